Background: an optimization exercise with open tools, aiming at small area, a short achievable clock period and few clock cycles. Do not read the settings as production practice.
At most, simulation tests tie the RTL to the original design; equivalence was not proved.
The runs stand in the order in which they began. Some may have run side by side, so a run need not build on the results above it, and the first need not be the original design.
Not every run is shown, and edits may drop behaviour that the tests do not exercise.
Only the layout flow was run in runs 3, 6, 8 to 10, 18 and 19; the RTL was not checked for function there. The flow treats the clock pin as an ideal source, which a real chip does not have.

==> flow/config.mk <==
export PLATFORM = sky130hd
export DESIGN_NAME = jc1_lane
export DESIGN_NICKNAME = jc1_lane
export VERILOG_FILES = /design/flow/design.v
export SDC_FILE = /design/flow/constraint.sdc
export NUM_CORES = 4
export LEC_CHECK = 0
export CAP_MARGIN = 20
export CORE_MARGIN = 2
export CORE_UTILIZATION = 20
export PLACE_DENSITY = 0.35
export SLEW_MARGIN = 20
==> flow/constraint.sdc <==
create_clock -name core_clock -period 13.0 [get_ports {clk}]
set_input_delay 2.6000 -clock core_clock [delete_from_list [all_inputs] [get_ports {clk}]]
set_output_delay 2.6000 -clock core_clock [all_outputs]
set_load 0.01 [all_outputs]
==> flow/design.v <==
module jc1_lane (
    input  wire       clk,
    input  wire       rst,         
    input  wire       cmd_valid,
    output wire       cmd_ready,
    input  wire [2:0] cmd_op,
    input  wire [7:0] cmd_data,
    output reg        res_valid,
    output reg  [7:0] res_data
);
    localparam OP_RESET  = 3'd0;
    localparam OP_STEP   = 3'd1;
    localparam OP_XOR    = 3'd2;
    localparam OP_WARMUP = 3'd3;
    localparam OP_PEEK_S = 3'd4;
    localparam OP_PEEK_P = 3'd5;
    localparam OP_PEEK_Q = 3'd6;
    localparam ST_IDLE = 2'd0;
    localparam ST_A    = 2'd1;    
    localparam ST_B    = 2'd2;    
    localparam ST_MISC = 2'd3;    
    reg [7:0] S [0:255];
    reg [7:0] p, q;
    reg [1:0] state;
    reg [2:0] op_r;
    reg [7:0] data_r;
    reg [7:0] cnt;                
    assign cmd_ready = (state == ST_IDLE);
    wire accept = cmd_valid && cmd_ready;
    wire [7:0] x_in = (op_r == OP_STEP)   ? data_r :
                      (op_r == OP_WARMUP) ? cnt    : 8'd0;
    wire [7:0] p_next = p + 8'd1;
    wire [7:0] raddr  = (state == ST_A) ? p_next :
                        (state == ST_B) ? q      : data_r;
    wire [7:0] rdata  = S[raddr];
    wire [7:0] t      = rdata + x_in;
    wire [7:0] q_next = q + t;
    reg  [7:0] t_r;
    wire [7:0] r      = t_r + rdata + p;
    reg        we;
    reg  [7:0] waddr;
    reg  [7:0] wdata;
    wire       clear = rst || (state == ST_MISC && op_r == OP_RESET);
    always @(*) begin
        we    = 1'b0;
        waddr = p;
        wdata = r;
        if (state == ST_A) begin
            we    = 1'b1;
            waddr = p_next;
            wdata = t;
        end else if (state == ST_B) begin
            we    = 1'b1;
        end
    end
    integer i;
    always @(posedge clk) begin
        for (i = 0; i < 256; i = i + 1) begin
            if (clear)
                S[i] <= 8'd0;
            else if (we && waddr == i[7:0])
                S[i] <= wdata;
        end
    end
    always @(posedge clk) begin
        if (rst) begin
            state     <= ST_IDLE;
            p         <= 8'd0;
            q         <= 8'd0;
            op_r      <= 3'd0;
            data_r    <= 8'd0;
            cnt       <= 8'd0;
            t_r       <= 8'd0;
            res_valid <= 1'b0;
            res_data  <= 8'd0;
        end else begin
            res_valid <= 1'b0;
            case (state)
                ST_IDLE: begin
                    if (accept) begin
                        op_r   <= cmd_op;
                        data_r <= cmd_data;
                        cnt    <= 8'd0;
                        if (cmd_op == OP_STEP || cmd_op == OP_XOR || cmd_op == OP_WARMUP)
                            state <= ST_A;
                        else
                            state <= ST_MISC;
                    end
                end
                ST_A: begin
                    t_r   <= t;
                    p     <= p_next;
                    q     <= q_next;
                    state <= ST_B;
                end
                ST_B: begin
                    if (op_r == OP_WARMUP && cnt != 8'd255) begin
                        cnt   <= cnt + 8'd1;
                        state <= ST_A;
                    end else begin
                        res_valid <= 1'b1;
                        res_data  <= (op_r == OP_STEP) ? r :
                                     (op_r == OP_XOR)  ? (data_r ^ r) : 8'd0;
                        state     <= ST_IDLE;
                    end
                end
                ST_MISC: begin
                    res_valid <= 1'b1;
                    case (op_r)
                        OP_RESET: begin
                            p        <= 8'd0;
                            q        <= 8'd0;
                            res_data <= 8'd0;
                        end
                        OP_PEEK_S: res_data <= rdata;
                        OP_PEEK_P: res_data <= p;
                        OP_PEEK_Q: res_data <= q;
                        default:   res_data <= 8'd0;
                    endcase
                    state <= ST_IDLE;
                end
            endcase
        end
    end
endmodule
==> flow/run.sh <==
#!/bin/bash
# synth_recipe.tcl (not shown) runs the flow's synth.tcl, then flattens the netlist and writes it again
# the make line also repeats each setting of config.mk as NAME=value (left out here)
make -C /OpenROAD-flow-scripts/flow DESIGN_CONFIG=/design/flow/config.mk WORK_HOME=/design/flow/orfs CLKGATE_MAP_FILE= SYNTH_SCRIPT=/design/flow/synth_recipe.tcl finish
==> results of run 1 <==
## worst max-delay path: cells and delay by family, from the launching register on
family / cells / cell delay [ps]
adder cells (fa/ha/maj): 4 / 1740
AND/OR/NAND/NOR: 7 / 3210
XOR/XNOR: 2 / 860
flip-flops: 1 / 330
buffers and inverters: 9 / 2530
multiplexers: 1 / 200
AO/OA/AOI/OAI: 9 / 3120
## logic make-up after synthesis
family / Yosys count / synth area share (%)
buffers and inverters: 1039 / 4.77
flip-flops: 2102 / 46.5
AO/OA/AOI/OAI: 3124 / 26.9
AND/OR/NAND/NOR: 3562 / 17.0
multiplexers: 347 / 3.87
adder cells (fa/ha/maj): 36 / 0.581
XOR/XNOR: 37 / 0.379
## final cells by class
cell class | count | area [µm²]
fillers | 48400 | 336000
multi-input cells | 7106 | 46500
flip-flops and latches | 2102 | 42100
repair buffers | 1116 | 9640
clock buffers | 423 | 8460
well taps | 5976 | 7480
clock inverters | 82 | 928
diodes | 152 | 380
inverters | 46 | 173
## cells in the final DEF (no fill, tap or decap), types with 111 or more instances in the layout
cell type and instances:
nor2_1 2192, mux2i_1 336, clkbuf_16 293, nand4_1 178, a221oi_1 160, a211oi_1 1310
dfxtp_1 2102, a211oi_2 243, buf_4 972, diode_2 152, nand2_1 390, nand3_1 190
o21ai_0 232, a22o_1 161, a22oi_1 314, a32oi_1 111, a21oi_1 275
## layer usage
metal	vias to the layer above	share of wire (%)	global-route usage [%]
met5	-	0.043	0
met4	58	9.4	33.1
met3	1983	9.3	10.9
met2	7963	40	58.1
met1	52800	41	52.6
li1	39000	-	-
## flip-flops by register name, indices dropped and copies added (netlist names)
register	count
S	2048
state	2
q	8
res_valid	1
op_r	3
t_r	8
cnt	8
res_data	8
p	8
data_r	8
## through the flow
step	hold slack [ps]	setup slack, ps	instances	util [%]
detailed placement	467	1490	16300	23.4
global route	491	1100	16900	25.5
global placement	459	278	16300	23.2
finish	478	729	17000	25.6
CTS	477	1430	16800	25.5
floorplan	445	6180	10200	-
## worst paths after layout
| check | start | to |
|---|---|---|
| min reg2reg | S[179][2] | S[179][2] |
| max | state[0] | S[76][7] |
| min | S[179][2] | S[179][2] |
| max reg2reg | state[0] | S[76][7] |
==> reports/metrics.csv, run 1 <==
metric;value;unit
post-detail-place hpwl;748;mm
Num CTS Buffers;289;
outcome;timing/DRC/antenna clean;
cells on worst reg2reg path;32;
# H-tree levels;5;
Warnings, synthesis;2;
Critical Path End Type;flip-flop;
total nets after synthesis;10300;
I/O Pins;24;
Commonest cells post-synth;2,345 x nor2_1, 2,102 x dfxtp_1, 1,312 x a211oi_1, 849 x clkbuf_1, 402 x nand2_1;
initial antenna violation count;256;
post-synth top area share;46.5;%
R2R Setup Slk;730;ps
Setup TNS Final;0;ps
via count;102000;
DP Area;106000;µm²
worst stage delay on the critical path;1220;ps
Critical Path AT;13130;ps
Rows;247;
DRC;0;
worst-skew pair later-pin latency;1040;ps
Slew Viols, Final;0;
Vias/cell;5.99;
cells after synthesis;10200;
Slew @ Worst Pin;1390;ps
Clock Path Buffers;4;
Wirelength per Cell;57.7;µm
crit path kind;reg2reg;
Design Area, Final;116000;µm²
fmax;81.5;MHz
Post-CTS Setup Inserts;0;
clock-pin slew on the worst setup and hold paths;60;ps
cell area after synthesis;90500;µm²
CTS tree;built;
crit-path max FO;21;
Max stage delay cell, worst path;nor4_1;
Total Routing Usage GR;41.2;%
startpoint types;flip-flop;
top cells by area, synth;dfxtp_1 47%, a211oi_1 11%, nor2_1 9.7%;
vias in the first global route;89100;
Most common cell on crit path;buf_4;
worst path required time;13860;ps
Final min period;12270;ps
largest net degree at the start of global routing;196;
count leader, synth;nor2_1;
# hold bufs at CTS;0;
fin nets;10700;
Antenna Nets Post-Route;0;
Initial Util;20.0;%
Synth cell types;99;
IO Port Bufs;23;
Clock Root Buffer;clkbuf_16;
1st-iter DRT viols;17300;
#FFs+latches synth;2102;
RSZ-0062 raised after global routing;no;
final WL;981;mm
first-pass GRT wire length;1190;mm
core area;452000;µm²
hold path cells;2;
die height;677;µm
Primary FF master, synth;dfxtp_1;
final worst-path cycle share;94.4;%
Final setup viols;0;
sequential share of the synthesized area;46.5;%
number of synthesized flops with an enable pin;0;
count of final hold-check violations;0;
CTS resizes;0;
area growth from synthesis to layout;27.8;%
Initial DRT Pass Iterations;6;
max cap viols;0;
GPL Wtd Cong;1.09;
CTS sink cnt;2102;
Hold WC Path Type;reg2reg;
Congestion Overflow GR;0;
Die W;677;µm
post-synth top area cell;dfxtp_1;
full die area;458000;µm²
slew margin rel.;6.72;%
share of post-route cells with drive strength above 1;20.6;%
syn avg cell area;8.83;µm²
skew final;68.8;ps
share of flip-flops with an asynchronous set or reset;0;%
Testbench counts, summed over its fixed seeds: cycles 45,425.
Power of run 1 is not shown: the default activity estimate is doubtful for this run.
==> inputs of run 2 (changes only) <==
==> flow/design.v (replaced) <==
module jc1_lane (
    input  wire       clk,
    input  wire       rst,         
    input  wire       cmd_valid,
    output wire       cmd_ready,
    input  wire [2:0] cmd_op,
    input  wire [7:0] cmd_data,
    output reg        res_valid,
    output reg  [7:0] res_data
);
    localparam OP_RESET  = 3'd0;
    localparam OP_STEP   = 3'd1;
    localparam OP_XOR    = 3'd2;
    localparam OP_WARMUP = 3'd3;
    localparam OP_PEEK_S = 3'd4;
    localparam OP_PEEK_P = 3'd5;
    localparam OP_PEEK_Q = 3'd6;
    reg  [2047:0] ring;                        
    wire [7:0]    r0   = ring[7:0];
    wire [7:0]    r255 = ring[2047:2040];
    reg  [7:0] B;                              
    reg  [7:0] p;
    reg  [7:0] dq;                             
    reg        al;                             
    reg        swp;                            
    reg  [7:0] vn;                             
    reg        rdy;
    reg        s1v;
    reg  [2:0] s1op;
    reg  [7:0] s1d;
    reg  [7:0] cnt;
    assign cmd_ready = rdy;
    wire accept = cmd_valid & rdy & ~rst;
    wire is_step   = (s1op == OP_STEP) | (s1op == OP_XOR) | (s1op == OP_WARMUP);
    wire fire      = s1v & (~is_step | al);
    wire fire_step = fire & is_step;
    wire last      = (s1op != OP_WARMUP) | (cnt == 8'd255);
    wire done      = fire & last;
    wire clear     = rst | (fire & (s1op == OP_RESET));
    wire [7:0] x  = (s1op == OP_STEP)   ? s1d :
                    (s1op == OP_WARMUP) ? cnt : 8'd0;
    wire [7:0] sv = swp ? 8'd0 : r0;           
    wire [7:0] t  = sv + x;
    wire [7:0] ks = dq + t;                    
    wire [7:0] kp = s1d + ~B;                  
    wire [7:0] k  = (s1op == OP_PEEK_S) ? kp : ks;
    wire       kv = (k >= vn);
    wire [7:0] q_cur = dq + p + 8'd2;
    reg        s2step;                         
    reg        s2resp;                         
    reg  [1:0] s2mode;                         
    reg  [7:0] s2x;
    reg  [7:0] s2tp;                           
    reg [15:0] s2lo;                           
    reg [15:0] s2hi;                           
    reg [7:0] grp [0:15];
    reg [7:0] sq;
    integer g, m;
    always @(*) begin
        for (g = 0; g < 16; g = g + 1) begin
            grp[g] = 8'd0;
            for (m = 0; m < 16; m = m + 1)
                grp[g] = grp[g] | ({8{s2lo[m]}} & ring[8*(16*g+m) +: 8]);
        end
        sq = 8'd0;
        for (g = 0; g < 16; g = g + 1)
            sq = sq | ({8{s2hi[g]}} & grp[g]);
    end
    wire [7:0] r = s2tp + sq;
    always @(posedge clk) begin
        ring[2031:0]    <= ring[2039:8];
        ring[2039:2032] <= s2step ? r : r255;
        ring[2047:2040] <= fire_step ? t : sv;
    end
    integer i;
    always @(posedge clk) begin
        if (clear) begin
            B   <= 8'd1;
            p   <= 8'd0;
            dq  <= 8'd254;
            al  <= 1'b1;
            swp <= 1'b1;
            vn  <= 8'd255;
        end else begin
            B   <= B + 8'd1;
            if (fire_step) begin
                p  <= p + 8'd1;
                dq <= ks - 8'd1;
            end
            al  <= fire_step | (B == p);
            swp <= (vn != 8'd0);
            if (vn != 8'd0)
                vn <= vn - 8'd1;
        end
        if (rst) begin
            s1v <= 1'b0;
            rdy <= 1'b1;
            cnt <= 8'd0;
        end else if (accept) begin
            s1v  <= 1'b1;
            s1op <= cmd_op;
            s1d  <= cmd_data;
            cnt  <= 8'd0;
            rdy  <= !((cmd_op == OP_STEP) | (cmd_op == OP_XOR) | (cmd_op == OP_WARMUP)) |
                    ((cmd_op != OP_WARMUP) & (clear | fire_step | (B == p)));
        end else if (!s1v || done) begin
            s1v <= 1'b0;
            rdy <= 1'b1;
        end else begin
            if (fire)
                cnt <= cnt + 8'd1;
            rdy <= (clear | fire_step | (B == p)) &
                   ((s1op != OP_WARMUP) | ((cnt + {7'd0, fire}) == 8'd255));
        end
        s2step <= ~rst & fire_step;
        s2resp <= ~rst & done;
        s2tp   <= t + p + 8'd1;
        for (i = 0; i < 16; i = i + 1) begin
            s2lo[i] <= (k[3:0] == i[3:0]);
            s2hi[i] <= (k[7:4] == i[3:0]) & kv;
        end
        case (s1op)
            OP_STEP:   begin s2mode <= 2'd1; s2x <= 8'd0;  end
            OP_XOR:    begin s2mode <= 2'd1; s2x <= s1d;   end
            OP_PEEK_S: begin s2mode <= 2'd2; s2x <= 8'd0;  end
            OP_PEEK_P: begin s2mode <= 2'd0; s2x <= p;     end
            OP_PEEK_Q: begin s2mode <= 2'd0; s2x <= q_cur; end
            default:   begin s2mode <= 2'd0; s2x <= 8'd0;  end
        endcase
        res_valid <= ~rst & s2resp;
        res_data  <= (s2mode == 2'd1) ? (r ^ s2x) :
                     (s2mode == 2'd2) ? sq : s2x;
    end
endmodule
==> reports/metrics.csv, run 2 <==
metric;value;unit;change
outcome;timing/DRC/antenna clean;;
final worst-path cycle share;41.6;%;-53 points
post-detail-place hpwl;106;mm;-86%
met2 Use GR;19.6;%;-38 points
Warnings, synthesis;2;;unchanged
top cells by area, synth;dfxtp_1 73%, a22oi_1 5.2%, a22o_1 4.8%;;
clock-pin slew on the worst setup and hold paths;60;ps;about the same
die height;548;µm;-19%
post-synth top area cell;dfxtp_1;;
worst-skew pair later-pin latency;870;ps;-170 ps
biggest regs;ring: 2048 flops, s2hi: 16 flops, s2lo: 16 flops;;
I/O Pins;24;;unchanged
initial antenna violation count;17;;-93%
#FFs+latches synth;2164;;+2.9%
core area;294000;µm²;-35%
count of final hold-check violations;0;;unchanged
count leader, synth;dfxtp_1;;
total nets after synthesis;4458;;-57%
Post-CTS Setup Inserts;0;;unchanged
Die W;548;µm;-19%
Rows;199;;-19%
Primary FF master, synth;dfxtp_1;;
Slew Viols, Final;0;;unchanged
sequential share of the synthesized area;73.3;%;+27 points
cell area after synthesis;59300;µm²;-34%
first-pass GRT wire length;274;mm;-77%
largest net degree at the start of global routing;84;;-57%
full die area;301000;µm²;-34%
Slew @ Worst Pin;988;ps;-406 ps
slew margin rel.;34.0;%;+27 points
max cap viols;0;;unchanged
cells after synthesis;4375;;-57%
worst path required time;13750;ps;-110 ps
number of synthesized flops with an enable pin;11;;+11
1st-iter DRT viols;2547;;-85%
via count;36200;;-64%
Total Routing Usage GR;12.4;%;-29 points
RSZ-0062 raised after global routing;no;;
CTS sink cnt;2164;;+2.9%
Wirelength per Cell;22.4;µm;-61%
GPL Wtd Cong;0.747;;-32%
startpoint types;flip-flop;;
CTS tree;built;;
# H-tree levels;4;;-1
number of flip-flops in the largest register;2048;;unchanged
met3 Usage GRT;2.23;%;-8.7 points
Critical Path AT;6150;ps;-6980 ps
area growth from synthesis to layout;20.1;%;
Congestion Overflow GR;0;;unchanged
skew final;62.1;ps;-6.78 ps
GR peak layer;met2;;
Initial DRT Pass Iterations;5;;-1
met1 layer usage reported by global route;17.0;%;-36 points
IO Port Bufs;23;;unchanged
share of flip-flops with an asynchronous set or reset;0;%;unchanged
Hold WC Path Type;reg2reg;;
Antenna Nets Post-Route;0;;unchanged
Reg with most FFs;ring;;
DRC;0;;unchanged
worst stage delay on the critical path;660;ps;-560 ps
vias in the first global route;38100;;-57%
syn avg cell area;13.5;µm²;+53%
fmax;185;MHz;+130%
Vias/cell;4.24;;-29%
Final setup viols;0;;unchanged
Synth cell types;68;;-31%
Num CTS Buffers;219;;-24%
Clock Path Buffers;3;;-1
Initial Util;20.1;%;+0.10 points
Final min period;5410;ps;-6860 ps
crit-path max FO;83;;+300%
final WL;191;mm;-81%
Max stage delay cell, worst path;or4b_1;;
share of post-route cells with drive strength above 1;9.78;%;-11 points
Clock Root Buffer;clkbuf_16;;
Commonest cells post-synth;2,153 x dfxtp_1, 409 x a22oi_1, 327 x a22o_1, 326 x a221oi_1, 130 x nand4_1;;
most common cell after layout, fill and taps aside;dfxtp_1;;
crit path kind;reg2reg;;
post-synth top area share;72.7;%;+26 points
Setup TNS Final;0;ps;unchanged
most frequent cells in the layout;2,131 x dfxtp_1, 409 x a22oi_1, 327 x a22o_1;;
Critical Path End Type;flip-flop;;
CTS resizes;0;;unchanged
crit path cell chain;buf_4 -> buf_12 -> a22o_1 -> a221oi_1 -> nand4_1 -> a22o_1 -> a221oi_1 -> or4b_1 -> ha_1 -> a211oi_1 -> nor2_1 -> o41ai_1 -> xnor2_1 -> xor2_1 -> mux2_2;;
fin nets;4517;;-58%
# hold bufs at CTS;0;;unchanged
run 2: cell type report:
type	instances	area, µm²
Inverter	49	184
Multi-Input combinational cell	1916	14400
Tap cell	3919	4900
Fill cell	30700	223000
Clock buffer	349	6680
Timing Repair Buffer	84	751
Sequential cell	2164	43500
Clock inverter	51	706
Antenna cell	3	7.51
run 2: kinds of logic after synthesis:
kind of cell,synth area share [%]
AOI/OAI and AO/OA,16.8
xor gates and xnor gates,1.22
adders and majority gates,1.55
buffers and inverters,2.40
DFF,73.3
muxes,0.511
and+or+nand+nor,4.25
run 2: final timing paths:
path / from / endpoint / slack [ps] / cells past startpoint
setup / recovery: s2lo[4] / ring[2039] / 7590 / 15
hold reg to reg: ring[765] / ring[757] / 310 / 0
setup reg to reg: s2lo[4] / ring[2039] / 7590 / 15
hold / removal: ring[765] / ring[757] / 310 / 0
run 2: critical path, delay by kind of cell (launching register included):
family          cells  cell delay, ps
flops               1             460
compound gates      6            1850
fa+ha+maj           1             390
buf+inv             2             720
mux                 1             280
simple gates        3            1040
xor+xnor            2             430
run 2: per-stage QoR:
stage	instance area, µm²	hold slack, ps	std cells	setup slack (ps)	util (%)
after floorplan	59300	331	4375	8570	-
final	71200	310	8535	7590	24.2
after CTS	71200	300	8532	7560	24.2
after detailed placement	63800	336	8132	7590	21.7
after global routing	71200	304	8534	7320	24.2
after global placement	63800	333	8132	7510	21.7
run 2: metal layers:
layer / vias up / share of wire [%]
li1: 16600 / -
met1: 18400 / 47
met2: 902 / 45
met3: 284 / 4.8
met4: 6 / 2.8
met5: - / 0.025
Testbench counts for the RTL of run 2, summed over its fixed seeds: cycles 19,259.
Power of run 2 is not shown: the default activity estimate is doubtful for this run.
==> inputs of run 3 (changes only) <==
--- a/flow/design.v
+++ b/flow/design.v
@@ -18,5 +18,6 @@
     reg  [2047:0] ring;                        
     wire [7:0]    r0   = ring[7:0];
-    wire [7:0]    r255 = ring[2047:2040];
+    wire [7:0]    r253 = ring[2031:2024];
+    wire [7:0]    r254 = ring[2039:2032];
     reg  [7:0] B;                              
     reg  [7:0] p;
@@ -30,4 +31,5 @@
     reg  [7:0] s1d;
     reg  [7:0] cnt;
+    reg        s2step;
     assign cmd_ready = rdy;
     wire accept = cmd_valid & rdy & ~rst;
@@ -47,11 +49,11 @@
     wire       kv = (k >= vn);
     wire [7:0] q_cur = dq + p + 8'd2;
-    reg        s2step;                         
     reg        s2resp;                         
     reg  [1:0] s2mode;                         
     reg  [7:0] s2x;
     reg  [7:0] s2tp;                           
-    reg [15:0] s2lo;                           
-    reg [15:0] s2hi;                           
+    reg        s2fwd;                          
+    reg [63:0] s2lo;                           
+    reg  [3:0] s2hi;                           
     reg [7:0] grp [0:15];
     reg [7:0] sq;
@@ -61,14 +63,23 @@
             grp[g] = 8'd0;
             for (m = 0; m < 16; m = m + 1)
-                grp[g] = grp[g] | ({8{s2lo[m]}} & ring[8*(16*g+m) +: 8]);
+                grp[g] = grp[g] | ({8{s2lo[16*(g/4)+m]}} & ring[8*(16*g+m) +: 8]);
         end
         sq = 8'd0;
         for (g = 0; g < 16; g = g + 1)
-            sq = sq | ({8{s2hi[g]}} & grp[g]);
+            sq = sq | ({8{s2hi[g%4]}} & grp[g]);
     end
-    wire [7:0] r = s2tp + sq;
+    reg        s3step;
+    reg        s3resp;
+    reg  [1:0] s3mode;
+    reg  [7:0] s3x;
+    reg  [7:0] s3tp;
+    reg        s3fwd;
+    reg  [7:0] s3sq;
+    wire [7:0] sqf = s3fwd ? r253 : s3sq;
+    wire [7:0] r   = s3tp + sqf;
     always @(posedge clk) begin
-        ring[2031:0]    <= ring[2039:8];
-        ring[2039:2032] <= s2step ? r : r255;
+        ring[2023:0]    <= ring[2031:8];
+        ring[2031:2024] <= s3step ? r : r254;
+        ring[2039:2032] <= ring[2047:2040];
         ring[2047:2040] <= fire_step ? t : sv;
     end
@@ -116,8 +127,9 @@
         s2resp <= ~rst & done;
         s2tp   <= t + p + 8'd1;
-        for (i = 0; i < 16; i = i + 1) begin
-            s2lo[i] <= (k[3:0] == i[3:0]);
-            s2hi[i] <= (k[7:4] == i[3:0]) & kv;
-        end
+        s2fwd  <= (k == 8'd254) & s2step;
+        for (i = 0; i < 64; i = i + 1)
+            s2lo[i] <= (k[7:6] == i[5:4]) & (k[3:0] == i[3:0]);
+        for (i = 0; i < 4; i = i + 1)
+            s2hi[i] <= (k[5:4] == i[1:0]) & kv;
         case (s1op)
             OP_STEP:   begin s2mode <= 2'd1; s2x <= 8'd0;  end
@@ -128,7 +140,14 @@
             default:   begin s2mode <= 2'd0; s2x <= 8'd0;  end
         endcase
-        res_valid <= ~rst & s2resp;
-        res_data  <= (s2mode == 2'd1) ? (r ^ s2x) :
-                     (s2mode == 2'd2) ? sq : s2x;
+        s3step <= ~rst & s2step;
+        s3resp <= ~rst & s2resp;
+        s3mode <= s2mode;
+        s3x    <= s2x;
+        s3tp   <= s2tp;
+        s3fwd  <= s2fwd;
+        s3sq   <= sq;
+        res_valid <= ~rst & s3resp;
+        res_data  <= (s3mode == 2'd1) ? (r ^ s3x) :
+                     (s3mode == 2'd2) ? sqf : s3x;
     end
 endmodule
==> reports/metrics.csv, run 3 <==
metric;value;unit;change
Critical Path End Type;flip-flop;;
max cap viols;0;;unchanged
Most common cell on crit path;ha_1;;
Die W;553;µm;+0.83%
GPL Wtd Cong;0.787;;+5.5%
Antenna Cells;0;;-3
Initial DRT Pass Iterations;5;;unchanged
worst path required time;13730;ps;-20 ps
Setup TNS Final;0;ps;unchanged
I/O Pins;24;;unchanged
clock-pin slew on the worst setup and hold paths;60;ps;about the same
count leader, synth;dfxtp_1;;
Congestion Overflow GR;0;;unchanged
share of post-route cells with drive strength above 1;11.7;%;+2.0 points
DRC;0;;unchanged
share of flip-flops with an asynchronous set or reset;0;%;unchanged
number of flip-flops in the largest register;2048;;unchanged
Post-Place Setup Slack;7960;ps;+366 ps
full die area;306000;µm²;+1.7%
first-pass GRT wire length;361;mm;+32%
largest net degree at the start of global routing;27;;-68%
IO Port Bufs;23;;unchanged
CP delay by family, top;compound AO/OA/AOI/OAI gates;;
crit path kind;reg2reg;;
crit path cell chain;mux2i_1 -> nor2_1 -> ha_1 -> fa_1 -> a21o_1 -> a21oi_1 -> xnor2_1 -> ha_1 -> o21a_1 -> a21o_1 -> a21oi_1 -> xor3_1 -> a211oi_4 -> inv_1 -> ha_1 -> nor2_1 -> a211o_1 -> nor3b_1;;
Seq. cell area;45000;µm²;+3.4%
number of synthesized flops with an enable pin;11;;unchanged
syn avg cell area;13.9;µm²;+2.9%
CTS tree;built;;
#FFs+latches synth;2230;;+3.0%
final WL;272;mm;+42%
most common cell after layout, fill and taps aside;dfxtp_1;;
worst stage delay on the critical path;680;ps;+20 ps
outcome;timing/DRC/antenna clean;;
Buf/Inv on CP;1;;-1
Wirelength per Cell;31.7;µm;+42%
Reg with most FFs;ring;;
WHS;299;ps;-10.7 ps
area of the multi-input gates;14500;µm²;+0.36%
Num CTS Buffers;222;;+1.4%
post-detail-place hpwl;161;mm;+52%
fmax;195;MHz;+5.4%
crit-path max FO;12;;-86%
Total Routing Usage GR;17.2;%;+4.8 points
1st-iter DRT viols;3982;;+56%
final worst-path cycle share;39.5;%;-2.1 points
post-synth top area cell;dfxtp_1;;
biggest regs;ring: 2048 flops, s2lo: 64 flops;;
post-synth top area share;73.7;%;+0.99 points
Final setup viols;0;;unchanged
die height;553;µm;+0.83%
Clock Path Buffers;3;;unchanged
skew final;70.9;ps;+8.81 ps
# H-tree levels;4;;unchanged
Critical Path AT;5860;ps;-290 ps
CTS sink cnt;2230;;+3.0%
area growth from synthesis to layout;21.2;%;
Slew @ Worst Pin;1030;ps;+45.2 ps
Max stage delay cell, worst path;edfxtp_1;;
slew margin rel.;31.1;%;-2.9 points
cells after synthesis;4323;;-1.2%
Warnings, synthesis;2;;unchanged
Rows;201;;+1.0%
Commonest cells post-synth;2,219 x dfxtp_1, 512 x a221oi_1, 512 x a22o_1, 192 x clkbuf_1, 136 x nand4_1;;
Synth cell types;66;;-2.9%
Slew Viols, Final;0;;unchanged
Primary FF master, synth;dfxtp_1;;
most frequent cells in the layout;2,151 x dfxtp_1, 512 x a22o_1, 511 x a221oi_1;;
Clock Root Buffer;clkbuf_16;;
Final min period;5130;ps;-277 ps
# hold bufs at CTS;0;;unchanged
core area;300000;µm²;+1.9%
sequential share of the synthesized area;74.3;%;+0.98 points
fin nets;4505;;-0.27%
Fill cells;31200;;+1.7%
worst-skew pair later-pin latency;890;ps;+20 ps
initial antenna violation count;24;;+7
top cells by area, synth;dfxtp_1 74%, a221oi_1 7.4%, a22o_1 7.4%;;
RSZ-0062 raised after global routing;no;;
via count;39100;;+8.2%
Antenna Nets Post-Route;0;;unchanged
Vias/cell;4.57;;+7.8%
cell area after synthesis;60300;µm²;+1.7%
CTS resizes;0;;unchanged
Post-CTS Setup Inserts;0;;unchanged
total nets after synthesis;4406;;-1.2%
final worst slack;7870;ps;+277 ps
startpoint types;flip-flop;;
vias in the first global route;39900;;+4.8%
Initial Util;20.1;%;-0.036 points
count of final hold-check violations;0;;unchanged
Hold WC Path Type;reg2reg;;
-- run 3: cell types whose count changed after synthesis, sizes merged, moves of 99 or more --
cell | before | now
clkbuf | 84 | 194
a22oi | 409 | 26
buf | 162 | 27
nand3 | 116 | 17
a221oi | 327 | 513
a22o | 327 | 512
-- run 3: final cells by class --
type	instances	area share (%)
Multi-Input combinational cell	1820	19.8
Inverter	52	0.267
Clock buffer	336	8.99
Clock inverter	77	1.48
Timing Repair Buffer	96	1.07
Tap cell	3958	6.78
Sequential cell	2230	61.6
-- run 3: through the flow --
stage                     utilization, %  std cells  cell area (µm²)
after global routing                24.4       8569            73100
after global placement              21.8       8155            65400
after CTS                           24.4       8568            73000
after floorplan                        -       4323            60300
final                               24.4       8569            73100
after detailed placement            21.8       8155            65400
-- run 3: layer usage --
| metal | track usage, % | routed length, µm | up-vias |
|---|---|---|---|
| met5 | 0 | 44 | - |
| met3 | 3.09 | 16900 | 451 |
| li1 | - | - | 16600 |
| met4 | 5.25 | 8380 | 6 |
| met2 | 27.1 | 121000 | 1631 |
| met1 | 23.7 | 125000 | 20500 |
-- run 3: worst reg2reg max path: stages (launching register included) --
cell and delay (ps):
edfxtp_1 680, mux2i_1 290, nor2_1 80, ha_1 240, fa_1 470, a21o_1 190
a21oi_1 240, xnor2_1 210, ha_1 330, o21a_1 210, a21o_1 180, a21oi_1 230
xor3_1 350, a211oi_4 360, inv_1 110, ha_1 290, nor2_1 40, a211o_1 320
nor3b_1 220
-- run 3: final timing paths --
| kind | from | end | slack [ps] | depth (start not counted) |
|---|---|---|---|---|
| hold reg to reg | ring[1358] | ring[1350] | 300 | 0 |
| hold / removal | ring[1358] | ring[1350] | 300 | 0 |
| setup reg to reg | s1op[1] | s2hi[1] | 7870 | 18 |
| setup / recovery | s1op[1] | s2hi[1] | 7870 | 18 |
-- run 3: cells by family after synthesis --
kind of cell,synth area share (%)
muxes,0.683
xor gates and xnor gates,1.23
AOI/OAI and AO/OA,16.5
adders and majority gates,1.52
buffers and inverters,1.73
and+or+nand+nor,4.05
DFF,74.3
Power of run 3 is not shown: the default activity estimate is doubtful for this run.
==> inputs of run 4 (changes only) <==
--- a/flow/design.v
+++ b/flow/design.v
@@ -29,23 +29,26 @@
     reg        s1v;
     reg  [2:0] s1op;
+    reg        s1step;                         
+    reg        s1peek;                         
+    reg        s1warm;                         
+    reg        s1rst;                          
     reg  [7:0] s1d;
-    reg  [7:0] cnt;
+    reg  [7:0] s1x;                            
     reg        s2step;
     assign cmd_ready = rdy;
     wire accept = cmd_valid & rdy & ~rst;
-    wire is_step   = (s1op == OP_STEP) | (s1op == OP_XOR) | (s1op == OP_WARMUP);
-    wire fire      = s1v & (~is_step | al);
-    wire fire_step = fire & is_step;
-    wire last      = (s1op != OP_WARMUP) | (cnt == 8'd255);
+    wire fire      = s1v & (~s1step | al);
+    wire fire_step = fire & s1step;
+    wire last      = ~s1warm | (s1x == 8'd255);
     wire done      = fire & last;
-    wire clear     = rst | (fire & (s1op == OP_RESET));
-    wire [7:0] x  = (s1op == OP_STEP)   ? s1d :
-                    (s1op == OP_WARMUP) ? cnt : 8'd0;
+    wire clear     = rst | (fire & s1rst);
     wire [7:0] sv = swp ? 8'd0 : r0;           
-    wire [7:0] t  = sv + x;
-    wire [7:0] ks = dq + t;                    
-    wire [7:0] kp = s1d + ~B;                  
-    wire [7:0] k  = (s1op == OP_PEEK_S) ? kp : ks;
-    wire       kv = (k >= vn);
+    wire [7:0] t  = sv + s1x;
+    wire [7:0] ka = s1peek ? s1d : dq;
+    wire [7:0] kb = s1peek ? ~B  : sv;
+    wire [7:0] kc = s1x;
+    wire [7:0] ksum = ka ^ kb ^ kc;
+    wire [7:0] kcar = (ka & kb) | (ka & kc) | (kb & kc);
+    wire [7:0] k    = ksum + {kcar[6:0], 1'b0};
     wire [7:0] q_cur = dq + p + 8'd2;
     reg        s2resp;                         
@@ -54,4 +57,5 @@
     reg  [7:0] s2tp;                           
     reg        s2fwd;                          
+    reg  [7:0] s2k;
     reg [63:0] s2lo;                           
     reg  [3:0] s2hi;                           
@@ -69,4 +73,5 @@
             sq = sq | ({8{s2hi[g%4]}} & grp[g]);
     end
+    wire kv = ~swp | (s2k > vn);
     reg        s3step;
     reg        s3resp;
@@ -75,6 +80,7 @@
     reg  [7:0] s3tp;
     reg        s3fwd;
+    reg        s3kv;
     reg  [7:0] s3sq;
-    wire [7:0] sqf = s3fwd ? r253 : s3sq;
+    wire [7:0] sqf = s3fwd ? r253 : (s3kv ? s3sq : 8'd0);
     wire [7:0] r   = s3tp + sqf;
     always @(posedge clk) begin
@@ -97,5 +103,5 @@
             if (fire_step) begin
                 p  <= p + 8'd1;
-                dq <= ks - 8'd1;
+                dq <= k - 8'd1;
             end
             al  <= fire_step | (B == p);
@@ -107,12 +113,15 @@
             s1v <= 1'b0;
             rdy <= 1'b1;
-            cnt <= 8'd0;
         end else if (accept) begin
-            s1v  <= 1'b1;
-            s1op <= cmd_op;
-            s1d  <= cmd_data;
-            cnt  <= 8'd0;
-            rdy  <= !((cmd_op == OP_STEP) | (cmd_op == OP_XOR) | (cmd_op == OP_WARMUP)) |
-                    ((cmd_op != OP_WARMUP) & (clear | fire_step | (B == p)));
+            s1v    <= 1'b1;
+            s1op   <= cmd_op;
+            s1step <= (cmd_op == OP_STEP) | (cmd_op == OP_XOR) | (cmd_op == OP_WARMUP);
+            s1peek <= (cmd_op == OP_PEEK_S);
+            s1warm <= (cmd_op == OP_WARMUP);
+            s1rst  <= (cmd_op == OP_RESET);
+            s1d    <= cmd_data;
+            s1x    <= (cmd_op == OP_STEP) ? cmd_data : 8'd0;
+            rdy    <= !((cmd_op == OP_STEP) | (cmd_op == OP_XOR) | (cmd_op == OP_WARMUP)) |
+                      ((cmd_op != OP_WARMUP) & (clear | fire_step | (B == p)));
         end else if (!s1v || done) begin
             s1v <= 1'b0;
@@ -120,7 +129,7 @@
         end else begin
             if (fire)
-                cnt <= cnt + 8'd1;
+                s1x <= s1x + 8'd1;
             rdy <= (clear | fire_step | (B == p)) &
-                   ((s1op != OP_WARMUP) | ((cnt + {7'd0, fire}) == 8'd255));
+                   (~s1warm | ((s1x + {7'd0, fire}) == 8'd255));
         end
         s2step <= ~rst & fire_step;
@@ -128,8 +137,9 @@
         s2tp   <= t + p + 8'd1;
         s2fwd  <= (k == 8'd254) & s2step;
+        s2k    <= k;
         for (i = 0; i < 64; i = i + 1)
             s2lo[i] <= (k[7:6] == i[5:4]) & (k[3:0] == i[3:0]);
         for (i = 0; i < 4; i = i + 1)
-            s2hi[i] <= (k[5:4] == i[1:0]) & kv;
+            s2hi[i] <= (k[5:4] == i[1:0]);
         case (s1op)
             OP_STEP:   begin s2mode <= 2'd1; s2x <= 8'd0;  end
@@ -146,4 +156,5 @@
         s3tp   <= s2tp;
         s3fwd  <= s2fwd;
+        s3kv   <= kv;
         s3sq   <= sq;
         res_valid <= ~rst & s3resp;
--- a/flow/config.mk
+++ b/flow/config.mk
@@ -8,5 +8,8 @@
 export CAP_MARGIN = 20
 export CORE_MARGIN = 2
-export CORE_UTILIZATION = 20
-export PLACE_DENSITY = 0.35
+export CORE_UTILIZATION = 50
+export CTS_BUF_LIST = sky130_fd_sc_hd__clkbuf_8
+export CTS_CLUSTER_DIAMETER = 40
+export CTS_CLUSTER_SIZE = 16
+export PLACE_DENSITY = 0.6
 export SLEW_MARGIN = 20
==> reports/metrics.csv, run 4 <==
metric;value;unit;change
GPL Wtd Cong;0.864;;+9.8%
share of post-route cells with drive strength above 1;10.4;%;-1.3 points
I/O Pins;24;;unchanged
Setup TNS Final;0;ps;unchanged
post-synth top area cell;dfxtp_1;;
top cells by area, synth;dfxtp_1 73%, a22o_1 7.7%, a221oi_1 7.4%;;
DRC;0;;unchanged
final worst-path cycle share;33.9;%;-5.6 points
worst path required time;10400;ps;-3330 ps
number of flip-flops in the largest register;2048;;unchanged
Warnings, synthesis;2;;unchanged
Wirelength per Cell;35.2;µm;+11%
Critical Path AT;1800;ps;-4060 ps
fmax;227;MHz;+17%
clock-pin slew on the worst setup and hold paths;90;ps;+30 ps
Die W;352;µm;-36%
final WL;216;mm;-20%
startpoint types;flip-flop;;
post-detail-place hpwl;117;mm;-27%
CTS resizes;0;;unchanged
count leader, synth;dfxtp_1;;
Reg with most FFs;ring;;
Clock Path Buffers;3;;unchanged
Synth cell types;60;;-9.1%
CP startpoint;res_data[5];;
Hold WC Path Type;reg2reg;;
Initial Util;50.4;%;+30 points
CTS tree;built;;
die height;352;µm;-36%
#FFs+latches synth;2243;;+0.58%
Slew @ Worst Pin;1360;ps;+322 ps
# hold bufs at CTS;0;;unchanged
Max stage delay cell, worst path;clkdlybuf4s50_1;;
Num CTS Buffers;194;;-13%
crit path kind;reg2out;;
IO Port Bufs;23;;unchanged
critical path depth in cells;1;;-17
# H-tree levels;4;;unchanged
syn avg cell area;14.0;µm²;+0.47%
R2R Path End;s2lo[28];;
Antenna Nets Post-Route;0;;unchanged
Primary FF master, synth;dfxtp_1;;
skew final;41.2;ps;-29.7 ps
Critical Path End Type;output pin;;
Vias/cell;6.42;;+41%
via count;39500;;+0.85%
cell area after synthesis;60600;µm²;+0.54%
most frequent cells in the layout;2,155 x dfxtp_1, 531 x a22o_1, 512 x a221oi_1;;
CP delay by family, top;buffers and inverters;;
Final min period;4400;ps;-729 ps
first-pass GRT wire length;296;mm;-18%
worst stage delay on the critical path;530;ps;-150 ps
Post-CTS Setup Inserts;0;;unchanged
biggest regs;ring: 2048 flops, s2lo: 64 flops;;
Slew Viols, Final;0;;unchanged
share of flip-flops with an asynchronous set or reset;0;%;unchanged
CTS sink cnt;2243;;+0.58%
1st-iter DRT viols;5740;;+44%
R2R Setup Slk;8830;ps;+960 ps
cells after synthesis;4326;;+0.069%
worst-skew pair later-pin latency;960;ps;+70 ps
post-synth top area share;73.3;%;-0.36 points
crit path cell chain;clkdlybuf4s50_1;;
Commonest cells post-synth;2,220 x dfxtp_1, 531 x a22o_1, 512 x a221oi_1, 173 x clkbuf_1, 133 x nand4_1;;
full die area;124000;µm²;-59%
RSZ-0062 raised after global routing;no;;
number of synthesized flops with an enable pin;23;;+12
sequential share of the synthesized area;74.5;%;+0.23 points
crit-path max FO;1;;-11
area growth from synthesis to layout;10.5;%;
count of final hold-check violations;0;;unchanged
most common cell after layout, fill and taps aside;dfxtp_1;;
worst r2r src;s1peek;;
fin nets;4470;;-0.78%
initial antenna violation count;9;;-63%
Congestion Overflow GR;0;;unchanged
Total Routing Usage GR;33.9;%;+17 points
total nets after synthesis;4410;;+0.091%
largest net degree at the start of global routing;33;;+22%
max cap viols;0;;unchanged
Initial DRT Pass Iterations;6;;+1
Buf/Inv on CP;1;;unchanged
Final setup viols;0;;unchanged
Rows;127;;-37%
core area;120000;µm²;-60%
slew margin rel.;9.52;%;-22 points
outcome;timing/DRC/antenna clean;;
Worst setup endpoint;res_data[5];;
cells on worst reg2reg path;11;;-7
Clock Root Buffer;clkbuf_8;;
vias in the first global route;38500;;-3.5%
run 4: cell types whose count changed after synthesis, moves of 10 or more:
cell / before / now
buf_1: 22 / 8
a21oi_1: 34 / 24
edfxtp_1: 11 / 23
a22o_1: 512 / 531
inv_1: 51 / 64
clkbuf_1: 192 / 173
buf_2: 2 / 36
run 4: worst min-delay path by stage:
stage                         start        end  slack [ps]  cells after the start
after floorplan               s2fwd      s3fwd         310                      0
after global placement       s2x[0]     s3x[0]         310                      0
after detailed placement    s2tp[3]    s3tp[3]         310                      0
after CTS                    s2x[4]     s3x[4]         330                      0
after global routing      ring[768]  ring[760]         340                      0
final                        s2x[4]     s3x[4]         330                      0
run 4: cell families after synthesis:
| group | share of synthesized area [%] |
|---|---|
| AOI/OAI and AO/OA | 16.4 |
| xor gates and xnor gates | 1.13 |
| adders and majority gates | 1.59 |
| buffers and inverters | 1.96 |
| DFF | 74.5 |
| muxes | 0.617 |
| and+or+nand+nor | 3.78 |
run 4: area by class of cell:
| cell class | count | area (µm²) |
|---|---|---|
| diodes | 5 | 12.5 |
| clock buffers | 224 | 3080 |
| clock inverters | 114 | 1350 |
| fillers | 9914 | 53200 |
| inverters | 66 | 248 |
| multi-input cells | 1791 | 14300 |
| flip-flops and latches | 2243 | 45200 |
| well taps | 1612 | 2020 |
| repair buffers | 90 | 733 |
run 4: metrics by stage:
step	hold slack (ps)	setup slack [ps]	cell area, µm²	utilization (%)	std cells
floorplan	310	9120	60600	-	4326
global placement	312	8100	62500	52.0	5802
detailed placement	312	8040	62500	52.0	5802
CTS	333	8540	66900	55.7	6140
global route	340	8470	66900	55.7	6141
finish	334	8600	66900	55.7	6145
run 4: layer usage:
layer / vias to the layer above / GRT usage, % / wire (µm)
met1: 19800 / 46.6 / 89400
met5: - / 0 / 53
met4: 8 / 15.3 / 10900
met3: 622 / 8.05 / 23400
li1: 16400 / - / -
met2: 2588 / 50.7 / 92600
Testbench counts for the RTL of run 4, summed over its fixed seeds: cycles 19,267.
Power of run 4 is not shown: the default activity estimate is doubtful for this run.
==> inputs of run 5 (changes only) <==
--- a/flow/config.mk
+++ b/flow/config.mk
@@ -9,7 +9,7 @@
 export CORE_MARGIN = 2
 export CORE_UTILIZATION = 50
-export CTS_BUF_LIST = sky130_fd_sc_hd__clkbuf_8
-export CTS_CLUSTER_DIAMETER = 40
-export CTS_CLUSTER_SIZE = 16
+export CTS_BUF_LIST = sky130_fd_sc_hd__clkbuf_16
+export CTS_CLUSTER_DIAMETER = 60
+export CTS_CLUSTER_SIZE = 30
 export PLACE_DENSITY = 0.6
 export SLEW_MARGIN = 20
==> reports/metrics.csv, run 5 <==
metric;value;unit;change
CTS resizes;0;;unchanged
Vias/cell;6.46;;+0.62%
vias in the first global route;37800;;-1.9%
core area;120000;µm²;unchanged
RSZ-0062 raised after global routing;no;;
WHS;326;ps;-8.37 ps
Critical Path AT;4850;ps;+3050 ps
cells after synthesis;4326;;unchanged
Antenna Nets Post-Route;0;;unchanged
Setup TNS Final;0;ps;unchanged
most frequent cells in the layout;2,154 x dfxtp_1, 531 x a22o_1, 512 x a221oi_1;;
Rows;127;;unchanged
sequential share of the synthesized area;74.5;%;unchanged
Most common cell on crit path;fa_1;;
post-synth top area cell;dfxtp_1;;
slew margin rel.;12.5;%;+2.9 points
clock-pin slew on the worst setup and hold paths;100;ps;about the same
syn avg cell area;14.0;µm²;unchanged
first-pass GRT wire length;294;mm;-0.72%
max cap viols;0;;unchanged
Synth cell types;60;;unchanged
Warnings, synthesis;2;;unchanged
area growth from synthesis to layout;10.6;%;about the same
DRC;0;;unchanged
CTS tree;built;;
Slew @ Worst Pin;1310;ps;-44.1 ps
Die W;352;µm;unchanged
# hold bufs at CTS;0;;unchanged
cell area after synthesis;60600;µm²;unchanged
via count;39000;;-1.3%
outcome;timing/DRC/antenna clean;;
largest net degree at the start of global routing;33;;unchanged
Slew Viols, Final;0;;unchanged
Initial Util;50.4;%;unchanged
worst stage delay on the critical path;900;ps;+370 ps
Primary FF master, synth;dfxtp_1;;
biggest regs;ring: 2048 flops, s2lo: 64 flops;;
post-detail-place hpwl;117;mm;unchanged
total nets after synthesis;4410;;unchanged
startpoint types;flip-flop;;
1st-iter DRT viols;5242;;-8.7%
fin nets;4396;;-1.7%
IO Port Bufs;23;;unchanged
# H-tree levels;3;;-1
Final min period;4240;ps;-163 ps
share of flip-flops with an asynchronous set or reset;0;%;unchanged
Num CTS Buffers;120;;-38%
Inst Count DP;5802;;unchanged
CTS sink cnt;2243;;unchanged
number of synthesized flops with an enable pin;23;;unchanged
top cells by area, synth;dfxtp_1 73%, a22o_1 7.7%, a221oi_1 7.4%;;
full die area;124000;µm²;unchanged
Clock Path Buffers;3;;unchanged
GPL Wtd Cong;0.864;;unchanged
crit path cell chain;mux2i_1 -> fa_1 -> inv_1 -> ha_1 -> fa_1 -> a21o_1 -> a21oi_1 -> o21ai_0 -> xor2_2 -> nand2b_1 -> nor2_1;;
Post-CTS Setup Inserts;0;;unchanged
final worst-path cycle share;32.6;%;-1.3 points
#FFs+latches synth;2243;;unchanged
Wirelength per Cell;35.6;µm;+1.1%
die height;352;µm;unchanged
post-route insts no fill;6030;;-1.9%
most common cell after layout, fill and taps aside;dfxtp_1;;
skew final;27.0;ps;-14.2 ps
CP delay by family, top;adder cells;;
final WL;214;mm;-0.79%
number of flip-flops in the largest register;2048;;unchanged
fmax;236;MHz;+3.8%
I/O Pins;24;;unchanged
crit path kind;reg2reg;;
Commonest cells post-synth;2,220 x dfxtp_1, 531 x a22o_1, 512 x a221oi_1, 173 x clkbuf_1, 133 x nand4_1;;
Final setup viols;0;;unchanged
count leader, synth;dfxtp_1;;
Reg with most FFs;ring;;
final core occ;55.8;%;about the same
Clock Root Buffer;clkbuf_16;;
count of final hold-check violations;0;;unchanged
initial antenna violation count;5;;-4
Hold WC Path Type;reg2reg;;
crit-path max FO;16;;+15
worst-skew pair later-pin latency;760;ps;-200 ps
post-synth top area share;73.3;%;unchanged
Congestion Overflow GR;0;;unchanged
Total Routing Usage GR;33.5;%;-0.34 points
worst path required time;13610;ps;+3210 ps
share of post-route cells with drive strength above 1;8.47;%;-1.9 points
Max stage delay cell, worst path;edfxtp_1;;
Initial DRT Pass Iterations;6;;unchanged
Buf/Inv on CP;1;;unchanged
Critical Path End Type;flip-flop;;
## run 5: cell counts after synthesis
Identical to the previous run, type by type.
## run 5: worst register-to-register path, cell delays in order (launching register included)
cell and delay [ps]:
edfxtp_1 900, mux2i_1 240, fa_1 560, inv_1 50, ha_1 220, fa_1 460
a21o_1 170, a21oi_1 200, o21ai_0 190, xor2_2 330, nand2b_1 670, nor2_1 110
## run 5: cell type report
type                            instances  area [µm²]
Antenna cell                            1        2.50
Clock buffer                          124        3100
Tap cell                             1612        2020
Timing Repair Buffer                   90         733
Inverter                               66         248
Fill cell                            9855       53100
Multi-Input combinational cell       1791       14300
Clock inverter                        103        1390
Sequential cell                      2243       45200
## run 5: metal layers
metal	share of wire (%)	vias to the layer above	wire (µm)	track usage [%]
li1	-	16300	-	-
met1	42	19700	89100	46.5
met2	43	2463	91800	50.5
met3	11	569	22900	7.78
met4	5.0	4	10700	13.9
met5	0.012	-	26	0
## run 5: through the flow
stage                     instance area (µm²)  worst slack [ps]
after floorplan                         60600              9120
after global placement                  62500              8100
after detailed placement                62500              8040
after CTS                               67000              8740
after global routing                    67000              8410
final                                   67000              8760
## run 5: cell families after synthesis
group           Yosys count  synth area share, %
fa+ha+maj                70                 1.59
mux                      36                0.617
xor+xnor                 77                 1.13
buf+inv                 292                 1.96
flops                  2243                 74.5
compound gates         1170                 16.4
simple gates            438                 3.78
## run 5: final timing paths
| check | startpoint | endpoint | slack [ps] | cells after the start |
|---|---|---|---|---|
| setup reg to reg | s1peek | s2lo[27] | 8760 | 11 |
| hold reg to reg | s2tp[1] | s3tp[1] | 330 | 0 |
| hold / removal | s2tp[1] | s3tp[1] | 330 | 0 |
| setup / recovery | s1peek | s2lo[27] | 8760 | 11 |
Power of run 5 is not shown: the default activity estimate is doubtful for this run.
==> inputs of run 6 (changes only) <==
--- a/flow/design.v
+++ b/flow/design.v
@@ -16,8 +16,22 @@
     localparam OP_PEEK_P = 3'd5;
     localparam OP_PEEK_Q = 3'd6;
+    function [7:0] add8(input [7:0] a, input [7:0] b, input cin);
+        reg [7:0] g, pr, g1, p1, g2, p2, g3;
+        begin
+            g  = a & b;
+            pr = a ^ b;
+            g1 = g  | (pr & {g[6:0], cin});
+            p1 = pr & {pr[6:0], 1'b1};
+            g2 = g1 | (p1 & {g1[5:0], {2{cin}}});
+            p2 = p1 & {p1[5:0], 2'b11};
+            g3 = g2 | (p2 & {g2[3:0], {4{cin}}});
+            add8 = pr ^ {g3[6:0], cin};
+        end
+    endfunction
     reg  [2047:0] ring;                        
     wire [7:0]    r0   = ring[7:0];
     wire [7:0]    r253 = ring[2031:2024];
     wire [7:0]    r254 = ring[2039:2032];
+    reg        rst_r;
     reg  [7:0] B;                              
     reg  [7:0] p;
@@ -37,19 +51,20 @@
     reg        s2step;
     assign cmd_ready = rdy;
-    wire accept = cmd_valid & rdy & ~rst;
     wire fire      = s1v & (~s1step | al);
     wire fire_step = fire & s1step;
     wire last      = ~s1warm | (s1x == 8'd255);
     wire done      = fire & last;
-    wire clear     = rst | (fire & s1rst);
+    wire clear     = rst_r | (fire & s1rst);
     wire [7:0] sv = swp ? 8'd0 : r0;           
-    wire [7:0] t  = sv + s1x;
-    wire [7:0] ka = s1peek ? s1d : dq;
-    wire [7:0] kb = s1peek ? ~B  : sv;
-    wire [7:0] kc = s1x;
-    wire [7:0] ksum = ka ^ kb ^ kc;
-    wire [7:0] kcar = (ka & kb) | (ka & kc) | (kb & kc);
-    wire [7:0] k    = ksum + {kcar[6:0], 1'b0};
+    wire [7:0] t  = add8(sv, s1x, 1'b0);
+    wire [7:0] cs_s = dq ^ sv ^ s1x;
+    wire [7:0] cs_c = (dq & sv) | (dq & s1x) | (sv & s1x);
+    wire [7:0] cs_d = {cs_c[6:0], 1'b0};
+    wire [7:0] ks   = add8(cs_s, cs_d, 1'b0);
+    wire [7:0] ksm1 = add8(~(cs_s ^ cs_d), {(cs_s[6:0] | cs_d[6:0]), 1'b0}, 1'b0);
+    wire [7:0] kp   = add8(s1d, ~B, 1'b0);
+    wire [7:0] k    = s1peek ? kp : ks;
     wire [7:0] q_cur = dq + p + 8'd2;
+    wire       al_n  = clear | fire_step | (B == p);
     reg        s2resp;                         
     reg  [1:0] s2mode;                         
@@ -60,16 +75,15 @@
     reg [63:0] s2lo;                           
     reg  [3:0] s2hi;                           
-    reg [7:0] grp [0:15];
+    reg [7:0] grp [0:3];
     reg [7:0] sq;
     integer g, m;
     always @(*) begin
-        for (g = 0; g < 16; g = g + 1) begin
+        sq = 8'd0;
+        for (g = 0; g < 4; g = g + 1) begin
             grp[g] = 8'd0;
-            for (m = 0; m < 16; m = m + 1)
-                grp[g] = grp[g] | ({8{s2lo[16*(g/4)+m]}} & ring[8*(16*g+m) +: 8]);
+            for (m = 0; m < 64; m = m + 1)
+                grp[g] = grp[g] | ({8{s2lo[m]}} & ring[8*(64*g+m) +: 8]);
+            sq = sq | ({8{s2hi[g]}} & grp[g]);
         end
-        sq = 8'd0;
-        for (g = 0; g < 16; g = g + 1)
-            sq = sq | ({8{s2hi[g%4]}} & grp[g]);
     end
     wire kv = ~swp | (s2k > vn);
@@ -83,5 +97,5 @@
     reg  [7:0] s3sq;
     wire [7:0] sqf = s3fwd ? r253 : (s3kv ? s3sq : 8'd0);
-    wire [7:0] r   = s3tp + sqf;
+    wire [7:0] r   = add8(s3tp, sqf, 1'b0);
     always @(posedge clk) begin
         ring[2023:0]    <= ring[2031:8];
@@ -90,6 +104,8 @@
         ring[2047:2040] <= fire_step ? t : sv;
     end
+    wire new_step = (cmd_op == OP_STEP) | (cmd_op == OP_XOR) | (cmd_op == OP_WARMUP);
     integer i;
     always @(posedge clk) begin
+        rst_r <= rst;
         if (clear) begin
             B   <= 8'd1;
@@ -103,7 +119,7 @@
             if (fire_step) begin
                 p  <= p + 8'd1;
-                dq <= k - 8'd1;
+                dq <= ksm1;
             end
-            al  <= fire_step | (B == p);
+            al  <= al_n;
             swp <= (vn != 8'd0);
             if (vn != 8'd0)
@@ -113,8 +129,14 @@
             s1v <= 1'b0;
             rdy <= 1'b1;
-        end else if (accept) begin
-            s1v    <= 1'b1;
+        end else if (rdy) begin
+            s1v <= cmd_valid;
+            rdy <= ~cmd_valid | ~new_step | ((cmd_op != OP_WARMUP) & al_n);
+        end else begin
+            s1v <= ~done;
+            rdy <= al_n & (~s1warm | ((s1x + {7'd0, fire}) == 8'd255));
+        end
+        if (rdy) begin
             s1op   <= cmd_op;
-            s1step <= (cmd_op == OP_STEP) | (cmd_op == OP_XOR) | (cmd_op == OP_WARMUP);
+            s1step <= new_step;
             s1peek <= (cmd_op == OP_PEEK_S);
             s1warm <= (cmd_op == OP_WARMUP);
@@ -122,14 +144,6 @@
             s1d    <= cmd_data;
             s1x    <= (cmd_op == OP_STEP) ? cmd_data : 8'd0;
-            rdy    <= !((cmd_op == OP_STEP) | (cmd_op == OP_XOR) | (cmd_op == OP_WARMUP)) |
-                      ((cmd_op != OP_WARMUP) & (clear | fire_step | (B == p)));
-        end else if (!s1v || done) begin
-            s1v <= 1'b0;
-            rdy <= 1'b1;
-        end else begin
-            if (fire)
-                s1x <= s1x + 8'd1;
-            rdy <= (clear | fire_step | (B == p)) &
-                   (~s1warm | ((s1x + {7'd0, fire}) == 8'd255));
+        end else if (fire) begin
+            s1x    <= s1x + 8'd1;
         end
         s2step <= ~rst & fire_step;
@@ -139,7 +153,7 @@
         s2k    <= k;
         for (i = 0; i < 64; i = i + 1)
-            s2lo[i] <= (k[7:6] == i[5:4]) & (k[3:0] == i[3:0]);
+            s2lo[i] <= (k[5:0] == i[5:0]);
         for (i = 0; i < 4; i = i + 1)
-            s2hi[i] <= (k[5:4] == i[1:0]);
+            s2hi[i] <= (k[7:6] == i[1:0]);
         case (s1op)
             OP_STEP:   begin s2mode <= 2'd1; s2x <= 8'd0;  end
==> reports/metrics.csv, run 6 <==
metric;value;unit;change
outcome;timing/DRC/antenna clean;;
Reg with most FFs;ring;;
Critical Path AT;2390;ps;-2460 ps
vias in the first global route;38500;;+1.8%
Fill cells;10000;;+1.8%
core area;122000;µm²;+1.3%
most frequent cells in the layout;2,157 x dfxtp_1, 520 x a22o_1, 509 x a221oi_1;;
via count;39300;;+0.77%
total nets after synthesis;4490;;+1.8%
# hold bufs at CTS;0;;unchanged
sequential share of the synthesized area;73.6;%;-0.85 points
Post-CTS Setup Inserts;0;;unchanged
final worst-path cycle share;38.4;%;+5.8 points
1st-iter DRT viols;5092;;-2.9%
Buf/Inv on CP;1;;unchanged
crit path kind;reg2out;;
Wirelength per Cell;34.8;µm;-2.3%
die height;354;µm;+0.59%
Clock Root Buffer;clkbuf_16;;
Inst Count DP;5891;;+1.5%
startpoint types;flip-flop;;
fin nets;4488;;+2.1%
Num CTS Buffers;118;;-1.7%
syn avg cell area;14.0;µm²;-0.23%
Critical Path End Type;output pin;;
Vias/cell;6.42;;-0.61%
share of post-route cells with drive strength above 1;8.49;%;+0.024 points
Synth cell types;66;;+10%
CTS tree;built;;
Slew @ Worst Pin;1110;ps;-201 ps
I/O Pins;24;;unchanged
Die W;354;µm;+0.59%
final WL;213;mm;-0.91%
Commonest cells post-synth;2,221 x dfxtp_1, 520 x a22o_1, 509 x a221oi_1, 138 x nand4_1, 117 x nor2_1;;
crit path cell chain;clkdlybuf4s50_1;;
most common cell after layout, fill and taps aside;dfxtp_1;;
clock-pin slew on the worst setup and hold paths;100;ps;about the same
crit-path max FO;27;;+11
max cap viols;0;;unchanged
Clock Path Buffers;3;;unchanged
initial antenna violation count;7;;+2
top cells by area, synth;dfxtp_1 73%, a22o_1 7.4%, a221oi_1 7.3%;;
Hold WC Path Type;reg2reg;;
worst-skew pair later-pin latency;760;ps;about the same
# H-tree levels;3;;unchanged
full die area;125000;µm²;+1.2%
biggest regs;ring: 2048 flops, s2lo: 64 flops;;
Initial Util;50.4;%;-0.059 points
Antenna Nets Post-Route;0;;unchanged
first-pass GRT wire length;293;mm;-0.36%
number of synthesized flops with an enable pin;23;;unchanged
largest net degree at the start of global routing;33;;unchanged
Warnings, synthesis;2;;unchanged
post-detail-place hpwl;124;mm;+6.3%
DRC;0;;unchanged
Rows;128;;+0.79%
number of flip-flops in the largest register;2048;;unchanged
Max stage delay cell, worst path;dfxtp_1;;
Total Routing Usage GR;33.0;%;-0.56 points
Congestion Overflow GR;0;;unchanged
slew margin rel.;25.9;%;+13 points
Slew Viols, Final;0;;unchanged
Initial DRT Pass Iterations;5;;-1
WHS;321;ps;-4.44 ps
CTS sink cnt;2244;;+0.045%
share of flip-flops with an asynchronous set or reset;0;%;unchanged
IO Port Bufs;23;;unchanged
Final min period;4990;ps;+752 ps
Setup TNS Final;0;ps;unchanged
area growth from synthesis to layout;9.96;%;
worst stage delay on the critical path;940;ps;+40 ps
count of final hold-check violations;0;;unchanged
post-synth top area cell;dfxtp_1;;
GPL Wtd Cong;0.873;;+1.0%
cells after synthesis;4388;;+1.4%
skew final;30.8;ps;+3.76 ps
RSZ-0062 raised after global routing;no;;
CTS resizes;0;;unchanged
CP delay by family, top;flip-flops;;
Final setup viols;0;;unchanged
fmax;200;MHz;-15%
Primary FF master, synth;dfxtp_1;;
count leader, synth;dfxtp_1;;
post-synth top area share;72.5;%;-0.84 points
#FFs+latches synth;2244;;+0.045%
post-route insts no fill;6114;;+1.4%
cell area after synthesis;61300;µm²;+1.2%
worst path required time;10400;ps;-3210 ps
## run 6: changes by cell type after synthesis, moves of 5 or more
cell      delta
a21oi_1     +10
buf_4        +6
nand2b_1     +6
buf_6       +17
nand2_1     +12
buf_2       +58
o21ai_0      +6
a22o_1      -11
nand4_1      +5
ha_1        +16
clkbuf_1    -87
## run 6: worst paths after layout
check,slack [ps],from,depth (start not counted),end
max,8010,rdy,1,cmd_ready
min reg2reg,320,s2tp[1],0,s3tp[1]
max reg2reg,9320,ring[1],10,s2lo[37]
min,320,s2tp[1],0,s3tp[1]
## run 6: layout make-up
type | count | area (µm²) | area share [%]
clock inverter | 99 | 1240 | 1.84
timing repair buffer | 101 | 816 | 1.21
sequential | 2244 | 45300 | 67.1
antenna | 2 | 5.00 | 0.00742
tap | 1625 | 2030 | 3.02
inverter | 69 | 259 | 0.384
clock buffer | 122 | 3050 | 4.53
multi-input combinational | 1852 | 14800 | 21.9
## run 6: layer usage
metal  wire length (µm)  global-route usage, %
met5                 13                      0
met4               9720                   12.7
met2              92700                   50.5
met1              88100                   46.0
met3              22000                   6.87
## run 6: cell families (layout without fill, tap and decap cells)
group / Yosys count / count (layout) / synth area share, %
AO/OA/AOI/OAI: 1192 / 1192 / 16.5
XOR/XNOR: 77 / 77 / 1.12
adder cells (fa/ha/maj): 88 / 88 / 1.97
buffers and inverters: 292 / 391 / 2.31
flip-flops: 2244 / 2244 / 73.6
multiplexers: 29 / 29 / 0.488
other: 0 / 2 / 0
AND/OR/NAND/NOR: 466 / 466 / 4.00
## run 6: stage by stage
stage | setup WS, ps | instance area (µm²) | util (%)
floorplan | 9280 | 61300 | -
global placement | 8790 | 63100 | 51.9
detailed placement | 8780 | 63100 | 51.9
CTS | 7950 | 67400 | 55.4
global route | 7880 | 67400 | 55.4
finish | 8010 | 67400 | 55.4
Power of run 6 is not shown: the default activity estimate is doubtful for this run.
==> inputs of run 7 (changes only) <==
--- a/flow/design.v
+++ b/flow/design.v
@@ -40,5 +40,6 @@
     reg        swp;                            
     reg  [7:0] vn;                             
-    reg        rdy;
+    reg        rdy;                            
+    reg        ld;                             
     reg        s1v;
     reg  [2:0] s1op;
@@ -56,5 +57,5 @@
     wire done      = fire & last;
     wire clear     = rst_r | (fire & s1rst);
-    wire [7:0] sv = swp ? 8'd0 : r0;           
+    wire [7:0] sv = r0;                        
     wire [7:0] t  = add8(sv, s1x, 1'b0);
     wire [7:0] cs_s = dq ^ sv ^ s1x;
@@ -75,16 +76,24 @@
     reg [63:0] s2lo;                           
     reg  [3:0] s2hi;                           
-    reg [7:0] grp [0:3];
-    reg [7:0] sq;
-    integer g, m;
-    always @(*) begin
-        sq = 8'd0;
-        for (g = 0; g < 4; g = g + 1) begin
-            grp[g] = 8'd0;
-            for (m = 0; m < 64; m = m + 1)
-                grp[g] = grp[g] | ({8{s2lo[m]}} & ring[8*(64*g+m) +: 8]);
-            sq = sq | ({8{s2hi[g]}} & grp[g]);
+    wire [7:0] grp [0:3];
+    genvar gq, gb, gt;
+    generate
+        for (gq = 0; gq < 4; gq = gq + 1) begin : quad
+            for (gb = 0; gb < 8; gb = gb + 1) begin : bitq
+                wire [21:0] n;                 
+                for (gt = 0; gt < 21; gt = gt + 1) begin : term
+                    jc1_aoi3 u (
+                        .a0(s2lo[3*gt]),   .b0(ring[8*(64*gq+3*gt)+gb]),
+                        .a1(s2lo[3*gt+1]), .b1(ring[8*(64*gq+3*gt+1)+gb]),
+                        .a2(s2lo[3*gt+2]), .b2(ring[8*(64*gq+3*gt+2)+gb]),
+                        .y(n[gt]));
+                end
+                assign n[21] = ~(s2lo[63] & ring[8*(64*gq+63)+gb]);
+                assign grp[gq][gb] = ~&n;
+            end
         end
-    end
+    endgenerate
+    wire [7:0] sq = ({8{s2hi[0]}} & grp[0]) | ({8{s2hi[1]}} & grp[1]) |
+                    ({8{s2hi[2]}} & grp[2]) | ({8{s2hi[3]}} & grp[3]);
     wire kv = ~swp | (s2k > vn);
     reg        s3step;
@@ -98,9 +107,11 @@
     wire [7:0] sqf = s3fwd ? r253 : (s3kv ? s3sq : 8'd0);
     wire [7:0] r   = add8(s3tp, sqf, 1'b0);
+    wire zero_in = clear | (swp & (vn != 8'd0));
     always @(posedge clk) begin
-        ring[2023:0]    <= ring[2031:8];
+        ring[2023:8]    <= ring[2031:16];
         ring[2031:2024] <= s3step ? r : r254;
         ring[2039:2032] <= ring[2047:2040];
-        ring[2047:2040] <= fire_step ? t : sv;
+        ring[2047:2040] <= fire_step ? t : r0;
+        ring[7:0]       <= zero_in ? 8'd0 : ring[15:8];
     end
     wire new_step = (cmd_op == OP_STEP) | (cmd_op == OP_XOR) | (cmd_op == OP_WARMUP);
@@ -129,12 +140,15 @@
             s1v <= 1'b0;
             rdy <= 1'b1;
-        end else if (rdy) begin
+            ld  <= 1'b1;
+        end else if (ld) begin
             s1v <= cmd_valid;
             rdy <= ~cmd_valid | ~new_step | ((cmd_op != OP_WARMUP) & al_n);
+            ld  <= ~cmd_valid | ~new_step | ((cmd_op != OP_WARMUP) & al_n);
         end else begin
             s1v <= ~done;
             rdy <= al_n & (~s1warm | ((s1x + {7'd0, fire}) == 8'd255));
+            ld  <= done | (al_n & (~s1warm | ((s1x + {7'd0, fire}) == 8'd255)));
         end
-        if (rdy) begin
+        if (ld) begin
             s1op   <= cmd_op;
             s1step <= new_step;
@@ -177,2 +191,8 @@
     end
 endmodule
+module jc1_aoi3 (
+    input  wire a0, b0, a1, b1, a2, b2,
+    output wire y
+);
+    assign y = ~((a0 & b0) | (a1 & b1) | (a2 & b2));
+endmodule
==> flow/flow/run.sh (new file) <==
#!/bin/bash
# The standard layout, with the port buffers made of buf_4 cells instead of
# the delay buffers buffer_ports picks by default.  make's output goes to
# standard.log here; each ORFS step's log is under orfs/logs/.
set -euo pipefail
cd "$(dirname "${BASH_SOURCE[0]}")/.."
bash standard.sh 'BUFFER_PORTS_ARGS=-buffer_cell sky130_fd_sc_hd__buf_4' finish > standard.log 2>&1
==> flow/standard.sh (new file) <==
#!/bin/bash
# synth_recipe.tcl (not shown) runs the flow's synth.tcl, then flattens the netlist and writes it again
# the make line also repeats each setting of config.mk as NAME=value (left out here)
make -C /OpenROAD-flow-scripts/flow DESIGN_CONFIG=/design/flow/config.mk WORK_HOME=/design/flow/orfs CLKGATE_MAP_FILE= SYNTH_SCRIPT=/design/flow/synth_recipe.tcl "${@:-finish}"
--- a/flow/config.mk
+++ b/flow/config.mk
@@ -14,2 +14,4 @@
 export PLACE_DENSITY = 0.6
 export SLEW_MARGIN = 20
+export SYNTH_HIERARCHICAL = 1
+export SYNTH_MINIMUM_KEEP_SIZE = 0
removed: flow/run.sh
==> reports/metrics.csv, run 7 <==
metric;value;unit;change
outcome;timing/DRC/antenna clean;;
CTS resizes;0;;unchanged
RSZ-0062 raised after global routing;no;;
sequential share of the synthesized area;76.9;%;+3.3 points
post-synth top area share;75.8;%;+3.3 points
Critical Path AT;1200;ps;-1190 ps
crit path cell chain;buf_4;;
Final setup viols;0;;unchanged
Critical Path End Type;output pin;;
Vias/cell;6.09;;-5.2%
Hold WC Path Type;reg2reg;;
hold path cells;0;;unchanged
share of flip-flops with an asynchronous set or reset;0;%;unchanged
core area;116000;µm²;-4.4%
R2R Path End;s2fwd;;
count of final hold-check violations;0;;unchanged
area growth from synthesis to layout;11.7;%;
first-pass GRT wire length;231;mm;-21%
share of post-route cells with drive strength above 1;7.83;%;-0.66 points
fmax;263;MHz;+31%
crit-path max FO;1;;-96%
worst r2r src;s1x[1];;
largest net degree at the start of global routing;33;;unchanged
worst path required time;10400;ps;about the same
startpoint types;flip-flop;;
CTS sink cnt;2245;;+0.045%
max cap viols;0;;unchanged
# hold bufs at CTS;0;;unchanged
hold worst-path end;ring[115];;
total nets after synthesis;4080;;-9.1%
Reg with most FFs;ring;;
cell area after synthesis;58700;µm²;-4.3%
worst-skew pair later-pin latency;780;ps;+20 ps
Synth cell types;65;;-1.5%
number of synthesized flops with an enable pin;23;;unchanged
Post-CTS Setup Inserts;0;;unchanged
cells on worst reg2reg path;10;;unchanged
Max stage delay cell, worst path;dfxtp_1;;
Slew Viols, Final;0;;unchanged
Setup TNS Final;0;ps;unchanged
post-detail-place hpwl;101;mm;-19%
via count;35200;;-10%
Warnings, synthesis;7;;+5
cells after synthesis;3979;;-9.3%
Initial Util;50.5;%;+0.073 points
Clock Path Buffers;3;;unchanged
clock-pin slew on the worst setup and hold paths;90;ps;about the same
Clock Root Buffer;clkbuf_16;;
Slew @ Worst Pin;1040;ps;-65.7 ps
GPL Wtd Cong;0.870;;-0.44%
syn avg cell area;14.8;µm²;+5.6%
final WL;160;mm;-25%
IO Port Bufs;23;;unchanged
biggest regs;ring: 2048 flops, s2lo: 64 flops;;
Rows;125;;-2.3%
final core occ;56.4;%;+0.97 points
worst stage delay on the critical path;310;ps;-630 ps
Total Routing Usage GR;25.9;%;-7.0 points
I/O Pins;24;;unchanged
1st-iter DRT viols;5765;;+13%
Final min period;3800;ps;-1190 ps
#FFs+latches synth;2245;;+0.045%
most common cell after layout, fill and taps aside;dfxtp_1;;
number of flip-flops in the largest register;2048;;unchanged
Congestion Overflow GR;0;;unchanged
Commonest cells post-synth;2,222 x dfxtp_1, 672 x a222oi_1, 144 x nand4_1, 119 x nand2_1, 113 x nor2_1;;
Initial DRT Pass Iterations;9;;+4
top cells by area, synth;dfxtp_1 76%, a222oi_1 11%, ha_1 1.6%;;
# H-tree levels;4;;+1
CTS tree;built;;
die height;347;µm;-2.1%
post-synth top area cell;dfxtp_1;;
skew final;39.6;ps;+8.78 ps
crit path kind;reg2out;;
Primary FF master, synth;dfxtp_1;;
Wirelength per Cell;27.6;µm;-21%
Buf/Inv on CP;1;;unchanged
most frequent cells in the layout;2,196 x dfxtp_1, 672 x a222oi_1, 144 x nand4_1;;
vias in the first global route;35000;;-9.1%
Die W;347;µm;-2.1%
final worst-path cycle share;29.2;%;-9.2 points
fin nets;4266;;-4.9%
Antenna Nets Post-Route;0;;unchanged
CP delay by family, top;flip-flops;;
initial antenna violation count;2;;-5
R2R Setup Slk;9540;ps;+220 ps
min-delay src;ring[123];;
count leader, synth;dfxtp_1;;
DRC;0;;unchanged
full die area;120000;µm²;-4.2%
slew margin rel.;30.4;%;+4.5 points
Num CTS Buffers;131;;+11%
-- run 7: metal layers --
layer | track usage [%] | part of all wire, % | routed length (µm)
met1 | 33.3 | 41 | 65300
met2 | 43.1 | 48 | 76200
met3 | 4.01 | 6.6 | 10500
met4 | 12.2 | 4.7 | 7540
met5 | 0 | 0.014 | 23
-- run 7: area by class of cell --
| type | count | area, µm² |
|---|---|---|
| clock buffers | 134 | 3350 |
| repair buffers | 88 | 661 |
| well taps | 1524 | 1910 |
| inverters | 79 | 297 |
| fillers | 9472 | 50800 |
| diodes | 1 | 2.50 |
| flip-flops and latches | 2245 | 45200 |
| multi-input cells | 1620 | 13100 |
| clock inverters | 97 | 1080 |
-- run 7: per-stage QoR --
stage | hold WS, ps | cells | worst slack (ps) | area (µm²)
3_5_place_dp | 312 | 5556 | 9230 | 61200
4_1_cts | 320 | 5787 | 9150 | 65600
2_1_floorplan | 310 | 3979 | 9510 | 58700
3_3_place_gp | 312 | 5556 | 9200 | 61200
6_report | 319 | 5788 | 9200 | 65600
5_1_grt | 332 | 5787 | 9140 | 65600
-- run 7: worst max path at each step --
stage                              to  cells past startpoint  slack, ps   startpoint
after floorplan                    ld                      5       9510    cmd_op[0]
after global placement         s1x[7]                      6       9200    cmd_op[2]
after detailed placement       s1x[6]                      6       9230    cmd_op[2]
after CTS                 res_data[7]                      1       9150  res_data[7]
after global routing      res_data[7]                      1       9140  res_data[7]
final                     res_data[1]                      1       9200  res_data[1]
-- run 7: logic make-up (layout without fill, tap and decap cells) --
logic type               count (synthesis)  after routing  synth area share, %
buffers and inverters                  114            398                0.763
AND/OR/NAND/NOR                        564            564                 4.95
other                                    0              1                    0
AO/OA/AOI/OAI                          861            861                 13.6
adder cells (fa/ha/maj)                 89             89                 2.07
XOR/XNOR                                80             80                 1.21
multiplexers                            26             26                0.456
flip-flops                            2245           2245                 76.9
-- run 7: modules after synthesis (local to each module, per instance) --
module    times used  flops+latches  cell area (µm²)  cells inside
jc1_lane           1           2245            52000          3307
jc1_aoi3         672              0             10.0             1
Testbench counts for the RTL of run 7, summed over its fixed seeds: cycles 19,267.
Power of run 7 is not shown: the default activity estimate is doubtful for this run.
==> inputs of run 8 (changes only) <==
--- a/flow/design.v
+++ b/flow/design.v
@@ -73,27 +73,45 @@
     reg  [7:0] s2tp;                           
     reg        s2fwd;                          
-    reg  [7:0] s2k;
-    reg [63:0] s2lo;                           
-    reg  [3:0] s2hi;                           
-    wire [7:0] grp [0:3];
+    reg  [7:0] s2k;                            
+    wire [7:0] pa = 8'd1 << s2k[2:0];
+    wire [7:0] pb = 8'd1 << s2k[5:3];
+    wire [63:0] lo;
+    wire [3:0]  hin = ~(4'd1 << s2k[7:6]);
+    genvar gl;
+    generate
+        for (gl = 0; gl < 64; gl = gl + 1) begin : dec
+            assign lo[gl] = pb[gl / 8] & pa[gl % 8];
+        end
+    endgenerate
+    wire [7:0] sq;
     genvar gq, gb, gt;
     generate
-        for (gq = 0; gq < 4; gq = gq + 1) begin : quad
-            for (gb = 0; gb < 8; gb = gb + 1) begin : bitq
+        for (gb = 0; gb < 8; gb = gb + 1) begin : bitq
+            wire [3:0] gsel;                   
+            for (gq = 0; gq < 4; gq = gq + 1) begin : quad
                 wire [21:0] n;                 
+                wire [5:0]  o;                 
+                wire [1:0]  m;                 
                 for (gt = 0; gt < 21; gt = gt + 1) begin : term
                     jc1_aoi3 u (
-                        .a0(s2lo[3*gt]),   .b0(ring[8*(64*gq+3*gt)+gb]),
-                        .a1(s2lo[3*gt+1]), .b1(ring[8*(64*gq+3*gt+1)+gb]),
-                        .a2(s2lo[3*gt+2]), .b2(ring[8*(64*gq+3*gt+2)+gb]),
+                        .a0(lo[3*gt]),   .b0(ring[8*(64*gq+3*gt)+gb]),
+                        .a1(lo[3*gt+1]), .b1(ring[8*(64*gq+3*gt+1)+gb]),
+                        .a2(lo[3*gt+2]), .b2(ring[8*(64*gq+3*gt+2)+gb]),
                         .y(n[gt]));
                 end
-                assign n[21] = ~(s2lo[63] & ring[8*(64*gq+63)+gb]);
-                assign grp[gq][gb] = ~&n;
+                jc1_nand2 u21 (.a(lo[63]), .b(ring[8*(64*gq+63)+gb]), .y(n[21]));
+                jc1_nand4 u0 (.a(n[0]),  .b(n[1]),  .c(n[2]),  .d(n[3]),  .y(o[0]));
+                jc1_nand4 u1 (.a(n[4]),  .b(n[5]),  .c(n[6]),  .d(n[7]),  .y(o[1]));
+                jc1_nand4 u2 (.a(n[8]),  .b(n[9]),  .c(n[10]), .d(n[11]), .y(o[2]));
+                jc1_nand4 u3 (.a(n[12]), .b(n[13]), .c(n[14]), .d(n[15]), .y(o[3]));
+                jc1_nand3 u4 (.a(n[16]), .b(n[17]), .c(n[18]), .y(o[4]));
+                jc1_nand3 u5 (.a(n[19]), .b(n[20]), .c(n[21]), .y(o[5]));
+                jc1_nor3  u6 (.a(o[0]), .b(o[1]), .c(o[2]), .y(m[0]));
+                jc1_nor3  u7 (.a(o[3]), .b(o[4]), .c(o[5]), .y(m[1]));
+                jc1_a21oi u8 (.a1(m[0]), .a2(m[1]), .b1(hin[gq]), .y(gsel[gq]));
             end
+            assign sq[gb] = (gsel[0] | gsel[1]) | (gsel[2] | gsel[3]);
         end
     endgenerate
-    wire [7:0] sq = ({8{s2hi[0]}} & grp[0]) | ({8{s2hi[1]}} & grp[1]) |
-                    ({8{s2hi[2]}} & grp[2]) | ({8{s2hi[3]}} & grp[3]);
     wire kv = ~swp | (s2k > vn);
     reg        s3step;
@@ -116,5 +134,4 @@
     end
     wire new_step = (cmd_op == OP_STEP) | (cmd_op == OP_XOR) | (cmd_op == OP_WARMUP);
-    integer i;
     always @(posedge clk) begin
         rst_r <= rst;
@@ -166,8 +183,4 @@
         s2fwd  <= (k == 8'd254) & s2step;
         s2k    <= k;
-        for (i = 0; i < 64; i = i + 1)
-            s2lo[i] <= (k[5:0] == i[5:0]);
-        for (i = 0; i < 4; i = i + 1)
-            s2hi[i] <= (k[7:6] == i[1:0]);
         case (s1op)
             OP_STEP:   begin s2mode <= 2'd1; s2x <= 8'd0;  end
@@ -197,2 +210,17 @@
     assign y = ~((a0 & b0) | (a1 & b1) | (a2 & b2));
 endmodule
+module jc1_nand2 (input wire a, b, output wire y);
+    assign y = ~(a & b);
+endmodule
+module jc1_nand3 (input wire a, b, c, output wire y);
+    assign y = ~(a & b & c);
+endmodule
+module jc1_nand4 (input wire a, b, c, d, output wire y);
+    assign y = ~(a & b & c & d);
+endmodule
+module jc1_nor3 (input wire a, b, c, output wire y);
+    assign y = ~(a | b | c);
+endmodule
+module jc1_a21oi (input wire a1, a2, b1, output wire y);
+    assign y = ~((a1 & a2) | b1);
+endmodule
==> reports/metrics.csv, run 8 <==
metric;value;unit;change
Post-CTS Setup Inserts;0;;unchanged
R2R Setup Slk;9470;ps;-70 ps
share of post-route cells with drive strength above 1;11.4;%;+3.6 points
Max stage delay cell, worst path;dfxtp_1;;
Initial DRT Pass Iterations;7;;-2
initial antenna violation count;6;;+4
# H-tree levels;3;;-1
CTS tree;built;;
IO Port Bufs;23;;unchanged
sequential share of the synthesized area;75.9;%;-1.0 points
Rows;124;;-0.80%
# hold bufs at CTS;0;;unchanged
Critical Path End Type;output pin;;
CTS resizes;0;;unchanged
critical path depth in cells;1;;unchanged
post-synth top area share;74.7;%;-1.0 points
Post-Place Setup Slack;9220;ps;-14.6 ps
Critical Path AT;1200;ps;about the same
cells after synthesis;3925;;-1.4%
Reg with most FFs;ring;;
syn avg cell area;14.7;µm²;-0.35%
worst r2r src;s2k[5];;
post-synth top area cell;dfxtp_1;;
Vias/cell;6.02;;-1.1%
share of flip-flops with an asynchronous set or reset;0;%;unchanged
clock-pin slew on the worst setup and hold paths;100;ps;about the same
final WL;152;mm;-5.0%
startpoint types;flip-flop;;
Buf/Inv on CP;1;;unchanged
skew final;34.6;ps;-4.93 ps
CP startpoint;rdy;;
Seq. cell area;43800;µm²;-3.1%
via count;34500;;-2.2%
area growth from synthesis to layout;11.9;%;
crit-path max FO;1;;unchanged
outcome;timing/DRC/antenna clean;;
Worst setup endpoint;cmd_ready;;
Inst Count DP;5497;;-1.1%
fmax;263;MHz;about the same
CP delay by family, top;flip-flops;;
I/O Pins;24;;unchanged
area of the multi-input gates;13700;µm²;+4.5%
R2R Path End;s3sq[5];;
die height;344;µm;-0.84%
Congestion Overflow GR;0;;unchanged
most frequent cells in the layout;2,154 x dfxtp_1, 672 x a222oi_1, 136 x nand4_1;;
final worst-path cycle share;29.2;%;about the same
max cap viols;0;;unchanged
Final min period;3800;ps;-1.66 ps
Clock Path Buffers;3;;unchanged
Slew Viols, Final;0;;unchanged
RSZ-0062 raised after global routing;no;;
crit path kind;reg2out;;
Final setup viols;0;;unchanged
post-route insts no fill;5719;;-1.2%
Setup TNS Final;0;ps;unchanged
Wirelength per Cell;26.5;µm;-3.9%
Commonest cells post-synth;2,154 x dfxtp_1, 672 x a222oi_1, 136 x nand4_1, 117 x nor2_1, 100 x nand2_1;;
Warnings, synthesis;7;;unchanged
most common cell after layout, fill and taps aside;dfxtp_1;;
Hold WC Path Type;reg2reg;;
Clock Root Buffer;clkbuf_16;;
Primary FF master, synth;dfxtp_1;;
#FFs+latches synth;2177;;-3.0%
fin nets;4203;;-1.5%
worst-skew pair later-pin latency;760;ps;-20 ps
Antenna Nets Post-Route;0;;unchanged
crit path cell chain;buf_4;;
DRC;0;;unchanged
cell area after synthesis;57700;µm²;-1.7%
Total Routing Usage GR;25.3;%;-0.61 points
post-detail-place hpwl;95.0;mm;-5.5%
top cells by area, synth;dfxtp_1 75%, a222oi_1 12%, ha_1 1.6%;;
worst stage delay on the critical path;320;ps;about the same
count of final hold-check violations;0;;unchanged
1st-iter DRT viols;5201;;-9.8%
full die area;118000;µm²;-1.7%
count leader, synth;dfxtp_1;;
CTS sink cnt;2177;;-3.0%
total nets after synthesis;4026;;-1.3%
hold path cells;0;;unchanged
slew margin rel.;34.9;%;+4.5 points
GPL Wtd Cong;0.835;;-4.0%
vias in the first global route;32900;;-5.9%
Initial Util;50.5;%;about the same
number of flip-flops in the largest register;2048;;unchanged
worst path required time;10400;ps;about the same
largest net degree at the start of global routing;33;;unchanged
Slew @ Worst Pin;975;ps;-69.1 ps
Fill cells;9155;;-3.3%
first-pass GRT wire length;221;mm;-4.4%
final worst slack;9200;ps;+1.66 ps
cells on worst reg2reg path;8;;-2
Synth cell types;58;;-11%
number of synthesized flops with an enable pin;23;;unchanged
Die W;344;µm;-0.84%
Num CTS Buffers;115;;-12%
core area;114000;µm²;-1.7%
-- run 8: cell count changes after synthesis, sizes merged, moves of 7 or more --
cell	before	now
nand2	120	100
nand4	144	136
buf	12	4
or4	33	9
o31ai	34	3
nor3	11	75
dfxtp	2222	2154
a21oi	35	62
a22o	7	14
-- run 8: layer usage --
metal | wire [µm] | vias to the layer above | GRT usage (%)
li1 | - | 15900 | -
met1 | 68200 | 17100 | 36.6
met2 | 65000 | 1335 | 37.7
met5 | 24 | - | 0
met4 | 5050 | 4 | 8.92
met3 | 13300 | 183 | 5.29
-- run 8: area by class of cell --
type / instances / area share, %
clock buffer: 118 / 4.57
timing repair buffer: 92 / 1.07
tap: 1512 / 2.93
multi-input combinational: 1644 / 21.2
antenna: 2 / 0.00775
clock inverter: 102 / 2.00
inverter: 72 / 0.418
sequential: 2177 / 67.8
-- run 8: cell families (layout without fill, tap and decap cells) --
group	after synthesis	in the layout	synth area share (%)
buffers and inverters	104	384	0.683
flip-flops	2177	2177	75.9
multiplexers	23	23	0.414
other	0	2	0
AND/OR/NAND/NOR	592	592	5.74
AO/OA/AOI/OAI	861	861	13.9
adder cells (fa/ha/maj)	88	88	2.09
XOR/XNOR	80	80	1.21
-- run 8: stage by stage --
step           util (%)  instance area [µm²]  hold slack (ps)
2_1_floorplan         -                57700              310
3_3_place_gp       52.8                60300              311
3_5_place_dp       52.8                60300              312
4_1_cts            56.5                64600              332
5_1_grt            56.5                64600              331
6_report           56.5                64600              321
-- run 8: how the worst min path moves through the flow --
stage | from | end | slack (ps)
finish | ring[21] | ring[13] | 320
global route | s2tp[0] | s3tp[0] | 330
CTS | ring[21] | ring[13] | 330
detailed placement | s2x[6] | s3x[6] | 310
global placement | s2tp[3] | s3tp[3] | 310
floorplan | s2fwd | s3fwd | 310
-- run 8: per-module statistics from Yosys, one instance, submodules excluded, excerpt --
module / copies in the design / area [µm²]
jc1_nand3: 64 / 5.00
jc1_aoi3: 672 / 10.0
jc1_nand2: 32 / 3.75
jc1_nor3: 64 / 10.0
jc1_a21oi: 32 / 8.76
jc1_lane: 1 / 48800
Power of run 8 is not shown: the default activity estimate is doubtful for this run.
==> inputs of run 9 (changes only) <==
==> flow/flow/run.sh (replaced) <==
#!/bin/bash
# The standard layout, with the port buffers made of buf_4 cells instead of
# the delay buffers buffer_ports picks by default, and clock tree synthesis
# run with the standard settings but without dummy loads.  make's output goes
# to standard.log here; each ORFS step's log is under orfs/logs/.
set -euo pipefail
cd "$(dirname "${BASH_SOURCE[0]}")/.."
cts="-sink_clustering_enable -repair_clock_nets -sink_clustering_size 30"
cts="$cts -sink_clustering_max_diameter 60 -buf_list sky130_fd_sc_hd__clkbuf_16"
cts="$cts -dont_use_dummy_load"
bash standard.sh 'BUFFER_PORTS_ARGS=-buffer_cell sky130_fd_sc_hd__buf_4' \
  "CTS_ARGS=$cts" finish > standard.log 2>&1
==> reports/metrics.csv, run 9 <==
metric;value;unit;change
worst stage delay on the critical path;310;ps;about the same
Final setup viols;0;;unchanged
adder-cell share of the synthesized area;2.09;%;unchanged
share of flip-flops with an asynchronous set or reset;0;%;unchanged
Fill cells;9287;;+1.4%
max cap viols;0;;unchanged
Commonest cells post-synth;2,154 x dfxtp_1, 672 x a222oi_1, 136 x nand4_1, 117 x nor2_1, 100 x nand2_1;;
Num CTS Buffers;115;;unchanged
GPL Wtd Cong;0.835;;unchanged
IO Port Bufs;23;;unchanged
syn avg cell area;14.7;µm²;unchanged
core area;114000;µm²;unchanged
most common cell after layout, fill and taps aside;dfxtp_1;;
number of flip-flops in the largest register;2048;;unchanged
complex-gate fraction of the synthesized area;13.9;%;unchanged
cell area after synthesis;57700;µm²;unchanged
Rows;124;;unchanged
fin nets;4203;;unchanged
vias in the first global route;32700;;-0.53%
# hold bufs at CTS;0;;unchanged
count of final hold-check violations;0;;unchanged
Clock Path Buffers;3;;unchanged
initial antenna violation count;4;;-2
startpoint types;flip-flop;;
Vias/cell;6.08;;+0.95%
Synth cell types;58;;unchanged
Initial Util;50.5;%;unchanged
Die W;344;µm;unchanged
area of the multi-input gates;13700;µm²;unchanged
slew margin rel.;33.8;%;-1.1 points
DRC;0;;unchanged
Initial DRT Pass Iterations;10;;+3
post-detail-place hpwl;95.0;mm;unchanged
simple-gate area share of the yosys netlist;5.74;%;unchanged
Wirelength per Cell;26.9;µm;+1.4%
post-route insts no fill;5615;;-1.8%
sequential share of the synthesized area;75.9;%;unchanged
xor/xnor share of the synthesized area;1.21;%;unchanged
worst-skew pair later-pin latency;750;ps;about the same
1st-iter DRT viols;5295;;+1.8%
crit path cell chain;buf_4;;
clock-pin slew on the worst setup and hold paths;100;ps;about the same
CTS sink cnt;2177;;unchanged
count leader, synth;dfxtp_1;;
Primary FF master, synth;dfxtp_1;;
Clock Root Buffer;clkbuf_16;;
Critical Path End Type;output pin;;
most frequent cells in the layout;2,154 x dfxtp_1, 672 x a222oi_1, 136 x nand4_1;;
Slew @ Worst Pin;992;ps;+17.2 ps
Seq. cell area;43800;µm²;unchanged
outcome;timing/DRC/antenna clean;;
Final min period;3760;ps;-34.8 ps
crit path kind;reg2out;;
Warnings, synthesis;7;;unchanged
worst path required time;10400;ps;about the same
I/O Pins;24;;unchanged
first-pass GRT wire length;220;mm;-0.62%
share of post-route cells with drive strength above 1;9.34;%;-2.1 points
Inst Count DP;5497;;unchanged
post-synth top area cell;dfxtp_1;;
fmax;266;MHz;+0.92%
total nets after synthesis;4026;;unchanged
cells after synthesis;3925;;unchanged
Post-CTS Setup Inserts;0;;unchanged
crit-path max FO;1;;unchanged
final WL;151;mm;-0.46%
RSZ-0062 raised after global routing;no;;
CTS tree;built;;
Setup TNS Final;0;ps;unchanged
top cells by area, synth;dfxtp_1 75%, a222oi_1 12%, ha_1 1.6%;;
number of synthesized flops with an enable pin;23;;unchanged
CP delay by family, top;flip-flops;;
# H-tree levels;3;;unchanged
Buf/Inv on CP;1;;unchanged
Critical Path AT;1160;ps;-40 ps
full die area;118000;µm²;unchanged
#FFs+latches synth;2177;;unchanged
CTS resizes;0;;unchanged
mux contribution to synthesized area;0.414;%;unchanged
post-synth top area share;74.7;%;unchanged
area growth from synthesis to layout;9.55;%;
final worst-path cycle share;29.0;%;-0.27 points
Max stage delay cell, worst path;dfxtp_1;;
Slew Viols, Final;0;;unchanged
Total Routing Usage GR;25.2;%;-0.16 points
die height;344;µm;unchanged
Hold WC Path Type;reg2reg;;
Congestion Overflow GR;0;;unchanged
via count;34100;;-0.88%
Antenna Nets Post-Route;0;;unchanged
Reg with most FFs;ring;;
largest net degree at the start of global routing;33;;unchanged
skew final;71.8;ps;+37.2 ps
largest family of logic cells by synthesized area;compound AO/OA/AOI/OAI gates;;
-- run 9: per-module statistics from Yosys (local to each module, per instance), a selection --
module | flops+latches | copies in the design
jc1_lane | 2177 | 1
jc1_aoi3 | 0 | 672
jc1_nor3 | 0 | 64
jc1_a21oi | 0 | 32
jc1_nand3 | 0 | 64
jc1_nand2 | 0 | 32
-- run 9: stage by stage --
stage	util [%]	worst slack (ps)	area, µm²	hold WS [ps]
after global placement	52.8	9210	60300	311
after global routing	55.3	9190	63200	306
final	55.3	9240	63200	288
after detailed placement	52.8	9220	60300	312
after CTS	55.3	9190	63200	302
after floorplan	-	9510	57700	310
-- run 9: worst register-to-register path: stages, from the launching register on --
cell and delay (ps):
dfxtp_1 550, nand3b_1 550, nor2_2 80, buf_4 300
a222oi_1 450, nand4_1 390, nor3_2 430, a21oi_2 100
or4_1 500
-- run 9: layer usage --
metal  share of wire, %  up-vias  track usage [%]
met4                3.4        2             8.79
met3                8.6      193             5.10
met5             0.0073        -                0
met2                 43     1287             37.5
li1                   -    15700                -
met1                 45    16900             36.4
-- run 9: final cells by class --
type                    count  share of cell area (%)
repair buffers             92                    1.09
clock buffers             115                    4.55
well taps                1512                    2.99
diodes                      3                  0.0119
multi-input cells        1644                    21.6
inverters                  72                   0.427
flip-flops and latches   2177                    69.3
-- run 9: kinds of logic (layout without fill, tap and decap cells) --
kind of cell	Yosys count	after routing
buffers and inverters	104	279
AO/OA/AOI/OAI	861	861
adder cells (fa/ha/maj)	88	88
multiplexers	23	23
flip-flops	2177	2177
XOR/XNOR	80	80
AND/OR/NAND/NOR	592	592
other	0	3
-- run 9: path summary, 6_finish.rpt --
path	slack, ps	to	cells after the start	start
worst max-delay path	9240	res_data[6]	1	res_data[6]
worst min-delay path	290	ring[13]	0	ring[21]
worst min register to register	290	ring[13]	0	ring[21]
worst max register to register	9520	s3sq[6]	8	s2k[2]
Power of run 9 is not shown: the default activity estimate is doubtful for this run.
==> inputs of run 10 (changes only) <==
--- a/flow/design.v
+++ b/flow/design.v
@@ -92,5 +92,5 @@
                 wire [21:0] n;                 
                 wire [5:0]  o;                 
-                wire [1:0]  m;                 
+                wire [2:0]  m;                 
                 for (gt = 0; gt < 21; gt = gt + 1) begin : term
                     jc1_aoi3 u (
@@ -107,7 +107,8 @@
                 jc1_nand3 u4 (.a(n[16]), .b(n[17]), .c(n[18]), .y(o[4]));
                 jc1_nand3 u5 (.a(n[19]), .b(n[20]), .c(n[21]), .y(o[5]));
-                jc1_nor3  u6 (.a(o[0]), .b(o[1]), .c(o[2]), .y(m[0]));
-                jc1_nor3  u7 (.a(o[3]), .b(o[4]), .c(o[5]), .y(m[1]));
-                jc1_a21oi u8 (.a1(m[0]), .a2(m[1]), .b1(hin[gq]), .y(gsel[gq]));
+                jc1_nor2  u6 (.a(o[0]), .b(o[1]), .y(m[0]));
+                jc1_nor2  u7 (.a(o[2]), .b(o[3]), .y(m[1]));
+                jc1_nor2  u8 (.a(o[4]), .b(o[5]), .y(m[2]));
+                jc1_a31oi u9 (.a1(m[0]), .a2(m[1]), .a3(m[2]), .b1(hin[gq]), .y(gsel[gq]));
             end
             assign sq[gb] = (gsel[0] | gsel[1]) | (gsel[2] | gsel[3]);
@@ -219,8 +220,8 @@
     assign y = ~(a & b & c & d);
 endmodule
-module jc1_nor3 (input wire a, b, c, output wire y);
-    assign y = ~(a | b | c);
-endmodule
-module jc1_a21oi (input wire a1, a2, b1, output wire y);
-    assign y = ~((a1 & a2) | b1);
-endmodule
+module jc1_nor2 (input wire a, b, output wire y);
+    assign y = ~(a | b);
+endmodule
+module jc1_a31oi (input wire a1, a2, a3, b1, output wire y);
+    assign y = ~((a1 & a2 & a3) | b1);
+endmodule
==> reports/metrics.csv, run 10 <==
metric;value;unit;change
Critical Path End Type;output pin;;
Slew @ Worst Pin;986;ps;-6.16 ps
Vias/cell;6.05;;-0.44%
Slew Viols, Final;0;;unchanged
CP delay by family, top;flip-flops;;
fmax;268;MHz;+0.85%
max cap viols;0;;unchanged
Reg with most FFs;ring;;
Clock Path Buffers;3;;unchanged
Setup TNS Final;0;ps;unchanged
Rows;124;;unchanged
post-synth top area share;75.2;%;+0.44 points
Commonest cells post-synth;2,154 x dfxtp_1, 672 x a222oi_1, 211 x nor2_1, 134 x nand4_1, 99 x nand2_1;;
startpoint types;flip-flop;;
core area;114000;µm²;-0.27%
worst path required time;10400;ps;about the same
clock-pin slew on the worst setup and hold paths;90;ps;about the same
Total Routing Usage GR;24.7;%;-0.52 points
syn avg cell area;14.5;µm²;-1.4%
post-detail-place hpwl;94.8;mm;-0.22%
most common cell after layout, fill and taps aside;dfxtp_1;;
number of synthesized flops with an enable pin;23;;unchanged
Buf/Inv on CP;1;;unchanged
1st-iter DRT viols;5577;;+5.3%
outcome;timing/DRC/antenna clean;;
Primary FF master, synth;dfxtp_1;;
vias in the first global route;32500;;-0.80%
#FFs+latches synth;2177;;unchanged
CTS tree;built;;
Wirelength per Cell;26.3;µm;-2.1%
number of flip-flops in the largest register;2048;;unchanged
final WL;148;mm;-1.6%
full die area;117000;µm²;-0.58%
first-pass GRT wire length;216;mm;-1.6%
Final min period;3730;ps;-31.6 ps
Critical Path AT;1130;ps;-30 ps
area growth from synthesis to layout;9.73;%;
crit path kind;reg2out;;
# hold bufs at CTS;0;;unchanged
Initial DRT Pass Iterations;10;;unchanged
crit-path max FO;1;;unchanged
via count;34200;;+0.079%
Warnings, synthesis;7;;unchanged
sequential share of the synthesized area;76.4;%;+0.45 points
share of post-route cells with drive strength above 1;6.95;%;-2.4 points
Congestion Overflow GR;0;;unchanged
most frequent cells in the layout;2,154 x dfxtp_1, 672 x a222oi_1, 147 x nor2_1;;
Post-CTS Setup Inserts;0;;unchanged
Hold WC Path Type;reg2reg;;
IO Port Bufs;23;;unchanged
cell area after synthesis;57400;µm²;-0.59%
Num CTS Buffers;120;;+4.3%
count leader, synth;dfxtp_1;;
Max stage delay cell, worst path;dfxtp_1;;
fin nets;4232;;+0.69%
GPL Wtd Cong;0.913;;+9.4%
Synth cell types;59;;+1.7%
die height;343;µm;-0.29%
cells after synthesis;3959;;+0.87%
count of final hold-check violations;0;;unchanged
worst stage delay on the critical path;310;ps;about the same
initial antenna violation count;7;;+3
Final setup viols;0;;unchanged
share of flip-flops with an asynchronous set or reset;0;%;unchanged
top cells by area, synth;dfxtp_1 75%, a222oi_1 12%, ha_1 1.6%;;
final worst-path cycle share;28.7;%;-0.24 points
largest net degree at the start of global routing;33;;unchanged
RSZ-0062 raised after global routing;no;;
I/O Pins;24;;unchanged
Design Area, Final;63000;µm²;-0.43%
post-synth top area cell;dfxtp_1;;
Initial Util;50.3;%;-0.16 points
crit path cell chain;buf_4;;
Die W;343;µm;-0.29%
worst-skew pair later-pin latency;740;ps;about the same
DRC;0;;unchanged
Antenna Nets Post-Route;0;;unchanged
CTS sink cnt;2177;;unchanged
# H-tree levels;3;;unchanged
CTS resizes;0;;unchanged
total nets after synthesis;4060;;+0.84%
skew final;97.0;ps;+25.2 ps
slew margin rel.;34.3;%;+0.50 points
Clock Root Buffer;clkbuf_16;;
DP Area;59900;µm²;-0.66%
## run 10: cell types whose count changed after synthesis, sizes merged, moves of 2 or more
cell   before  now
a21oi      62   32
a31oi       4   36
inv        72   70
nand4     136  134
nor2      117  211
nor3       75   12
nor4        0    2
xnor2      53   44
xor2       27   35
## run 10: kinds of logic after synthesis
logic type	after synthesis	synth area share [%]
DFF	2177	76.4
AOI/OAI and AO/OA	861	13.9
and+or+nand+nor	627	5.34
buffers and inverters	104	0.689
adders and majority gates	88	2.10
xor gates and xnor gates	79	1.21
muxes	23	0.417
## run 10: metal layers
metal | global-route usage, % | share of wire, % | vias to the layer above
li1 | - | - | 15800
met3 | 4.48 | 7.4 | 214
met5 | 0 | 0.0088 | -
met1 | 35.6 | 45 | 16900
met4 | 8.74 | 3.7 | 2
met2 | 37.1 | 44 | 1228
## run 10: layout make-up
class	instances	area, µm²
Fill cell	9341	51100
Timing Repair Buffer	84	631
Multi-Input combinational cell	1678	13300
Clock buffer	120	3000
Tap cell	1512	1890
Antenna cell	3	7.51
Sequential cell	2177	43800
Inverter	70	263
## run 10: through the flow
stage / worst slack [ps] / utilization, % / hold slack [ps] / cells
floorplan: 9490 / - / 310 / 3959
global placement: 9220 / 52.6 / 312 / 5521
detailed placement: 9230 / 52.6 / 312 / 5521
CTS: 9190 / 55.2 / 272 / 5641
global route: 9200 / 55.2 / 265 / 5641
finish: 9270 / 55.2 / 261 / 5644
## run 10: path summary, 6_finish.rpt
kind               start          end  slack (ps)  depth (start not counted)
min           ring[1518]   ring[1510]         260                          0
max          res_data[7]  res_data[7]        9270                          1
max reg2reg       s2k[0]      s3sq[6]        9420                          9
min reg2reg   ring[1518]   ring[1510]         260                          0
## run 10: modules after synthesis (local to each module, per instance)
module / copies in the design / cell area (µm²) / flip-flops and latches / cells inside
jc1_lane: 1 / 48800 / 2177 / 2935
jc1_aoi3: 672 / 10.0 / 0 / 1
jc1_a31oi: 32 / 6.26 / 0 / 1
jc1_nand4: 128 / 6.26 / 0 / 1
jc1_nand3: 64 / 5.00 / 0 / 1
jc1_nand2: 32 / 3.75 / 0 / 1
jc1_nor2: 96 / 3.75 / 0 / 1
Power of run 10 is not shown: the default activity estimate is doubtful for this run.
==> inputs of run 11 (changes only) <==
--- a/flow/design.v
+++ b/flow/design.v
@@ -36,8 +36,7 @@
     reg  [7:0] B;                              
     reg  [7:0] p;
-    reg  [7:0] dq;                             
+    reg  [7:0] dk;                             
     reg        al;                             
     reg        swp;                            
-    reg  [7:0] vn;                             
     reg        rdy;                            
     reg        ld;                             
@@ -49,22 +48,20 @@
     reg        s1rst;                          
     reg  [7:0] s1d;
-    reg  [7:0] s1x;                            
+    reg  [7:0] s1xm;                           
     reg        s2step;
     assign cmd_ready = rdy;
     wire fire      = s1v & (~s1step | al);
     wire fire_step = fire & s1step;
-    wire last      = ~s1warm | (s1x == 8'd255);
+    wire last      = ~s1warm | (s1xm == 8'd254);
     wire done      = fire & last;
     wire clear     = rst_r | (fire & s1rst);
     wire [7:0] sv = r0;                        
-    wire [7:0] t  = add8(sv, s1x, 1'b0);
-    wire [7:0] cs_s = dq ^ sv ^ s1x;
-    wire [7:0] cs_c = (dq & sv) | (dq & s1x) | (sv & s1x);
-    wire [7:0] cs_d = {cs_c[6:0], 1'b0};
-    wire [7:0] ks   = add8(cs_s, cs_d, 1'b0);
-    wire [7:0] ksm1 = add8(~(cs_s ^ cs_d), {(cs_s[6:0] | cs_d[6:0]), 1'b0}, 1'b0);
+    wire [7:0] t  = add8(sv, s1xm, 1'b1);
+    wire [7:0] cs_s = dk ^ sv ^ s1xm;
+    wire [7:0] cs_c = (dk & sv) | (dk & s1xm) | (sv & s1xm);
+    wire [7:0] ks   = add8(cs_s, {cs_c[6:0], 1'b0}, 1'b0);
     wire [7:0] kp   = add8(s1d, ~B, 1'b0);
     wire [7:0] k    = s1peek ? kp : ks;
-    wire [7:0] q_cur = dq + p + 8'd2;
+    wire [7:0] q_cur = add8(dk, p, 1'b1);
     wire       al_n  = clear | fire_step | (B == p);
     reg        s2resp;                         
@@ -115,5 +112,6 @@
         end
     endgenerate
-    wire kv = ~swp | (s2k > vn);
+    wire [7:0] nb = ~B + 8'd1;
+    wire kv = ~swp | (s2k > nb);
     reg        s3step;
     reg        s3resp;
@@ -126,5 +124,5 @@
     wire [7:0] sqf = s3fwd ? r253 : (s3kv ? s3sq : 8'd0);
     wire [7:0] r   = add8(s3tp, sqf, 1'b0);
-    wire zero_in = clear | (swp & (vn != 8'd0));
+    wire zero_in = clear | (swp & (B != 8'd0));
     always @(posedge clk) begin
         ring[2023:8]    <= ring[2031:16];
@@ -140,18 +138,15 @@
             B   <= 8'd1;
             p   <= 8'd0;
-            dq  <= 8'd254;
+            dk  <= 8'd255;
             al  <= 1'b1;
             swp <= 1'b1;
-            vn  <= 8'd255;
         end else begin
             B   <= B + 8'd1;
             if (fire_step) begin
                 p  <= p + 8'd1;
-                dq <= ksm1;
+                dk <= ks;
             end
             al  <= al_n;
-            swp <= (vn != 8'd0);
-            if (vn != 8'd0)
-                vn <= vn - 8'd1;
+            swp <= swp & (B != 8'd0);
         end
         if (rst) begin
@@ -165,6 +160,6 @@
         end else begin
             s1v <= ~done;
-            rdy <= al_n & (~s1warm | ((s1x + {7'd0, fire}) == 8'd255));
-            ld  <= done | (al_n & (~s1warm | ((s1x + {7'd0, fire}) == 8'd255)));
+            rdy <= al_n & (~s1warm | ((s1xm + {7'd0, fire}) == 8'd254));
+            ld  <= done | (al_n & (~s1warm | ((s1xm + {7'd0, fire}) == 8'd254)));
         end
         if (ld) begin
@@ -175,7 +170,7 @@
             s1rst  <= (cmd_op == OP_RESET);
             s1d    <= cmd_data;
-            s1x    <= (cmd_op == OP_STEP) ? cmd_data : 8'd0;
+            s1xm   <= (cmd_op == OP_STEP) ? cmd_data - 8'd1 : 8'hff;
         end else if (fire) begin
-            s1x    <= s1x + 8'd1;
+            s1xm   <= s1xm + 8'd1;
         end
         s2step <= ~rst & fire_step;
--- a/flow/flow/run.sh
+++ b/flow/flow/run.sh
@@ -6,5 +6,5 @@
 set -euo pipefail
 cd "$(dirname "${BASH_SOURCE[0]}")/.."
-cts="-sink_clustering_enable -repair_clock_nets -sink_clustering_size 30"
+cts="-sink_clustering_enable -repair_clock_nets -sink_clustering_size 35"
 cts="$cts -sink_clustering_max_diameter 60 -buf_list sky130_fd_sc_hd__clkbuf_16"
 cts="$cts -dont_use_dummy_load"
--- a/flow/config.mk
+++ b/flow/config.mk
@@ -11,5 +11,5 @@
 export CTS_BUF_LIST = sky130_fd_sc_hd__clkbuf_16
 export CTS_CLUSTER_DIAMETER = 60
-export CTS_CLUSTER_SIZE = 30
+export CTS_CLUSTER_SIZE = 35
 export PLACE_DENSITY = 0.6
 export SLEW_MARGIN = 20
==> reports/metrics.csv, run 11 <==
metric;value;unit;change
most frequent cells in the layout;2,146 x dfxtp_1, 672 x a222oi_1, 156 x nor2_1;;
Setup TNS Final;0;ps;unchanged
Initial DRT Pass Iterations;9;;-1
Synth cell types;61;;+3.4%
count leader, synth;dfxtp_1;;
skew final;78.7;ps;-18.3 ps
count of final hold-check violations;0;;unchanged
CTS sink cnt;2169;;-0.37%
share of post-route cells with drive strength above 1;7.11;%;+0.16 points
mux contribution to synthesized area;0.464;%;+0.048 points
simple-gate area share of the yosys netlist;5.42;%;+0.084 points
Initial Util;50.5;%;+0.15 points
cells on worst reg2reg path;8;;-1
Rows;123;;-0.81%
Critical Path End Type;output pin;;
via count;34000;;-0.42%
I/O Pins;24;;unchanged
slew margin rel.;34.2;%;-0.041 points
Num CTS Buffers;119;;-0.83%
CP delay by family, top;flip-flops;;
final WL;148;mm;-0.21%
fmax;266;MHz;-0.59%
Slew @ Worst Pin;984;ps;-2.14 ps
Vias/cell;6.11;;+0.87%
CTS tree;built;;
Primary FF master, synth;dfxtp_1;;
largest family of logic cells by synthesized area;compound AO/OA/AOI/OAI gates;;
# H-tree levels;3;;unchanged
GPL Wtd Cong;0.856;;-6.3%
top cells by area, synth;dfxtp_1 76%, a222oi_1 12%, nand4_1 1.5%;;
share of flip-flops with an asynchronous set or reset;0;%;unchanged
Reg with most FFs;ring;;
cell area after synthesis;56800;µm²;-0.91%
vias in the first global route;32400;;-0.14%
worst r2r src;s2k[2];;
IO Port Bufs;23;;unchanged
Critical Path AT;1150;ps;+20 ps
Post-CTS Setup Inserts;0;;unchanged
core area;113000;µm²;-1.2%
full die area;116000;µm²;-0.90%
Worst setup endpoint;res_valid;;
R2R Path End;s3sq[5];;
Wirelength per Cell;26.6;µm;+1.1%
max cap viols;0;;unchanged
Buf/Inv on CP;1;;unchanged
most common cell after layout, fill and taps aside;dfxtp_1;;
Die W;341;µm;-0.45%
Final min period;3750;ps;+22.3 ps
cells after synthesis;3890;;-1.7%
complex-gate fraction of the synthesized area;13.8;%;-0.064 points
CP startpoint;res_valid;;
xor/xnor share of the synthesized area;1.29;%;+0.088 points
Total Routing Usage GR;24.8;%;+0.19 points
total nets after synthesis;3975;;-2.1%
number of synthesized flops with an enable pin;23;;unchanged
worst-skew pair later-pin latency;740;ps;about the same
#FFs+latches synth;2169;;-0.37%
RSZ-0062 raised after global routing;no;;
1st-iter DRT viols;5625;;+0.86%
DRC;0;;unchanged
# hold bufs at CTS;0;;unchanged
Hold WC Path Type;reg2reg;;
post-synth top area share;75.6;%;+0.41 points
Slew Viols, Final;0;;unchanged
crit path cell chain;buf_4;;
syn avg cell area;14.6;µm²;+0.85%
post-synth top area cell;dfxtp_1;;
crit-path max FO;1;;unchanged
sequential share of the synthesized area;76.8;%;+0.42 points
area growth from synthesis to layout;9.77;%;about the same
CTS resizes;0;;unchanged
Warnings, synthesis;7;;unchanged
Commonest cells post-synth;2,146 x dfxtp_1, 672 x a222oi_1, 220 x nor2_1, 137 x nand4_1, 94 x nand2_1;;
first-pass GRT wire length;216;mm;about the same
number of flip-flops in the largest register;2048;;unchanged
Final setup viols;0;;unchanged
worst path required time;10400;ps;about the same
R2R Setup Slk;9500;ps;+80 ps
Fill cells;9364;;+0.25%
startpoint types;flip-flop;;
crit path kind;reg2out;;
outcome;timing/DRC/antenna clean;;
largest net degree at the start of global routing;36;;+9.1%
Max stage delay cell, worst path;dfxtp_1;;
fin nets;4153;;-1.9%
Clock Root Buffer;clkbuf_16;;
post-detail-place hpwl;95.1;mm;+0.30%
adder-cell share of the synthesized area;1.71;%;-0.39 points
Congestion Overflow GR;0;;unchanged
critical path depth in cells;1;;unchanged
initial antenna violation count;3;;-4
worst stage delay on the critical path;310;ps;about the same
clock-pin slew on the worst setup and hold paths;110;ps;+20 ps
Clock Path Buffers;3;;unchanged
final worst-path cycle share;28.9;%;+0.17 points
die height;341;µm;-0.45%
Antenna Nets Post-Route;0;;unchanged
==> run 11: cells by family after synthesis <==
group	count (synthesis)
buffers and inverters	69
multiplexers	25
AND/OR/NAND/NOR	632
flip-flops	2169
AO/OA/AOI/OAI	840
adder cells (fa/ha/maj)	71
XOR/XNOR	84
==> run 11: per-module statistics from Yosys (local to each module, per instance) <==
module | times used | cells inside | cell area (µm²)
jc1_nand2 | 32 | 1 | 3.75
jc1_a31oi | 32 | 1 | 6.26
jc1_lane | 1 | 2866 | 48300
jc1_nand4 | 128 | 1 | 6.26
jc1_nor2 | 96 | 1 | 3.75
jc1_nand3 | 64 | 1 | 5.00
jc1_aoi3 | 672 | 1 | 10.0
==> run 11: cell type report <==
type	instances	area, µm²	area share, %
timing repair buffer	87	653	1.05
sequential	2169	43700	70.0
multi-input combinational	1652	13100	21.0
inverter	39	146	0.235
antenna	6	15.0	0.0241
clock buffer	119	2980	4.77
tap	1500	1880	3.01
==> run 11: worst min-delay path by stage <==
| stage | from | endpoint | slack (ps) | cells past startpoint |
|---|---|---|---|---|
| 3_5_place_dp | s2mode[0] | s3mode[0] | 310 | 0 |
| 4_1_cts | s2fwd | s3fwd | 260 | 0 |
| 5_1_grt | s2fwd | s3fwd | 270 | 0 |
| 3_3_place_gp | s2tp[1] | s3tp[1] | 310 | 0 |
| 6_report | s2fwd | s3fwd | 260 | 0 |
| 2_1_floorplan | s2fwd | s3fwd | 310 | 0 |
==> run 11: through the flow <==
step                      instance area [µm²]  instances  worst slack, ps  hold slack [ps]  utilization (%)
after floorplan                         56800       3890             9050              310                -
after global placement                  59400       5447             8810              311             52.7
after detailed placement                59400       5447             8810              312             52.7
after CTS                               62400       5566             9200              255             55.4
after global routing                    62400       5566             9190              269             55.4
final                                   62400       5572             9250              257             55.4
==> run 11: routing by layer <==
layer / track usage, % / share of wire, % / vias to the layer above
li1: - / - / 15600
met1: 36.2 / 45 / 17000
met2: 38.4 / 45 / 1163
met3: 3.64 / 6.8 / 201
met4: 7.58 / 3.1 / 2
met5: 0 / 0.0088 / -
Testbench counts for the RTL of run 11, summed over its fixed seeds: cycles 19,267.
Power of run 11 is not shown: the default activity estimate is doubtful for this run.
==> inputs of run 12 (changes only) <==
--- a/flow/flow/run.sh
+++ b/flow/flow/run.sh
@@ -6,5 +6,5 @@
 set -euo pipefail
 cd "$(dirname "${BASH_SOURCE[0]}")/.."
-cts="-sink_clustering_enable -repair_clock_nets -sink_clustering_size 35"
+cts="-sink_clustering_enable -repair_clock_nets -sink_clustering_size 30"
 cts="$cts -sink_clustering_max_diameter 60 -buf_list sky130_fd_sc_hd__clkbuf_16"
 cts="$cts -dont_use_dummy_load"
--- a/flow/config.mk
+++ b/flow/config.mk
@@ -11,5 +11,5 @@
 export CTS_BUF_LIST = sky130_fd_sc_hd__clkbuf_16
 export CTS_CLUSTER_DIAMETER = 60
-export CTS_CLUSTER_SIZE = 35
+export CTS_CLUSTER_SIZE = 30
 export PLACE_DENSITY = 0.6
 export SLEW_MARGIN = 20
==> reports/metrics.csv, run 12 <==
metric;value;unit;change
outcome;timing/DRC/antenna clean;;
Primary FF master, synth;dfxtp_1;;
core area;113000;µm²;unchanged
IO Port Bufs;23;;unchanged
post-route insts no fill;5571;;-0.018%
CTS resizes;0;;unchanged
hold path cells;0;;unchanged
number of synthesized flops with an enable pin;23;;unchanged
Critical Path AT;1150;ps;about the same
Buf/Inv on CP;1;;unchanged
post-detail-place hpwl;95.1;mm;unchanged
max cap viols;0;;unchanged
final worst slack;9250;ps;+9.47 ps
Design Area, Final;62400;µm²;about the same
CP delay by family, top;flip-flops;;
vias in the first global route;32400;;-0.16%
Post-CTS Setup Inserts;0;;unchanged
Vias/cell;6.08;;-0.53%
R2R Path End;s3sq[7];;
Warnings, synthesis;7;;unchanged
DRC;0;;unchanged
#FFs+latches synth;2169;;unchanged
worst stage delay on the critical path;310;ps;about the same
number of flip-flops in the largest register;2048;;unchanged
worst-skew pair later-pin latency;740;ps;about the same
post-synth top area cell;dfxtp_1;;
Setup TNS Final;0;ps;unchanged
Congestion Overflow GR;0;;unchanged
Num CTS Buffers;119;;unchanged
Die W;341;µm;unchanged
Wirelength per Cell;26.6;µm;about the same
worst path required time;10400;ps;about the same
Antenna Nets Post-Route;0;;unchanged
Synth cell types;61;;unchanged
skew final;80.9;ps;+2.25 ps
# hold bufs at CTS;0;;unchanged
count leader, synth;dfxtp_1;;
final WL;148;mm;about the same
Final setup viols;0;;unchanged
crit-path max FO;1;;unchanged
worst r2r src;s2k[5];;
most common cell after layout, fill and taps aside;dfxtp_1;;
most frequent cells in the layout;2,146 x dfxtp_1, 672 x a222oi_1, 156 x nor2_1;;
R2R Setup Slk;9500;ps;about the same
die height;341;µm;unchanged
post-synth top area share;75.6;%;unchanged
clock-pin slew on the worst setup and hold paths;100;ps;about the same
full die area;116000;µm²;unchanged
area growth from synthesis to layout;9.77;%;about the same
cells on worst reg2reg path;8;;unchanged
DP Area;59400;µm²;unchanged
initial antenna violation count;3;;unchanged
syn avg cell area;14.6;µm²;unchanged
Slew Viols, Final;0;;unchanged
Total Routing Usage GR;24.8;%;about the same
Max stage delay cell, worst path;dfxtp_1;;
fin nets;4153;;unchanged
share of post-route cells with drive strength above 1;7.11;%;unchanged
Initial DRT Pass Iterations;9;;unchanged
# H-tree levels;3;;unchanged
Clock Root Buffer;clkbuf_16;;
Hold WC Path Type;reg2reg;;
1st-iter DRT viols;5547;;-1.4%
hold worst-path end;s3fwd;;
slew margin rel.;33.7;%;-0.57 points
Commonest cells post-synth;2,146 x dfxtp_1, 672 x a222oi_1, 220 x nor2_1, 137 x nand4_1, 94 x nand2_1;;
sequential share of the synthesized area;76.8;%;unchanged
cells after synthesis;3890;;unchanged
Initial Util;50.5;%;unchanged
total nets after synthesis;3975;;unchanged
fmax;267;MHz;+0.25%
cell area after synthesis;56800;µm²;unchanged
I/O Pins;24;;unchanged
Reg with most FFs;ring;;
CTS sink cnt;2169;;unchanged
Post-Place Setup Slack;8810;ps;unchanged
CTS tree;built;;
count of final hold-check violations;0;;unchanged
largest net degree at the start of global routing;33;;-8.3%
GPL Wtd Cong;0.856;;unchanged
Clock Path Buffers;3;;unchanged
Slew @ Worst Pin;994;ps;+10.3 ps
share of flip-flops with an asynchronous set or reset;0;%;unchanged
via count;33800;;-0.55%
RSZ-0062 raised after global routing;no;;
startpoint types;flip-flop;;
crit path cell chain;buf_4;;
Final min period;3750;ps;-9.47 ps
first-pass GRT wire length;216;mm;about the same
Inst Count DP;5447;;unchanged
top cells by area, synth;dfxtp_1 76%, a222oi_1 12%, nand4_1 1.5%;;
min-delay src;s2fwd;;
final worst-path cycle share;28.8;%;-0.073 points
Critical Path End Type;output pin;;
Rows;123;;unchanged
crit path kind;reg2out;;
## run 12: cell families after synthesis
| kind of cell | Yosys count | synth area share [%] |
|---|---|---|
| XOR/XNOR | 84 | 1.29 |
| flip-flops | 2169 | 76.8 |
| buffers and inverters | 69 | 0.502 |
| AO/OA/AOI/OAI | 840 | 13.8 |
| multiplexers | 25 | 0.464 |
| adder cells (fa/ha/maj) | 71 | 1.71 |
| AND/OR/NAND/NOR | 632 | 5.42 |
## run 12: metrics by stage
stage          util [%]  hold slack [ps]
6_report           55.4              260
4_1_cts            55.4              255
3_5_place_dp       52.7              312
5_1_grt            55.4              269
3_3_place_gp       52.7              311
2_1_floorplan         -              310
## run 12: layout make-up
cell class                      count  area, µm²
Antenna cell                        5       12.5
Clock buffer                      119       2980
Fill cell                        9368      50300
Inverter                           39        146
Multi-Input combinational cell   1652      13100
Sequential cell                  2169      43700
Tap cell                         1500       1880
Timing Repair Buffer               87        653
## run 12: per-module statistics from Yosys (local to each module, per instance)
module / cells / area (µm²) / copies in the design / flops+latches
jc1_a31oi: 1 / 6.26 / 32 / 0
jc1_aoi3: 1 / 10.0 / 672 / 0
jc1_lane: 2866 / 48300 / 1 / 2169
jc1_nand2: 1 / 3.75 / 32 / 0
jc1_nand3: 1 / 5.00 / 64 / 0
jc1_nand4: 1 / 6.26 / 128 / 0
jc1_nor2: 1 / 3.75 / 96 / 0
## run 12: worst max path at each step
stage | startpoint | endpoint | slack (ps) | cells past startpoint
after global routing | res_valid | res_valid | 9190 | 1
after detailed placement | cmd_data[2] | s1xm[7] | 8810 | 6
after CTS | res_valid | res_valid | 9200 | 1
after global placement | cmd_data[2] | s1xm[7] | 8810 | 6
final | res_valid | res_valid | 9250 | 1
after floorplan | cmd_data[2] | s1xm[7] | 9050 | 5
## run 12: metal layers
metal	vias up	GRT usage [%]	routed length (µm)
met5	-	0	13
met1	16800	36.1	67000
met2	1172	38.4	65900
met3	196	3.68	10400
li1	15600	-	-
met4	2	7.58	4720
Power of run 12 is not shown: the default activity estimate is doubtful for this run.
==> inputs of run 13 (changes only) <==
--- a/flow/flow/run.sh
+++ b/flow/flow/run.sh
@@ -7,5 +7,5 @@
 cd "$(dirname "${BASH_SOURCE[0]}")/.."
 cts="-sink_clustering_enable -repair_clock_nets -sink_clustering_size 30"
-cts="$cts -sink_clustering_max_diameter 60 -buf_list sky130_fd_sc_hd__clkbuf_16"
+cts="$cts -sink_clustering_max_diameter 100 -buf_list sky130_fd_sc_hd__clkbuf_16"
 cts="$cts -dont_use_dummy_load"
 bash standard.sh 'BUFFER_PORTS_ARGS=-buffer_cell sky130_fd_sc_hd__buf_4' \
--- a/flow/config.mk
+++ b/flow/config.mk
@@ -10,5 +10,5 @@
 export CORE_UTILIZATION = 50
 export CTS_BUF_LIST = sky130_fd_sc_hd__clkbuf_16
-export CTS_CLUSTER_DIAMETER = 60
+export CTS_CLUSTER_DIAMETER = 100
 export CTS_CLUSTER_SIZE = 30
 export PLACE_DENSITY = 0.6
==> reports/metrics.csv, run 13 <==
metric;value;unit;change
area growth from synthesis to layout;8.19;%;
DRC;0;;unchanged
1st-iter DRT viols;5584;;+0.67%
count of final hold-check violations;0;;unchanged
Antenna Nets Post-Route;0;;unchanged
Congestion Overflow GR;0;;unchanged
Fill cells;9443;;+0.80%
Met2 Wirelength;65.8;mm;-0.20%
share of flip-flops with an asynchronous set or reset;0;%;unchanged
Critical Path AT;1110;ps;-40 ps
#FFs+latches synth;2169;;unchanged
RSZ-0062 raised after global routing;no;;
crit-path max FO;1;;unchanged
full die area;116000;µm²;unchanged
Slew Viols, Final;0;;unchanged
CP delay by family, top;flip-flops;;
largest net degree at the start of global routing;33;;unchanged
GPL Wtd Cong;0.856;;unchanged
Num CTS Buffers;83;;-30%
slew margin rel.;35.0;%;+1.4 points
I/O Pins;24;;unchanged
area of the multi-input gates;13100;µm²;unchanged
hold worst-path end;ring[78];;
vias in the first global route;31900;;-1.3%
Final setup viols;0;;unchanged
fmax;269;MHz;+0.83%
min-delay src;ring[86];;
max cap viols;0;;unchanged
Post-CTS Setup Inserts;0;;unchanged
Max stage delay cell, worst path;dfxtp_1;;
top cells by area, synth;dfxtp_1 76%, a222oi_1 12%, nand4_1 1.5%;;
number of flip-flops in the largest register;2048;;unchanged
skew final;53.8;ps;-27.1 ps
CTS resizes;0;;unchanged
worst-skew pair later-pin latency;690;ps;-50 ps
Clock Root Buffer;clkbuf_16;;
number of synthesized flops with an enable pin;23;;unchanged
# H-tree levels;3;;unchanged
wl on met1;66.9;mm;-0.18%
most frequent cells in the layout;2,146 x dfxtp_1, 672 x a222oi_1, 156 x nor2_1;;
outcome;timing/DRC/antenna clean;;
Die W;341;µm;unchanged
initial antenna violation count;3;;unchanged
R2R Setup Slk;9480;ps;-20 ps
fin nets;4117;;-0.87%
Setup TNS Final;0;ps;unchanged
count leader, synth;dfxtp_1;;
Total Routing Usage GR;24.7;%;-0.18 points
IO Port Bufs;23;;unchanged
Initial DRT Pass Iterations;9;;unchanged
crit path kind;reg2out;;
Critical Path End Type;output pin;;
worst stage delay on the critical path;320;ps;about the same
most common cell after layout, fill and taps aside;dfxtp_1;;
Warnings, synthesis;7;;unchanged
core area;113000;µm²;unchanged
Reg with most FFs;ring;;
hold path cells;0;;unchanged
Primary FF master, synth;dfxtp_1;;
cells on worst reg2reg path;9;;+1
Rows;123;;unchanged
Buf/Inv on CP;1;;unchanged
Hold WC Path Type;reg2reg;;
CTS sink cnt;2169;;unchanged
post-synth top area cell;dfxtp_1;;
via count;33600;;-0.59%
startpoint types;flip-flop;;
Synth cell types;61;;unchanged
Wirelength per Cell;26.6;µm;+0.12%
final worst-path cycle share;28.6;%;-0.24 points
Seq. cell area;43700;µm²;unchanged
clock-pin slew on the worst setup and hold paths;100;ps;about the same
worst r2r src;s2k[0];;
post-detail-place hpwl;95.1;mm;unchanged
die height;341;µm;unchanged
share of post-route cells with drive strength above 1;6.28;%;-0.83 points
# hold bufs at CTS;0;;unchanged
Commonest cells post-synth;2,146 x dfxtp_1, 672 x a222oi_1, 220 x nor2_1, 137 x nand4_1, 94 x nand2_1;;
worst path required time;10400;ps;about the same
Clock Path Buffers;3;;unchanged
uppermost layer routed;met5;;
first-pass GRT wire length;214;mm;-0.71%
final WL;147;mm;-0.51%
Vias/cell;6.08;;about the same
total nets after synthesis;3975;;unchanged
sequential share of the synthesized area;76.8;%;unchanged
syn avg cell area;14.6;µm²;unchanged
Initial Util;50.5;%;unchanged
post-synth top area share;75.6;%;unchanged
crit path cell chain;buf_4;;
Final min period;3710;ps;-30.8 ps
CTS tree;built;;
cells after synthesis;3890;;unchanged
R2R Path End;s3sq[1];;
cell area after synthesis;56800;µm²;unchanged
routed wl met3;9.99;mm;-4.2%
Slew @ Worst Pin;975;ps;-19.5 ps
==> run 13: kinds of logic after synthesis <==
group                      synth area share [%]
AOI/OAI and AO/OA                          13.8
buffers and inverters                     0.502
and+or+nand+nor                            5.42
adders and majority gates                  1.71
muxes                                     0.464
xor gates and xnor gates                   1.29
DFF                                        76.8
==> run 13: how the worst max path moves through the flow <==
stage | start | slack, ps | cells past startpoint | end
2_1_floorplan | cmd_data[2] | 9050 | 5 | s1xm[7]
3_3_place_gp | cmd_data[2] | 8810 | 6 | s1xm[7]
3_5_place_dp | cmd_data[2] | 8810 | 6 | s1xm[7]
4_1_cts | res_data[2] | 9230 | 1 | res_data[2]
5_1_grt | res_data[2] | 9230 | 1 | res_data[2]
6_report | res_data[2] | 9290 | 1 | res_data[2]
==> run 13: layer usage <==
layer / vias to the layer above / global-route usage, %
met3: 178 / 3.48
met1: 16800 / 36.0
met4: 4 / 7.35
met5: - / 0
met2: 1123 / 38.1
li1: 15600 / -
==> run 13: layout make-up <==
type,instances,share of cell area (%)
Timing Repair Buffer,87,1.06
Sequential cell,2169,71.0
Antenna cell,6,0.0244
Clock buffer,83,3.38
Tap cell,1500,3.05
Multi-Input combinational cell,1652,21.3
Inverter,39,0.238
==> run 13: through the flow <==
step	worst slack, ps	std cells	hold slack (ps)	utilization [%]	instance area, µm²
after global routing	9230	5530	289	54.6	61500
after CTS	9230	5530	287	54.6	61500
after floorplan	9050	3890	310	-	56800
final	9290	5536	283	54.6	61500
after global placement	8810	5447	311	52.7	59400
after detailed placement	8810	5447	312	52.7	59400
==> run 13: per-module statistics from Yosys (local to each module, per instance) <==
module,copies in the design,cell area (µm²),flops+latches
jc1_lane,1,48300,2169
jc1_aoi3,672,10.0,0
jc1_a31oi,32,6.26,0
jc1_nand4,128,6.26,0
jc1_nand3,64,5.00,0
jc1_nand2,32,3.75,0
jc1_nor2,96,3.75,0
Power of run 13 is not shown: the default activity estimate is doubtful for this run.
==> inputs of run 14 (changes only) <==
--- a/flow/flow/run.sh
+++ b/flow/flow/run.sh
@@ -6,6 +6,6 @@
 set -euo pipefail
 cd "$(dirname "${BASH_SOURCE[0]}")/.."
-cts="-sink_clustering_enable -repair_clock_nets -sink_clustering_size 30"
-cts="$cts -sink_clustering_max_diameter 100 -buf_list sky130_fd_sc_hd__clkbuf_16"
+cts="-sink_clustering_enable -repair_clock_nets -sink_clustering_size 34"
+cts="$cts -sink_clustering_max_diameter 80 -buf_list sky130_fd_sc_hd__clkbuf_16"
 cts="$cts -dont_use_dummy_load"
 bash standard.sh 'BUFFER_PORTS_ARGS=-buffer_cell sky130_fd_sc_hd__buf_4' \
--- a/flow/config.mk
+++ b/flow/config.mk
@@ -10,6 +10,6 @@
 export CORE_UTILIZATION = 50
 export CTS_BUF_LIST = sky130_fd_sc_hd__clkbuf_16
-export CTS_CLUSTER_DIAMETER = 100
-export CTS_CLUSTER_SIZE = 30
+export CTS_CLUSTER_DIAMETER = 80
+export CTS_CLUSTER_SIZE = 34
 export PLACE_DENSITY = 0.6
 export SLEW_MARGIN = 20
==> reports/metrics.csv, run 14 <==
metric;value;unit;change
Die W;341;µm;unchanged
core area;113000;µm²;unchanged
Clock Root Buffer;clkbuf_16;;
worst path required time;10400;ps;about the same
Hold WC Path Type;reg2reg;;
share of post-route cells with drive strength above 1;6.09;%;-0.19 points
# hold bufs at CTS;0;;unchanged
cells on worst reg2reg path;8;;-1
crit-path max FO;1;;unchanged
crit path kind;reg2out;;
# H-tree levels;3;;unchanged
1st-iter DRT viols;5519;;-1.2%
Synth cell types;61;;unchanged
Fill cells;9444;;+0.011%
worst stage delay on the critical path;320;ps;about the same
area of the multi-input gates;13100;µm²;unchanged
Congestion Overflow GR;0;;unchanged
die height;341;µm;unchanged
post-synth top area share;75.6;%;unchanged
I/O Pins;24;;unchanged
clock-pin slew on the worst setup and hold paths;110;ps;about the same
DP Area;59400;µm²;unchanged
Warnings, synthesis;7;;unchanged
Design Area, Final;61300;µm²;-0.33%
Post-CTS Setup Inserts;0;;unchanged
most common cell after layout, fill and taps aside;dfxtp_1;;
Antenna Nets Post-Route;0;;unchanged
startpoint types;flip-flop;;
crit path cell chain;buf_4;;
Worst setup endpoint;res_valid;;
post-synth top area cell;dfxtp_1;;
Max stage delay cell, worst path;dfxtp_1;;
worst r2r src;s2k[5];;
final WL;147;mm;about the same
number of synthesized flops with an enable pin;23;;unchanged
Num CTS Buffers;75;;-9.6%
fin nets;4109;;-0.19%
R2R Path End;s3sq[2];;
CP delay by family, top;flip-flops;;
cells after synthesis;3890;;unchanged
worst-skew pair later-pin latency;690;ps;about the same
outcome;timing/DRC/antenna clean;;
CTS resizes;0;;unchanged
GPL Wtd Cong;0.856;;unchanged
Final setup viols;0;;unchanged
Primary FF master, synth;dfxtp_1;;
number of flip-flops in the largest register;2048;;unchanged
RSZ-0062 raised after global routing;no;;
CTS tree;built;;
Slew Viols, Final;0;;unchanged
Critical Path AT;1120;ps;about the same
Commonest cells post-synth;2,146 x dfxtp_1, 672 x a222oi_1, 220 x nor2_1, 137 x nand4_1, 94 x nand2_1;;
first-pass GRT wire length;215;mm;+0.13%
share of flip-flops with an asynchronous set or reset;0;%;unchanged
final worst-path cycle share;28.7;%;+0.079 points
vias in the first global route;31900;;+0.013%
CP startpoint;res_valid;;
count of final hold-check violations;0;;unchanged
Rows;123;;unchanged
CTS sink cnt;2169;;unchanged
fmax;268;MHz;-0.28%
slew margin rel.;35.1;%;+0.12 points
full die area;116000;µm²;unchanged
IO Port Bufs;23;;unchanged
count leader, synth;dfxtp_1;;
Critical Path End Type;output pin;;
R2R Setup Slk;9500;ps;+20 ps
area growth from synthesis to layout;7.82;%;
Buf/Inv on CP;1;;unchanged
DRC;0;;unchanged
Setup TNS Final;0;ps;unchanged
critical path depth in cells;1;;unchanged
Initial Util;50.5;%;unchanged
#FFs+latches synth;2169;;unchanged
Vias/cell;6.09;;+0.14%
Final min period;3720;ps;+10.3 ps
Slew @ Worst Pin;973;ps;-1.83 ps
cell area after synthesis;56800;µm²;unchanged
post-detail-place hpwl;95.1;mm;unchanged
sequential share of the synthesized area;76.8;%;unchanged
Wirelength per Cell;26.7;µm;+0.23%
top cells by area, synth;dfxtp_1 76%, a222oi_1 12%, nand4_1 1.5%;;
via count;33600;;-0.042%
skew final;72.8;ps;+19.0 ps
Total Routing Usage GR;24.7;%;about the same
total nets after synthesis;3975;;unchanged
Clock Path Buffers;3;;unchanged
Initial DRT Pass Iterations;8;;-1
max cap viols;0;;unchanged
syn avg cell area;14.6;µm²;unchanged
Reg with most FFs;ring;;
largest net degree at the start of global routing;35;;+6.1%
most frequent cells in the layout;2,146 x dfxtp_1, 672 x a222oi_1, 156 x nor2_1;;
Seq. cell area;43700;µm²;unchanged
initial antenna violation count;2;;-1
## run 14: changes by cell type in the layout (fill, tap and decap cells not counted)
cell | before | now
clkbuf_16 | 83 | 75
diode_2 | 6 | 4
## run 14: cell families after synthesis
kind of cell	share of synthesized area [%]
AO/OA/AOI/OAI	13.8
adder cells (fa/ha/maj)	1.71
XOR/XNOR	1.29
AND/OR/NAND/NOR	5.42
buffers and inverters	0.502
flip-flops	76.8
multiplexers	0.464
## run 14: area by class of cell
type | count | share of cell area [%]
antenna | 4 | 0.0163
clock buffer | 75 | 3.06
inverter | 39 | 0.239
tap | 1500 | 3.06
sequential | 2169 | 71.2
multi-input combinational | 1652 | 21.3
timing repair buffer | 87 | 1.07
## run 14: per-layer routing
metal / wire length [µm] / share of wire [%] / up-vias / track usage [%]
li1: - / - / 15500 / -
met1: 66800 / 45 / 16800 / 36.1
met2: 65900 / 45 / 1118 / 38.2
met3: 9840 / 6.7 / 183 / 3.22
met4: 4830 / 3.3 / 0 / 7.79
met5: 0 / 0 / - / 0
## run 14: how the worst min path moves through the flow
stage | start | end | slack, ps | depth (start not counted)
6_report | s2fwd | s3fwd | 290 | 0
5_1_grt | s2fwd | s3fwd | 300 | 0
4_1_cts | s2fwd | s3fwd | 290 | 0
3_5_place_dp | s2mode[0] | s3mode[0] | 310 | 0
3_3_place_gp | s2tp[1] | s3tp[1] | 310 | 0
2_1_floorplan | s2fwd | s3fwd | 310 | 0
## run 14: per-stage QoR
stage / std cells / utilization [%] / hold WS [ps] / setup WS (ps)
after floorplan: 3890 / - / 310 / 9050
after global placement: 5447 / 52.7 / 311 / 8810
after detailed placement: 5447 / 52.7 / 312 / 8810
after CTS: 5522 / 54.4 / 289 / 9230
after global routing: 5522 / 54.4 / 301 / 9220
final: 5526 / 54.4 / 289 / 9280
## run 14: modules after synthesis (local to each module, per instance)
module     flops+latches  area (µm²)
jc1_lane            2169       48300
jc1_aoi3               0        10.0
jc1_nand4              0        6.26
jc1_nor2               0        3.75
jc1_a31oi              0        6.26
jc1_nand3              0        5.00
jc1_nand2              0        3.75
## run 14: worst register-to-register path, stage by stage (launching register included)
cell and delay (ps):
dfxtp_1 660, nand3b_1 460, nor2_2 50, buf_4 300
a222oi_1 450, nand4_1 320, nor2_1 500, a31oi_1 140
or4_1 550
Power of run 14 is not shown: the default activity estimate is doubtful for this run.
==> inputs of run 15 (changes only) <==
--- a/flow/flow/run.sh
+++ b/flow/flow/run.sh
@@ -6,6 +6,6 @@
 set -euo pipefail
 cd "$(dirname "${BASH_SOURCE[0]}")/.."
-cts="-sink_clustering_enable -repair_clock_nets -sink_clustering_size 34"
-cts="$cts -sink_clustering_max_diameter 80 -buf_list sky130_fd_sc_hd__clkbuf_16"
+cts="-sink_clustering_enable -repair_clock_nets -sink_clustering_size 30"
+cts="$cts -sink_clustering_max_diameter 100 -buf_list sky130_fd_sc_hd__clkbuf_16"
 cts="$cts -dont_use_dummy_load"
 bash standard.sh 'BUFFER_PORTS_ARGS=-buffer_cell sky130_fd_sc_hd__buf_4' \
--- a/flow/config.mk
+++ b/flow/config.mk
@@ -10,6 +10,7 @@
 export CORE_UTILIZATION = 50
 export CTS_BUF_LIST = sky130_fd_sc_hd__clkbuf_16
-export CTS_CLUSTER_DIAMETER = 80
-export CTS_CLUSTER_SIZE = 34
+export CTS_CLUSTER_DIAMETER = 100
+export CTS_CLUSTER_SIZE = 30
+export GPL_TIMING_DRIVEN = 0
 export PLACE_DENSITY = 0.6
 export SLEW_MARGIN = 20
==> reports/metrics.csv, run 15 <==
metric;value;unit;change
outcome;timing/DRC/antenna clean;;
Total Routing Usage GR;25.1;%;+0.44 points
die height;341;µm;unchanged
max cap viols;0;;unchanged
IO Port Bufs;23;;unchanged
Warnings, synthesis;7;;unchanged
Hold WC Path Type;reg2reg;;
Die W;341;µm;unchanged
post-synth top area share;75.6;%;unchanged
Fill cells;9136;;-3.3%
fmax;220;MHz;-18%
crit-path max FO;18;;+17
Wirelength per Cell;26.8;µm;+0.35%
largest family of logic cells by synthesized area;compound AO/OA/AOI/OAI gates;;
Setup TNS Final;0;ps;unchanged
Primary FF master, synth;dfxtp_1;;
startpoint types;flip-flop;;
Slew Viols, Final;0;;unchanged
count of final hold-check violations;0;;unchanged
mux contribution to synthesized area;0.464;%;unchanged
sequential share of the synthesized area;76.8;%;unchanged
Final setup viols;0;;unchanged
final worst-path cycle share;35.0;%;+6.3 points
cell area after synthesis;56800;µm²;unchanged
total nets after synthesis;3975;;unchanged
xor/xnor share of the synthesized area;1.29;%;unchanged
GPL Wtd Cong;0.853;;-0.37%
1st-iter DRT viols;5432;;-1.6%
syn avg cell area;14.6;µm²;unchanged
share of flip-flops with an asynchronous set or reset;0;%;unchanged
Critical Path End Type;flip-flop;;
# hold bufs at CTS;0;;unchanged
# H-tree levels;3;;unchanged
WHS;310;ps;+21.7 ps
complex-gate fraction of the synthesized area;13.8;%;unchanged
post-detail-place hpwl;103;mm;+8.8%
post-synth top area cell;dfxtp_1;;
number of synthesized flops with an enable pin;23;;unchanged
Initial DRT Pass Iterations;7;;-1
cells after synthesis;3890;;unchanged
core area;113000;µm²;unchanged
Vias/cell;6.13;;+0.77%
Clock Path Buffers;3;;unchanged
slew margin rel.;22.3;%;-13 points
CTS tree;built;;
via count;34100;;+1.5%
number of flip-flops in the largest register;2048;;unchanged
most frequent cells in the layout;2,146 x dfxtp_1, 672 x a222oi_1, 156 x nor2_1;;
largest net degree at the start of global routing;31;;-11%
simple-gate area share of the yosys netlist;5.42;%;unchanged
Num CTS Buffers;83;;+11%
Slew @ Worst Pin;1160;ps;+189 ps
worst-skew pair later-pin latency;700;ps;about the same
Commonest cells post-synth;2,146 x dfxtp_1, 672 x a222oi_1, 220 x nor2_1, 137 x nand4_1, 94 x nand2_1;;
Antenna Nets Post-Route;0;;unchanged
initial antenna violation count;6;;+4
crit path kind;reg2reg;;
DRC;0;;unchanged
clock-pin slew on the worst setup and hold paths;110;ps;about the same
Clock Root Buffer;clkbuf_16;;
Rows;123;;unchanged
Initial Util;50.5;%;unchanged
Final min period;4550;ps;+822 ps
full die area;116000;µm²;unchanged
CTS resizes;0;;unchanged
share of post-route cells with drive strength above 1;6.40;%;+0.31 points
area growth from synthesis to layout;11.0;%;
Synth cell types;61;;unchanged
adder-cell share of the synthesized area;1.71;%;unchanged
count leader, synth;dfxtp_1;;
Reg with most FFs;ring;;
skew final;46.7;ps;-26.0 ps
fin nets;4148;;+0.95%
RSZ-0062 raised after global routing;no;;
worst path required time;13520;ps;+3120 ps
Post-CTS Setup Inserts;0;;unchanged
I/O Pins;24;;unchanged
first-pass GRT wire length;218;mm;+1.7%
#FFs+latches synth;2169;;unchanged
final WL;149;mm;+1.1%
most common cell after layout, fill and taps aside;dfxtp_1;;
CTS sink cnt;2169;;unchanged
Critical Path AT;5070;ps;+3950 ps
Congestion Overflow GR;0;;unchanged
top cells by area, synth;dfxtp_1 76%, a222oi_1 12%, nand4_1 1.5%;;
vias in the first global route;32700;;+2.4%
-- run 15: cell counts after synthesis --
Identical to the previous run, type by type.
-- run 15: path summary, 6_finish.rpt --
| check | from | endpoint | slack (ps) | depth (start not counted) |
|---|---|---|---|---|
| max | s2k[3] | s3sq[1] | 8450 | 10 |
| min | s2fwd | s3fwd | 310 | 0 |
| max reg2reg | s2k[3] | s3sq[1] | 8450 | 10 |
| min reg2reg | s2fwd | s3fwd | 310 | 0 |
-- run 15: worst max-delay path, cell delays in order, from the launching register on --
cell and delay, ps:
dfxtp_1 370, clkbuf_1 480, or3b_2 240, clkbuf_1 740
nor2_4 310, buf_16 260, a222oi_1 300, nand4_1 290
nor2_1 500, a31oi_1 170, or4_1 710
-- run 15: metal layers --
layer	up-vias	track usage, %	share of wire (%)
met4	0	10.1	4.6
met3	220	3.78	7.0
li1	15600	-	-
met2	1258	38.4	44
met1	17000	35.9	45
met5	-	0	0
-- run 15: Yosys stat by module, one instance, submodules excluded --
module     times used  cells inside  cell area [µm²]
jc1_lane            1          2866            48300
jc1_aoi3          672             1             10.0
jc1_a31oi          32             1             6.26
jc1_nand4         128             1             6.26
jc1_nand3          64             1             5.00
jc1_nand2          32             1             3.75
jc1_nor2           96             1             3.75
-- run 15: final cells by class --
class                           instances  area [µm²]  area share (%)
Tap cell                             1500        1880            2.97
Multi-Input combinational cell       1652       13400            21.2
Timing Repair Buffer                   88        1800            2.86
Inverter                               39         146           0.232
Antenna cell                            5        12.5          0.0198
Sequential cell                      2169       43700            69.2
Clock buffer                           83        2080            3.29
Buffer                                 30         143           0.226
-- run 15: cells by family (layout without fill, tap and decap cells) --
kind of cell               count (synthesis)  in the layout
AOI/OAI and AO/OA                        840            840
muxes                                     25             25
other                                      0              5
DFF                                     2169           2169
buffers and inverters                     69            240
and+or+nand+nor                          632            632
adders and majority gates                 71             71
xor gates and xnor gates                  84             84
-- run 15: stage by stage --
step / cell area (µm²) / setup slack [ps] / std cells / utilization (%)
5_1_grt: 63100 / 8220 / 5561 / 56.0
3_5_place_dp: 61000 / 8520 / 5478 / 54.2
2_1_floorplan: 56800 / 9050 / 3890 / -
3_3_place_gp: 58900 / 7350 / 5413 / 52.3
6_report: 63100 / 8450 / 5566 / 56.0
4_1_cts: 63100 / 8530 / 5561 / 56.0
Power of run 15 is not shown: the default activity estimate is doubtful for this run.
==> inputs of run 16 (changes only) <==
--- a/flow/config.mk
+++ b/flow/config.mk
@@ -12,6 +12,5 @@
 export CTS_CLUSTER_DIAMETER = 100
 export CTS_CLUSTER_SIZE = 30
-export GPL_TIMING_DRIVEN = 0
-export PLACE_DENSITY = 0.6
+export PLACE_DENSITY = 0.7
 export SLEW_MARGIN = 20
 export SYNTH_HIERARCHICAL = 1
==> reports/metrics.csv, run 16 <==
metric;value;unit;change
outcome;timing/DRC/antenna clean;;
worst path required time;10400;ps;-3120 ps
full die area;116000;µm²;unchanged
cells on worst reg2reg path;9;;-1
Wirelength per Cell;26.0;µm;-2.9%
Setup TNS Final;0;ps;unchanged
CTS sink cnt;2169;;unchanged
worst stage delay on the critical path;320;ps;-420 ps
simple-gate area share of the yosys netlist;5.42;%;unchanged
GPL Wtd Cong;0.884;;+3.7%
CP delay by family, top;flip-flops;;
RSZ-0062 raised after global routing;no;;
number of synthesized flops with an enable pin;23;;unchanged
#FFs+latches synth;2169;;unchanged
sequential share of the synthesized area;76.8;%;unchanged
crit-path max FO;1;;-17
worst-skew pair later-pin latency;690;ps;about the same
Critical Path End Type;output pin;;
count leader, synth;dfxtp_1;;
vias in the first global route;33000;;+0.94%
Critical Path AT;1110;ps;-3960 ps
Primary FF master, synth;dfxtp_1;;
CTS resizes;0;;unchanged
share of flip-flops with an asynchronous set or reset;0;%;unchanged
Congestion Overflow GR;0;;unchanged
Commonest cells post-synth;2,146 x dfxtp_1, 672 x a222oi_1, 220 x nor2_1, 137 x nand4_1, 94 x nand2_1;;
Final min period;3710;ps;-839 ps
share of post-route cells with drive strength above 1;6.11;%;-0.29 points
Slew @ Worst Pin;1060;ps;-102 ps
hold worst-path end;s3x[7];;
largest net degree at the start of global routing;33;;+6.5%
post-route insts no fill;5525;;-0.74%
Max stage delay cell, worst path;dfxtp_1;;
Rows;123;;unchanged
number of flip-flops in the largest register;2048;;unchanged
final WL;144;mm;-3.6%
post-synth top area cell;dfxtp_1;;
Post-CTS Setup Inserts;0;;unchanged
total nets after synthesis;3975;;unchanged
syn avg cell area;14.6;µm²;unchanged
initial antenna violation count;2;;-4
most frequent cells in the layout;2,146 x dfxtp_1, 672 x a222oi_1, 156 x nor2_1;;
top cells by area, synth;dfxtp_1 76%, a222oi_1 12%, nand4_1 1.5%;;
fin nets;4110;;-0.92%
fmax;270;MHz;+23%
Die W;341;µm;unchanged
Initial Util;50.5;%;unchanged
clock-pin slew on the worst setup and hold paths;110;ps;about the same
complex-gate fraction of the synthesized area;13.8;%;unchanged
Synth cell types;61;;unchanged
R2R Path End;s3sq[0];;
Hold WC Path Type;reg2reg;;
min-delay src;s2x[7];;
crit path cell chain;buf_4;;
1st-iter DRT viols;5890;;+8.4%
startpoint types;flip-flop;;
post-synth top area share;75.6;%;unchanged
R2R Setup Slk;9450;ps;+1000 ps
post-detail-place hpwl;90.8;mm;-12%
via count;34200;;+0.33%
hold path cells;0;;unchanged
count of final hold-check violations;0;;unchanged
Initial DRT Pass Iterations;14;;+7
core area;113000;µm²;unchanged
mux contribution to synthesized area;0.464;%;unchanged
worst r2r src;s2k[0];;
area growth from synthesis to layout;8.10;%;
Warnings, synthesis;7;;unchanged
largest family of logic cells by synthesized area;compound AO/OA/AOI/OAI gates;;
first-pass GRT wire length;213;mm;-2.6%
I/O Pins;24;;unchanged
crit path kind;reg2out;;
# hold bufs at CTS;0;;unchanged
Final setup viols;0;;unchanged
die height;341;µm;unchanged
CTS tree;built;;
Slew Viols, Final;0;;unchanged
Clock Root Buffer;clkbuf_16;;
Num CTS Buffers;82;;-1.2%
most common cell after layout, fill and taps aside;dfxtp_1;;
max cap viols;0;;unchanged
Antenna Nets Post-Route;0;;unchanged
Vias/cell;6.20;;+1.1%
adder-cell share of the synthesized area;1.71;%;unchanged
Reg with most FFs;ring;;
Buf/Inv on CP;1;;-2
Total Routing Usage GR;24.1;%;-1.0 points
Inst Count DP;5441;;-0.68%
IO Port Bufs;23;;unchanged
slew margin rel.;29.2;%;+6.8 points
Clock Path Buffers;3;;unchanged
skew final;44.0;ps;-2.73 ps
DRC;0;;unchanged
# H-tree levels;3;;unchanged
final worst-path cycle share;28.5;%;-6.5 points
cells after synthesis;3890;;unchanged
CP startpoint;res_data[3];;
xor/xnor share of the synthesized area;1.29;%;unchanged
cell area after synthesis;56800;µm²;unchanged
[run 16: kinds of logic after synthesis]
family	count (synthesis)
xor+xnor	84
mux	25
flops	2169
compound gates	840
simple gates	632
buf+inv	69
fa+ha+maj	71
[run 16: metrics by stage]
stage	hold slack, ps	cell area (µm²)	util, %	worst slack, ps
2_1_floorplan	310	56800	-	9050
3_3_place_gp	311	59400	52.7	8780
3_5_place_dp	312	59400	52.7	8830
4_1_cts	333	61400	54.5	9250
5_1_grt	334	61400	54.5	9240
6_report	323	61400	54.5	9290
[run 16: worst max path at each step]
stage | endpoint | depth (start not counted)
finish | res_data[3] | 1
global route | res_data[3] | 1
detailed placement | s1xm[7] | 6
floorplan | s1xm[7] | 5
CTS | res_data[3] | 1
global placement | s1xm[7] | 6
[run 16: final cells by class]
| type | instances | area (µm²) |
|---|---|---|
| fill | 9181 | 51200 |
| sequential | 2169 | 43700 |
| multi-input combinational | 1652 | 13100 |
| clock buffer | 82 | 2050 |
| tap | 1500 | 1880 |
| timing repair buffer | 81 | 608 |
| inverter | 39 | 146 |
| antenna | 2 | 5.00 |
[run 16: modules after synthesis (local to each module, per instance)]
| module | cells | times used |
|---|---|---|
| jc1_a31oi | 1 | 32 |
| jc1_aoi3 | 1 | 672 |
| jc1_lane | 2866 | 1 |
| jc1_nand2 | 1 | 32 |
| jc1_nand3 | 1 | 64 |
| jc1_nand4 | 1 | 128 |
| jc1_nor2 | 1 | 96 |
[run 16: layer usage]
layer | part of all wire (%) | GRT usage [%] | wire (µm)
met1 | 43 | 34.0 | 61700
met2 | 44 | 37.3 | 63700
met3 | 8.2 | 3.78 | 11800
met4 | 4.5 | 9.62 | 6400
met5 | 0.0090 | 0 | 13
Power of run 16 is not shown: the default activity estimate is doubtful for this run.
==> inputs of run 17 (changes only) <==
--- a/flow/config.mk
+++ b/flow/config.mk
@@ -8,9 +8,9 @@
 export CAP_MARGIN = 20
 export CORE_MARGIN = 2
-export CORE_UTILIZATION = 50
+export CORE_UTILIZATION = 58
 export CTS_BUF_LIST = sky130_fd_sc_hd__clkbuf_16
 export CTS_CLUSTER_DIAMETER = 100
 export CTS_CLUSTER_SIZE = 30
-export PLACE_DENSITY = 0.7
+export PLACE_DENSITY = 0.72
 export SLEW_MARGIN = 20
 export SYNTH_HIERARCHICAL = 1
==> reports/metrics.csv, run 17 <==
metric;value;unit;change
fin nets;4114;;+0.097%
number of flip-flops in the largest register;2048;;unchanged
Slew @ Worst Pin;968;ps;-91.9 ps
Antenna Nets Post-Route;0;;unchanged
Num CTS Buffers;83;;+1.2%
Max stage delay cell, worst path;dfxtp_1;;
I/O Pins;24;;unchanged
cell area after synthesis;56800;µm²;unchanged
post-synth top area share;75.6;%;unchanged
core area;96900;µm²;-14%
area growth from synthesis to layout;7.64;%;
1st-iter DRT viols;5878;;-0.20%
# hold bufs at CTS;0;;unchanged
die height;317;µm;-7.1%
syn avg cell area;14.6;µm²;unchanged
count of final hold-check violations;0;;unchanged
Post-CTS Setup Inserts;0;;unchanged
CTS tree;built;;
Slew Viols, Final;0;;unchanged
Warnings, synthesis;7;;unchanged
vias in the first global route;32600;;-1.3%
Seq. cell area;43700;µm²;unchanged
share of post-route cells with drive strength above 1;6.21;%;+0.093 points
final worst-path cycle share;28.7;%;+0.14 points
largest net degree at the start of global routing;33;;unchanged
via count;34300;;+0.061%
Final setup viols;0;;unchanged
Initial Util;58.7;%;+8.2 points
Rows;114;;-7.3%
DP Area;59100;µm²;-0.48%
Clock Path Buffers;3;;unchanged
Clock Root Buffer;clkbuf_16;;
post-detail-place hpwl;91.6;mm;+0.87%
Hold WC Path Type;reg2reg;;
worst path required time;10400;ps;about the same
count leader, synth;dfxtp_1;;
Design Area, Final;61200;µm²;-0.42%
Total Routing Usage GR;27.5;%;+3.5 points
#FFs+latches synth;2169;;unchanged
total nets after synthesis;3975;;unchanged
DRC;0;;unchanged
Critical Path AT;1130;ps;+20 ps
most frequent cells in the layout;2,146 x dfxtp_1, 672 x a222oi_1, 156 x nor2_1;;
slew margin rel.;35.3;%;+6.1 points
Primary FF master, synth;dfxtp_1;;
final WL;140;mm;-2.2%
CP delay by family, top;flip-flops;;
Final min period;3730;ps;+18.0 ps
Critical Path End Type;output pin;;
top cells by area, synth;dfxtp_1 76%, a222oi_1 12%, nand4_1 1.5%;;
GPL Wtd Cong;0.916;;+3.6%
cells after synthesis;3890;;unchanged
Congestion Overflow GR;0;;unchanged
Commonest cells post-synth;2,146 x dfxtp_1, 672 x a222oi_1, 220 x nor2_1, 137 x nand4_1, 94 x nand2_1;;
share of flip-flops with an asynchronous set or reset;0;%;unchanged
Setup TNS Final;0;ps;unchanged
full die area;101000;µm²;-14%
CTS sink cnt;2169;;unchanged
number of synthesized flops with an enable pin;23;;unchanged
max cap viols;0;;unchanged
crit path cell chain;buf_4;;
# H-tree levels;3;;unchanged
startpoint types;flip-flop;;
most common cell after layout, fill and taps aside;dfxtp_1;;
area of the multi-input gates;13100;µm²;-0.19%
Vias/cell;6.46;;+4.2%
fmax;268;MHz;-0.48%
Synth cell types;61;;unchanged
Fill cells;7236;;-21%
IO Port Bufs;23;;unchanged
outcome;timing/DRC/antenna clean;;
CTS resizes;0;;unchanged
crit path kind;reg2out;;
clock-pin slew on the worst setup and hold paths;110;ps;about the same
Reg with most FFs;ring;;
RSZ-0062 raised after global routing;no;;
worst-skew pair later-pin latency;680;ps;about the same
first-pass GRT wire length;208;mm;-2.5%
Die W;317;µm;-7.1%
post-synth top area cell;dfxtp_1;;
skew final;61.5;ps;+17.5 ps
sequential share of the synthesized area;76.8;%;unchanged
Initial DRT Pass Iterations;9;;-5
Buf/Inv on CP;1;;unchanged
initial antenna violation count;2;;unchanged
crit-path max FO;1;;unchanged
worst stage delay on the critical path;320;ps;about the same
Wirelength per Cell;26.5;µm;+1.8%
==> run 17: through the flow <==
step                instances  worst slack, ps  hold slack, ps  util, %
floorplan                3890             9050             310        -
global placement         5220             8810             311     61.0
detailed placement       5220             8770             312     61.0
CTS                      5303             9220             296     63.2
global route             5303             9230             297     63.2
finish                   5304             9270             292     63.2
==> run 17: worst paths after layout <==
check / from / to / slack, ps / cells past startpoint
max: res_valid / res_valid / 9270 / 1
min: s2tp[0] / s3tp[0] / 290 / 0
max reg2reg: s2k[2] / s3sq[3] / 9450 / 8
min reg2reg: s2tp[0] / s3tp[0] / 290 / 0
==> run 17: final cells by class <==
type                            instances  share of cell area (%)
Tap cell                             1276                    2.61
Clock buffer                           83                    3.39
Timing Repair Buffer                   84                    1.03
Antenna cell                            1                 0.00409
Sequential cell                      2169                    71.3
Inverter                               39                   0.239
Multi-Input combinational cell       1652                    21.4
==> run 17: cells by family after synthesis <==
kind of cell,after synthesis,share of synthesized area (%)
DFF,2169,76.8
AOI/OAI and AO/OA,840,13.8
and+or+nand+nor,632,5.42
xor gates and xnor gates,84,1.29
adders and majority gates,71,1.71
buffers and inverters,69,0.502
muxes,25,0.464
==> run 17: routing by layer <==
metal	vias up	part of all wire [%]	track usage, %
li1	15500	-	-
met1	17000	43	39.5
met2	1545	44	41.3
met3	225	9.0	5.00
met4	0	4.6	11.5
met5	-	0	0
==> run 17: modules after synthesis, one instance, submodules excluded <==
| module | cells inside | flops+latches |
|---|---|---|
| jc1_a31oi | 1 | 0 |
| jc1_aoi3 | 1 | 0 |
| jc1_lane | 2866 | 2169 |
| jc1_nand2 | 1 | 0 |
| jc1_nand3 | 1 | 0 |
| jc1_nand4 | 1 | 0 |
| jc1_nor2 | 1 | 0 |
Power of run 17 is not shown: the default activity estimate is doubtful for this run.
==> inputs of run 18 (changes only) <==
--- a/flow/design.v
+++ b/flow/design.v
@@ -27,4 +27,14 @@
             g3 = g2 | (p2 & {g2[3:0], {4{cin}}});
             add8 = pr ^ {g3[6:0], cin};
+        end
+    endfunction
+    function [7:0] radd8(input [7:0] a, input [7:0] b, input cin);
+        reg [8:0] c;
+        integer n;
+        begin
+            c[0] = cin;
+            for (n = 0; n < 8; n = n + 1)
+                c[n+1] = (a[n] & b[n]) | (a[n] & c[n]) | (b[n] & c[n]);
+            radd8 = a ^ b ^ c[7:0];
         end
     endfunction
@@ -61,7 +71,7 @@
     wire [7:0] cs_c = (dk & sv) | (dk & s1xm) | (sv & s1xm);
     wire [7:0] ks   = add8(cs_s, {cs_c[6:0], 1'b0}, 1'b0);
-    wire [7:0] kp   = add8(s1d, ~B, 1'b0);
+    wire [7:0] kp   = radd8(s1d, ~B, 1'b0);
     wire [7:0] k    = s1peek ? kp : ks;
-    wire [7:0] q_cur = add8(dk, p, 1'b1);
+    wire [7:0] q_cur = radd8(dk, p, 1'b1);
     wire       al_n  = clear | fire_step | (B == p);
     reg        s2resp;                         
@@ -112,5 +122,5 @@
         end
     endgenerate
-    wire [7:0] nb = ~B + 8'd1;
+    wire [7:0] nb = radd8(~B, 8'd0, 1'b1);
     wire kv = ~swp | (s2k > nb);
     reg        s3step;
@@ -142,7 +152,7 @@
             swp <= 1'b1;
         end else begin
-            B   <= B + 8'd1;
+            B   <= radd8(B, 8'd0, 1'b1);
             if (fire_step) begin
-                p  <= p + 8'd1;
+                p  <= radd8(p, 8'd0, 1'b1);
                 dk <= ks;
             end
@@ -172,5 +182,5 @@
             s1xm   <= (cmd_op == OP_STEP) ? cmd_data - 8'd1 : 8'hff;
         end else if (fire) begin
-            s1xm   <= s1xm + 8'd1;
+            s1xm   <= radd8(s1xm, 8'd0, 1'b1);
         end
         s2step <= ~rst & fire_step;
--- a/flow/config.mk
+++ b/flow/config.mk
@@ -8,9 +8,9 @@
 export CAP_MARGIN = 20
 export CORE_MARGIN = 2
-export CORE_UTILIZATION = 58
+export CORE_UTILIZATION = 50
 export CTS_BUF_LIST = sky130_fd_sc_hd__clkbuf_16
 export CTS_CLUSTER_DIAMETER = 100
 export CTS_CLUSTER_SIZE = 30
-export PLACE_DENSITY = 0.72
+export PLACE_DENSITY = 0.7
 export SLEW_MARGIN = 20
 export SYNTH_HIERARCHICAL = 1
==> reports/metrics.csv, run 18 <==
metric;value;unit;change
outcome;timing/DRC/antenna clean;;
post-synth top area cell;dfxtp_1;;
worst-skew pair later-pin latency;700;ps;+20 ps
final core occ;54.5;%;-8.6 points
hold worst-path end;ring[54];;
Warnings, synthesis;7;;unchanged
first-pass GRT wire length;211;mm;+1.5%
worst stage delay on the critical path;390;ps;+70 ps
#FFs+latches synth;2169;;unchanged
number of synthesized flops with an enable pin;23;;unchanged
CTS tree;built;;
share of flip-flops with an asynchronous set or reset;0;%;unchanged
count of final hold-check violations;0;;unchanged
fmax;258;MHz;-3.8%
crit-path max FO;5;;+4
final worst-path cycle share;29.8;%;+1.1 points
cells after synthesis;3843;;-1.2%
largest family of logic cells by synthesized area;compound AO/OA/AOI/OAI gates;;
simple-gate area share of the yosys netlist;5.04;%;-0.39 points
top cells by area, synth;dfxtp_1 76%, a222oi_1 12%, ha_1 1.5%;;
Synth cell types;61;;unchanged
RSZ-0062 raised after global routing;no;;
I/O Pins;24;;unchanged
syn avg cell area;14.7;µm²;+0.91%
final WL;143;mm;+2.0%
IO Port Bufs;23;;unchanged
adder-cell share of the synthesized area;2.26;%;+0.55 points
Buf/Inv on CP;2;;+1
crit path kind;reg2reg;;
Post-CTS Setup Inserts;0;;unchanged
slew margin rel.;27.6;%;-7.7 points
worst r2r src;B[0];;
Wirelength per Cell;26.1;µm;-1.4%
initial antenna violation count;3;;+1
Critical Path End Type;flip-flop;;
Initial DRT Pass Iterations;10;;+1
Num CTS Buffers;83;;unchanged
CTS sink cnt;2169;;unchanged
count leader, synth;dfxtp_1;;
sequential share of the synthesized area;77.0;%;+0.24 points
Setup TNS Final;0;ps;unchanged
WHS;297;ps;+5.47 ps
Primary FF master, synth;dfxtp_1;;
# H-tree levels;3;;unchanged
full die area;116000;µm²;+15%
hold path cells;0;;unchanged
Final setup viols;0;;unchanged
post-detail-place hpwl;90.7;mm;-0.93%
Clock Root Buffer;clkbuf_16;;
Fill cells;9140;;+26%
R2R Path End;s2fwd;;
Clock Path Buffers;3;;unchanged
Critical Path AT;4430;ps;+3300 ps
post-synth top area share;75.8;%;+0.23 points
via count;33900;;-1.1%
number of flip-flops in the largest register;2048;;unchanged
crit path cell chain;inv_1 -> ha_1 -> inv_1 -> fa_1 -> fa_1 -> fa_1 -> fa_1 -> fa_1 -> fa_1 -> xor2_1 -> xnor2_1 -> nand2_1 -> o21a_1 -> nor4b_1;;
max cap viols;0;;unchanged
Die W;341;µm;+7.4%
most frequent cells in the layout;2,146 x dfxtp_1, 673 x a222oi_1, 130 x nand4_1;;
core area;112000;µm²;+16%
total nets after synthesis;3946;;-0.73%
Max stage delay cell, worst path;fa_1;;
# hold bufs at CTS;0;;unchanged
Slew Viols, Final;0;;unchanged
cell area after synthesis;56700;µm²;-0.31%
area growth from synthesis to layout;8.28;%;
vias in the first global route;32300;;-0.80%
Final min period;3870;ps;+148 ps
Slew @ Worst Pin;1080;ps;+116 ps
complex-gate fraction of the synthesized area;13.7;%;-0.10 points
CP delay by family, top;adder cells;;
Antenna Nets Post-Route;0;;unchanged
CTS resizes;0;;unchanged
share of post-route cells with drive strength above 1;6.26;%;+0.048 points
Reg with most FFs;ring;;
xor/xnor share of the synthesized area;0.912;%;-0.38 points
1st-iter DRT viols;6034;;+2.7%
clock-pin slew on the worst setup and hold paths;110;ps;about the same
mux contribution to synthesized area;0.466;%;+0.0014 points
cells on worst reg2reg path;14;;+6
Initial Util;50.4;%;-8.3 points
Commonest cells post-synth;2,146 x dfxtp_1, 673 x a222oi_1, 193 x nor2_1, 130 x nand4_1, 95 x nand2_1;;
die height;341;µm;+7.4%
GPL Wtd Cong;0.927;;+1.2%
largest net degree at the start of global routing;33;;unchanged
Vias/cell;6.18;;-4.4%
worst path required time;13550;ps;+3150 ps
fin nets;4085;;-0.70%
min-delay src;ring[62];;
Congestion Overflow GR;0;;unchanged
DRC;0;;unchanged
critical path depth in cells;14;;+13
R2R Setup Slk;9130;ps;-320 ps
startpoint types;flip-flop;;
Total Routing Usage GR;24.0;%;-3.6 points
skew final;51.6;ps;-9.87 ps
Most common cell on crit path;fa_1;;
most common cell after layout, fill and taps aside;dfxtp_1;;
Rows;123;;+7.9%
Hold WC Path Type;reg2reg;;
-- run 18: cell count changes in the layout (fill, tap and decap cells not counted), sizes merged, moves of 6 or more --
cell / change
nand4: -7
nand3: -19
fa: +11
xnor2: -23
o21ai: -12
a21oi: +19
ha: +7
a22oi: -6
nor2: -27
inv: +22
-- run 18: cell families after synthesis --
kind of cell	after synthesis
simple gates	579
fa+ha+maj	89
xor+xnor	59
compound gates	834
mux	25
flops	2169
buf+inv	88
-- run 18: final cells by class --
type / instances / area (µm²) / area share (%)
diodes: 5 / 12.5 / 0.0204
well taps: 1500 / 1880 / 3.06
repair buffers: 82 / 616 / 1.00
multi-input cells: 1586 / 12900 / 21.0
inverters: 60 / 225 / 0.367
clock buffers: 83 / 2080 / 3.38
flip-flops and latches: 2169 / 43700 / 71.1
-- run 18: per-module statistics from Yosys, one instance, submodules excluded --
module | cell area, µm² | times used
jc1_aoi3 | 10.0 | 672
jc1_nand3 | 5.00 | 64
jc1_nand2 | 3.75 | 32
jc1_lane | 48100 | 1
jc1_nand4 | 6.26 | 128
jc1_a31oi | 6.26 | 32
jc1_nor2 | 3.75 | 96
-- run 18: metal layers --
layer / vias to the layer above / GRT usage [%] / share of wire [%] / wire (µm)
li1: 15300 / - / - / -
met1: 16900 / 34.1 / 43 / 61500
met2: 1458 / 36.7 / 45 / 63800
met3: 210 / 4.39 / 8.7 / 12400
met4: 2 / 8.73 / 3.9 / 5550
met5: - / 0 / 0.0091 / 13
-- run 18: how the worst max path moves through the flow --
stage | startpoint | endpoint | slack (ps)
3_5_place_dp | cmd_data[2] | s1xm[7] | 8800
2_1_floorplan | cmd_data[2] | s1xm[7] | 9040
3_3_place_gp | cmd_data[2] | s1xm[7] | 8750
4_1_cts | B[0] | s2fwd | 9110
6_report | B[0] | s2fwd | 9130
5_1_grt | B[0] | s2fwd | 8940
-- run 18: worst register-to-register path, stage by stage, from the launching register on --
cell and delay, ps:
dfxtp_1 380, inv_1 110, ha_1 150, inv_1 50, fa_1 370, fa_1 390
fa_1 390, fa_1 390, fa_1 380, fa_1 380, xor2_1 160, xnor2_1 140
nand2_1 70, o21a_1 150, nor4b_1 270
-- run 18: per-stage QoR --
stage | instances | setup slack [ps] | area (µm²)
after floorplan | 3843 | 9040 | 56700
after global placement | 5397 | 8750 | 59300
after detailed placement | 5397 | 8800 | 59300
after CTS | 5480 | 9110 | 61300
after global routing | 5480 | 8940 | 61300
final | 5485 | 9130 | 61400
Power of run 18 is not shown: the default activity estimate is doubtful for this run.
==> inputs of run 19 (changes only) <==
--- a/flow/design.v
+++ b/flow/design.v
@@ -71,5 +71,5 @@
     wire [7:0] cs_c = (dk & sv) | (dk & s1xm) | (sv & s1xm);
     wire [7:0] ks   = add8(cs_s, {cs_c[6:0], 1'b0}, 1'b0);
-    wire [7:0] kp   = radd8(s1d, ~B, 1'b0);
+    wire [7:0] kp   = add8(s1d, ~B, 1'b0);
     wire [7:0] k    = s1peek ? kp : ks;
     wire [7:0] q_cur = radd8(dk, p, 1'b1);
==> reports/metrics.csv, run 19 <==
metric;value;unit;change
Critical Path End Type;output pin;;
GPL Wtd Cong;0.918;;-0.93%
first-pass GRT wire length;209;mm;-0.63%
die height;341;µm;about the same
1st-iter DRT viols;5476;;-9.2%
Critical Path AT;1130;ps;-3300 ps
CTS resizes;0;;unchanged
Reg with most FFs;ring;;
most frequent cells in the layout;2,146 x dfxtp_1, 672 x a222oi_1, 136 x nand4_1;;
Final min period;3730;ps;-141 ps
number of flip-flops in the largest register;2048;;unchanged
fin nets;4095;;+0.24%
full die area;116000;µm²;about the same
top cells by area, synth;dfxtp_1 76%, a222oi_1 12%, ha_1 1.6%;;
syn avg cell area;14.7;µm²;about the same
Warnings, synthesis;7;;unchanged
worst path required time;10400;ps;-3150 ps
Setup TNS Final;0;ps;unchanged
core area;112000;µm²;unchanged
area growth from synthesis to layout;8.33;%;about the same
Synth cell types;55;;-9.8%
Slew @ Worst Pin;1050;ps;-37.5 ps
Initial Util;50.4;%;about the same
Fill cells;9057;;-0.91%
post-detail-place hpwl;91.0;mm;+0.33%
Clock Path Buffers;3;;unchanged
#FFs+latches synth;2169;;unchanged
crit path cell chain;buf_4;;
total nets after synthesis;3951;;+0.13%
Max stage delay cell, worst path;dfxtp_1;;
share of post-route cells with drive strength above 1;6.34;%;+0.086 points
slew margin rel.;30.2;%;+2.6 points
Final setup viols;0;;unchanged
Hold WC Path Type;reg2reg;;
IO Port Bufs;23;;unchanged
Antenna Nets Post-Route;0;;unchanged
Clock Root Buffer;clkbuf_16;;
number of synthesized flops with an enable pin;23;;unchanged
Initial DRT Pass Iterations;10;;unchanged
post-synth top area cell;dfxtp_1;;
clock-pin slew on the worst setup and hold paths;110;ps;about the same
Num CTS Buffers;84;;+1.2%
share of flip-flops with an asynchronous set or reset;0;%;unchanged
# hold bufs at CTS;0;;unchanged
Post-CTS Setup Inserts;0;;unchanged
initial antenna violation count;6;;+3
cell area after synthesis;56700;µm²;about the same
final WL;142;mm;-0.93%
Vias/cell;6.16;;-0.30%
vias in the first global route;32400;;+0.24%
CTS sink cnt;2169;;unchanged
crit path kind;reg2out;;
Wirelength per Cell;25.8;µm;-1.1%
Slew Viols, Final;0;;unchanged
worst-skew pair later-pin latency;700;ps;about the same
most common cell after layout, fill and taps aside;dfxtp_1;;
largest net degree at the start of global routing;33;;unchanged
Congestion Overflow GR;0;;unchanged
Commonest cells post-synth;2,146 x dfxtp_1, 672 x a222oi_1, 195 x nor2_1, 136 x nand4_1, 88 x nand2_1;;
skew final;65.4;ps;+13.8 ps
worst stage delay on the critical path;350;ps;-40 ps
fmax;268;MHz;+3.8%
Buf/Inv on CP;1;;-1
CP delay by family, top;flip-flops;;
crit-path max FO;1;;-4
startpoint types;flip-flop;;
DRC;0;;unchanged
Total Routing Usage GR;23.8;%;-0.22 points
CTS tree;built;;
# H-tree levels;3;;unchanged
cells after synthesis;3847;;+0.10%
Die W;341;µm;about the same
I/O Pins;24;;unchanged
final worst slack;9270;ps;+141 ps
count leader, synth;dfxtp_1;;
Primary FF master, synth;dfxtp_1;;
Post-Place Setup Slack;8790;ps;-15.6 ps
Rows;123;;unchanged
final worst-path cycle share;28.7;%;-1.1 points
RSZ-0062 raised after global routing;no;;
sequential share of the synthesized area;77.0;%;about the same
count of final hold-check violations;0;;unchanged
via count;33800;;-0.17%
max cap viols;0;;unchanged
outcome;timing/DRC/antenna clean;;
post-synth top area share;75.8;%;about the same
[run 19: cell types whose count changed in the layout (fill, tap and decap cells not counted), moves of 4 or more]
| cell | previous run | this run |
|---|---|---|
| o21ai_0 | 5 | 25 |
| o21ai_1 | 16 | 0 |
| xnor2_1 | 34 | 43 |
| nand2_1 | 95 | 88 |
| xor2_1 | 25 | 18 |
| ha_1 | 67 | 73 |
| nand4_1 | 130 | 136 |
| a21o_1 | 9 | 14 |
| fa_1 | 22 | 17 |
| mux2_2 | 7 | 12 |
| inv_2 | 4 | 0 |
[run 19: final cells by class]
type,count,area (µm²),area share [%]
diodes,3,7.51,0.0122
clock buffers,84,2100,3.42
inverters,55,206,0.336
multi-input cells,1597,13000,21.1
flip-flops and latches,2169,43700,71.1
well taps,1500,1880,3.05
repair buffers,84,631,1.03
[run 19: per-module statistics from Yosys (local to each module, per instance)]
module,times used,area (µm²),flops+latches,cells inside
jc1_a31oi,32,6.26,0,1
jc1_aoi3,672,10.0,0,1
jc1_lane,1,48200,2169,2823
jc1_nand2,32,3.75,0,1
jc1_nand3,64,5.00,0,1
jc1_nand4,128,6.26,0,1
jc1_nor2,96,3.75,0,1
[run 19: worst paths after layout]
kind                               start   endpoint  slack (ps)  cells after the start
worst min-delay path            ring[57]   ring[49]         280                      0
worst max-delay path                 rdy  cmd_ready        9270                      1
worst min register to register  ring[57]   ring[49]         280                      0
worst max register to register    s2k[2]    s3sq[5]        9330                      8
[run 19: through the flow]
| stage | util, % | hold slack (ps) | instance area [µm²] | instances |
|---|---|---|---|---|
| floorplan | - | 310 | 56700 | 3847 |
| global placement | 52.7 | 312 | 59300 | 5405 |
| detailed placement | 52.7 | 312 | 59300 | 5405 |
| CTS | 54.6 | 287 | 61400 | 5489 |
| global route | 54.6 | 274 | 61400 | 5489 |
| finish | 54.6 | 283 | 61400 | 5492 |
[run 19: cells by family after synthesis]
group,after synthesis,synth area share [%]
fa+ha+maj,90,2.21
compound gates,841,13.8
mux,29,0.538
xor+xnor,61,0.942
flops,2169,77.0
buf+inv,81,0.541
simple gates,576,5.01
[run 19: routing by layer]
layer / wire length [µm] / share of wire, % / up-vias / GRT usage (%)
met2: 62700 / 44 / 1407 / 36.5
met1: 61600 / 43 / 16800 / 33.8
li1: - / - / 15400 / -
met5: 0 / 0 / - / 0
met3: 11300 / 8.0 / 233 / 3.60
met4: 6300 / 4.4 / 0 / 9.63
Power of run 19 is not shown: the default activity estimate is doubtful for this run.

[what the ideal ports hide]
Ports are ideal in the flow. The routed layouts listed here were re-timed in OpenROAD.
Step 1 sets driving cells, clkbuf_16 on the clock port and buf_2 on the other inputs (assumed; they add their load-dependent delay and slew).
Step 2 adds t to the input delays and takes it off the output delays; t is the mean of the earliest and latest rising clock arrival at the registers after step 1. Input paths then give back, and output paths get back, about the clock's delay inside the block.
Slacks: ideal / step 1 / step 2; pairs: ideal / step 1.
run	t (ns)	setup slack, ns	worst register clock-pin slew, ns
run 1	1.109	0.729 / 0.729 / 0.729	0.07 / 0.07
run 2	0.922	7.593 / 7.593 / 7.593	0.07 / 0.07
run 3	0.931	7.870 / 7.870 / 7.870	0.07 / 0.07
run 4	1.015	8.599 / 8.528 / 8.043	0.10 / 0.10
run 5	0.825	8.762 / 8.705 / 8.067	0.11 / 0.11
run 6	0.823	8.010 / 7.932 / 8.755	0.11 / 0.11
run 7	0.834	9.199 / 9.122 / 9.223	0.10 / 0.10
run 8	0.810	9.201 / 9.132 / 9.167	0.11 / 0.11
run 9	0.781	9.236 / 9.166 / 9.137	0.11 / 0.11
run 10	0.773	9.268 / 9.185 / 9.256	0.10 / 0.10
run 11	0.786	9.245 / 9.166 / 8.772	0.12 / 0.12
run 12	0.779	9.255 / 9.177 / 8.771	0.11 / 0.11
run 13	0.742	9.286 / 9.207 / 8.826	0.11 / 0.11
run 14	0.736	9.275 / 9.197 / 8.832	0.12 / 0.12
run 15	0.747	8.453 / 8.453 / 8.453	0.11 / 0.11
run 16	0.743	9.292 / 9.221 / 8.827	0.11 / 0.11
run 17	0.730	9.274 / 9.199 / 8.753	0.11 / 0.11
run 18	0.744	9.126 / 9.126 / 8.803	0.12 / 0.12
run 19	0.744	9.267 / 9.192 / 8.811	0.11 / 0.11
After both steps every run listed still meets setup and hold. The setup slack of run 5, which loses most, moves by -0.057 ns with the drivers and by -0.695 ns with both steps.
